This design comes from an exercise in tuning for small area and a short achievable clock period on the open sky130 flow, not from production work.
RTL that was checked went through simulation tests only; none was proved equivalent to the original.
Order is by start time. A run may have started before the one above it ended, and the first run may already hold edits.
Some runs may be left out. An edit can pass the tests and still lose a function that they never use.
The RTL of runs 5 to 7, 10, 23 and 24 was laid out without a check of its function.
The clock cells of runs 15 to 29 come from the design's own scripts or RTL, not from TritonCTS.
The clock input has no modelled driver; a real chip could not lean on it and would need a root buffer or a full tree.
Power is estimated from default activity; no workload was simulated.

`flow/config.mk`:
```
export PLATFORM = sky130hd
export DESIGN_NAME = crc_link
export DESIGN_NICKNAME = crc_link
export VERILOG_FILES = /design/flow/design.v
export SDC_FILE = /design/flow/constraint.sdc
export NUM_CORES = 4
export LEC_CHECK = 0
export CAP_MARGIN = 20
export CORE_MARGIN = 2
export CORE_UTILIZATION = 40
export SLEW_MARGIN = 20
```
`flow/run.sh`:
```
#!/bin/bash
# synth_recipe.tcl (not shown) runs the flow's synth.tcl, then flattens the netlist and writes it again
# the make line also repeats each setting of config.mk as NAME=value (left out here)
make -C /OpenROAD-flow-scripts/flow DESIGN_CONFIG=/design/flow/config.mk WORK_HOME=/design/flow/orfs CLKGATE_MAP_FILE= SYNTH_SCRIPT=/design/flow/synth_recipe.tcl finish
```
`flow/constraint.sdc`:
```
create_clock -name core_clock -period 4.5 [get_ports {clk}]
set_input_delay 0.9000 -clock core_clock [delete_from_list [all_inputs] [get_ports {clk}]]
set_output_delay 0.9000 -clock core_clock [all_outputs]
set_load 0.01 [all_outputs]
```
`flow/design.v`:
```
module crc16_step (
    input  wire [15:0] crc_in,
    input  wire [7:0]  data,
    output wire [15:0] crc_out
);
    wire [7:0] idx = crc_in[15:8] ^ data;
    reg  [15:0] crc16_tab;
    always @* begin
        case (idx)
      8'h00: crc16_tab = 16'h0000;
      8'h01: crc16_tab = 16'h1021;
      8'h02: crc16_tab = 16'h2042;
      8'h03: crc16_tab = 16'h3063;
      8'h04: crc16_tab = 16'h4084;
      8'h05: crc16_tab = 16'h50A5;
      8'h06: crc16_tab = 16'h60C6;
      8'h07: crc16_tab = 16'h70E7;
      8'h08: crc16_tab = 16'h8108;
      8'h09: crc16_tab = 16'h9129;
      8'h0A: crc16_tab = 16'hA14A;
      8'h0B: crc16_tab = 16'hB16B;
      8'h0C: crc16_tab = 16'hC18C;
      8'h0D: crc16_tab = 16'hD1AD;
      8'h0E: crc16_tab = 16'hE1CE;
      8'h0F: crc16_tab = 16'hF1EF;
      8'h10: crc16_tab = 16'h1231;
      8'h11: crc16_tab = 16'h0210;
      8'h12: crc16_tab = 16'h3273;
      8'h13: crc16_tab = 16'h2252;
      8'h14: crc16_tab = 16'h52B5;
      8'h15: crc16_tab = 16'h4294;
      8'h16: crc16_tab = 16'h72F7;
      8'h17: crc16_tab = 16'h62D6;
      8'h18: crc16_tab = 16'h9339;
      8'h19: crc16_tab = 16'h8318;
      8'h1A: crc16_tab = 16'hB37B;
      8'h1B: crc16_tab = 16'hA35A;
      8'h1C: crc16_tab = 16'hD3BD;
      8'h1D: crc16_tab = 16'hC39C;
      8'h1E: crc16_tab = 16'hF3FF;
      8'h1F: crc16_tab = 16'hE3DE;
      8'h20: crc16_tab = 16'h2462;
      8'h21: crc16_tab = 16'h3443;
      8'h22: crc16_tab = 16'h0420;
      8'h23: crc16_tab = 16'h1401;
      8'h24: crc16_tab = 16'h64E6;
      8'h25: crc16_tab = 16'h74C7;
      8'h26: crc16_tab = 16'h44A4;
      8'h27: crc16_tab = 16'h5485;
      8'h28: crc16_tab = 16'hA56A;
      8'h29: crc16_tab = 16'hB54B;
      8'h2A: crc16_tab = 16'h8528;
      8'h2B: crc16_tab = 16'h9509;
      8'h2C: crc16_tab = 16'hE5EE;
      8'h2D: crc16_tab = 16'hF5CF;
      8'h2E: crc16_tab = 16'hC5AC;
      8'h2F: crc16_tab = 16'hD58D;
      8'h30: crc16_tab = 16'h3653;
      8'h31: crc16_tab = 16'h2672;
      8'h32: crc16_tab = 16'h1611;
      8'h33: crc16_tab = 16'h0630;
      8'h34: crc16_tab = 16'h76D7;
      8'h35: crc16_tab = 16'h66F6;
      8'h36: crc16_tab = 16'h5695;
      8'h37: crc16_tab = 16'h46B4;
      8'h38: crc16_tab = 16'hB75B;
      8'h39: crc16_tab = 16'hA77A;
      8'h3A: crc16_tab = 16'h9719;
      8'h3B: crc16_tab = 16'h8738;
      8'h3C: crc16_tab = 16'hF7DF;
      8'h3D: crc16_tab = 16'hE7FE;
      8'h3E: crc16_tab = 16'hD79D;
      8'h3F: crc16_tab = 16'hC7BC;
      8'h40: crc16_tab = 16'h48C4;
      8'h41: crc16_tab = 16'h58E5;
      8'h42: crc16_tab = 16'h6886;
      8'h43: crc16_tab = 16'h78A7;
      8'h44: crc16_tab = 16'h0840;
      8'h45: crc16_tab = 16'h1861;
      8'h46: crc16_tab = 16'h2802;
      8'h47: crc16_tab = 16'h3823;
      8'h48: crc16_tab = 16'hC9CC;
      8'h49: crc16_tab = 16'hD9ED;
      8'h4A: crc16_tab = 16'hE98E;
      8'h4B: crc16_tab = 16'hF9AF;
      8'h4C: crc16_tab = 16'h8948;
      8'h4D: crc16_tab = 16'h9969;
      8'h4E: crc16_tab = 16'hA90A;
      8'h4F: crc16_tab = 16'hB92B;
      8'h50: crc16_tab = 16'h5AF5;
      8'h51: crc16_tab = 16'h4AD4;
      8'h52: crc16_tab = 16'h7AB7;
      8'h53: crc16_tab = 16'h6A96;
      8'h54: crc16_tab = 16'h1A71;
      8'h55: crc16_tab = 16'h0A50;
      8'h56: crc16_tab = 16'h3A33;
      8'h57: crc16_tab = 16'h2A12;
      8'h58: crc16_tab = 16'hDBFD;
      8'h59: crc16_tab = 16'hCBDC;
      8'h5A: crc16_tab = 16'hFBBF;
      8'h5B: crc16_tab = 16'hEB9E;
      8'h5C: crc16_tab = 16'h9B79;
      8'h5D: crc16_tab = 16'h8B58;
      8'h5E: crc16_tab = 16'hBB3B;
      8'h5F: crc16_tab = 16'hAB1A;
      8'h60: crc16_tab = 16'h6CA6;
      8'h61: crc16_tab = 16'h7C87;
      8'h62: crc16_tab = 16'h4CE4;
      8'h63: crc16_tab = 16'h5CC5;
      8'h64: crc16_tab = 16'h2C22;
      8'h65: crc16_tab = 16'h3C03;
      8'h66: crc16_tab = 16'h0C60;
      8'h67: crc16_tab = 16'h1C41;
      8'h68: crc16_tab = 16'hEDAE;
      8'h69: crc16_tab = 16'hFD8F;
      8'h6A: crc16_tab = 16'hCDEC;
      8'h6B: crc16_tab = 16'hDDCD;
      8'h6C: crc16_tab = 16'hAD2A;
      8'h6D: crc16_tab = 16'hBD0B;
      8'h6E: crc16_tab = 16'h8D68;
      8'h6F: crc16_tab = 16'h9D49;
      8'h70: crc16_tab = 16'h7E97;
      8'h71: crc16_tab = 16'h6EB6;
      8'h72: crc16_tab = 16'h5ED5;
      8'h73: crc16_tab = 16'h4EF4;
      8'h74: crc16_tab = 16'h3E13;
      8'h75: crc16_tab = 16'h2E32;
      8'h76: crc16_tab = 16'h1E51;
      8'h77: crc16_tab = 16'h0E70;
      8'h78: crc16_tab = 16'hFF9F;
      8'h79: crc16_tab = 16'hEFBE;
      8'h7A: crc16_tab = 16'hDFDD;
      8'h7B: crc16_tab = 16'hCFFC;
      8'h7C: crc16_tab = 16'hBF1B;
      8'h7D: crc16_tab = 16'hAF3A;
      8'h7E: crc16_tab = 16'h9F59;
      8'h7F: crc16_tab = 16'h8F78;
      8'h80: crc16_tab = 16'h9188;
      8'h81: crc16_tab = 16'h81A9;
      8'h82: crc16_tab = 16'hB1CA;
      8'h83: crc16_tab = 16'hA1EB;
      8'h84: crc16_tab = 16'hD10C;
      8'h85: crc16_tab = 16'hC12D;
      8'h86: crc16_tab = 16'hF14E;
      8'h87: crc16_tab = 16'hE16F;
      8'h88: crc16_tab = 16'h1080;
      8'h89: crc16_tab = 16'h00A1;
      8'h8A: crc16_tab = 16'h30C2;
      8'h8B: crc16_tab = 16'h20E3;
      8'h8C: crc16_tab = 16'h5004;
      8'h8D: crc16_tab = 16'h4025;
      8'h8E: crc16_tab = 16'h7046;
      8'h8F: crc16_tab = 16'h6067;
      8'h90: crc16_tab = 16'h83B9;
      8'h91: crc16_tab = 16'h9398;
      8'h92: crc16_tab = 16'hA3FB;
      8'h93: crc16_tab = 16'hB3DA;
      8'h94: crc16_tab = 16'hC33D;
      8'h95: crc16_tab = 16'hD31C;
      8'h96: crc16_tab = 16'hE37F;
      8'h97: crc16_tab = 16'hF35E;
      8'h98: crc16_tab = 16'h02B1;
      8'h99: crc16_tab = 16'h1290;
      8'h9A: crc16_tab = 16'h22F3;
      8'h9B: crc16_tab = 16'h32D2;
      8'h9C: crc16_tab = 16'h4235;
      8'h9D: crc16_tab = 16'h5214;
      8'h9E: crc16_tab = 16'h6277;
      8'h9F: crc16_tab = 16'h7256;
      8'hA0: crc16_tab = 16'hB5EA;
      8'hA1: crc16_tab = 16'hA5CB;
      8'hA2: crc16_tab = 16'h95A8;
      8'hA3: crc16_tab = 16'h8589;
      8'hA4: crc16_tab = 16'hF56E;
      8'hA5: crc16_tab = 16'hE54F;
      8'hA6: crc16_tab = 16'hD52C;
      8'hA7: crc16_tab = 16'hC50D;
      8'hA8: crc16_tab = 16'h34E2;
      8'hA9: crc16_tab = 16'h24C3;
      8'hAA: crc16_tab = 16'h14A0;
      8'hAB: crc16_tab = 16'h0481;
      8'hAC: crc16_tab = 16'h7466;
      8'hAD: crc16_tab = 16'h6447;
      8'hAE: crc16_tab = 16'h5424;
      8'hAF: crc16_tab = 16'h4405;
      8'hB0: crc16_tab = 16'hA7DB;
      8'hB1: crc16_tab = 16'hB7FA;
      8'hB2: crc16_tab = 16'h8799;
      8'hB3: crc16_tab = 16'h97B8;
      8'hB4: crc16_tab = 16'hE75F;
      8'hB5: crc16_tab = 16'hF77E;
      8'hB6: crc16_tab = 16'hC71D;
      8'hB7: crc16_tab = 16'hD73C;
      8'hB8: crc16_tab = 16'h26D3;
      8'hB9: crc16_tab = 16'h36F2;
      8'hBA: crc16_tab = 16'h0691;
      8'hBB: crc16_tab = 16'h16B0;
      8'hBC: crc16_tab = 16'h6657;
      8'hBD: crc16_tab = 16'h7676;
      8'hBE: crc16_tab = 16'h4615;
      8'hBF: crc16_tab = 16'h5634;
      8'hC0: crc16_tab = 16'hD94C;
      8'hC1: crc16_tab = 16'hC96D;
      8'hC2: crc16_tab = 16'hF90E;
      8'hC3: crc16_tab = 16'hE92F;
      8'hC4: crc16_tab = 16'h99C8;
      8'hC5: crc16_tab = 16'h89E9;
      8'hC6: crc16_tab = 16'hB98A;
      8'hC7: crc16_tab = 16'hA9AB;
      8'hC8: crc16_tab = 16'h5844;
      8'hC9: crc16_tab = 16'h4865;
      8'hCA: crc16_tab = 16'h7806;
      8'hCB: crc16_tab = 16'h6827;
      8'hCC: crc16_tab = 16'h18C0;
      8'hCD: crc16_tab = 16'h08E1;
      8'hCE: crc16_tab = 16'h3882;
      8'hCF: crc16_tab = 16'h28A3;
      8'hD0: crc16_tab = 16'hCB7D;
      8'hD1: crc16_tab = 16'hDB5C;
      8'hD2: crc16_tab = 16'hEB3F;
      8'hD3: crc16_tab = 16'hFB1E;
      8'hD4: crc16_tab = 16'h8BF9;
      8'hD5: crc16_tab = 16'h9BD8;
      8'hD6: crc16_tab = 16'hABBB;
      8'hD7: crc16_tab = 16'hBB9A;
      8'hD8: crc16_tab = 16'h4A75;
      8'hD9: crc16_tab = 16'h5A54;
      8'hDA: crc16_tab = 16'h6A37;
      8'hDB: crc16_tab = 16'h7A16;
      8'hDC: crc16_tab = 16'h0AF1;
      8'hDD: crc16_tab = 16'h1AD0;
      8'hDE: crc16_tab = 16'h2AB3;
      8'hDF: crc16_tab = 16'h3A92;
      8'hE0: crc16_tab = 16'hFD2E;
      8'hE1: crc16_tab = 16'hED0F;
      8'hE2: crc16_tab = 16'hDD6C;
      8'hE3: crc16_tab = 16'hCD4D;
      8'hE4: crc16_tab = 16'hBDAA;
      8'hE5: crc16_tab = 16'hAD8B;
      8'hE6: crc16_tab = 16'h9DE8;
      8'hE7: crc16_tab = 16'h8DC9;
      8'hE8: crc16_tab = 16'h7C26;
      8'hE9: crc16_tab = 16'h6C07;
      8'hEA: crc16_tab = 16'h5C64;
      8'hEB: crc16_tab = 16'h4C45;
      8'hEC: crc16_tab = 16'h3CA2;
      8'hED: crc16_tab = 16'h2C83;
      8'hEE: crc16_tab = 16'h1CE0;
      8'hEF: crc16_tab = 16'h0CC1;
      8'hF0: crc16_tab = 16'hEF1F;
      8'hF1: crc16_tab = 16'hFF3E;
      8'hF2: crc16_tab = 16'hCF5D;
      8'hF3: crc16_tab = 16'hDF7C;
      8'hF4: crc16_tab = 16'hAF9B;
      8'hF5: crc16_tab = 16'hBFBA;
      8'hF6: crc16_tab = 16'h8FD9;
      8'hF7: crc16_tab = 16'h9FF8;
      8'hF8: crc16_tab = 16'h6E17;
      8'hF9: crc16_tab = 16'h7E36;
      8'hFA: crc16_tab = 16'h4E55;
      8'hFB: crc16_tab = 16'h5E74;
      8'hFC: crc16_tab = 16'h2E93;
      8'hFD: crc16_tab = 16'h3EB2;
      8'hFE: crc16_tab = 16'h0ED1;
      8'hFF: crc16_tab = 16'h1EF0;
      default: crc16_tab = 16'h0000;
        endcase
    end
    assign crc_out = crc16_tab ^ {crc_in[7:0], 8'h00};
endmodule
module uart_tx #(
    parameter CPB = 8
) (
    input  wire       clk,
    input  wire       rst,
    input  wire       load,
    input  wire [7:0] data,
    output wire       idle,
    output reg        txd
);
    localparam BW = $clog2(CPB);
    localparam [BW-1:0] BIT_LAST = CPB - 1;
    reg [8:0]    sr;      
    reg [3:0]    n;       
    reg [BW-1:0] bcnt;    
    assign idle = (n == 4'd0);
    always @(posedge clk) begin
        if (rst) begin
            sr   <= 9'h1FF;
            n    <= 4'd0;
            bcnt <= {BW{1'b0}};
            txd  <= 1'b1;
        end else if (n == 4'd0) begin
            if (load) begin
                txd  <= 1'b0;
                sr   <= {1'b1, data};
                n    <= 4'd10;
                bcnt <= BIT_LAST;
            end
        end else if (bcnt != {BW{1'b0}}) begin
            bcnt <= bcnt - 1'b1;
        end else begin
            n <= n - 4'd1;
            if (n != 4'd1) begin
                txd  <= sr[0];
                sr   <= {1'b1, sr[8:1]};
                bcnt <= BIT_LAST;
            end
        end
    end
endmodule
module uart_rx #(
    parameter CPB = 8
) (
    input  wire       clk,
    input  wire       rst,
    input  wire       rxd,
    output reg        push,
    output reg  [7:0] data,
    output reg        ferr
);
    localparam BW = $clog2(CPB + CPB / 2);
    localparam [BW-1:0] BIT_LAST   = CPB - 1;
    localparam [BW-1:0] FIRST_LAST = CPB + CPB / 2 - 1;
    reg          rxd_m, rxd_s;
    reg [3:0]    n;       
    reg [BW-1:0] bcnt;
    always @(posedge clk) begin
        if (rst) begin
            rxd_m <= 1'b1;
            rxd_s <= 1'b1;
            n     <= 4'd0;
            bcnt  <= {BW{1'b0}};
            data  <= 8'h00;
            push  <= 1'b0;
            ferr  <= 1'b0;
        end else begin
            rxd_m <= rxd;
            rxd_s <= rxd_m;
            push  <= 1'b0;
            ferr  <= 1'b0;
            if (n == 4'd0) begin
                if (!rxd_s) begin
                    n    <= 4'd1;
                    bcnt <= FIRST_LAST;
                end
            end else if (bcnt != {BW{1'b0}}) begin
                bcnt <= bcnt - 1'b1;
            end else if (n != 4'd9) begin
                data <= {rxd_s, data[7:1]};
                n    <= n + 4'd1;
                bcnt <= BIT_LAST;
            end else begin
                if (rxd_s)
                    push <= 1'b1;
                else
                    ferr <= 1'b1;
                n <= 4'd0;
            end
        end
    end
endmodule
module rx_fifo #(
    parameter DEPTH = 8
) (
    input  wire       clk,
    input  wire       rst,
    input  wire       push,
    input  wire [7:0] din,
    input  wire       pop,
    output wire [7:0] dout,
    output wire       not_empty,
    output wire       overrun
);
    localparam AW = $clog2(DEPTH);
    reg [7:0]  mem [0:DEPTH-1];
    reg [AW-1:0] wp, rp;
    reg [AW:0]   count;
    wire full   = (count == DEPTH);
    wire do_push = push && !full;
    wire do_pop  = pop && not_empty;
    assign not_empty = (count != 0);
    assign dout      = mem[rp];
    assign overrun   = push && full;
    always @(posedge clk) begin
        if (do_push)
            mem[wp] <= din;
    end
    always @(posedge clk) begin
        if (rst) begin
            wp    <= {AW{1'b0}};
            rp    <= {AW{1'b0}};
            count <= {(AW+1){1'b0}};
        end else begin
            if (do_push)
                wp <= wp + 1'b1;
            if (do_pop)
                rp <= rp + 1'b1;
            count <= count + do_push - do_pop;
        end
    end
endmodule
module framer (
    input  wire       clk,
    input  wire       rst,
    input  wire       start,       
    input  wire [7:0] len,
    output reg        busy,        
    output wire       txm_re,
    output wire [7:0] txm_addr,
    input  wire [7:0] txm_rdata,
    input  wire       utx_idle,
    output wire       utx_load,
    output reg  [7:0] utx_data
);
    reg [7:0]  txlen;
    reg [8:0]  txpos;       
    reg        fetch;       
    reg [15:0] tcrc;
    wire [8:0] txtotal   = {1'b0, txlen} + 9'd5;
    wire       is_payload = (txpos >= 9'd2) && (txpos < {1'b0, txlen} + 9'd2);
    wire [15:0] tcrc_next;
    crc16_step u_crc (
        .crc_in (tcrc),
        .data   (txm_rdata),
        .crc_out(tcrc_next)
    );
    assign txm_re   = busy && !fetch && utx_idle && is_payload;
    assign txm_addr = txpos[7:0] - 8'd2;
    assign utx_load = busy && fetch;
    always @* begin
        if (txpos == 9'd0)
            utx_data = 8'h02;
        else if (txpos == 9'd1)
            utx_data = txlen;
        else if (is_payload)
            utx_data = txm_rdata;
        else if (txpos == txtotal - 9'd3)
            utx_data = tcrc[15:8];
        else if (txpos == txtotal - 9'd2)
            utx_data = tcrc[7:0];
        else
            utx_data = 8'h03;
    end
    always @(posedge clk) begin
        if (rst) begin
            busy  <= 1'b0;
            txlen <= 8'h00;
            txpos <= 9'd0;
            fetch <= 1'b0;
            tcrc  <= 16'h0000;
        end else if (!busy) begin
            if (start) begin
                busy  <= 1'b1;
                txlen <= len;
                txpos <= 9'd0;
                fetch <= 1'b0;
                tcrc  <= 16'h0000;
            end
        end else if (fetch) begin
            if (is_payload)
                tcrc <= tcrc_next;
            txpos <= txpos + 9'd1;
            fetch <= 1'b0;
        end else if (utx_idle) begin
            if (txpos == txtotal)
                busy <= 1'b0;
            else
                fetch <= 1'b1;
        end
    end
endmodule
module deframer (
    input  wire        clk,
    input  wire        rst,
    input  wire        start,       
    input  wire        tick,
    input  wire        link_err,    
    input  wire        fifo_ne,
    input  wire [7:0]  fifo_dout,
    output wire        fifo_pop,
    output wire        receiving,
    output wire        done,
    output reg  [2:0]  rxerr,
    output reg  [7:0]  rxlen,
    output reg  [15:0] crccalc,
    output reg  [15:0] crcrecv,
    output wire        rxm_we,
    output wire [8:0]  rxm_addr,
    output wire [7:0]  rxm_wdata
);
    localparam RX_IDLE = 2'd0, RX_RECEIVING = 2'd1, RX_DONE = 2'd2;
    localparam ST_OK = 3'd0, ST_TRANSPORT = 3'd1, ST_TIMEOUT = 3'd2,
               ST_UNSUPPORTED = 3'd3, ST_MISMATCH = 3'd4, ST_MALFORMED = 3'd5;
    localparam RX_TIMEOUT = 7'd100;
    reg [1:0]  rxstate;
    reg [8:0]  rxcnt;
    reg [8:0]  rxtotal;
    reg [6:0]  rxtimer;
    reg [15:0] rcrc;        
    reg [7:0]  first;       
    reg [7:0]  prev1;       
    reg [7:0]  prev2;       
    wire [8:0] cnt_next = rxcnt + 9'd1;
    wire       in_payload = (rxcnt >= 9'd2) && (rxcnt < {1'b0, rxlen} + 9'd2);
    wire [15:0] rcrc_next;
    crc16_step u_crc (
        .crc_in (rcrc),
        .data   (fifo_dout),
        .crc_out(rcrc_next)
    );
    assign receiving = (rxstate == RX_RECEIVING);
    assign done      = (rxstate == RX_DONE);
    assign fifo_pop  = receiving && !link_err && fifo_ne;
    assign rxm_we    = fifo_pop;
    assign rxm_addr  = rxcnt;
    assign rxm_wdata = fifo_dout;
    always @(posedge clk) begin
        if (rst) begin
            rxstate <= RX_IDLE;
            rxcnt   <= 9'd0;
            rxlen   <= 8'h00;
            rxtotal <= 9'd0;
            rxtimer <= 7'd0;
            rxerr   <= ST_OK;
            crccalc <= 16'h0000;
            crcrecv <= 16'h0000;
            rcrc    <= 16'h0000;
            first   <= 8'h00;
            prev1   <= 8'h00;
            prev2   <= 8'h00;
        end else if (!receiving) begin
            if (start) begin
                rxstate <= RX_RECEIVING;
                rxcnt   <= 9'd0;
                rxlen   <= 8'h00;
                rxtotal <= 9'd0;
                rxtimer <= 7'd0;
                rxerr   <= ST_OK;
                crccalc <= 16'h0000;
                crcrecv <= 16'h0000;
                rcrc    <= 16'h0000;
            end
        end else if (link_err) begin
            rxstate <= RX_DONE;
            rxerr   <= ST_TRANSPORT;
        end else begin : take
            reg finished;
            finished = 1'b0;
            if (fifo_ne) begin
                rxcnt <= cnt_next;
                prev1 <= fifo_dout;
                prev2 <= prev1;
                if (cnt_next == 9'd1) begin
                    first <= fifo_dout;
                end else if (cnt_next == 9'd2) begin
                    if (first == 8'h02) begin
                        rxlen   <= fifo_dout;
                        rxtotal <= {1'b0, fifo_dout} + 9'd5;
                    end else begin
                        finished = 1'b1;
                        rxerr    <= ST_UNSUPPORTED;
                    end
                end else if (cnt_next == rxtotal) begin
                    finished = 1'b1;
                    if (fifo_dout != 8'h03) begin
                        rxerr <= ST_MALFORMED;
                    end else begin
                        crccalc <= rcrc;
                        crcrecv <= {prev2, prev1};
                        rxerr   <= (rcrc == {prev2, prev1}) ? ST_OK : ST_MISMATCH;
                    end
                end else if (in_payload) begin
                    rcrc <= rcrc_next;
                end
            end
            if (!finished && tick) begin
                rxtimer <= rxtimer + 7'd1;
                if (rxtimer + 7'd1 == RX_TIMEOUT) begin
                    finished = 1'b1;
                    rxerr    <= ST_TIMEOUT;
                end
            end
            if (finished)
                rxstate <= RX_DONE;
        end
    end
endmodule
module crc_link (
    input  wire        clk,
    input  wire        rst,
    input  wire        op_valid,
    input  wire [3:0]  op_code,
    input  wire [7:0]  op_arg,
    input  wire        tick,
    output wire [5:0]  stat,          
    output reg  [2:0]  op_status,
    output reg  [15:0] crc,
    output wire [2:0]  rx_err,
    output wire [7:0]  rx_len,
    output wire [15:0] rx_crc_calc,
    output wire [15:0] rx_crc_recv,
    output wire        txm_re,
    output wire [7:0]  txm_addr,
    input  wire [7:0]  txm_rdata,
    output wire        rxm_we,
    output wire [8:0]  rxm_addr,
    output wire [7:0]  rxm_wdata,
    output wire        txd,
    input  wire        rxd
);
    localparam CPB = 8;             
    localparam RX_FIFO_DEPTH = 8;
    localparam OP_CRC_INIT = 4'h1, OP_CRC_BYTE = 4'h2,
               OP_TX_FRAME = 4'h4, OP_RX_START = 4'h5;
    localparam ST_OK = 3'd0, ST_TRANSPORT = 3'd1;
    wire op_crc_init = op_valid && (op_code == OP_CRC_INIT);
    wire op_crc_byte = op_valid && (op_code == OP_CRC_BYTE);
    wire op_tx_frame = op_valid && (op_code == OP_TX_FRAME);
    wire op_rx_start = op_valid && (op_code == OP_RX_START);
    wire [15:0] crc_next;
    crc16_step u_crc (
        .crc_in (crc),
        .data   (op_arg),
        .crc_out(crc_next)
    );
    always @(posedge clk) begin
        if (rst)
            crc <= 16'h0000;
        else if (op_crc_init)
            crc <= 16'h0000;
        else if (op_crc_byte)
            crc <= crc_next;
    end
    wire       tx_busy;
    wire       utx_idle;
    wire       utx_load;
    wire [7:0] utx_data;
    framer u_framer (
        .clk      (clk),
        .rst      (rst),
        .start    (op_tx_frame),
        .len      (op_arg),
        .busy     (tx_busy),
        .txm_re   (txm_re),
        .txm_addr (txm_addr),
        .txm_rdata(txm_rdata),
        .utx_idle (utx_idle),
        .utx_load (utx_load),
        .utx_data (utx_data)
    );
    uart_tx #(.CPB(CPB)) u_utx (
        .clk (clk),
        .rst (rst),
        .load(utx_load),
        .data(utx_data),
        .idle(utx_idle),
        .txd (txd)
    );
    wire       urx_push;
    wire [7:0] urx_data;
    wire       urx_ferr;
    wire       fifo_ne;
    wire       fifo_pop;
    wire [7:0] fifo_dout;
    wire       fifo_ovr;
    wire       rx_busy;
    wire       rx_done;
    reg        ferr_flag;
    reg        ovr_flag;
    uart_rx #(.CPB(CPB)) u_urx (
        .clk (clk),
        .rst (rst),
        .rxd (rxd),
        .push(urx_push),
        .data(urx_data),
        .ferr(urx_ferr)
    );
    rx_fifo #(.DEPTH(RX_FIFO_DEPTH)) u_fifo (
        .clk      (clk),
        .rst      (rst),
        .push     (urx_push),
        .din      (urx_data),
        .pop      (fifo_pop),
        .dout     (fifo_dout),
        .not_empty(fifo_ne),
        .overrun  (fifo_ovr)
    );
    deframer u_deframer (
        .clk        (clk),
        .rst        (rst),
        .start      (op_rx_start && !rx_busy),
        .tick       (tick),
        .link_err   (ferr_flag || ovr_flag),
        .fifo_ne    (fifo_ne),
        .fifo_dout  (fifo_dout),
        .fifo_pop   (fifo_pop),
        .receiving  (rx_busy),
        .done       (rx_done),
        .rxerr      (rx_err),
        .rxlen      (rx_len),
        .crccalc    (rx_crc_calc),
        .crcrecv    (rx_crc_recv),
        .rxm_we     (rxm_we),
        .rxm_addr   (rxm_addr),
        .rxm_wdata  (rxm_wdata)
    );
    always @(posedge clk) begin
        if (rst) begin
            ferr_flag <= 1'b0;
            ovr_flag  <= 1'b0;
        end else begin
            if (urx_ferr)
                ferr_flag <= 1'b1;
            else if (op_rx_start && !rx_busy)
                ferr_flag <= 1'b0;
            if (fifo_ovr)
                ovr_flag <= 1'b1;
            else if (op_rx_start && !rx_busy)
                ovr_flag <= 1'b0;
        end
    end
    always @(posedge clk) begin
        if (rst)
            op_status <= ST_OK;
        else if (op_tx_frame)
            op_status <= tx_busy ? ST_TRANSPORT : ST_OK;
        else if (op_rx_start)
            op_status <= rx_busy ? ST_TRANSPORT : ST_OK;
    end
    assign stat = {ovr_flag, ferr_flag, fifo_ne, rx_done, rx_busy, tx_busy};
endmodule
```
==> impl_metrics.json, run 1 <==
{
  "status": "no timing/DRC/antenna violations",
  "dieWidth_um": 197,
  "syn_inst": 1614,
  "critPathMaxFanout": 21,
  "skew_ns": 0.0196,
  "path_cells": "buf_4 -> and3_1 -> nand3_1 -> xor2_1 -> ha_1 -> a21o_1 -> a21oi_1 -> o21ai_0 -> a21o_1 -> nor3_1 -> clkdlybuf4s50_1",
  "power_density_nw_per_um2": 348,
  "fin_tns_setup_ns": 0,
  "cp.depth": 11,
  "fmax_mhz": 233,
  "endpoint_kind": "primary output",
  "crit_slowest_cell": "clkdlybuf4s50_1",
  "ys.flop_type": "dfxtp_1",
  "hp-class": "flop to flop",
  "drc": 0,
  "ys_ff_latch": 277,
  "period_minus_slack_ns": 4.29,
  "port_buffers": 118,
  "period_share_pct": 95.3,
  "grt_pass1_vias": 11700,
  "ios": 121,
  "clock_latency_ns": 0.58,
  "wl_per_cell_um": 17.7,
  "peakVddDrop_uv": 216,
  "viasPerCell": 5.63,
  "worstMarginPinSlew_ns": 0.952,
  "cts_tree": "built",
  "rsz0062_at_grt": "false",
  "dp_cells": 2114,
  "ant_nets": 0,
  "drtIter0Drc": 840,
  "worstSetupPathType": "flop to primary output",
  "crit_path_start_kind": "flop",
  "cts-root-buf": "clkbuf_16",
  "initial_core_util_pct": 40.6,
  "final_util_pct": 47.5,
  "crit_top_cell": "a21o_1",
  "ys_types": 95,
  "crit_family": "buffers and inverters",
  "postRouteWirelength_mm": 38.4,
  "critPathBufInv": 2,
  "setup_viol": 0,
  "grt_pass1_wl_mm": 62.4,
  "grt_max_degree": 99,
  "cts.sinks": 277,
  "clk_path_buf_depth": 3,
  "drive_above_1_share_pct": 7.86,
  "final-hold-violation-count": 0,
  "async_flop_share_pct": 0,
  "slew_headroom_pct": 36.3,
  "max_stage_delay_ns": 0.63,
  "die_y_um": 197,
  "h-tree-depth": 1,
  "synth.yosys.seq_area_share_pct": 41.6,
  "fin_nets": 1757,
  "r2r_cells": 10,
  "numCtsBuffers": 31,
  "synth_area_sq_um": 14900,
  "antenna_found_initial": 1,
  "drv_slew": 0,
  "leakage_nw": 6.09,
  "worstHoldPathCells": 1,
  "yosys_warnings": 7,
  "place_hpwl_mm": 26.8,
  "drv_cap": 0,
  "dr_total_vias": 12200,
  "post_cts_buffers": 0,
  "core_region_area_sq_um": 36600,
  "cp.required_ns": 3.60,
  "gp_congestion": 0.842,
  "area_growth_pct": 17.0,
  "holdWs_ns": 0.413,
  "avgSynthCellArea_sq_um": 9.21,
  "worst-endpoint-arrival_ns": 3.39,
  "row_count": 70,
  "dr.pass1.iters": 5,
  "clk_pin_slew_ns": 0.06,
  "globalRouteTotalUtil_pct": 19.7,
  "grt_overflow": 0,
  "synth-edff-count": 64,
  "finalNonFillerCells": 2173,
  "die_area_sq_um": 38700
}
-- worst register-to-register path: stages (launching register included) --
cell and delay [ns]:
dfxtp_1 0.47, buf_4 0.26, inv_1 0.13, ha_1 0.28
a21o_1 0.29, nor3_1 0.51, nor2_1 0.19, o31a_1 0.35
a2111oi_4 0.51, nand3b_1 0.17, a31o_1 0.20
-- report_power, final --
part           switching (W)  leakage, nW  internal, W
sequential         0.0000603         2.31      0.00261
clock                0.00105        0.550      0.00168
combinational       0.000389         3.22     0.000256
-- cell type report --
cell class / instances / area [sq um]
fillers: 3452 / 19200
multi-input cells: 1167 / 7890
flip-flops and latches: 277 / 6190
repair buffers: 148 / 1410
clock buffers: 40 / 850
well taps: 468 / 586
clock inverters: 18 / 262
inverters: 54 / 203
diodes: 1 / 2.50
-- path summary, 6_finish.rpt --
| path | start | end | slack [ns] |
|---|---|---|---|
| max | u_framer.txlen[3] | txm_re | 0.21 |
| min | u_urx.rxd_m | u_urx.rxd_s | 0.41 |
| max reg2reg | u_framer.txlen[2] | u_utx.sr[1] | 1.03 |
| min reg2reg | u_urx.rxd_m | u_urx.rxd_s | 0.41 |
-- timing repair --
action                                  CTS  global route
endpoints found under the setup margin    0             1
hold buffers                              0             0
resized for setup                         0             1
-- cells by family after synthesis --
kind of cell / synth area share [%]
buffers and inverters: 5.48
adder cells (fa/ha/maj): 4.51
other: 0.0252
AND/OR/NAND/NOR: 18.7
AO/OA/AOI/OAI: 16.4
multiplexers: 4.59
flip-flops: 41.6
XOR/XNOR: 8.64
-- synth_stat cells (7+ instances only) --
cell type  count  area share (%)
xnor2_1       86             5.1
nand2b_1      12            0.51
nand4_1       82             3.5
a31oi_1       12            0.51
a211oi_1      25             1.3
a21o_1         9            0.45
or3_1         12            0.51
a221o_1        7            0.47
buf_1          7            0.18
nor2b_1       10            0.42
nor3_1        42             1.4
edfxtp_1      64              13
ha_1          52             4.4
mux4_2        10             1.5
xor2_1        58             3.4
o211ai_1       7            0.35
clkbuf_1      60             1.5
nor2_1       126             3.2
and3_1         9            0.38
inv_1         51             1.3
nor4_1        17            0.72
mux2i_1       18             1.2
and2_1         8            0.34
o21ai_0       65             2.2
nand2_1      167             4.2
nand3_1       34             1.1
a21oi_1      142             4.8
a22o_1        17             1.0
o2111ai_1      7            0.41
buf_2         31             1.0
dfxtp_1      213              29
buf_4         10            0.51
-- layer usage --
metal / vias to the layer above / routed length [um] / track usage, %
met1: 5898 / 17600 / 26.4
met3: 56 / 1960 / 2.94
met5: - / 0 / 0
li1: 5971 / - / -
met4: 0 / 893 / 5.99
met2: 302 / 18000 / 32.9
-- state kept, by name (all words and copies together) (netlist names), 9 cells and up, named ones only --
signal	cells
u_fifo.mem	64
crc	16
u_deframer.crccalc	16
u_deframer.crcrecv	16
u_deframer.rcrc	16
u_framer.tcrc	16
u_deframer.rxcnt	9
u_deframer.rxtotal	9
u_framer.txpos	9
-- metrics by stage --
| stage | power [W] | worst slack, ns | cell area (sq um) |
|---|---|---|---|
| 2_1_floorplan | 0.00320 | 1.30 | 14900 |
| 3_3_place_gp | 0.00335 | 0.860 | 16300 |
| 3_5_place_dp | 0.00336 | 0.854 | 16300 |
| 4_1_cts | 0.00611 | 0.200 | 17400 |
| 5_1_grt | 0.00630 | 0.00496 | 17400 |
| 6_report | 0.00605 | 0.213 | 17400 |
-- layout by cell type, fill, tap and decap left out, drive strengths merged, types with 6 or more instances in the layout --
cell type	count
a22o	17
mux4	16
a211oi	26
nand4	83
a221oi	6
ha	52
or3	12
dfxtp	213
inv	56
edfxtp	64
mux2i	22
a221o	7
nor4	20
o211ai	12
nand2	167
or2	6
a21oi	142
and3	10
nand3	35
xor2	58
nand2b	12
and2	9
bufinv	6
clkdlybuf4s50	117
o2111ai	7
a211o	6
a21o	9
nor2	126
o21a	6
o21ai	66
buf	31
clkbuf	40
a31oi	12
clkinv	10
nor2b	10
nor3	42
nor3b	6
xnor2	86
==> run 2, diff against run 1 <==
==> flow/design.v (replaced) <==
module crc16_step (
    input  wire [15:0] crc_in,
    input  wire [7:0]  data,
    output wire [15:0] crc_out
);
    wire [7:0] x = crc_in[15:8] ^ data;
    wire a = x[0] ^ x[4];
    wire b = x[1] ^ x[5];
    wire c = x[2] ^ x[6];
    wire d = x[3] ^ x[7];
    wire [15:0] t = {d, c, b, a ^ x[7], x[6], x[5], x[4], d,
                     c ^ x[7], b ^ x[6], a ^ x[5], x[4], d, c, b, a};
    assign crc_out = t ^ {crc_in[7:0], 8'h00};
endmodule
module crc_link (
    input  wire        clk,
    input  wire        rst,
    input  wire        op_valid,
    input  wire [3:0]  op_code,
    input  wire [7:0]  op_arg,
    input  wire        tick,
    output wire [5:0]  stat,          
    output wire [2:0]  op_status,
    output reg  [15:0] crc,
    output reg  [2:0]  rx_err,
    output reg  [7:0]  rx_len,
    output wire [15:0] rx_crc_calc,
    output wire [15:0] rx_crc_recv,
    output wire        txm_re,
    output wire [7:0]  txm_addr,
    input  wire [7:0]  txm_rdata,
    output wire        rxm_we,
    output wire [8:0]  rxm_addr,
    output wire [7:0]  rxm_wdata,
    output wire        txd,
    input  wire        rxd
);
    wire op_crc_init = op_valid && (op_code == 4'h1);
    wire op_crc_byte = op_valid && (op_code == 4'h2);
    wire op_tx_frame = op_valid && (op_code == 4'h4);
    wire op_rx_start = op_valid && (op_code == 4'h5);
    wire [15:0] crc_next;
    crc16_step u_hcrc (.crc_in(crc), .data(op_arg), .crc_out(crc_next));
    always @(posedge clk) begin
        if (rst || op_crc_init)
            crc <= 16'h0000;
        else if (op_crc_byte)
            crc <= crc_next;
    end
    reg [2:0]  tph;
    reg [7:0]  txlen;
    reg [7:0]  ta;
    reg [15:0] tcrc;
    reg [3:0]  ts;
    reg [2:0]  tbc;
    reg [7:0]  tdat;
    wire tx_busy  = (tph != 3'd0);
    wire ts_idle  = (ts == 4'd9);
    wire ts_fetch = (ts == 4'd14);
    wire pay_end  = (ta == txlen);
    wire in_pay   = (tph == 3'd3) && !pay_end;
    wire [15:0] tcrc_next;
    crc16_step u_tcrc (.crc_in(tcrc), .data(txm_rdata), .crc_out(tcrc_next));
    assign txm_re   = ts_idle && in_pay;
    assign txm_addr = ta;
    reg [7:0] tbyte;
    always @* begin
        case (tph)
            3'd1:    tbyte = 8'h02;
            3'd2:    tbyte = txlen;
            3'd3:    tbyte = pay_end ? tcrc[15:8] : txm_rdata;
            3'd4:    tbyte = tcrc[7:0];
            default: tbyte = 8'h03;
        endcase
    end
    always @(posedge clk) begin
        if (rst) begin
            tph <= 3'd0;
        end else if (!tx_busy) begin
            if (op_tx_frame) begin
                tph   <= 3'd1;
                txlen <= op_arg;
                ta    <= 8'h00;
                tcrc  <= 16'h0000;
            end
        end else if (ts_idle) begin
            if (tph == 3'd6)
                tph <= 3'd0;
        end else if (ts_fetch) begin
            if (in_pay) begin
                ta   <= ta + 8'd1;
                tcrc <= tcrc_next;
            end else begin
                tph  <= tph + 3'd1;
            end
        end
    end
    always @(posedge clk) begin
        if (rst) begin
            ts <= 4'd9;
        end else if (ts_idle) begin
            if (tx_busy && tph != 3'd6)
                ts <= 4'd14;
        end else if (ts_fetch || tbc == 3'd0) begin
            ts <= ts + 4'd1;
        end
        tbc <= ts_fetch ? 3'd7 : tbc - 3'd1;
        if (ts_fetch)
            tdat <= tbyte;
    end
    assign txd = ts[3] ? !(ts[1] && ts[0]) : tdat[ts[2:0]];
    reg       rxd_m, rxd_s;
    reg [3:0] rn;       
    reg [3:0] rb;
    reg [7:0] rdat;
    reg       push, ferr;
    always @(posedge clk) begin
        rxd_m <= rxd || rst;
        rxd_s <= rxd_m || rst;
        if (rst) begin
            rn   <= 4'd0;
            push <= 1'b0;
            ferr <= 1'b0;
        end else begin
            push <= 1'b0;
            ferr <= 1'b0;
            if (rn == 4'd0) begin
                if (!rxd_s) begin
                    rn <= 4'd1;
                    rb <= 4'd11;
                end
            end else if (rb != 4'd0) begin
                rb <= rb - 4'd1;
            end else if (rn != 4'd9) begin
                rdat <= {rxd_s, rdat[7:1]};
                rn   <= rn + 4'd1;
                rb   <= 4'd7;
            end else begin
                push <= rxd_s;
                ferr <= !rxd_s;
                rn   <= 4'd0;
            end
        end
    end
    reg [7:0] f0, f1, f2, f3, f4, f5, f6, f7;
    reg [3:0] fc;
    wire fifo_ne   = !fc[3];
    wire fifo_full = (fc == 4'd7);
    wire do_push   = push && !fifo_full;
    wire fifo_pop;
    reg [7:0] fdout;
    always @* begin
        case (fc[2:0])
            3'd0: fdout = f0;
            3'd1: fdout = f1;
            3'd2: fdout = f2;
            3'd3: fdout = f3;
            3'd4: fdout = f4;
            3'd5: fdout = f5;
            3'd6: fdout = f6;
            default: fdout = f7;
        endcase
    end
    always @(posedge clk) begin
        if (do_push) begin
            f0 <= rdat; f1 <= f0; f2 <= f1; f3 <= f2;
            f4 <= f3;   f5 <= f4; f6 <= f5; f7 <= f6;
        end
        if (rst)
            fc <= 4'hF;
        else
            fc <= fc + {3'b000, do_push} - {3'b000, fifo_pop};
    end
    reg ferr_flag, ovr_flag, opst;
    reg rx_busy, rx_done;
    wire rx_start = op_rx_start && !rx_busy;
    always @(posedge clk) begin
        if (rst) begin
            ferr_flag <= 1'b0;
            ovr_flag  <= 1'b0;
        end else begin
            if (ferr)
                ferr_flag <= 1'b1;
            else if (rx_start)
                ferr_flag <= 1'b0;
            if (push && fifo_full)
                ovr_flag <= 1'b1;
            else if (rx_start)
                ovr_flag <= 1'b0;
        end
    end
    always @(posedge clk) begin
        if (rst)
            opst <= 1'b0;
        else if (op_tx_frame)
            opst <= tx_busy;
        else if (op_rx_start)
            opst <= rx_busy;
    end
    assign op_status = {2'b00, opst};
    reg [8:0]  rxcnt;
    reg [6:0]  rxtimer;
    reg [15:0] rcrc;
    reg        f02;
    reg [7:0]  prev1, prev2;
    wire link_err = ferr_flag || ovr_flag;
    assign fifo_pop = rx_busy && !link_err && fifo_ne;
    wire [15:0] rcrc_next;
    crc16_step u_rcrc (.crc_in(rcrc), .data(fdout), .crc_out(rcrc_next));
    wire [8:0] len4 = {1'b0, rx_len} + 9'd4;
    wire [8:0] len2 = {1'b0, rx_len} + 9'd2;
    always @(posedge clk) begin : dfr
        reg fin;
        fin = 1'b0;
        if (rst) begin
            rx_busy <= 1'b0;
            rx_done <= 1'b0;
            rx_len  <= 8'h00;
            rx_err  <= 3'd0;
        end else if (!rx_busy) begin
            if (op_rx_start) begin
                rx_busy <= 1'b1;
                rx_done <= 1'b0;
                rxcnt   <= 9'd0;
                rx_len  <= 8'h00;
                rxtimer <= 7'd0;
                rx_err  <= 3'd0;
                rcrc    <= 16'h0000;
            end
        end else if (link_err) begin
            rx_busy <= 1'b0;
            rx_done <= 1'b1;
            rx_err  <= 3'd1;
        end else begin
            if (fifo_ne) begin
                rxcnt <= rxcnt + 9'd1;
                if (rxcnt != len4) begin
                    prev1 <= fdout;
                    prev2 <= prev1;
                end
                if (rxcnt == 9'd0) begin
                    f02 <= (fdout == 8'h02);
                end else if (rxcnt == 9'd1) begin
                    if (f02) begin
                        rx_len <= fdout;
                    end else begin
                        fin = 1'b1;
                        rx_err <= 3'd3;
                    end
                end else if (rxcnt == len4) begin
                    fin = 1'b1;
                    if (fdout != 8'h03)
                        rx_err <= 3'd5;
                    else if (rcrc != {prev2, prev1})
                        rx_err <= 3'd4;
                end else if (rxcnt < len2) begin
                    rcrc <= rcrc_next;
                end
            end
            if (!fin && tick) begin
                rxtimer <= rxtimer + 7'd1;
                if (rxtimer == 7'd99) begin
                    fin = 1'b1;
                    rx_err <= 3'd2;
                end
            end
            if (fin) begin
                rx_busy <= 1'b0;
                rx_done <= 1'b1;
            end
        end
    end
    wire crc_shown = rx_done && !rx_err[1] && !rx_err[0];
    assign rx_crc_calc = crc_shown ? rcrc : 16'h0000;
    assign rx_crc_recv = crc_shown ? {prev2, prev1} : 16'h0000;
    assign rxm_we    = fifo_pop;
    assign rxm_addr  = rxcnt;
    assign rxm_wdata = fdout;
    assign stat = {ovr_flag, ferr_flag, fifo_ne, rx_done, rx_busy, tx_busy};
endmodule
==> run 2 against run 1 <==
  * Flip-flop and latch count is 58 lower
  * Global-route usage is 2.5 points lower
  * Register-to-register slack better by 0.12 ns
  * Hold slack worse by 0.030 ns
  * Die area is 25% lower
  * Highest routed layer unchanged
==> impl_metrics.json, run 2 <==
{
  "antenna_cells": 0,
  "final_cell_mix": "edfxtp_1, clkdlybuf4s50_1, nor2_1",
  "fin_nets": 1127,
  "yosys-top-cells-area": "edfxtp_1, dfxtp_1, xnor2_1",
  "multi_input_area_sq_um": 4590,
  "seqCellArea_sq_um": 6040,
  "worstMarginPinSlew_ns": 0.916,
  "synth_comb_area_leader": "simple AND/OR/NAND/NOR gates",
  "synthMuxAreaShare_pct": 3.48,
  "top_usage_layer": "met2",
  "ys_types": 77,
  "worstSetupPathType": "flop to primary output",
  "row_count": 60,
  "leakage_nw": 4.62,
  "postRouteWirelength_mm": 24.8,
  "crit_start": "fc[1]",
  "slew_headroom_pct": 38.7,
  "synth_common_cells": "edfxtp_1, nor2_1, xnor2_1, nand2_1, dfxtp_1",
  "avgSynthCellArea_sq_um": 11.5,
  "postCtsHoldBufs": 0,
  "yosys_warnings": 1,
  "period_minus_slack_ns": 4.07,
  "final-hold-violation-count": 0,
  "die_area_sq_um": 28900,
  "drv_cap": 0,
  "gp_congestion": 0.803,
  "dr.pass1.iters": 5,
  "syn_inst": 957,
  "hold_path_startpoint": "tbc[0]",
  "path_cells": "nand2b_2 -> o22a_1 -> a21oi_1 -> clkdlybuf4s50_1",
  "dieWidth_um": 170,
  "met2_usage_pct": 27.3,
  "power_density_nw_per_um2": 344,
  "h-tree-depth": 1,
  "crit_slowest_cell": "dfxtp_1",
  "synth_area_sq_um": 11000,
  "synth_compound_area_share_pct": 8.96,
  "num-fill-cells": 2438,
  "critPathMaxFanout": 20,
  "ant_nets": 0,
  "drtIter0Drc": 563,
  "hp-class": "flop to flop",
  "yosys.area_share.simple_pct": 14.6,
  "final_common_cell": "edfxtp_1",
  "post-synth-top-count-cell": "edfxtp_1",
  "cts.sinks": 219,
  "status": "no timing/DRC/antenna violations",
  "clock_latency_ns": 0.52,
  "dr_total_vias": 7448,
  "ys.flop_type": "edfxtp_1",
  "drv_slew": 0,
  "antenna_found_initial": 0,
  "cts_resized": 0,
  "fin_tns_setup_ns": 0,
  "cts_tree": "built",
  "skew_ns": 0.0165,
  "use_met3_pct": 3.19,
  "setup_viol": 0,
  "rsz0062_at_grt": "false",
  "grtUsageMet1_pct": 24.4,
  "die_y_um": 170,
  "synth_top_area_share_pct": 45.0,
  "drive_above_1_share_pct": 8.67,
  "place_hpwl_mm": 17.5,
  "cp.required_ns": 3.60,
  "grt_pass1_wl_mm": 39.7,
  "dpl_worst_slack_ns": 0.775,
  "grt_overflow": 0,
  "drc": 0,
  "ios": 121,
  "reg_top3": "crc x16, rcrc x16, tcrc x16",
  "crit_path_start_kind": "flop",
  "fmax_mhz": 246,
  "port_buffers": 118,
  "viasPerCell": 5.23,
  "r2r_start": "rx_len[3]",
  "synth-edff-count": 165,
  "async_flop_share_pct": 0,
  "wl_per_cell_um": 17.4,
  "yosysTopAreaCell": "edfxtp_1",
  "grt_pass1_vias": 7296,
  "setup_slack_ns": 0.432,
  "worst-endpoint-arrival_ns": 3.17,
  "synth.yosys.seq_area_share_pct": 54.8,
  "endpoint_kind": "primary output",
  "cts-root-buf": "clkbuf_16",
  "ys_ff_latch": 219,
  "max_stage_delay_ns": 0.89,
  "synth_fa_ha_area_share_pct": 4.16,
  "initial_core_util_pct": 40.8,
  "core_region_area_sq_um": 27000,
  "post_cts_buffers": 0,
  "synth_xor_area_share_pct": 10.2,
  "area_growth_pct": 20.3,
  "grt_max_degree": 36,
  "period_share_pct": 90.4,
  "finalPower_w": 0.00455,
  "globalRouteTotalUtil_pct": 17.2,
  "numCtsBuffers": 24,
  "clk_pin_slew_ns": 0.06,
  "peakVddDrop_uv": 211,
  "clk_path_buf_depth": 3
}
-- run 2: cell count changes in the layout (fill, tap and decap cells not counted), sizes merged, moves of 13 or more --
cell,previous run,this run
nor3,42,17
inv,56,33
o21ai,66,22
buf,31,16
ha,52,35
nand4,83,16
nor4,20,7
and2,9,41
a21oi,142,53
edfxtp,64,165
nor2,126,89
dfxtp,213,54
a22o,17,0
nand2,167,61
-- run 2: worst max-delay path, delay by kind of cell, from the launching register on --
kind	cells	cell delay, ns
flip-flops	1	0.89
buffers and inverters	1	0.68
AND/OR/NAND/NOR	1	0.24
AO/OA/AOI/OAI	2	0.83
-- run 2: through the flow --
stage / hold WS (ns) / area [sq um] / cells / util, %
floorplan: 0.358 / 11000 / 958 / -
global placement: 0.366 / 12500 / 1381 / 46.3
detailed placement: 0.376 / 12500 / 1381 / 46.3
CTS: 0.390 / 13200 / 1425 / 49.1
global route: 0.408 / 13200 / 1425 / 49.1
finish: 0.384 / 13200 / 1425 / 49.1
-- run 2: metal layers --
layer	up-vias	share of wire, %	wire length (um)
li1	3643	-	-
met1	3557	47	11700
met2	209	45	11100
met3	39	6.4	1590
met4	0	2.1	521
met5	-	0	0
-- run 2: power breakdown --
group          internal, W  switching [W]  total, W
Sequential         0.00220      0.0000330   0.00224
Clock              0.00112       0.000808   0.00192
Combinational     0.000162       0.000231  0.000393
Total              0.00348        0.00107   0.00455
-- run 2: final timing paths --
| path | end | slack, ns | cells after the start |
|---|---|---|---|
| worst max-delay path | rxm_wdata[4] | 0.43 | 4 |
| worst min-delay path | tbc[0] | 0.38 | 1 |
| worst max register to register | rxtimer[0] | 1.15 | 8 |
| worst min register to register | tbc[0] | 0.38 | 1 |
-- run 2: cell families after synthesis --
family                   count (synthesis)
flip-flops                             219
buffers and inverters                   84
XOR/XNOR                               126
AND/OR/NAND/NOR                        319
AO/OA/AOI/OAI                          141
adder cells (fa/ha/maj)                 36
other                                    1
multiplexers                            31
-- run 2: final cells by class --
cell class / count / share of cell area, %
sequential: 219 / 45.6
multi-input combinational: 655 / 34.6
timing repair buffer: 134 / 9.83
clock buffer: 29 / 4.75
tap: 341 / 3.22
clock inverter: 15 / 1.06
inverter: 32 / 0.907
==> run 3, diff against run 2 <==
--- a/flow/config.mk
+++ b/flow/config.mk
@@ -6,6 +6,8 @@
 export NUM_CORES = 4
 export LEC_CHECK = 0
+export ABC_CLOCK_PERIOD_IN_PS = 2500
 export CAP_MARGIN = 20
 export CORE_MARGIN = 2
 export CORE_UTILIZATION = 40
+export SETUP_SLACK_MARGIN = 2.0
 export SLEW_MARGIN = 20
==> run 3 against run 2 <==
  * Highest routed layer unchanged
  * Hold slack worse by 0.00071 ns
  * Core utilization up 7.1 points
  * Clock skew up 0.0053 ns
  * Non-clock buffer count up 108
  * Flip-flop and latch count unchanged
  * Maximum frequency up 44%
==> impl_metrics.json, run 3 <==
{
  "clock_latency_ns": 0.52,
  "grt_overflow": 0,
  "synth_area_sq_um": 11000,
  "crit_path_start_kind": "flop",
  "worstMarginPinSlew_ns": 0.942,
  "antenna_found_initial": 0,
  "cts_tree": "built",
  "cts-root-buf": "clkbuf_16",
  "yosys_warnings": 1,
  "viasPerCell": 5.31,
  "period_share_pct": 62.8,
  "worst-endpoint-arrival_ns": 1.93,
  "die_y_um": 170,
  "r2r_start": "fc[2]",
  "fmax_mhz": 354,
  "synth.yosys.seq_area_share_pct": 54.8,
  "drv_slew": 0,
  "ys_types": 77,
  "area_growth_pct": 37.6,
  "skew_ns": 0.0218,
  "slew_headroom_pct": 37.2,
  "worstSetupPathType": "flop to primary output",
  "synth_common_cells": "edfxtp_1, nor2_1, xnor2_1, nand2_1, dfxtp_1",
  "antenna_cells": 0,
  "endpoint_kind": "primary output",
  "final-hold-violation-count": 0,
  "globalRouteTotalUtil_pct": 19.3,
  "ys_ff_latch": 219,
  "yosysTopAreaCell": "edfxtp_1",
  "die_area_sq_um": 28900,
  "synth_top_area_share_pct": 45.0,
  "final_cell_mix": "edfxtp_1, buf_4, nor2_1",
  "final_common_cell": "edfxtp_1",
  "r2r_setup_slack_ns": 1.85,
  "top_layer": "met4",
  "dr_total_vias": 8153,
  "num-fill-cells": 2251,
  "dpl_worst_slack_ns": 1.04,
  "setup_viol": 0,
  "ant_nets": 0,
  "worstHoldPathCells": 1,
  "place_hpwl_mm": 17.5,
  "postCtsHoldBufs": 0,
  "gp_congestion": 0.786,
  "row_count": 60,
  "cp.required_ns": 3.60,
  "finalPower_w": 0.00465,
  "dieWidth_um": 170,
  "peakVddDrop_uv": 266,
  "h-tree-depth": 1,
  "cts.sinks": 219,
  "wl_met3_mm": 1.65,
  "ios": 121,
  "numCtsBuffers": 24,
  "postRouteWirelength_mm": 28.7,
  "wl_per_cell_um": 18.7,
  "drive_above_1_share_pct": 31.3,
  "grt_max_degree": 40,
  "avgSynthCellArea_sq_um": 11.5,
  "leakage_nw": 5.58,
  "drc": 0,
  "rsz0062_at_grt": "true",
  "reg2reg_to": "rx_err[0]",
  "wl_met1_mm": 12.7,
  "met2_wirelength_mm": 13.8,
  "grt_pass1_vias": 7870,
  "critPathMaxFanout": 8,
  "reg_top3": "crc x16, rcrc x16, tcrc x16",
  "dr.pass1.iters": 5,
  "drtIter0Drc": 557,
  "setup_slack_ns": 1.67,
  "clk_path_buf_depth": 3,
  "synth-edff-count": 165,
  "initial_core_util_pct": 40.8,
  "clk_pin_slew_ns": 0.06,
  "hp-class": "flop to flop",
  "post-synth-top-count-cell": "edfxtp_1",
  "r2r_cells": 12,
  "port_buffers": 118,
  "crit_start": "fc[1]",
  "fin_nets": 1237,
  "grt_pass1_wl_mm": 43.9,
  "yosys-top-cells-area": "edfxtp_1, dfxtp_1, xnor2_1",
  "async_flop_share_pct": 0,
  "drv_cap": 0,
  "core_region_area_sq_um": 27000,
  "power_density_nw_per_um2": 307,
  "fin_tns_setup_ns": 0,
  "status": "no timing/DRC/antenna violations",
  "syn_inst": 957,
  "hold_path_startpoint": "tbc[0]",
  "ys.flop_type": "edfxtp_1",
  "hold_end": "tbc[0]",
  "period_minus_slack_ns": 2.83
}
run 3: cell counts after synthesis:
Identical to the previous run, type by type.
run 3: through the flow:
| step | instance area, sq um | utilization [%] | hold slack [ns] | instances |
|---|---|---|---|---|
| floorplan | 11100 | - | 0.358 | 958 |
| global placement | 12500 | 46.2 | 0.365 | 1374 |
| detailed placement | 12500 | 46.2 | 0.369 | 1374 |
| CTS | 14400 | 53.3 | 0.383 | 1505 |
| global route | 15100 | 56.2 | 0.415 | 1535 |
| finish | 15100 | 56.2 | 0.383 | 1535 |
run 3: kinds of logic (layout without fill, tap and decap cells):
logic type / after synthesis / in the layout / synth area share [%]
multiplexers: 31 / 31 / 3.48
adder cells (fa/ha/maj): 36 / 36 / 4.16
AO/OA/AOI/OAI: 141 / 142 / 8.96
AND/OR/NAND/NOR: 319 / 320 / 14.6
XOR/XNOR: 126 / 126 / 10.2
buffers and inverters: 84 / 318 / 3.76
other: 1 / 2 / 0.0341
flip-flops: 219 / 219 / 54.8
run 3: final cells by class:
type                            count  area (sq um)  share of cell area [%]
Tap cell                          341           427                    2.82
Clock inverter                     14           150                   0.992
Sequential cell                   219          6090                    40.2
Timing Repair Buffer              242          2370                    15.6
Clock buffer                       30           653                    4.31
Inverter                           32           128                   0.843
Multi-Input combinational cell    657          5330                    35.2
run 3: how the worst max path moves through the flow:
stage,slack (ns),endpoint,cells past startpoint
2_1_floorplan,2.01,rxtimer[0],8
3_3_place_gp,1.16,rcrc[12],7
3_5_place_dp,1.04,rxm_wdata[7],4
4_1_cts,1.63,txd,5
5_1_grt,1.60,rxm_wdata[0],5
6_report,1.67,rxm_wdata[0],5
run 3: routing by layer:
layer	vias to the layer above	global-route usage, %
met5	-	0
met4	0	4.79
met3	43	3.79
met2	246	31.8
met1	3993	26.2
li1	3871	-
run 3: what timing repair did:
item,4_1_cts,5_1_grt
endpoints found under the setup margin,164,178
gates resized for setup,332,118
endpoints found under the hold margin,0,0
pin swaps,44,43
setup buffers,79,30
gates cloned,8,0
run 3: critical path, cell delays in order (launching register included):
cell      delay [ns]
dfxtp_4         0.40
buf_4           0.16
nand2b_4        0.17
o22ai_2         0.13
a211oi_4        0.35
buf_2           0.20
run 3: power by group:
group,leakage [nW],total (W),internal (W),switching (W)
combinational,3.25,0.000438,0.000185,0.000254
clock,0.391,0.00198,0.00120,0.000786
sequential,1.94,0.00223,0.00220,0.0000297
==> run 4, diff against run 3 <==
--- a/flow/config.mk
+++ b/flow/config.mk
@@ -6,8 +6,8 @@
 export NUM_CORES = 4
 export LEC_CHECK = 0
-export ABC_CLOCK_PERIOD_IN_PS = 2500
+export ABC_CLOCK_PERIOD_IN_PS = 1900
 export CAP_MARGIN = 20
 export CORE_MARGIN = 2
 export CORE_UTILIZATION = 40
-export SETUP_SLACK_MARGIN = 2.0
+export SETUP_SLACK_MARGIN = 2.6
 export SLEW_MARGIN = 20
==> run 4 against run 3 <==
  * Maximum frequency up 0.26%
  * Sequential share of layout area decreased by 4.6 points
  * Synthesized cell count is the same
  * Still clean on timing, DRC and antenna
  * Combinational power is 39% higher
  * Critical endpoint is now txd
  * Hold slack better by 0.0056 ns
  * Via count grew 7.1%
  * Global-route usage rose by 1.6 points
  * Non-clock buffer count increased by 116
  * Setup slack better by 0.0075 ns
==> impl_metrics.json, run 4 <==
{
  "area_growth_pct": 56.8,
  "reg_top3": "crc x16, rcrc x16, tcrc x16",
  "reg2reg_to": "rx_err[2]",
  "peakVddDrop_uv": 328,
  "ys.flop_type": "edfxtp_1",
  "skew_ns": 0.0101,
  "synth_area_sq_um": 11000,
  "drv_cap": 0,
  "hold_path_startpoint": "tbc[0]",
  "power_density_nw_per_um2": 281,
  "period_share_pct": 62.7,
  "top_layer": "met4",
  "synth_top_area_share_pct": 45.0,
  "drive_above_1_share_pct": 49.4,
  "finalPower_w": 0.00484,
  "antenna_found_initial": 0,
  "clock_latency_ns": 0.52,
  "drc": 0,
  "worstSetupPathType": "flop to primary output",
  "worstHoldPathCells": 1,
  "ios": 121,
  "dr.pass1.iters": 5,
  "async_flop_share_pct": 0,
  "globalRouteTotalUtil_pct": 20.8,
  "status": "no timing/DRC/antenna violations",
  "die_area_sq_um": 28900,
  "dieWidth_um": 170,
  "ys_ff_latch": 219,
  "yosys-top-cells-area": "edfxtp_1, dfxtp_1, xnor2_1",
  "setup_slack_ns": 1.68,
  "cts_tree": "built",
  "ant_nets": 0,
  "final_cell_mix": "buf_6, edfxtp_1, buf_4",
  "clk_pin_slew_ns": 0.06,
  "cp.required_ns": 3.60,
  "fin_nets": 1355,
  "place_hpwl_mm": 18.0,
  "hold_end": "tbc[0]",
  "r2r_setup_slack_ns": 1.85,
  "hp-class": "flop to flop",
  "final_util_pct": 64.1,
  "grt_max_degree": 65,
  "die_y_um": 170,
  "row_count": 60,
  "synth.yosys.seq_area_share_pct": 54.8,
  "dpl_worst_slack_ns": 0.949,
  "period_minus_slack_ns": 2.82,
  "crit_path_start_kind": "flop",
  "leakage_nw": 6.63,
  "avgSynthCellArea_sq_um": 11.5,
  "ys_types": 77,
  "syn_inst": 957,
  "setup_viol": 0,
  "rsz0062_at_grt": "true",
  "cts.sinks": 219,
  "postRouteWirelength_mm": 32.1,
  "numCtsBuffers": 25,
  "viasPerCell": 5.28,
  "fmax_mhz": 355,
  "grt_pass1_wl_mm": 47.2,
  "fin_tns_setup_ns": 0,
  "synth-edff-count": 165,
  "dp_cells": 1371,
  "slew_headroom_pct": 53.7,
  "met2_wirelength_mm": 15.9,
  "core_region_area_sq_um": 27000,
  "r2r_start": "fc[2]",
  "antenna_cells": 0,
  "final-hold-violation-count": 0,
  "drtIter0Drc": 451,
  "initial_core_util_pct": 40.8,
  "port_buffers": 118,
  "worstMarginPinSlew_ns": 0.688,
  "clk_path_buf_depth": 3,
  "grt_overflow": 0,
  "critPathMaxFanout": 3,
  "synth_common_cells": "edfxtp_1, nor2_1, xnor2_1, nand2_1, dfxtp_1",
  "yosys_warnings": 1,
  "gp_congestion": 0.817,
  "cts-root-buf": "clkbuf_16",
  "finalNonFillerCells": 1654,
  "drv_slew": 0,
  "endpoint_kind": "primary output",
  "yosysTopAreaCell": "edfxtp_1",
  "h-tree-depth": 1,
  "dr_total_vias": 8735,
  "r2r_cells": 13,
  "wl_met3_mm": 1.45,
  "final_common_cell": "buf_6",
  "postCtsHoldBufs": 0,
  "post-synth-top-count-cell": "edfxtp_1",
  "grt_pass1_vias": 8558,
  "wl_met1_mm": 13.8,
  "wl_per_cell_um": 19.4,
  "worst-endpoint-arrival_ns": 1.92
}
==> run 4: worst max path at each step <==
| stage | startpoint | endpoint | slack [ns] | depth (start not counted) |
|---|---|---|---|---|
| 2_1_floorplan | op_code[3] | rcrc[0] | 2.10 | 5 |
| 3_3_place_gp | fc[2] | rxm_wdata[0] | 0.97 | 4 |
| 3_5_place_dp | fc[2] | rxm_wdata[0] | 0.95 | 4 |
| 4_1_cts | ts[0] | txd | 1.66 | 5 |
| 5_1_grt | ts[0] | txd | 1.60 | 5 |
| 6_report | ts[0] | txd | 1.68 | 5 |
==> run 4: kinds of logic after synthesis <==
logic type / Yosys count / share of synthesized area, %
and+or+nand+nor: 319 / 14.6
DFF: 219 / 54.8
AOI/OAI and AO/OA: 141 / 8.96
xor gates and xnor gates: 126 / 10.2
buffers and inverters: 84 / 3.76
adders and majority gates: 36 / 4.16
muxes: 31 / 3.48
other: 1 / 0.0341
==> run 4: cell type report <==
class                           count  area [sq um]
Clock buffer                       30           644
Clock inverter                     16           164
Fill cell                        1940          9690
Inverter                           32           154
Multi-Input combinational cell    657          6020
Sequential cell                   219          6140
Tap cell                          341           427
Timing Repair Buffer              358          3700
Timing Repair inverter              1          8.76
==> run 4: critical path, cell delays in order, from the launching register on <==
cell and delay, ns:
dfxtp_4 0.37, mux4_2 0.48, nor2b_1 0.15, a211oi_2 0.18
a21oi_2 0.07, buf_2 0.15
==> run 4: power breakdown <==
| part | leakage [nW] | internal [W] | switching [W] |
|---|---|---|---|
| clock network | 0.387 | 0.00119 | 0.000816 |
| registers | 1.95 | 0.00219 | 0.0000316 |
| logic | 4.29 | 0.000278 | 0.000328 |
==> run 4: what timing repair did <==
action,in CTS,in global routing
setup buffers,174,49
gates resized for setup,661,185
endpoints found under the setup margin,329,318
pin swaps,71,65
gates cloned,8,6
==> run 4: metal layers <==
metal  up-vias  global-route usage, %
li1       4113                      -
met1      4318                   27.7
met2       244                   35.8
met3        60                   3.12
met4         0                   5.54
met5         -                      0
==> run 4: through the flow <==
| stage | hold slack, ns | cell area (sq um) |
|---|---|---|
| after floorplan | 0.358 | 11600 |
| after global placement | 0.367 | 12900 |
| after detailed placement | 0.370 | 12900 |
| after CTS | 0.385 | 15900 |
| after global routing | 0.396 | 17300 |
| final | 0.389 | 17300 |
==> run 5, diff against run 4 <==
--- a/flow/design.v
+++ b/flow/design.v
@@ -58,10 +58,13 @@
     wire ts_idle  = (ts == 4'd9);
     wire ts_fetch = (ts == 4'd14);
+    wire ts_start = (ts == 4'd15);
     wire pay_end  = (ta == txlen);
     wire in_pay   = (tph == 3'd3) && !pay_end;
-    wire [15:0] tcrc_next;
-    crc16_step u_tcrc (.crc_in(tcrc), .data(txm_rdata), .crc_out(tcrc_next));
     assign txm_re   = ts_idle && in_pay;
     assign txm_addr = ta;
+    wire [2:0] tsel   = ts[3] ? tbc : ts[2:0];
+    wire       tbit   = tdat[tsel];
+    wire       crc_on = ts_start && (((tph == 3'd3) && (ta != 8'h00)) || (tph == 3'd4));
+    wire       tfb    = tcrc[15] ^ tbit;
     reg [7:0] tbyte;
     always @* begin
@@ -70,5 +73,5 @@
             3'd2:    tbyte = txlen;
             3'd3:    tbyte = pay_end ? tcrc[15:8] : txm_rdata;
-            3'd4:    tbyte = tcrc[7:0];
+            3'd4:    tbyte = tcrc[15:8];
             default: tbyte = 8'h03;
         endcase
@@ -84,14 +87,17 @@
                 tcrc  <= 16'h0000;
             end
-        end else if (ts_idle) begin
-            if (tph == 3'd6)
-                tph <= 3'd0;
-        end else if (ts_fetch) begin
-            if (in_pay) begin
-                ta   <= ta + 8'd1;
-                tcrc <= tcrc_next;
-            end else begin
-                tph  <= tph + 3'd1;
-            end
+        end else begin
+            if (ts_idle) begin
+                if (tph == 3'd6)
+                    tph <= 3'd0;
+            end else if (ts_fetch) begin
+                if (in_pay)
+                    ta  <= ta + 8'd1;
+                else
+                    tph <= tph + 3'd1;
+            end
+            if (crc_on)
+                tcrc <= {tcrc[14:12], tcrc[11] ^ tfb, tcrc[10:5], tcrc[4] ^ tfb,
+                         tcrc[3:0], tfb};
         end
     end
@@ -109,5 +115,5 @@
             tdat <= tbyte;
     end
-    assign txd = ts[3] ? !(ts[1] && ts[0]) : tdat[ts[2:0]];
+    assign txd = ts[3] ? !(ts[1] && ts[0]) : tbit;
     reg       rxd_m, rxd_s;
     reg [3:0] rn;       
@@ -143,5 +149,6 @@
         end
     end
-    reg [7:0] f0, f1, f2, f3, f4, f5, f6, f7;
+    reg [7:0] f0, f1, f2, f3, f4, f5, f6;
+    reg [7:0] fdout;
     reg [3:0] fc;
     wire fifo_ne   = !fc[3];
@@ -149,22 +156,14 @@
     wire do_push   = push && !fifo_full;
     wire fifo_pop;
-    reg [7:0] fdout;
-    always @* begin
-        case (fc[2:0])
-            3'd0: fdout = f0;
-            3'd1: fdout = f1;
-            3'd2: fdout = f2;
-            3'd3: fdout = f3;
-            3'd4: fdout = f4;
-            3'd5: fdout = f5;
-            3'd6: fdout = f6;
-            default: fdout = f7;
-        endcase
-    end
+    reg [7:0] fnext;    
+    wire [63:0] fsel = {f6, f5, f4, f3, f2, f1, f0, rdat};
+    always @* fnext = fc[3] ? rdat : fsel[fc[2:0]*8 +: 8];
     always @(posedge clk) begin
         if (do_push) begin
             f0 <= rdat; f1 <= f0; f2 <= f1; f3 <= f2;
-            f4 <= f3;   f5 <= f4; f6 <= f5; f7 <= f6;
-        end
+            f4 <= f3;   f5 <= f4; f6 <= f5;
+        end
+        if (fifo_pop || (push && !fifo_ne))
+            fdout <= fnext;
         if (rst)
             fc <= 4'hF;
@@ -200,5 +199,5 @@
     assign op_status = {2'b00, opst};
     reg [8:0]  rxcnt;
-    reg [6:0]  rxtimer;
+    reg [6:0]  rxtimer;     
     reg [15:0] rcrc;
     reg        f02;
@@ -208,6 +207,8 @@
     wire [15:0] rcrc_next;
     crc16_step u_rcrc (.crc_in(rcrc), .data(fdout), .crc_out(rcrc_next));
-    wire [8:0] len4 = {1'b0, rx_len} + 9'd4;
+    reg [1:0] dtail;
     wire [8:0] len2 = {1'b0, rx_len} + 9'd2;
+    wire hdr   = (rxcnt[8:1] == 8'h00);
+    wire crchi = (rxcnt == len2);
     always @(posedge clk) begin : dfr
         reg fin;
@@ -224,7 +225,8 @@
                 rxcnt   <= 9'd0;
                 rx_len  <= 8'h00;
-                rxtimer <= 7'd0;
+                rxtimer <= 7'h7F;
                 rx_err  <= 3'd0;
                 rcrc    <= 16'h0000;
+                dtail   <= 2'd0;
             end
         end else if (link_err) begin
@@ -235,12 +237,12 @@
             if (fifo_ne) begin
                 rxcnt <= rxcnt + 9'd1;
-                if (rxcnt != len4) begin
+                if (dtail != 2'd2) begin
                     prev1 <= fdout;
                     prev2 <= prev1;
                 end
-                if (rxcnt == 9'd0) begin
-                    f02 <= (fdout == 8'h02);
-                end else if (rxcnt == 9'd1) begin
-                    if (f02) begin
+                if (hdr) begin
+                    if (!rxcnt[0]) begin
+                        f02 <= (fdout == 8'h02);
+                    end else if (f02) begin
                         rx_len <= fdout;
                     end else begin
@@ -248,5 +250,5 @@
                         rx_err <= 3'd3;
                     end
-                end else if (rxcnt == len4) begin
+                end else if (dtail == 2'd2) begin
                     fin = 1'b1;
                     if (fdout != 8'h03)
@@ -254,11 +256,13 @@
                     else if (rcrc != {prev2, prev1})
                         rx_err <= 3'd4;
-                end else if (rxcnt < len2) begin
+                end else if (dtail == 2'd1 || crchi) begin
+                    dtail <= dtail + 2'd1;
+                end else begin
                     rcrc <= rcrc_next;
                 end
             end
             if (!fin && tick) begin
-                rxtimer <= rxtimer + 7'd1;
-                if (rxtimer == 7'd99) begin
+                rxtimer <= {rxtimer[5:0], rxtimer[6] ^ rxtimer[5]};
+                if (rxtimer == 7'h34) begin
                     fin = 1'b1;
                     rx_err <= 3'd2;
--- a/flow/config.mk
+++ b/flow/config.mk
@@ -6,8 +6,8 @@
 export NUM_CORES = 4
 export LEC_CHECK = 0
-export ABC_CLOCK_PERIOD_IN_PS = 1900
+export ABC_CLOCK_PERIOD_IN_PS = 2500
 export CAP_MARGIN = 20
 export CORE_MARGIN = 2
 export CORE_UTILIZATION = 40
-export SETUP_SLACK_MARGIN = 2.6
+export SETUP_SLACK_MARGIN = 2.0
 export SLEW_MARGIN = 20
==> run 5 against run 4 <==
  * Synthesized area fell by 2.5%
  * Highest routed layer unchanged
  * Critical endpoint unchanged
  * Still clean
  * Global-route usage fell by 3.4 points
  * Critical path depth rose by 2
  * Maximum frequency rose by 1.9%
  * Largest power group unchanged
  * Largest cell class unchanged
  * Count of clock-buffer cells in the layout rose by 12
  * Final cell count fell by 15%
==> impl_metrics.json, run 5 <==
{
  "status": "no timing/DRC/antenna violations",
  "crit_family": "multiplexers",
  "crit_slowest_cell": "dfxtp_4",
  "drtIter0Drc": 476,
  "crit_start": "ts[3]",
  "worst-endpoint-arrival_ns": 1.87,
  "syn_inst": 892,
  "reg_top3": "crc x16, rcrc x16, tcrc x16",
  "cts.sinks": 221,
  "ios": 121,
  "dr_total_vias": 7363,
  "setup_viol": 0,
  "h-tree-depth": 1,
  "dieWidth_um": 168,
  "period_minus_slack_ns": 2.77,
  "synth.yosys.seq_area_share_pct": 56.8,
  "die_area_sq_um": 28200,
  "fin_tns_setup_ns": 0,
  "die_y_um": 168,
  "fin_nets": 1111,
  "worstSetupPathType": "flop to primary output",
  "crit_path_start_kind": "flop",
  "r2r_cells": 6,
  "cts_tree": "built",
  "dr.pass1.iters": 5,
  "ys.flop_type": "edfxtp_1",
  "synth_fa_ha_area_share_pct": 3.10,
  "ys_ff_latch": 221,
  "critPathMaxFanout": 7,
  "final-hold-violation-count": 0,
  "cp.depth": 7,
  "clock_latency_ns": 0.52,
  "synth_top_area_share_pct": 46.7,
  "grt_max_degree": 55,
  "r2r_setup_slack_ns": 2.18,
  "synth_compound_area_share_pct": 7.13,
  "leakage_nw": 5.04,
  "synth_area_sq_um": 10700,
  "grt_pass1_wl_mm": 39.3,
  "numCtsBuffers": 24,
  "worstMarginPinSlew_ns": 0.725,
  "avgSynthCellArea_sq_um": 12.0,
  "yosys_warnings": 1,
  "peakVddDrop_uv": 233,
  "ys_types": 68,
  "slew_headroom_pct": 51.6,
  "port_buffers": 118,
  "r2r_start": "txlen[6]",
  "power_density_nw_per_um2": 315,
  "period_share_pct": 61.5,
  "place_hpwl_mm": 16.4,
  "postRouteWirelength_mm": 25.1,
  "clk_path_buf_depth": 3,
  "finalPower_w": 0.00434,
  "area_growth_pct": 28.5,
  "worstHoldPathCells": 1,
  "antenna_found_initial": 0,
  "post-synth-top-count-cell": "edfxtp_1",
  "drc": 0,
  "gp_congestion": 0.817,
  "synth_xor_area_share_pct": 8.49,
  "postCtsHoldBufs": 0,
  "drive_above_1_share_pct": 22.6,
  "final_cell_mix": "edfxtp_1, xnor2_1, clkdlybuf4s50_1",
  "synth_comb_area_leader": "simple AND/OR/NAND/NOR gates",
  "cts-root-buf": "clkbuf_16",
  "row_count": 59,
  "critPathCapture": "txd",
  "grt_pass1_vias": 7011,
  "cp.required_ns": 3.60,
  "async_flop_share_pct": 0,
  "grt_overflow": 0,
  "critPathBufInv": 1,
  "core_region_area_sq_um": 26200,
  "antenna_cells": 0,
  "yosysTopAreaCell": "edfxtp_1",
  "path_cells": "mux2i_4 -> and2_1 -> o21ai_2 -> nand2_1 -> o21ai_1 -> mux2i_1 -> buf_2",
  "globalRouteTotalUtil_pct": 17.5,
  "drv_cap": 0,
  "wl_per_cell_um": 17.8,
  "synth-edff-count": 167,
  "dp_cells": 1316,
  "fmax_mhz": 361,
  "reg2reg_to": "tdat[5]",
  "max_stage_delay_ns": 0.41,
  "synthMuxAreaShare_pct": 5.20,
  "hp-class": "flop to flop",
  "viasPerCell": 5.21,
  "rsz0062_at_grt": "true",
  "finalNonFillerCells": 1413,
  "skew_ns": 0.0197,
  "initial_core_util_pct": 41.0,
  "yosys-top-cells-area": "edfxtp_1, dfxtp_1, xnor2_1",
  "synth_common_cells": "edfxtp_1, xnor2_1, nand2_1, and2_1, dfxtp_1",
  "drv_slew": 0,
  "final_common_cell": "edfxtp_1",
  "endpoint_kind": "primary output",
  "ant_nets": 0,
  "yosys.area_share.simple_pct": 15.7,
  "clk_pin_slew_ns": 0.06
}
-- run 5: layout make-up --
cell class | count | area [sq um]
flip-flops and latches | 221 | 6130
clock inverters | 2 | 10.0
multi-input cells | 593 | 4540
inverters | 37 | 144
fillers | 2277 | 12400
clock buffers | 42 | 729
repair buffers | 183 | 1820
well taps | 335 | 419
-- run 5: logic make-up (layout without fill, tap and decap cells) --
group,after synthesis,count (layout)
and+or+nand+nor,305,305
DFF,221,221
AOI/OAI and AO/OA,120,121
xor gates and xnor gates,104,104
buffers and inverters,80,264
muxes,35,35
adders and majority gates,26,26
other,1,2
-- run 5: what timing repair did --
action,4_1_cts,5_1_grt
hold endpoints to repair,0,0
endpoints found under the setup margin,110,107
pin swaps,10,9
gates cloned,4,1
setup buffers,41,7
resized for setup,203,89
-- run 5: how the worst min path moves through the flow --
stage,from,endpoint,slack (ns)
2_1_floorplan,rxd_m,rxd_s,0.39
4_1_cts,rxd_m,rxd_s,0.41
6_report,rxd_m,rxd_s,0.41
3_3_place_gp,rxd_m,rxd_s,0.39
5_1_grt,rxd_m,rxd_s,0.42
3_5_place_dp,rxd_m,rxd_s,0.40
-- run 5: routing by layer --
layer / global-route usage, % / wire [um]
met5: 0 / 0
met4: 3.93 / 368
met3: 2.59 / 1140
met2: 26.9 / 11400
met1: 26.2 / 12200
-- run 5: where the power goes --
group | switching (W) | internal (W) | total, W
sequential | 0.0000261 | 0.00219 | 0.00221
clock | 0.000762 | 0.00109 | 0.00185
combinational | 0.000145 | 0.000130 | 0.000276
total | 0.000934 | 0.00341 | 0.00434
-- run 5: metrics by stage --
stage	utilization, %	hold WS (ns)	cell area (sq um)	worst slack, ns
detailed placement	46.8	0.397	12300	1.17
global placement	46.7	0.392	12200	1.22
floorplan	-	0.389	10800	2.01
CTS	50.9	0.412	13300	1.70
global route	52.6	0.420	13800	1.61
finish	52.6	0.411	13800	1.73
==> run 6, diff against run 5 <==
--- a/flow/design.v
+++ b/flow/design.v
@@ -54,15 +54,18 @@
     reg [3:0]  ts;
     reg [2:0]  tbc;
-    reg [7:0]  tdat;
+    reg [8:0]  tsr;       
+    reg        pay_end;   
+    reg        tre;
     wire tx_busy  = (tph != 3'd0);
     wire ts_idle  = (ts == 4'd9);
     wire ts_fetch = (ts == 4'd14);
     wire ts_start = (ts == 4'd15);
-    wire pay_end  = (ta == txlen);
+    wire tstep    = !ts_idle && !ts_fetch && (tbc == 3'd0);
     wire in_pay   = (tph == 3'd3) && !pay_end;
-    assign txm_re   = ts_idle && in_pay;
+    assign txm_re   = tre;
     assign txm_addr = ta;
-    wire [2:0] tsel   = ts[3] ? tbc : ts[2:0];
-    wire       tbit   = tdat[tsel];
+    assign txd      = tsr[0];
+    wire [7:0] tbits  = tsr[8:1];
+    wire       tbit   = tbits[tbc];
     wire       crc_on = ts_start && (((tph == 3'd3) && (ta != 8'h00)) || (tph == 3'd4));
     wire       tfb    = tcrc[15] ^ tbit;
@@ -101,4 +104,6 @@
                          tcrc[3:0], tfb};
         end
+        pay_end <= (ta == txlen);
+        tre <= !rst && (tph == 3'd3) && !pay_end && (ts == 4'd8) && (tbc == 3'd0);
     end
     always @(posedge clk) begin
@@ -113,7 +118,14 @@
         tbc <= ts_fetch ? 3'd7 : tbc - 3'd1;
         if (ts_fetch)
-            tdat <= tbyte;
-    end
-    assign txd = ts[3] ? !(ts[1] && ts[0]) : tbit;
+            tsr[8:1] <= tbyte;
+        else if (tstep)
+            tsr[8:1] <= {1'b1, tsr[8:2]};
+        if (rst)
+            tsr[0] <= 1'b1;
+        else if (ts_fetch)
+            tsr[0] <= 1'b0;
+        else if (tstep)
+            tsr[0] <= tsr[1];
+    end
     reg       rxd_m, rxd_s;
     reg [3:0] rn;       
@@ -275,5 +287,10 @@
         end
     end
-    wire crc_shown = rx_done && !rx_err[1] && !rx_err[0];
+    reg crc_shown;
+    always @(posedge clk)
+        if (rst || rx_start)
+            crc_shown <= 1'b0;
+        else if (rx_busy && !link_err && fifo_ne && !hdr && dtail == 2'd2 && fdout == 8'h03)
+            crc_shown <= 1'b1;
     assign rx_crc_calc = crc_shown ? rcrc : 16'h0000;
     assign rx_crc_recv = crc_shown ? {prev2, prev1} : 16'h0000;
--- a/flow/config.mk
+++ b/flow/config.mk
@@ -10,4 +10,6 @@
 export CORE_MARGIN = 2
 export CORE_UTILIZATION = 40
+export CTS_CLUSTER_DIAMETER = 60
+export CTS_CLUSTER_SIZE = 20
 export SETUP_SLACK_MARGIN = 2.0
 export SLEW_MARGIN = 20
==> run 6 against run 5 <==
  * Critical path depth down 2
  * Hold slack worse by 0.0079 ns
  * Die area up 0.76%
  * Design area down 1.8%
  * Largest power group unchanged
  * Critical path type unchanged
  * Setup slack better by 0.15 ns
  * Register-to-register slack worse by 0.10 ns
  * Maximum frequency up 5.8%
  * Final cell count down 0.28%
  * Still clean on timing, DRC and antenna
  * Highest routed layer unchanged
==> impl_metrics.json, run 6 <==
{
  "critPathBufInv": 3,
  "worst-endpoint-arrival_ns": 1.71,
  "crit_slowest_cell": "dfxtp_2",
  "power_density_nw_per_um2": 318,
  "synth_common_cells": "edfxtp_1, nor2_1, xnor2_1, and2_1, dfxtp_1",
  "avgSynthCellArea_sq_um": 12.1,
  "dr_total_vias": 7308,
  "yosys-top-cells-area": "edfxtp_1, dfxtp_1, xnor2_1",
  "p_sw_share_pct": 22.8,
  "setup_viol": 0,
  "synth_top_area_share_pct": 46.4,
  "globalRouteTotalUtil_pct": 17.1,
  "crit_path_start_kind": "flop",
  "grt_pass1_vias": 6998,
  "power.share.combinational_pct": 4.7,
  "slew_headroom_pct": 38.5,
  "holdWs_ns": 0.403,
  "viasPerCell": 5.19,
  "status": "no timing/DRC/antenna violations",
  "ys_ff_latch": 225,
  "final_util_pct": 50.7,
  "reg_top3": "crc x16, rcrc x16, tcrc x16",
  "clk_pin_slew_ns": 0.08,
  "place_hpwl_mm": 16.3,
  "gp_congestion": 0.829,
  "drc": 0,
  "fin_tns_setup_ns": 0,
  "period_minus_slack_ns": 2.61,
  "p_int_w": 0.00332,
  "fin_nets": 1105,
  "initial_core_util_pct": 40.5,
  "clk_path_buf_depth": 3,
  "cts.sinks": 225,
  "die_area_sq_um": 28400,
  "port_buffers": 118,
  "row_count": 60,
  "max_stage_delay_ns": 0.34,
  "rsz0062_at_grt": "true",
  "cp.required_ns": 3.60,
  "drtIter0Drc": 502,
  "core_region_area_sq_um": 26700,
  "clock_latency_ns": 0.51,
  "p_switching_w": 0.000983,
  "critPathMaxFanout": 4,
  "wl_per_cell_um": 17.8,
  "grt_max_degree": 57,
  "cts_tree": "built",
  "endpoint_kind": "primary output",
  "pwr-share-seq_pct": 52.3,
  "grt_pass1_wl_mm": 38.9,
  "antenna_found_initial": 1,
  "drv_slew": 0,
  "numCtsBuffers": 21,
  "p_clk_share_pct": 43.0,
  "worstMarginPinSlew_ns": 0.922,
  "dieWidth_um": 168,
  "cts-root-buf": "clkbuf_16",
  "peakVddDrop_uv": 254,
  "ios": 121,
  "path_cells": "inv_2 -> ha_2 -> nor2b_4 -> clkinvlp_4 -> dlygate4sd2_1",
  "syn_inst": 893,
  "h-tree-depth": 1,
  "dr.pass1.iters": 5,
  "drive_above_1_share_pct": 16.2,
  "synth.yosys.seq_area_share_pct": 57.1,
  "yosysTopAreaCell": "edfxtp_1",
  "post-synth-top-count-cell": "edfxtp_1",
  "final_common_cell": "edfxtp_1",
  "yosys_warnings": 1,
  "drv_cap": 0,
  "fmax_mhz": 382,
  "period_share_pct": 58.1,
  "postRouteWirelength_mm": 25.1,
  "hp-class": "flop to flop",
  "area_growth_pct": 25.2,
  "crit_family": "buffers and inverters",
  "synth_area_sq_um": 10800,
  "grt_overflow": 0,
  "synth-edff-count": 167,
  "skew_ns": 0.0225,
  "ys.flop_type": "edfxtp_1",
  "async_flop_share_pct": 0,
  "final-hold-violation-count": 0,
  "ant_nets": 0,
  "final_cell_mix": "edfxtp_1, clkdlybuf4s50_1, nor2_1",
  "leakage_nw": 4.82,
  "worstSetupPathType": "flop to primary output",
  "die_y_um": 168,
  "antenna_cells": 0,
  "ys_types": 77
}
## run 6: cell families after synthesis
group / synth area share (%)
muxes: 6.45
other: 0.0347
xor gates and xnor gates: 8.10
AOI/OAI and AO/OA: 6.56
DFF: 57.1
adders and majority gates: 3.19
and+or+nand+nor: 15.1
buffers and inverters: 3.48
## run 6: per-layer routing
layer  wire length (um)  vias up  share of wire, %  GRT usage [%]
li1                   -     3519                 -              -
met1              11900     3585                48           25.0
met2              11600      179                46           27.4
met3               1060       25               4.2           2.50
met4                423        0               1.7           3.52
met5                  0        -                 0              0
## run 6: path summary, 6_finish.rpt
kind	slack, ns	cells after the start	to	from
worst max-delay path	1.89	5	stat[0]	tph[0]
worst min-delay path	0.40	1	rxd_s	rxd_m
worst max register to register	2.08	6	rxtimer[5]	rxcnt[5]
worst min register to register	0.40	1	rxd_s	rxd_m
## run 6: what timing repair did
item | 4_1_cts | 5_1_grt
resized for setup | 60 | 19
hold buffers | 0 | 0
setup buffers | 33 | 18
endpoints found under the setup margin | 116 | 94
pin swaps | 4 | 6
gates cloned | 1 | 1
## run 6: per-stage QoR
stage          area, sq um  std cells  setup WS [ns]  power (W)
2_1_floorplan        10900        894           1.95    0.00242
3_5_place_dp         12300       1318           1.09    0.00249
6_report             13500       1409           1.89    0.00430
4_1_cts              13300       1390           1.84    0.00435
3_3_place_gp         12300       1318           1.09    0.00249
5_1_grt              13500       1409           1.80    0.00446
## run 6: layout make-up
type / instances / area (sq um)
Sequential cell: 225 / 6190
Clock inverter: 12 / 154
Tap cell: 341 / 427
Multi-Input combinational cell: 591 / 4460
Inverter: 37 / 146
Clock buffer: 26 / 566
Fill cell: 2353 / 13200
Timing Repair inverter: 1 / 5.00
Timing Repair Buffer: 176 / 1600
## run 6: power by group through the flow
stage	sequential (W)	clock [W]	combinational (W)
after floorplan	0.00229	0	0.000130
after global placement	0.00230	0	0.000193
after detailed placement	0.00230	0	0.000193
after CTS	0.00225	0.00190	0.000199
after global routing	0.00225	0.00199	0.000221
final	0.00225	0.00185	0.000201
==> run 7, diff against run 6 <==
--- a/flow/config.mk
+++ b/flow/config.mk
@@ -10,6 +10,4 @@
 export CORE_MARGIN = 2
 export CORE_UTILIZATION = 40
-export CTS_CLUSTER_DIAMETER = 60
-export CTS_CLUSTER_SIZE = 20
 export SETUP_SLACK_MARGIN = 2.0
 export SLEW_MARGIN = 20
==> run 7 against run 6 <==
  * Non-clock buffer count increased by 5
  * Clock power grew 4%
  * Register-to-register slack got worse by 0.02 ns
  * Maximum frequency is 1.8% higher
  * Still clean
  * First-iteration DRC count fell by 1.2%
  * Highest routed layer unchanged
  * Synthesized area unchanged
  * Setup slack gained 0.045 ns
==> impl_metrics.json, run 7 <==
{
  "met2_usage_pct": 27.6,
  "post_dp_cell_area_sq_um": 12300,
  "grt_overflow": 0,
  "fin_nets": 1113,
  "die_area_sq_um": 28400,
  "cts_tree": "built",
  "antenna_found_initial": 0,
  "hold_end": "rxd_s",
  "async_flop_share_pct": 0,
  "wl_per_cell_um": 17.7,
  "globalRouteTotalUtil_pct": 17.2,
  "setup_viol": 0,
  "peakVddDrop_uv": 187,
  "hp-class": "flop to flop",
  "skew_ns": 0.0213,
  "final_cell_mix": "edfxtp_1, clkdlybuf4s50_1, nor2_1",
  "r2r_setup_slack_ns": 2.06,
  "slew_headroom_pct": 38.6,
  "dpl_worst_slack_ns": 1.09,
  "r2r_cells": 6,
  "final_common_cell": "edfxtp_1",
  "worstSetupPathType": "flop to primary output",
  "ios": 121,
  "grtUsageMet1_pct": 25.0,
  "synth_xor_area_share_pct": 8.10,
  "leakage_nw": 4.90,
  "power_density_nw_per_um2": 322,
  "synth_comb_area_leader": "simple AND/OR/NAND/NOR gates",
  "yosys.area_share.simple_pct": 15.1,
  "status": "no timing/DRC/antenna violations",
  "synth_compound_area_share_pct": 6.56,
  "numCtsBuffers": 25,
  "worstMarginPinSlew_ns": 0.919,
  "initial_core_util_pct": 40.5,
  "endpoint_kind": "primary output",
  "drtIter0Drc": 496,
  "synth_common_cells": "edfxtp_1, nor2_1, xnor2_1, and2_1, dfxtp_1",
  "setup_slack_ns": 1.93,
  "critPathMaxFanout": 4,
  "final_util_pct": 51.0,
  "rsz0062_at_grt": "true",
  "clk_path_buf_depth": 3,
  "yosys-top-cells-area": "edfxtp_1, dfxtp_1, xnor2_1",
  "clock_latency_ns": 0.54,
  "synth_area_sq_um": 10800,
  "synth.yosys.seq_area_share_pct": 57.1,
  "postRouteWirelength_mm": 25.1,
  "top_usage_layer": "met2",
  "ys_types": 77,
  "row_count": 60,
  "hold_path_startpoint": "rxd_m",
  "use_met3_pct": 2.55,
  "antenna_cells": 0,
  "final_area_sq_um": 13600,
  "fmax_mhz": 389,
  "drv_slew": 0,
  "area_growth_pct": 26.1,
  "synth_top_area_share_pct": 46.4,
  "period_share_pct": 57.1,
  "reg2reg_to": "rxtimer[3]",
  "post-synth-top-count-cell": "edfxtp_1",
  "synthMuxAreaShare_pct": 6.45,
  "synth-edff-count": 167,
  "r2r_start": "rxcnt[5]",
  "reg_top3": "crc x16, rcrc x16, tcrc x16",
  "dr_total_vias": 7292,
  "port_buffers": 118,
  "drc": 0,
  "crit_path_start_kind": "flop",
  "viasPerCell": 5.13,
  "place_hpwl_mm": 16.3,
  "cts.sinks": 225,
  "ys.flop_type": "edfxtp_1",
  "syn_inst": 893,
  "cp.required_ns": 3.60,
  "avgSynthCellArea_sq_um": 12.1,
  "final-hold-violation-count": 0,
  "grt_pass1_wl_mm": 39.0,
  "grt_pass1_vias": 7000,
  "drive_above_1_share_pct": 16.6,
  "grt_max_degree": 57,
  "core_region_area_sq_um": 26700,
  "ant_nets": 0,
  "ys_ff_latch": 225,
  "yosysTopAreaCell": "edfxtp_1",
  "synth_fa_ha_area_share_pct": 3.19,
  "cts-root-buf": "clkbuf_16",
  "fin_tns_setup_ns": 0,
  "drv_cap": 0,
  "period_minus_slack_ns": 2.57,
  "yosys_warnings": 1,
  "gp_congestion": 0.829,
  "die_y_um": 168,
  "worstHoldPathCells": 1,
  "dr.pass1.iters": 5,
  "worst-endpoint-arrival_ns": 1.67,
  "dieWidth_um": 168,
  "h-tree-depth": 1,
  "clk_pin_slew_ns": 0.06
}
[run 7: cell counts after synthesis]
No cell type changed its count.
[run 7: metrics by stage]
stage	power, W	hold slack [ns]	instances
finish	0.00439	0.409	1421
global route	0.00454	0.417	1421
CTS	0.00444	0.412	1402
detailed placement	0.00249	0.399	1318
global placement	0.00249	0.397	1318
floorplan	0.00242	0.389	894
[run 7: kinds of logic after synthesis]
family / count (synthesis)
simple gates: 308
flops: 225
compound gates: 107
xor+xnor: 100
buf+inv: 79
mux: 46
fa+ha+maj: 27
other cells: 1
[run 7: what timing repair did]
| item | 4_1_cts | 5_1_grt |
|---|---|---|
| hold buffers | 0 | 0 |
| hold endpoints to repair | 0 | 0 |
| endpoints found under the setup margin | 121 | 94 |
| setup buffers | 37 | 19 |
| resized for setup | 63 | 20 |
| gates cloned | 1 | 0 |
| pin swaps | 4 | 6 |
[run 7: metal layers]
layer / wire, um / vias up / share of wire (%)
met5: 0 / - / 0
met4: 387 / 0 / 1.5
met3: 1090 / 27 / 4.3
met2: 11600 / 166 / 46
met1: 12000 / 3562 / 48
li1: - / 3537 / -
[run 7: worst max-delay path: stages (launching register included)]
cell and delay [ns]:
dfxtp_1 0.34, inv_2 0.08, ha_2 0.19, nor2b_4 0.18, clkinvlp_4 0.11, clkdlybuf4s15_1 0.24
[run 7: worst max path at each step]
stage / start / cells past startpoint / slack [ns] / end
6_report: tph[0] / 5 / 1.93 / stat[0]
5_1_grt: tph[0] / 5 / 1.84 / stat[0]
4_1_cts: tph[0] / 5 / 1.83 / stat[0]
3_5_place_dp: op_code[1] / 5 / 1.09 / rcrc[10]
3_3_place_gp: op_code[1] / 5 / 1.09 / rcrc[10]
2_1_floorplan: op_code[3] / 4 / 1.95 / rcrc[0]
[run 7: power breakdown]
part	total, W	switching (W)	internal, W	leakage [nW]
Clock	0.00193	0.000832	0.00110	0.376
Combinational	0.000201	0.000102	0.0000989	2.55
Sequential	0.00225	0.0000240	0.00223	1.97
Total	0.00439	0.000958	0.00343	4.90
[run 7: area by class of cell]
class	count	area, sq um
Clock buffer	38	714
Timing Repair Buffer	181	1660
Inverter	37	146
Clock inverter	8	58.8
Fill cell	2362	13100
Tap cell	341	427
Sequential cell	225	6190
Multi-Input combinational cell	590	4440
Timing Repair inverter	1	5.00
==> run 8, diff against run 7 <==
--- a/flow/design.v
+++ b/flow/design.v
@@ -57,5 +57,5 @@
     reg        pay_end;   
     reg        tre;
-    wire tx_busy  = (tph != 3'd0);
+    reg        tx_busy;   
     wire ts_idle  = (ts == 4'd9);
     wire ts_fetch = (ts == 4'd14);
@@ -82,8 +82,10 @@
     always @(posedge clk) begin
         if (rst) begin
-            tph <= 3'd0;
+            tph     <= 3'd0;
+            tx_busy <= 1'b0;
         end else if (!tx_busy) begin
             if (op_tx_frame) begin
-                tph   <= 3'd1;
+                tph     <= 3'd1;
+                tx_busy <= 1'b1;
                 txlen <= op_arg;
                 ta    <= 8'h00;
@@ -92,6 +94,8 @@
         end else begin
             if (ts_idle) begin
-                if (tph == 3'd6)
-                    tph <= 3'd0;
+                if (tph == 3'd6) begin
+                    tph     <= 3'd0;
+                    tx_busy <= 1'b0;
+                end
             end else if (ts_fetch) begin
                 if (in_pay)
==> run 8 against run 7 <==
  * Hold slack worse by 0.0022 ns
  * Maximum frequency is 4.0% higher
  * Via count is 1.7% higher
  * Final cell count is 0.14% lower
  * Combinational power is 6% higher
  * Routed wire length is 0.74% lower
  * Synthesized cell count is 1.1% higher
  * Largest cell class unchanged
  * Highest routed layer unchanged
==> impl_metrics.json, run 8 <==
{
  "status": "no timing/DRC/antenna violations",
  "peakVddDrop_uv": 243,
  "worstSetupPathType": "flop to primary output",
  "synth-edff-count": 167,
  "drv_cap": 0,
  "crit_slowest_cell": "clkdlybuf4s50_1",
  "async_flop_share_pct": 0,
  "initial_core_util_pct": 40.5,
  "num-fill-cells": 2341,
  "r2r_setup_slack_ns": 2.08,
  "ys.flop_type": "edfxtp_1",
  "postRouteWirelength_mm": 24.9,
  "drc": 0,
  "skew_ns": 0.0132,
  "slew_headroom_pct": 32.3,
  "postCtsHoldBufs": 0,
  "ant_nets": 0,
  "crit_path_start_kind": "flop",
  "synthMuxAreaShare_pct": 5.68,
  "h-tree-depth": 1,
  "yosys-top-cells-area": "edfxtp_1, dfxtp_1, xnor2_1",
  "setup_viol": 0,
  "reg_top3": "crc x16, rcrc x16, tcrc x16",
  "port_buffers": 118,
  "synth_xor_area_share_pct": 7.91,
  "cts_tree": "built",
  "core_region_area_sq_um": 26800,
  "yosys.area_share.simple_pct": 15.3,
  "final_cell_mix": "edfxtp_1, clkdlybuf4s50_1, xnor2_1",
  "leakage_nw": 4.88,
  "crit_start": "rxcnt[6]",
  "avgSynthCellArea_sq_um": 12.0,
  "r2r_start": "rxcnt[2]",
  "power_density_nw_per_um2": 325,
  "synth.yosys.seq_area_share_pct": 57.1,
  "hp-class": "flop to flop",
  "yosys_warnings": 1,
  "wl_per_cell_um": 17.6,
  "post_dp_cell_area_sq_um": 12400,
  "worst-endpoint-arrival_ns": 1.57,
  "fin_tns_setup_ns": 0,
  "antenna_cells": 0,
  "final_area_sq_um": 13700,
  "antenna_found_initial": 0,
  "post-synth-top-count-cell": "edfxtp_1",
  "path_cells": "clkdlybuf4s50_1",
  "ys_types": 71,
  "gp_congestion": 0.811,
  "synth_compound_area_share_pct": 7.64,
  "critPathCapture": "rxm_addr[6]",
  "synth_area_sq_um": 10900,
  "period_share_pct": 54.9,
  "grt_pass1_wl_mm": 38.9,
  "final_common_cell": "edfxtp_1",
  "synth_fa_ha_area_share_pct": 3.18,
  "synth_common_cells": "edfxtp_1, xnor2_1, and2_1, nand2_1, dfxtp_1",
  "cp.required_ns": 3.60,
  "final-hold-violation-count": 0,
  "reg2reg_to": "rxtimer[6]",
  "drive_above_1_share_pct": 15.2,
  "multi_input_area_sq_um": 4510,
  "yosysTopAreaCell": "edfxtp_1",
  "clk_pin_slew_ns": 0.06,
  "r2r_cells": 7,
  "cts.sinks": 226,
  "cp.depth": 1,
  "ios": 121,
  "worstMarginPinSlew_ns": 1.01,
  "clk_path_buf_depth": 3,
  "globalRouteTotalUtil_pct": 17.2,
  "hold_path_startpoint": "rxd_m",
  "area_growth_pct": 26.0,
  "synth_comb_area_leader": "simple AND/OR/NAND/NOR gates",
  "dieWidth_um": 169,
  "rsz0062_at_grt": "true",
  "row_count": 60,
  "critPathBufInv": 1,
  "fin_nets": 1113,
  "fmax_mhz": 405,
  "endpoint_kind": "primary output",
  "seqCellArea_sq_um": 6210,
  "dr.pass1.iters": 7,
  "numCtsBuffers": 24,
  "crit_family": "buffers and inverters",
  "synth_top_area_share_pct": 46.2,
  "max_stage_delay_ns": 0.59,
  "critPathMaxFanout": 6,
  "drtIter0Drc": 724,
  "place_hpwl_mm": 16.7,
  "syn_inst": 903,
  "viasPerCell": 5.23,
  "dr_total_vias": 7417,
  "period_minus_slack_ns": 2.47,
  "die_y_um": 169,
  "die_area_sq_um": 28500,
  "drv_slew": 0,
  "grt_pass1_vias": 7104,
  "clock_latency_ns": 0.52,
  "grt_overflow": 0,
  "grt_max_degree": 57,
  "ys_ff_latch": 226,
  "cts-root-buf": "clkbuf_16"
}
-- run 8: metrics by stage --
stage               total power, W  instances  util, %  setup WS, ns  hold slack (ns)
global placement           0.00252       1329     46.2          1.34            0.395
CTS                        0.00450       1400     50.1          1.79            0.407
global route               0.00460       1419     51.1          1.95            0.421
floorplan                  0.00245        904        -          1.95            0.389
detailed placement         0.00252       1329     46.2          1.28            0.392
finish                     0.00445       1419     51.1          2.03            0.407
-- run 8: cell families (layout without fill, tap and decap cells) --
| group | Yosys count | in the layout |
|---|---|---|
| adder cells (fa/ha/maj) | 27 | 27 |
| multiplexers | 38 | 38 |
| AO/OA/AOI/OAI | 125 | 126 |
| buffers and inverters | 79 | 252 |
| flip-flops | 226 | 226 |
| other | 1 | 2 |
| XOR/XNOR | 98 | 98 |
| AND/OR/NAND/NOR | 309 | 309 |
-- run 8: metal layers --
metal  part of all wire (%)  global-route usage (%)  vias to the layer above
met3                    4.1                    2.48                       31
met4                    2.0                    4.39                        0
met2                     46                    26.8                      159
met1                     48                    25.3                     3631
li1                       -                       -                     3596
met5                      0                       0                        -
-- run 8: worst register-to-register path, cell delays in order (launching register included) --
cell and delay, ns:
edfxtp_1 0.48, buf_4 0.19, or4_4 0.54, o21ai_4 0.24, a21o_1 0.18, a31oi_1 0.12
nor3_4 0.24, buf_12 0.14
-- run 8: report_power, final --
group	leakage (nW)	internal (W)	switching, W
clock	0.379	0.00117	0.000798
sequential	1.97	0.00224	0.0000267
combinational	2.53	0.000107	0.000108
-- run 8: layout make-up --
cell class / instances / area share (%)
sequential: 226 / 45.4
multi-input combinational: 600 / 33.0
clock buffer: 30 / 4.63
clock inverter: 13 / 1.12
timing repair buffer: 174 / 11.8
tap: 341 / 3.12
inverter: 35 / 0.988
-- run 8: worst min path at each step --
stage / end / slack (ns) / cells past startpoint
floorplan: rxd_s / 0.39 / 1
global placement: rxd_s / 0.39 / 1
detailed placement: rxd_s / 0.39 / 1
CTS: rxd_s / 0.41 / 1
global route: rxd_s / 0.42 / 1
finish: rxd_s / 0.41 / 1
-- run 8: repair_timing --
item / in CTS / in global routing
resized for setup: 57 / 22
cloned: 1 / 0
setup endpoints to repair: 164 / 91
pin swaps: 1 / 5
setup buffers: 27 / 19
==> run 9, diff against run 8 <==
--- a/flow/config.mk
+++ b/flow/config.mk
@@ -9,5 +9,7 @@
 export CAP_MARGIN = 20
 export CORE_MARGIN = 2
-export CORE_UTILIZATION = 40
+export CORE_UTILIZATION = 65
+export CTS_CLUSTER_DIAMETER = 80
+export CTS_CLUSTER_SIZE = 40
 export SETUP_SLACK_MARGIN = 2.0
 export SLEW_MARGIN = 20
==> run 9 against run 8 <==
  * Highest routed layer unchanged
  * Clock power is 39% lower
  * Clock skew up 0.0051 ns
  * Total power is 17% lower
  * Still clean on timing, DRC and antenna
==> impl_metrics.json, run 9 <==
{
  "initial_core_util_pct": 65.9,
  "worstMarginPinSlew_ns": 0.985,
  "period_minus_slack_ns": 2.49,
  "clk_pin_slew_ns": 0.09,
  "core_region_area_sq_um": 16500,
  "port_buffers": 118,
  "die_y_um": 133,
  "crit_slowest_cell": "clkdlybuf4s50_1",
  "synth.yosys.seq_area_share_pct": 57.1,
  "fmax_mhz": 401,
  "globalRouteTotalUtil_pct": 27.1,
  "pwr-share-seq_pct": 61.5,
  "numCtsBuffers": 12,
  "p_switching_w": 0.000779,
  "r2r_cells": 6,
  "setup_viol": 0,
  "cts-root-buf": "clkbuf_16",
  "dr_total_vias": 7651,
  "yosysTopAreaCell": "edfxtp_1",
  "path_cells": "clkdlybuf4s50_1",
  "area_growth_pct": 20.4,
  "cts.sinks": 226,
  "cp.depth": 1,
  "period_share_pct": 55.4,
  "crit_family": "buffers and inverters",
  "slew_headroom_pct": 33.8,
  "power_density_nw_per_um2": 282,
  "antenna_found_initial": 0,
  "skew_ns": 0.0183,
  "drtIter0Drc": 699,
  "final-hold-violation-count": 0,
  "clock_latency_ns": 0.48,
  "reg_top3": "crc x16, rcrc x16, tcrc x16",
  "post-synth-top-count-cell": "edfxtp_1",
  "max_stage_delay_ns": 0.60,
  "final_cell_mix": "edfxtp_1, clkdlybuf4s50_1, xnor2_1",
  "syn_inst": 903,
  "clk_path_buf_depth": 3,
  "critPathMaxFanout": 6,
  "synth_common_cells": "edfxtp_1, xnor2_1, and2_1, nand2_1, dfxtp_1",
  "drv_slew": 0,
  "avgSynthCellArea_sq_um": 12.0,
  "antenna_cells": 0,
  "wl_per_cell_um": 19.4,
  "dieWidth_um": 133,
  "worstSetupPathType": "flop to primary output",
  "p_clk_share_pct": 32.8,
  "finalNonFillerCells": 1269,
  "reg2reg_to": "rx_len[6]",
  "grt_pass1_wl_mm": 38.5,
  "fin_tns_setup_ns": 0,
  "final_common_cell": "edfxtp_1",
  "drc": 0,
  "ys_types": 71,
  "synth-edff-count": 167,
  "drive_above_1_share_pct": 13.2,
  "post_dp_cell_area_sq_um": 12200,
  "finalPower_w": 0.00368,
  "final_area_sq_um": 13100,
  "postCtsHoldBufs": 0,
  "ys_ff_latch": 226,
  "row_count": 47,
  "r2r_setup_slack_ns": 2.06,
  "r2r_start": "rxcnt[2]",
  "rsz0062_at_grt": "true",
  "status": "no timing/DRC/antenna violations",
  "endpoint_kind": "primary output",
  "critPathBufInv": 1,
  "crit_start": "rxcnt[6]",
  "critPathCapture": "rxm_addr[6]",
  "ios": 121,
  "grt_max_degree": 34,
  "grt_pass1_vias": 7369,
  "leakage_nw": 4.60,
  "synth_top_area_share_pct": 46.2,
  "cp.required_ns": 3.60,
  "grt_overflow": 0,
  "viasPerCell": 6.03,
  "p_int_w": 0.00290,
  "peakVddDrop_uv": 332,
  "h-tree-depth": 1,
  "place_hpwl_mm": 16.6,
  "hp-class": "flop to flop",
  "dr.pass1.iters": 7,
  "gp_congestion": 0.865,
  "final_util_pct": 79.3,
  "power.share.combinational_pct": 5.7,
  "synth_area_sq_um": 10900,
  "p_sw_share_pct": 21.2,
  "dp_cells": 1204,
  "crit_path_start_kind": "flop",
  "drv_cap": 0,
  "fin_nets": 1095,
  "yosys_warnings": 1,
  "ys.flop_type": "edfxtp_1",
  "async_flop_share_pct": 0,
  "worst-endpoint-arrival_ns": 1.59,
  "cts_tree": "built",
  "ant_nets": 0,
  "die_area_sq_um": 17800,
  "yosys-top-cells-area": "edfxtp_1, dfxtp_1, xnor2_1",
  "postRouteWirelength_mm": 24.6
}
-- run 9: cell counts after synthesis --
No cell type changed its count.
-- run 9: layer usage --
layer  wire (um)  vias to the layer above  GRT usage (%)
li1            -                     3540              -
met1       10100                     3734           38.2
met2       12300                      338           45.7
met3        1790                       39           3.69
met4         395                        0           6.21
met5           0                        -              0
-- run 9: area by class of cell --
cell class | count | area (sq um)
clock buffers | 17 | 350
repair inverters | 1 | 7.51
fillers | 989 | 3400
repair buffers | 167 | 1550
well taps | 220 | 275
inverters | 35 | 143
flip-flops and latches | 226 | 6210
clock inverters | 3 | 28.8
multi-input cells | 600 | 4500
-- run 9: worst min-delay path by stage --
stage | cells after the start | end | slack, ns | start
2_1_floorplan | 1 | rxd_s | 0.39 | rxd_m
3_3_place_gp | 1 | rxd_s | 0.39 | rxd_m
3_5_place_dp | 1 | rxd_s | 0.39 | rxd_m
4_1_cts | 1 | rxd_s | 0.42 | rxd_m
5_1_grt | 1 | rxd_s | 0.43 | rxd_m
6_report | 1 | rxd_s | 0.42 | rxd_m
-- run 9: cell families after synthesis --
family | Yosys count | synth area share (%)
XOR/XNOR | 98 | 7.91
multiplexers | 38 | 5.68
other | 1 | 0.0345
adder cells (fa/ha/maj) | 27 | 3.18
flip-flops | 226 | 57.1
AND/OR/NAND/NOR | 309 | 15.3
AO/OA/AOI/OAI | 125 | 7.64
buffers and inverters | 79 | 3.18
-- run 9: metrics by stage --
step	worst slack (ns)	hold slack (ns)
floorplan	1.95	0.389
global placement	1.22	0.392
detailed placement	1.17	0.393
CTS	1.88	0.415
global route	1.97	0.428
finish	2.01	0.416
-- run 9: power by group through the flow --
stage	clock [W]	sequential, W	combinational [W]
4_1_cts	0.00123	0.00227	0.000205
3_3_place_gp	0	0.00231	0.000190
6_report	0.00121	0.00227	0.000210
3_5_place_dp	0	0.00232	0.000197
5_1_grt	0.00129	0.00227	0.000230
2_1_floorplan	0	0.00231	0.000136
-- run 9: timing repair --
| action | in CTS | in global routing |
|---|---|---|
| gates resized for setup | 56 | 21 |
| pin swaps | 2 | 5 |
| setup endpoints to repair | 160 | 83 |
| gates cloned | 2 | 0 |
| setup buffers | 24 | 19 |
==> run 10, diff against run 9 <==
--- a/flow/design.v
+++ b/flow/design.v
@@ -241,5 +241,4 @@
                 rxcnt   <= 9'd0;
                 rx_len  <= 8'h00;
-                rxtimer <= 7'h7F;
                 rx_err  <= 3'd0;
                 rcrc    <= 16'h0000;
@@ -278,10 +277,7 @@
                 end
             end
-            if (!fin && tick) begin
-                rxtimer <= {rxtimer[5:0], rxtimer[6] ^ rxtimer[5]};
-                if (rxtimer == 7'h34) begin
-                    fin = 1'b1;
-                    rx_err <= 3'd2;
-                end
+            if (!fin && tick && rxtimer == 7'h34) begin
+                fin = 1'b1;
+                rx_err <= 3'd2;
             end
             if (fin) begin
@@ -291,4 +287,9 @@
         end
     end
+    always @(posedge clk)
+        if (rx_start)
+            rxtimer <= 7'h7F;
+        else if (tick)
+            rxtimer <= {rxtimer[5:0], rxtimer[6] ^ rxtimer[5]};
     reg crc_shown;
     always @(posedge clk)
==> flow/flow/run.sh (new file) <==
#!/bin/bash
# Layout: the standard ORFS flow, unchanged except that the port
# buffers buffer_ports inserts during global placement are
# sky130_fd_sc_hd__buf_1 (timing repair still resizes them as needed)
# instead of the flow's default pick, clkdlybuf4s50_1.
set -euo pipefail
cd "$(dirname "$0")/.."
export BUFFER_PORTS_ARGS="-buffer_cell sky130_fd_sc_hd__buf_1"
bash standard.sh finish > standard_flow.log 2>&1
==> flow/standard.sh (new file) <==
#!/bin/bash
# synth_recipe.tcl (not shown) runs the flow's synth.tcl, then flattens the netlist and writes it again
# the make line also repeats each setting of config.mk as NAME=value (left out here)
make -C /OpenROAD-flow-scripts/flow DESIGN_CONFIG=/design/flow/config.mk WORK_HOME=/design/flow/orfs CLKGATE_MAP_FILE= SYNTH_SCRIPT=/design/flow/synth_recipe.tcl "${@:-finish}"
==> flow/config.mk (replaced) <==
export PLATFORM = sky130hd
export DESIGN_NAME = crc_link
export DESIGN_NICKNAME = crc_link
export VERILOG_FILES = /design/flow/design.v
export SDC_FILE = /design/flow/constraint.sdc
export NUM_CORES = 4
export LEC_CHECK = 0
export ABC_CLOCK_PERIOD_IN_PS = 2000
export CAP_MARGIN = 20
export CORE_MARGIN = 2
export CORE_UTILIZATION = 65
export CTS_CLUSTER_DIAMETER = 60
export CTS_CLUSTER_SIZE = 30
export SETUP_SLACK_MARGIN = 2.4
export SLEW_MARGIN = 20
removed: flow/run.sh
==> run 10 against run 9 <==
  * Still clean
  * Synthesized cell count fell by 1.3%
  * Non-clock buffer count up 50
  * Design area grew 2.3%
  * Clock power increased by 38%
  * Highest routed layer unchanged
==> impl_metrics.json, run 10 <==
{
  "power.share.combinational_pct": 5.8,
  "r2r_start": "rxcnt[5]",
  "synth-edff-count": 160,
  "grt_pass1_wl_mm": 41.2,
  "p_switching_w": 0.00107,
  "leakage_nw": 4.84,
  "dieWidth_um": 132,
  "clk_path_buf_depth": 3,
  "synth_common_cells": "edfxtp_1, xnor2_1, nand2_1, nor2_1, dfxtp_1",
  "hold_path_startpoint": "rxd_m",
  "ant_nets": 0,
  "fin_tns_setup_ns": 0,
  "yosys_warnings": 1,
  "drc": 0,
  "avgSynthCellArea_sq_um": 12.0,
  "ys.flop_type": "edfxtp_1",
  "cts.sinks": 226,
  "clock_latency_ns": 0.52,
  "gp_congestion": 0.886,
  "period_minus_slack_ns": 2.32,
  "multi_input_area_sq_um": 4610,
  "reg_top3": "crc x16, rcrc x16, tcrc x16",
  "hold_end": "rxd_s",
  "drv_slew": 0,
  "final_area_sq_um": 13400,
  "rsz0062_at_grt": "true",
  "cp.required_ns": 3.60,
  "p_sw_share_pct": 25.2,
  "wl_met1_mm": 10.5,
  "p_int_w": 0.00316,
  "final_cell_mix": "edfxtp_1, buf_4, xnor2_1, buf_1, nand2_1",
  "grt_max_degree": 33,
  "slew_headroom_pct": 51.7,
  "dr.pass1.iters": 6,
  "drive_above_1_share_pct": 25.9,
  "max_stage_delay_ns": 0.44,
  "worst-endpoint-arrival_ns": 1.42,
  "port_buffers": 118,
  "r2r_setup_slack_ns": 2.20,
  "wl_per_cell_um": 21.1,
  "period_share_pct": 51.5,
  "final_common_cell": "edfxtp_1",
  "antenna_found_initial": 1,
  "final-hold-violation-count": 0,
  "numCtsBuffers": 16,
  "skew_ns": 0.0235,
  "seqCellArea_sq_um": 6150,
  "synth_area_sq_um": 10700,
  "crit_path_start_kind": "flop",
  "die_area_sq_um": 17500,
  "async_flop_share_pct": 0,
  "ys_ff_latch": 226,
  "holdWs_ns": 0.430,
  "hp-class": "flop to flop",
  "cts_tree": "built",
  "met2_wirelength_mm": 14.0,
  "h-tree-depth": 1,
  "p_clk_share_pct": 39.4,
  "yosys-top-cells-area": "edfxtp_1, dfxtp_1, xnor2_1",
  "postRouteWirelength_mm": 27.8,
  "crit_slowest_cell": "dfxtp_4",
  "num-fill-cells": 825,
  "grt_pass1_vias": 7613,
  "path_cells": "buf_12 -> and2_1 -> clkbuf_2",
  "worstHoldPathCells": 1,
  "fin_nets": 1140,
  "drtIter0Drc": 777,
  "drv_cap": 0,
  "post-synth-top-count-cell": "edfxtp_1",
  "status": "no timing/DRC/antenna violations",
  "synth.yosys.seq_area_share_pct": 57.4,
  "grt_overflow": 0,
  "setup_viol": 0,
  "final_util_pct": 83.5,
  "reg2reg_to": "rx_err[2]",
  "top_layer": "met4",
  "syn_inst": 891,
  "cts-root-buf": "clkbuf_16",
  "area_growth_pct": 25.1,
  "pwr-share-seq_pct": 54.7,
  "dr_total_vias": 7838,
  "ios": 121,
  "viasPerCell": 5.96,
  "yosysTopAreaCell": "edfxtp_1",
  "globalRouteTotalUtil_pct": 29.8,
  "r2r_cells": 6,
  "ys_types": 63,
  "initial_core_util_pct": 66.8,
  "worstSetupPathType": "flop to primary output",
  "peakVddDrop_uv": 325,
  "synth_top_area_share_pct": 45.0,
  "fmax_mhz": 432,
  "place_hpwl_mm": 16.3,
  "critPathMaxFanout": 9,
  "finalPower_w": 0.00423,
  "worstMarginPinSlew_ns": 0.723,
  "power_density_nw_per_um2": 316,
  "die_y_um": 132,
  "postCtsHoldBufs": 0,
  "clk_pin_slew_ns": 0.10,
  "endpoint_kind": "primary output",
  "row_count": 46,
  "wl_met3_mm": 2.16,
  "post_dp_cell_area_sq_um": 11400,
  "core_region_area_sq_um": 16000
}
==> run 10: cell types whose count changed in the layout (fill, tap and decap cells not counted), sizes merged, moves of 10 or more <==
cell           delta
buf             +145
clkdlybuf4s50    -82
dlygate4sd2      -34
clkbuf           +20
nor2             +12
nor3             +10
==> run 10: worst max path at each step <==
stage | from | endpoint | slack [ns] | cells after the start
2_1_floorplan | op_code[3] | rcrc[0] | 2.02 | 4
3_3_place_gp | op_code[1] | rcrc[15] | 1.55 | 5
3_5_place_dp | op_code[1] | rcrc[8] | 1.46 | 5
4_1_cts | crc_shown | rx_crc_recv[3] | 2.21 | 3
5_1_grt | crc_shown | rx_crc_recv[7] | 2.17 | 3
6_report | crc_shown | rx_crc_recv[7] | 2.18 | 3
==> run 10: timing repair <==
item,4_1_cts,5_1_grt
endpoints found under the setup margin,205,120
pin swaps,19,13
gates cloned,4,2
setup buffers,68,21
resized for setup,87,76
==> run 10: kinds of logic after synthesis <==
| group | Yosys count | share of synthesized area [%] |
|---|---|---|
| AND/OR/NAND/NOR | 322 | 15.9 |
| flip-flops | 226 | 57.4 |
| XOR/XNOR | 106 | 8.69 |
| AO/OA/AOI/OAI | 95 | 5.73 |
| buffers and inverters | 71 | 2.83 |
| multiplexers | 43 | 6.23 |
| adder cells (fa/ha/maj) | 27 | 3.23 |
| other | 1 | 0.0351 |
==> run 10: worst max-delay path, delay by kind of cell, from the launching register on <==
family	cells	cell delay [ns]
and+or+nand+nor	1	0.17
DFF	1	0.44
buffers and inverters	2	0.29
==> run 10: cell type report <==
type / count / area share, %
multi-input cells: 595 / 34.5
flip-flops and latches: 226 / 46.0
clock inverters: 11 / 1.48
inverters: 30 / 0.936
well taps: 216 / 2.02
clock buffers: 17 / 3.18
repair buffers: 217 / 11.8
repair inverters: 2 / 0.0936
diodes: 1 / 0.0187
==> run 10: power groups by stage <==
stage | logic [W] | registers (W) | clock network, W
finish | 0.000246 | 0.00231 | 0.00167
global placement | 0.000206 | 0.00235 | 0
CTS | 0.000239 | 0.00231 | 0.00168
global route | 0.000271 | 0.00232 | 0.00176
floorplan | 0.000171 | 0.00235 | 0
detailed placement | 0.000221 | 0.00236 | 0
==> run 10: stage by stage <==
step,cells,setup slack [ns]
after floorplan,892,2.02
after global placement,1191,1.55
after detailed placement,1191,1.46
after CTS,1291,2.21
after global routing,1314,2.17
final,1315,2.18
==> run 10: layer usage <==
layer | GRT usage, % | vias to the layer above
li1 | - | 3564
met1 | 38.9 | 3816
met2 | 51.3 | 364
met3 | 4.58 | 94
met4 | 10.3 | 0
met5 | 0 | -
==> run 11, diff against run 10 <==
--- a/flow/design.v
+++ b/flow/design.v
@@ -49,4 +49,5 @@
     end
     reg [2:0]  tph;
+    reg        tx_busy;   
     reg [7:0]  txlen;
     reg [7:0]  ta;
@@ -57,5 +58,4 @@
     reg        pay_end;   
     reg        tre;
-    reg        tx_busy;   
     wire ts_idle  = (ts == 4'd9);
     wire ts_fetch = (ts == 4'd14);
@@ -88,20 +88,20 @@
                 tph     <= 3'd1;
                 tx_busy <= 1'b1;
-                txlen <= op_arg;
-                ta    <= 8'h00;
-                tcrc  <= 16'h0000;
-            end
-        end else begin
-            if (ts_idle) begin
-                if (tph == 3'd6) begin
-                    tph     <= 3'd0;
-                    tx_busy <= 1'b0;
-                end
-            end else if (ts_fetch) begin
-                if (in_pay)
-                    ta  <= ta + 8'd1;
-                else
-                    tph <= tph + 3'd1;
-            end
+            end
+        end else if (ts_idle) begin
+            if (tph == 3'd6) begin
+                tph     <= 3'd0;
+                tx_busy <= 1'b0;
+            end
+        end else if (ts_fetch && !in_pay) begin
+            tph <= tph + 3'd1;
+        end
+        if (!tx_busy) begin
+            txlen <= op_arg;
+            ta    <= 8'h00;
+            tcrc  <= 16'h0000;
+        end else begin
+            if (ts_fetch && in_pay)
+                ta <= ta + 8'd1;
             if (crc_on)
                 tcrc <= {tcrc[14:12], tcrc[11] ^ tfb, tcrc[10:5], tcrc[4] ^ tfb,
@@ -172,7 +172,7 @@
     wire do_push   = push && !fifo_full;
     wire fifo_pop;
-    reg [7:0] fnext;    
-    wire [63:0] fsel = {f6, f5, f4, f3, f2, f1, f0, rdat};
-    always @* fnext = fc[3] ? rdat : fsel[fc[2:0]*8 +: 8];
+    wire [63:0] fsel  = {f6, f5, f4, f3, f2, f1, f0, rdat};
+    wire [7:0]  fnext = fc[3] ? rdat : fsel[fc[2:0]*8 +: 8];   
+    wire [3:0]  fc_d  = rst ? 4'hF : fc + {3'b000, do_push} - {3'b000, fifo_pop};
     always @(posedge clk) begin
         if (do_push) begin
@@ -182,28 +182,14 @@
         if (fifo_pop || (push && !fifo_ne))
             fdout <= fnext;
-        if (rst)
-            fc <= 4'hF;
-        else
-            fc <= fc + {3'b000, do_push} - {3'b000, fifo_pop};
+        fc <= fc_d;
     end
     reg ferr_flag, ovr_flag, opst;
     reg rx_busy, rx_done;
     wire rx_start = op_rx_start && !rx_busy;
-    always @(posedge clk) begin
-        if (rst) begin
-            ferr_flag <= 1'b0;
-            ovr_flag  <= 1'b0;
-        end else begin
-            if (ferr)
-                ferr_flag <= 1'b1;
-            else if (rx_start)
-                ferr_flag <= 1'b0;
-            if (push && fifo_full)
-                ovr_flag <= 1'b1;
-            else if (rx_start)
-                ovr_flag <= 1'b0;
-        end
-    end
-    always @(posedge clk) begin
+    wire ferr_d = !rst && (ferr || (ferr_flag && !rx_start));
+    wire ovr_d  = !rst && ((push && fifo_full) || (ovr_flag && !rx_start));
+    always @(posedge clk) begin
+        ferr_flag <= ferr_d;
+        ovr_flag  <= ovr_d;
         if (rst)
             opst <= 1'b0;
@@ -214,4 +200,7 @@
     end
     assign op_status = {2'b00, opst};
+    localparam D_H0 = 3'd0, D_H1 = 3'd1, D_PAY = 3'd2, D_CH = 3'd3,
+               D_CL = 3'd4, D_END = 3'd5;
+    reg [2:0]  dph;         
     reg [8:0]  rxcnt;
     reg [6:0]  rxtimer;     
@@ -219,17 +208,20 @@
     reg        f02;
     reg [7:0]  prev1, prev2;
+    reg        take;        
+    reg        crc_shown;
     wire link_err = ferr_flag || ovr_flag;
-    assign fifo_pop = rx_busy && !link_err && fifo_ne;
+    assign fifo_pop = take;
     wire [15:0] rcrc_next;
     crc16_step u_rcrc (.crc_in(rcrc), .data(fdout), .crc_out(rcrc_next));
-    reg [1:0] dtail;
-    wire [8:0] len2 = {1'b0, rx_len} + 9'd2;
-    wire hdr   = (rxcnt[8:1] == 8'h00);
-    wire crchi = (rxcnt == len2);
-    always @(posedge clk) begin : dfr
-        reg fin;
-        fin = 1'b0;
-        if (rst) begin
-            rx_busy <= 1'b0;
+    wire pay_last = (rxcnt == {1'b0, rx_len} + 9'd1);
+    wire bad_hdr  = take && (dph == D_H1) && !f02;
+    wire at_end   = take && (dph == D_END);
+    wire timeout  = tick && (rxtimer == 7'h34);
+    wire fin      = link_err || bad_hdr || at_end || timeout;
+    wire busy_d   = !rst && (rx_busy ? !fin : op_rx_start);
+    always @(posedge clk) begin
+        rx_busy <= busy_d;
+        take    <= busy_d && !ferr_d && !ovr_d && !fc_d[3];
+        if (rst) begin
             rx_done <= 1'b0;
             rx_len  <= 8'h00;
@@ -237,68 +229,60 @@
         end else if (!rx_busy) begin
             if (op_rx_start) begin
-                rx_busy <= 1'b1;
                 rx_done <= 1'b0;
-                rxcnt   <= 9'd0;
                 rx_len  <= 8'h00;
                 rx_err  <= 3'd0;
-                rcrc    <= 16'h0000;
-                dtail   <= 2'd0;
-            end
-        end else if (link_err) begin
-            rx_busy <= 1'b0;
-            rx_done <= 1'b1;
-            rx_err  <= 3'd1;
-        end else begin
-            if (fifo_ne) begin
+            end
+        end else begin
+            if (fin)
+                rx_done <= 1'b1;
+            if (link_err)
+                rx_err <= 3'd1;
+            else if (bad_hdr)
+                rx_err <= 3'd3;
+            else if (at_end)
+                rx_err <= (fdout != 8'h03) ? 3'd5 : (rcrc != {prev2, prev1}) ? 3'd4 : 3'd0;
+            else if (timeout)
+                rx_err <= 3'd2;
+            if (take && dph == D_H1 && f02)
+                rx_len <= fdout;
+        end
+        if (rst || rx_start)
+            crc_shown <= 1'b0;
+        else if (at_end && fdout == 8'h03)
+            crc_shown <= 1'b1;
+        if (!rx_busy) begin
+            rxcnt   <= 9'd0;
+            dph     <= D_H0;
+            rxtimer <= 7'h7F;
+        end else begin
+            if (tick)
+                rxtimer <= {rxtimer[5:0], rxtimer[6] ^ rxtimer[5]};
+            if (take) begin
                 rxcnt <= rxcnt + 9'd1;
-                if (dtail != 2'd2) begin
+                if (dph != D_END) begin
                     prev1 <= fdout;
                     prev2 <= prev1;
                 end
-                if (hdr) begin
-                    if (!rxcnt[0]) begin
-                        f02 <= (fdout == 8'h02);
-                    end else if (f02) begin
-                        rx_len <= fdout;
-                    end else begin
-                        fin = 1'b1;
-                        rx_err <= 3'd3;
+                case (dph)
+                    D_H0: begin
+                        f02  <= (fdout == 8'h02);
+                        rcrc <= 16'h0000;
+                        dph  <= D_H1;
                     end
-                end else if (dtail == 2'd2) begin
-                    fin = 1'b1;
-                    if (fdout != 8'h03)
-                        rx_err <= 3'd5;
-                    else if (rcrc != {prev2, prev1})
-                        rx_err <= 3'd4;
-                end else if (dtail == 2'd1 || crchi) begin
-                    dtail <= dtail + 2'd1;
-                end else begin
-                    rcrc <= rcrc_next;
-                end
-            end
-            if (!fin && tick && rxtimer == 7'h34) begin
-                fin = 1'b1;
-                rx_err <= 3'd2;
-            end
-            if (fin) begin
-                rx_busy <= 1'b0;
-                rx_done <= 1'b1;
-            end
-        end
-    end
-    always @(posedge clk)
-        if (rx_start)
-            rxtimer <= 7'h7F;
-        else if (tick)
-            rxtimer <= {rxtimer[5:0], rxtimer[6] ^ rxtimer[5]};
-    reg crc_shown;
-    always @(posedge clk)
-        if (rst || rx_start)
-            crc_shown <= 1'b0;
-        else if (rx_busy && !link_err && fifo_ne && !hdr && dtail == 2'd2 && fdout == 8'h03)
-            crc_shown <= 1'b1;
+                    D_H1: dph <= (fdout == 8'h00) ? D_CH : D_PAY;
+                    D_PAY: begin
+                        rcrc <= rcrc_next;
+                        if (pay_last)
+                            dph <= D_CH;
+                    end
+                    D_CH: dph <= D_CL;
+                    default: dph <= D_END;
+                endcase
+            end
+        end
+    end
     assign rx_crc_calc = crc_shown ? rcrc : 16'h0000;
     assign rx_crc_recv = crc_shown ? {prev2, prev1} : 16'h0000;
-    assign rxm_we    = fifo_pop;
+    assign rxm_we    = take;
     assign rxm_addr  = rxcnt;
     assign rxm_wdata = fdout;
==> run 11 against run 10 <==
  * Final cell count decreased by 3.4%
  * Core utilization decreased by 5.0 points
  * First-iteration DRC count decreased by 18%
  * Combinational power decreased by 31%
  * Still clean
  * Highest routed layer unchanged
  * Critical endpoint is now rx_crc_calc[4]
  * Die area decreased by 2.5%
  * Flip-flop and latch count increased by 2
  * Total power decreased by 8.8%
==> impl_metrics.json, run 11 <==
{
  "status": "no timing/DRC/antenna violations",
  "grt_pass1_wl_mm": 35.9,
  "cts.sinks": 228,
  "num-fill-cells": 1012,
  "seqCellArea_sq_um": 5860,
  "path_cells": "buf_12 -> buf_8 -> and2_1 -> clkbuf_2",
  "drc": 0,
  "drv_cap": 0,
  "core_region_area_sq_um": 15800,
  "ios": 121,
  "final-hold-violation-count": 0,
  "numCtsBuffers": 15,
  "antenna_cells": 0,
  "async_flop_share_pct": 0,
  "crit_family": "flip-flops",
  "synth_area_sq_um": 10400,
  "critPathMaxFanout": 8,
  "cts_tree": "built",
  "synth_common_cells": "edfxtp_1, dfxtp_1, nor2_1, nand2_1, xnor2_1",
  "ys.flop_type": "edfxtp_1",
  "drive_above_1_share_pct": 19.4,
  "grt_max_degree": 40,
  "leakage_nw": 4.32,
  "holdWs_ns": 0.426,
  "fmax_mhz": 432,
  "period_minus_slack_ns": 2.31,
  "port_buffers": 118,
  "multi_input_area_sq_um": 4520,
  "initial_core_util_pct": 66.0,
  "worstSetupPathType": "flop to primary output",
  "ant_nets": 0,
  "endpoint_kind": "primary output",
  "die_area_sq_um": 17000,
  "max_stage_delay_ns": 0.41,
  "cts-root-buf": "clkbuf_16",
  "drtIter0Drc": 638,
  "clock_latency_ns": 0.50,
  "skew_ns": 0.0326,
  "die_y_um": 131,
  "dieWidth_um": 131,
  "worst-endpoint-arrival_ns": 1.41,
  "grt_overflow": 0,
  "clk_path_buf_depth": 3,
  "fin_nets": 1095,
  "yosys-top-cells-area": "edfxtp_1, dfxtp_1, xnor2_1",
  "syn_inst": 910,
  "reg_top3": "crc x16, rcrc x16, tcrc x16",
  "peakVddDrop_uv": 471,
  "synth_top_area_share_pct": 36.1,
  "hp-class": "flop to flop",
  "finalPower_w": 0.00385,
  "slew_headroom_pct": 32.9,
  "area_growth_pct": 19.1,
  "setup_viol": 0,
  "viasPerCell": 5.92,
  "h-tree-depth": 1,
  "globalRouteTotalUtil_pct": 26.8,
  "yosys_warnings": 1,
  "final_common_cell": "edfxtp_1",
  "ys_types": 68,
  "post-synth-top-count-cell": "edfxtp_1",
  "avgSynthCellArea_sq_um": 11.4,
  "synth-edff-count": 125,
  "cp.required_ns": 3.60,
  "gp_congestion": 0.871,
  "row_count": 46,
  "drv_slew": 0,
  "crit_slowest_cell": "dfxtp_4",
  "final_cell_mix": "edfxtp_1, dfxtp_1, nor2_1, buf_1, nand2_1",
  "rsz0062_at_grt": "true",
  "synth.yosys.seq_area_share_pct": 55.9,
  "grt_pass1_vias": 6897,
  "place_hpwl_mm": 15.4,
  "dr_total_vias": 7520,
  "clk_pin_slew_ns": 0.10,
  "crit_path_start_kind": "flop",
  "antenna_found_initial": 0,
  "wl_per_cell_um": 18.8,
  "dr.pass1.iters": 6,
  "ys_ff_latch": 228,
  "postRouteWirelength_mm": 23.9,
  "critPathBufInv": 3,
  "fin_tns_setup_ns": 0,
  "worstMarginPinSlew_ns": 1.01,
  "power_density_nw_per_um2": 311,
  "period_share_pct": 51.4,
  "yosysTopAreaCell": "edfxtp_1"
}
## run 11: area by class of cell
class / instances / share of cell area, %
clock buffers: 15 / 3.03
clock inverters: 11 / 1.07
inverters: 30 / 0.959
multi-input cells: 610 / 36.5
flip-flops and latches: 228 / 47.2
well taps: 216 / 2.18
repair buffers: 159 / 8.94
repair inverters: 1 / 0.0606
## run 11: where the power goes
part / total (W) / leakage [nW] / internal (W) / switching [W]
logic: 0.000169 / 2.11 / 0.0000724 / 0.0000970
clock network: 0.00146 / 0.251 / 0.000673 / 0.000785
registers: 0.00223 / 1.96 / 0.00220 / 0.0000285
total: 0.00385 / 4.32 / 0.00294 / 0.000910
## run 11: path summary, 6_finish.rpt
check                               start        endpoint  slack [ns]  cells after the start
worst max-delay path            crc_shown  rx_crc_calc[4]        2.19                      4
worst min-delay path                rxd_m           rxd_s        0.43                      1
worst max register to register      ta[0]        tcrc[15]        2.42                      8
worst min register to register      rxd_m           rxd_s        0.43                      1
## run 11: cell families after synthesis
kind of cell	count (synthesis)	share of synthesized area [%]
other	1	0.0360
adders and majority gates	25	3.08
xor gates and xnor gates	101	8.50
and+or+nand+nor	312	15.2
DFF	228	55.9
buffers and inverters	75	3.22
muxes	49	6.88
AOI/OAI and AO/OA	119	7.13
## run 11: timing repair
action	4_1_cts	5_1_grt
pin swaps	1	3
hold buffers	0	0
setup buffers	20	14
gates resized for setup	65	88
gates cloned	6	1
setup endpoints to repair	150	80
## run 11: per-layer routing
metal / vias up / part of all wire, % / GRT usage (%) / routed length [um]
met5: - / 0 / 0 / 0
met4: 0 / 2.2 / 7.01 / 516
met3: 45 / 6.0 / 3.38 / 1430
met2: 265 / 49 / 44.8 / 11700
met1: 3714 / 43 / 37.8 / 10200
li1: 3496 / - / - / -
## run 11: metrics by stage
| stage | instances | util [%] | setup WS [ns] | area, sq um |
|---|---|---|---|---|
| 5_1_grt | 1270 | 78.6 | 2.15 | 12400 |
| 4_1_cts | 1255 | 76.1 | 2.16 | 12000 |
| 6_report | 1270 | 78.6 | 2.19 | 12400 |
| 3_3_place_gp | 1203 | 69.7 | 2.05 | 11000 |
| 2_1_floorplan | 911 | - | 2.37 | 10500 |
| 3_5_place_dp | 1203 | 69.7 | 1.92 | 11000 |
==> run 12, diff against run 11 <==
==> flow/flow/run.sh (replaced) <==
#!/bin/bash
# Layout: the standard ORFS flow (standard.sh), unchanged except for
# two settings passed through the environment to ORFS:
#  - the port buffers that buffer_ports inserts during global placement are
#    sky130_fd_sc_hd__buf_1 (timing repair still resizes them as needed)
#    instead of the flow's default pick, clkdlybuf4s50_1;
#  - clock tree synthesis runs without dummy loads.
# The whole make output goes to standard_flow.log; ORFS keeps each step's
# own log under orfs/logs/.
set -euo pipefail
cd "$(dirname "$0")/.."
export BUFFER_PORTS_ARGS="-buffer_cell sky130_fd_sc_hd__buf_1"
export CTS_ARGS="-sink_clustering_enable -repair_clock_nets -dont_use_dummy_load -sink_clustering_size 30 -sink_clustering_max_diameter 60"
bash standard.sh finish > standard_flow.log 2>&1
--- a/flow/config.mk
+++ b/flow/config.mk
@@ -6,5 +6,5 @@
 export NUM_CORES = 4
 export LEC_CHECK = 0
-export ABC_CLOCK_PERIOD_IN_PS = 2000
+export ABC_CLOCK_PERIOD_IN_PS = 2200
 export CAP_MARGIN = 20
 export CORE_MARGIN = 2
@@ -12,4 +12,4 @@
 export CTS_CLUSTER_DIAMETER = 60
 export CTS_CLUSTER_SIZE = 30
-export SETUP_SLACK_MARGIN = 2.4
+export SETUP_SLACK_MARGIN = 2.2
 export SLEW_MARGIN = 20
==> run 12 against run 11 <==
  * Global-route usage fell by 1.4 points
  * Die area stayed put
  * Synthesized cell count unchanged
  * Combinational power is 4% lower
  * Core utilization down 6.0 points
  * Flip-flop and latch count did not move
  * Largest cell class unchanged
  * Register-to-register slack lost 0.10 ns
  * Still clean on timing, DRC and antenna
  * Setup slack better by 0.078 ns
  * Design area is 7.6% lower
  * Clock skew increased by 0.032 ns
  * Non-clock buffer count shrank 33
  * Routed wire length fell by 8.8%
==> impl_metrics.json, run 12 <==
{
  "cts.sinks": 228,
  "worstMarginPinSlew_ns": 0.920,
  "initial_core_util_pct": 66.0,
  "peakVddDrop_uv": 317,
  "synthMuxAreaShare_pct": 6.88,
  "status": "no timing/DRC/antenna violations",
  "dr_total_vias": 7107,
  "numCtsBuffers": 15,
  "power_density_nw_per_um2": 317,
  "clk_pin_slew_ns": 0.10,
  "synth_xor_area_share_pct": 8.50,
  "synth_fa_ha_area_share_pct": 3.08,
  "drv_slew": 0,
  "final_cell_mix": "edfxtp_1, buf_1, dfxtp_1",
  "avgSynthCellArea_sq_um": 11.4,
  "crit_path_start_kind": "flop",
  "reg_top3": "crc x16, rcrc x16, tcrc x16",
  "drtIter0Drc": 501,
  "yosys.area_share.simple_pct": 15.2,
  "hp-class": "flop to flop",
  "core_region_area_sq_um": 15800,
  "die_y_um": 131,
  "dr.pass1.iters": 5,
  "grt_max_degree": 40,
  "synth_top_area_share_pct": 36.1,
  "yosys_warnings": 1,
  "gp_congestion": 0.847,
  "period_share_pct": 49.7,
  "ios": 121,
  "ant_nets": 0,
  "antenna_found_initial": 0,
  "drc": 0,
  "viasPerCell": 5.81,
  "num-fill-cells": 1131,
  "ys.flop_type": "edfxtp_1",
  "globalRouteTotalUtil_pct": 25.4,
  "yosys-top-cells-area": "edfxtp_1, dfxtp_1, xnor2_1",
  "skew_ns": 0.0645,
  "syn_inst": 910,
  "period_minus_slack_ns": 2.23,
  "row_count": 46,
  "fin_tns_setup_ns": 0,
  "postRouteWirelength_mm": 21.8,
  "fin_nets": 1060,
  "final_common_cell": "edfxtp_1",
  "synth-edff-count": 125,
  "slew_headroom_pct": 38.6,
  "area_growth_pct": 10.1,
  "cp.required_ns": 3.60,
  "ys_ff_latch": 228,
  "finalPower_w": 0.00363,
  "post-synth-top-count-cell": "edfxtp_1",
  "yosysTopAreaCell": "edfxtp_1",
  "die_area_sq_um": 17000,
  "drive_above_1_share_pct": 7.44,
  "critPathMaxFanout": 33,
  "drv_cap": 0,
  "synth.yosys.seq_area_share_pct": 55.9,
  "fmax_mhz": 448,
  "wl_per_cell_um": 17.8,
  "endpoint_kind": "primary output",
  "clk_path_buf_depth": 3,
  "clock_latency_ns": 0.50,
  "cts-root-buf": "clkbuf_16",
  "synth_comb_area_leader": "simple AND/OR/NAND/NOR gates",
  "grt_pass1_vias": 6873,
  "async_flop_share_pct": 0,
  "place_hpwl_mm": 15.2,
  "h-tree-depth": 1,
  "worstSetupPathType": "flop to primary output",
  "leakage_nw": 3.82,
  "worst-endpoint-arrival_ns": 1.33,
  "synth_common_cells": "edfxtp_1, dfxtp_1, nor2_1, nand2_1, xnor2_1",
  "cts_tree": "built",
  "ys_types": 68,
  "postCtsHoldBufs": 0,
  "setup_viol": 0,
  "grt_pass1_wl_mm": 34.3,
  "synth_compound_area_share_pct": 7.13,
  "final-hold-violation-count": 0,
  "synth_area_sq_um": 10400,
  "antenna_cells": 0,
  "grt_overflow": 0,
  "dieWidth_um": 131,
  "port_buffers": 118,
  "rsz0062_at_grt": "true"
}
## run 12: worst paths after layout
check            start             end  slack [ns]  cells after the start
max          crc_shown  rx_crc_recv[8]        2.27                      2
min              rxd_m           rxd_s        0.38                      1
max reg2reg      fc[3]            take        2.32                     12
min reg2reg      rxd_m           rxd_s        0.38                      1
## run 12: where the power goes
group | switching, W | internal [W] | total [W]
registers | 0.0000296 | 0.00220 | 0.00223
logic | 0.0000929 | 0.0000689 | 0.000162
clock network | 0.000643 | 0.000595 | 0.00124
## run 12: cells by family (layout without fill, tap and decap cells)
| group | after synthesis | count (layout) |
|---|---|---|
| other | 1 | 2 |
| DFF | 228 | 228 |
| adders and majority gates | 25 | 25 |
| muxes | 49 | 49 |
| AOI/OAI and AO/OA | 119 | 119 |
| and+or+nand+nor | 312 | 312 |
| xor gates and xnor gates | 101 | 101 |
| buffers and inverters | 75 | 172 |
## run 12: metal layers
metal / global-route usage (%) / part of all wire (%) / vias up
met1: 36.3 / 45 / 3409
li1: - / - / 3408
met4: 7.70 / 2.4 / 0
met3: 3.34 / 5.8 / 41
met2: 41.4 / 47 / 249
met5: 0 / 0 / -
## run 12: through the flow
stage	std cells	utilization [%]	instance area (sq um)	setup WS [ns]	hold WS [ns]
after detailed placement	1204	69.4	10900	1.62	0.403
after floorplan	911	-	10500	2.21	0.389
final	1224	72.6	11500	2.27	0.384
after CTS	1224	72.4	11400	2.20	0.385
after global routing	1224	72.6	11500	2.18	0.397
after global placement	1204	69.4	10900	1.85	0.402
## run 12: timing repair
| action | CTS | global route |
|---|---|---|
| gates resized for setup | 16 | 8 |
| setup buffers | 4 | 0 |
| hold endpoints to repair | 0 | 0 |
| gates cloned | 1 | 0 |
| endpoints found under the setup margin | 112 | 24 |
| pin swaps | 1 | 2 |
## run 12: cell type report
cell class	count	area, sq um	share of cell area, %
timing repair inverter	1	7.51	0.0656
tap	216	270	2.36
clock buffer	15	375	3.28
multi-input combinational	608	4340	37.9
timing repair buffer	126	517	4.51
sequential	228	5830	50.9
inverter	30	116	1.02
## run 12: critical path, stage by stage (launching register included)
cell and delay (ns):
dfxtp_4 0.50, and2_1 0.17, buf_1 0.17
==> run 13, diff against run 12 <==
--- a/flow/design.v
+++ b/flow/design.v
@@ -210,9 +210,10 @@
     reg        take;        
     reg        crc_shown;
+    reg        crc_match;   
     wire link_err = ferr_flag || ovr_flag;
     assign fifo_pop = take;
     wire [15:0] rcrc_next;
     crc16_step u_rcrc (.crc_in(rcrc), .data(fdout), .crc_out(rcrc_next));
-    wire pay_last = (rxcnt == {1'b0, rx_len} + 9'd1);
+    reg pay_last;
     wire bad_hdr  = take && (dph == D_H1) && !f02;
     wire at_end   = take && (dph == D_END);
@@ -241,5 +242,5 @@
                 rx_err <= 3'd3;
             else if (at_end)
-                rx_err <= (fdout != 8'h03) ? 3'd5 : (rcrc != {prev2, prev1}) ? 3'd4 : 3'd0;
+                rx_err <= (fdout != 8'h03) ? 3'd5 : crc_match ? 3'd0 : 3'd4;
             else if (timeout)
                 rx_err <= 3'd2;
@@ -260,4 +261,5 @@
             if (take) begin
                 rxcnt <= rxcnt + 9'd1;
+                pay_last <= (dph == D_H1) ? (fdout == 8'h01) : (rxcnt[7:0] == rx_len);
                 if (dph != D_END) begin
                     prev1 <= fdout;
@@ -276,6 +278,13 @@
                             dph <= D_CH;
                     end
-                    D_CH: dph <= D_CL;
-                    default: dph <= D_END;
+                    D_CH: begin
+                        crc_match <= (fdout == rcrc[15:8]);
+                        dph <= D_CL;
+                    end
+                    D_CL: begin
+                        crc_match <= crc_match && (fdout == rcrc[7:0]);
+                        dph <= D_END;
+                    end
+                    default: ;
                 endcase
             end
==> run 13 against run 12 <==
  * Still clean on timing, DRC and antenna
  * Total power up 0.96%
  * Setup slack worse by 0.052 ns
  * Critical path depth grew 10
  * Highest routed layer unchanged
==> impl_metrics.json, run 13 <==
{
  "status": "no timing/DRC/antenna violations",
  "peakVddDrop_uv": 277,
  "critPathCapture": "take",
  "finalPower_w": 0.00366,
  "leakage_nw": 3.92,
  "r2r_setup_slack_ns": 2.21,
  "ys_types": 71,
  "crit_path_start_kind": "flop",
  "yosysTopAreaCell": "edfxtp_1",
  "reg2reg_to": "take",
  "rsz0062_at_grt": "true",
  "final_area_sq_um": 11600,
  "initial_core_util_pct": 66.3,
  "ys.flop_type": "edfxtp_1",
  "dp_cells": 1204,
  "synth_area_sq_um": 10500,
  "r2r_start": "fc[3]",
  "fmax_mhz": 437,
  "grt_pass1_wl_mm": 34.8,
  "dr_total_vias": 7051,
  "post-synth-top-count-cell": "edfxtp_1",
  "cp.required_ns": 4.89,
  "worst-endpoint-arrival_ns": 2.68,
  "antenna_cells": 0,
  "viasPerCell": 5.75,
  "period_share_pct": 50.8,
  "grt_max_degree": 57,
  "r2r_cells": 12,
  "fin_nets": 1061,
  "hp-class": "flop to flop",
  "avgSynthCellArea_sq_um": 11.5,
  "clk_pin_slew_ns": 0.09,
  "final_cell_mix": "edfxtp_1, buf_1, dfxtp_1",
  "gp_congestion": 0.905,
  "clk_path_buf_depth": 3,
  "synth.yosys.seq_area_share_pct": 55.8,
  "drive_above_1_share_pct": 8.51,
  "finalNonFillerCells": 1226,
  "skew_ns": 0.0483,
  "seqCellArea_sq_um": 5890,
  "final_common_cell": "edfxtp_1",
  "ant_nets": 0,
  "yosys_warnings": 1,
  "top_layer": "met4",
  "max_stage_delay_ns": 0.37,
  "endpoint_kind": "flop",
  "h-tree-depth": 1,
  "async_flop_share_pct": 0,
  "die_area_sq_um": 17200,
  "multi_input_area_sq_um": 4410,
  "numCtsBuffers": 16,
  "synth-edff-count": 127,
  "area_growth_pct": 10.3,
  "crit_slowest_cell": "dfxtp_4",
  "place_hpwl_mm": 14.6,
  "ys_ff_latch": 230,
  "drv_slew": 0,
  "period_minus_slack_ns": 2.29,
  "grt_overflow": 0,
  "globalRouteTotalUtil_pct": 24.3,
  "critPathMaxFanout": 6,
  "clock_latency_ns": 0.49,
  "port_buffers": 118,
  "reg_top3": "crc x16, rcrc x16, tcrc x16",
  "dr.pass1.iters": 5,
  "cts_tree": "built",
  "slew_headroom_pct": 38.0,
  "core_region_area_sq_um": 15900,
  "worstMarginPinSlew_ns": 0.929,
  "yosys-top-cells-area": "edfxtp_1, dfxtp_1, xnor2_1",
  "drv_cap": 0,
  "synth_common_cells": "edfxtp_1, dfxtp_1, nand2_1, nor2_1, xnor2_1",
  "wl_met3_mm": 1.20,
  "power_density_nw_per_um2": 315,
  "num-fill-cells": 1140,
  "worstSetupPathType": "flop to flop",
  "final_util_pct": 73.2,
  "die_y_um": 131,
  "ios": 121,
  "cts.sinks": 230,
  "final-hold-violation-count": 0,
  "drtIter0Drc": 505,
  "wl_met1_mm": 9.48,
  "drc": 0,
  "met2_wirelength_mm": 10.3,
  "cts-root-buf": "clkbuf_16",
  "row_count": 46,
  "antenna_found_initial": 0,
  "synth_top_area_share_pct": 36.2,
  "path_cells": "inv_1 -> ha_1 -> nand3_1 -> nand2_2 -> ha_2 -> inv_1 -> ha_1 -> a21o_1 -> a21oi_1 -> xor2_1 -> nand2b_1 -> nor3_1",
  "postRouteWirelength_mm": 21.4,
  "fin_tns_setup_ns": 0,
  "grt_pass1_vias": 6832,
  "crit_start": "fc[3]",
  "syn_inst": 918,
  "post_dp_cell_area_sq_um": 11000,
  "wl_per_cell_um": 17.4,
  "setup_viol": 0,
  "dieWidth_um": 131
}
-- run 13: cell types whose count changed in the layout (fill, tap and decap cells not counted), moves of 8 or more --
cell / before / now
xor2_1: 28 / 38
o21ai_0: 28 / 20
mux2_2: 0 / 8
a21oi_1: 44 / 35
nor2_1: 84 / 76
xnor2_1: 73 / 55
nand2_1: 76 / 84
-- run 13: timing repair --
| item | 4_1_cts | 5_1_grt |
|---|---|---|
| hold buffers | 0 | 0 |
| pin swaps | 1 | 1 |
| gates resized for setup | 10 | 16 |
| endpoints found under the hold margin | 0 | 0 |
| endpoints found under the setup margin | 123 | 39 |
| cloned | 0 | 2 |
| setup buffers | 0 | 3 |
-- run 13: stage by stage --
stage	hold WS (ns)	setup slack, ns
4_1_cts	0.421	2.02
2_1_floorplan	0.389	2.21
6_report	0.422	2.21
5_1_grt	0.440	2.07
3_3_place_gp	0.393	1.84
3_5_place_dp	0.410	1.72
-- run 13: logic make-up after synthesis --
| logic type | Yosys count | synth area share [%] |
|---|---|---|
| adders and majority gates | 24 | 2.92 |
| xor gates and xnor gates | 93 | 7.73 |
| buffers and inverters | 81 | 3.47 |
| DFF | 230 | 55.8 |
| AOI/OAI and AO/OA | 109 | 6.78 |
| other | 1 | 0.0356 |
| and+or+nand+nor | 319 | 15.4 |
| muxes | 61 | 7.91 |
-- run 13: how the worst min path moves through the flow --
| stage | cells past startpoint | to | start | slack, ns |
|---|---|---|---|---|
| after global placement | 1 | rxd_s | rxd_m | 0.39 |
| after floorplan | 1 | rxd_s | rxd_m | 0.39 |
| after CTS | 0 | f3[0] | f2[0] | 0.42 |
| after global routing | 0 | f3[0] | f2[0] | 0.44 |
| after detailed placement | 1 | rxd_s | rxd_m | 0.41 |
| final | 0 | f3[0] | f2[0] | 0.42 |
-- run 13: report_power, final --
group	switching, W	internal (W)
sequential	0.0000223	0.00222
combinational	0.0000875	0.0000643
clock	0.000640	0.000633
-- run 13: worst max-delay path: cells and delay by family, from the launching register on --
kind,cells,cell delay [ns]
compound gates,2,0.36
fa+ha+maj,3,0.65
simple gates,4,0.48
flops,1,0.37
xor+xnor,1,0.18
buf+inv,2,0.15
-- run 13: layout make-up --
cell class                      instances  area share [%]
Clock buffer                           16            3.44
Inverter                               28           0.969
Multi-Input combinational cell        609            38.0
Sequential cell                       230            50.6
Tap cell                              216            2.33
Timing Repair Buffer                  126            4.62
Timing Repair inverter                  1          0.0431
-- run 13: metal layers --
layer	track usage, %	vias to the layer above
met2	40.8	199
met1	34.0	3405
met3	4.05	33
li1	-	3414
met5	0	-
met4	4.95	0
==> run 14, diff against run 13 <==
--- a/flow/config.mk
+++ b/flow/config.mk
@@ -6,5 +6,5 @@
 export NUM_CORES = 4
 export LEC_CHECK = 0
-export ABC_CLOCK_PERIOD_IN_PS = 2200
+export ABC_CLOCK_PERIOD_IN_PS = 2000
 export CAP_MARGIN = 20
 export CORE_MARGIN = 2
@@ -12,4 +12,4 @@
 export CTS_CLUSTER_DIAMETER = 60
 export CTS_CLUSTER_SIZE = 30
-export SETUP_SLACK_MARGIN = 2.2
+export SETUP_SLACK_MARGIN = 2.4
 export SLEW_MARGIN = 20
==> run 14 against run 13 <==
  * Sequential power about the same
  * Via count up 2.5%
  * Count of clock-buffer cells in the layout shrank 1
  * Sequential share of layout area down 0.98 points
  * Setup slack better by 0.099 ns
==> impl_metrics.json, run 14 <==
{
  "status": "no timing/DRC/antenna violations",
  "cp.required_ns": 3.60,
  "post-synth-top-count-cell": "edfxtp_1",
  "hp-class": "flop to flop",
  "r2r_cells": 7,
  "core_region_area_sq_um": 15900,
  "skew_ns": 0.0572,
  "synth_common_cells": "edfxtp_1, dfxtp_1, nand2_1, nor2_1, xnor2_1",
  "worstHoldPathCells": 1,
  "globalRouteTotalUtil_pct": 25.0,
  "power_density_nw_per_um2": 304,
  "grt_overflow": 0,
  "ant_nets": 0,
  "clock_latency_ns": 0.49,
  "synth_area_sq_um": 10500,
  "drive_above_1_share_pct": 15.2,
  "dr.pass1.iters": 5,
  "num-fill-cells": 1103,
  "final_area_sq_um": 11900,
  "final-hold-violation-count": 0,
  "area_growth_pct": 12.9,
  "clk_path_buf_depth": 3,
  "fin_tns_setup_ns": 0,
  "h-tree-depth": 1,
  "fin_nets": 1081,
  "final_common_cell": "edfxtp_1",
  "synth-edff-count": 127,
  "antenna_found_initial": 0,
  "ys_types": 71,
  "rsz0062_at_grt": "true",
  "crit_start": "crc_shown",
  "die_y_um": 131,
  "final_util_pct": 74.9,
  "crit_path_start_kind": "flop",
  "top_usage_layer": "met2",
  "setup_viol": 0,
  "ys.flop_type": "edfxtp_1",
  "final_cell_mix": "edfxtp_1, dfxtp_1, buf_1",
  "postRouteWirelength_mm": 22.0,
  "wl_per_cell_um": 17.6,
  "period_minus_slack_ns": 2.19,
  "reg_top3": "crc x16, rcrc x16, tcrc x16",
  "synth.yosys.seq_area_share_pct": 55.8,
  "dp_cells": 1204,
  "p_clk_share_pct": 33.9,
  "drv_cap": 0,
  "antenna_cells": 0,
  "power.share.combinational_pct": 4.2,
  "drv_slew": 0,
  "p_sw_share_pct": 20.4,
  "avgSynthCellArea_sq_um": 11.5,
  "yosys-top-cells-area": "edfxtp_1, dfxtp_1, xnor2_1",
  "grt_pass1_vias": 6974,
  "finalPower_w": 0.00361,
  "finalNonFillerCells": 1246,
  "initial_core_util_pct": 66.3,
  "grt_pass1_wl_mm": 35.5,
  "numCtsBuffers": 15,
  "yosysTopAreaCell": "edfxtp_1",
  "endpoint_kind": "primary output",
  "use_met3_pct": 3.55,
  "reg2reg_to": "tph[2]",
  "ios": 121,
  "leakage_nw": 4.16,
  "critPathCapture": "rx_crc_calc[12]",
  "worstSetupPathType": "flop to primary output",
  "dieWidth_um": 131,
  "gp_congestion": 0.898,
  "grtUsageMet1_pct": 34.5,
  "die_area_sq_um": 17200,
  "row_count": 46,
  "dr_total_vias": 7224,
  "grt_max_degree": 43,
  "cts-root-buf": "clkbuf_16",
  "cts.sinks": 230,
  "peakVddDrop_uv": 292,
  "critPathMaxFanout": 16,
  "ys_ff_latch": 230,
  "post_dp_cell_area_sq_um": 11100,
  "met2_usage_pct": 42.4,
  "pwr-share-seq_pct": 61.9,
  "yosys_warnings": 1,
  "syn_inst": 918,
  "clk_pin_slew_ns": 0.10,
  "p_int_w": 0.00287,
  "worstMarginPinSlew_ns": 1.02,
  "port_buffers": 118,
  "drtIter0Drc": 504,
  "period_share_pct": 48.6,
  "worst-endpoint-arrival_ns": 1.29,
  "fmax_mhz": 457,
  "p_switching_w": 0.000738,
  "r2r_start": "tph[2]",
  "drc": 0,
  "r2r_setup_slack_ns": 2.40,
  "viasPerCell": 5.80,
  "async_flop_share_pct": 0,
  "cts_tree": "built",
  "synth_top_area_share_pct": 36.2,
  "slew_headroom_pct": 31.8,
  "place_hpwl_mm": 14.8
}
==> run 14: how the worst min path moves through the flow <==
stage,slack [ns],endpoint,from
after global placement,0.39,rxd_s,rxd_m
final,0.42,rxd_s,rxd_m
after CTS,0.41,rxd_s,rxd_m
after floorplan,0.39,rxd_s,rxd_m
after global routing,0.43,f3[4],f2[4]
after detailed placement,0.39,rxd_s,rxd_m
==> run 14: repair_timing <==
item	CTS	global route
setup buffers	18	6
hold buffers	0	0
cloned	3	0
pin swaps	2	3
resized for setup	64	13
endpoints found under the setup margin	155	79
==> run 14: critical path, stage by stage, from the launching register on <==
cell and delay, ns:
dfxtp_4 0.38, buf_12 0.14, and2_1 0.14, buf_2 0.13
==> run 14: routing by layer <==
layer / routed length, um / vias up
met5: 0 / -
met4: 425 / 0
met3: 1270 / 36
met2: 10600 / 235
met1: 9630 / 3488
li1: - / 3465
==> run 14: area by class of cell <==
type                    instances  area [sq um]  share of cell area (%)
multi-input cells             610          4490                    37.8
well taps                     216           270                    2.27
repair inverters                1          7.51                  0.0631
clock buffers                  15           375                    3.16
repair buffers                146           727                    6.11
inverters                      28           111                   0.936
flip-flops and latches        230          5910                    49.7
==> run 14: power by group through the flow <==
stage / registers (W) / logic [W] / clock network, W
after global routing: 0.00224 / 0.000169 / 0.00132
after CTS: 0.00224 / 0.000151 / 0.00125
after global placement: 0.00229 / 0.000143 / 0
after floorplan: 0.00228 / 0.000113 / 0
final: 0.00224 / 0.000152 / 0.00122
after detailed placement: 0.00229 / 0.000148 / 0
==> run 14: kinds of logic (layout without fill, tap and decap cells) <==
| kind of cell | Yosys count | after routing | share of synthesized area (%) |
|---|---|---|---|
| DFF | 230 | 230 | 55.8 |
| xor gates and xnor gates | 93 | 93 | 7.73 |
| and+or+nand+nor | 319 | 319 | 15.4 |
| buffers and inverters | 81 | 190 | 3.47 |
| adders and majority gates | 24 | 24 | 2.92 |
| other | 1 | 2 | 0.0356 |
| AOI/OAI and AO/OA | 109 | 111 | 6.78 |
| muxes | 61 | 61 | 7.91 |
==> run 14: per-stage QoR <==
stage          hold slack [ns]  setup slack, ns
2_1_floorplan            0.389             2.39
3_3_place_gp             0.393             1.85
3_5_place_dp             0.392             1.70
4_1_cts                  0.415             2.30
5_1_grt                  0.426             2.26
6_report                 0.415             2.31
==> run 15, diff against run 14 <==
==> flow/flow/run.sh (replaced) <==
#!/bin/bash
# Layout: the standard ORFS flow (standard.sh), with these changes passed
# to ORFS through the environment:
#  - the port buffers that buffer_ports inserts during global placement are
#    sky130_fd_sc_hd__buf_1 (timing repair still resizes them as needed)
#    instead of the flow's default pick, clkdlybuf4s50_1;
#  - the clock tree is built by flow/pre_cts.tcl (ORFS's PRE_CTS_TCL hook):
#    two levels of clkbuf_16 in place of TritonCTS's three.
# The whole make output goes to standard_flow.log; ORFS keeps each step's
# own log under orfs/logs/.
set -euo pipefail
cd "$(dirname "$0")/.."
export BUFFER_PORTS_ARGS="-buffer_cell sky130_fd_sc_hd__buf_1"
export PRE_CTS_TCL="$PWD/flow/pre_cts.tcl"
bash standard.sh finish > standard_flow.log 2>&1
==> flow/flow/manual_cts.tcl (new file) <==
# Clock tree built by hand, in place of TritonCTS: the clock port drives
# one root clkbuf_16, which drives one leaf clkbuf_16 per cluster of about
# CTS_LEAF_SINKS flip-flops (k-means on their placed positions); each leaf
# buffer drives its cluster's clock pins. All leaves hang off the one root
# net, so every register's clock goes through the same two buffers.
proc manual_cts_build {} {
  set db [ord::get_db]
  set block [ord::get_db_block]
  set clk_net [$block findNet clk]
  set rootc sky130_fd_sc_hd__clkbuf_16
  set leafc sky130_fd_sc_hd__clkbuf_16
  if { [info exists ::env(CTS_ROOT_CELL)] } { set rootc $::env(CTS_ROOT_CELL) }
  if { [info exists ::env(CTS_LEAF_CELL)] } { set leafc $::env(CTS_LEAF_CELL) }
  set rootm [$db findMaster $rootc]
  set leafm [$db findMaster $leafc]
  set rout [expr {[string match *inv* $rootc] ? "Y" : "X"}]
  set lout [expr {[string match *inv* $leafc] ? "Y" : "X"}]
  set per 28
  if { [info exists ::env(CTS_LEAF_SINKS)] } { set per $::env(CTS_LEAF_SINKS) }

  set sinks {}
  foreach it [$clk_net getITerms] {
    set inst [$it getInst]
    set b [$inst getBBox]
    lappend sinks [list $it [expr {([$b xMin] + [$b xMax]) / 2.0}] [expr {([$b yMin] + [$b yMax]) / 2.0}]]
  }
  set n [llength $sinks]
  set k [expr {int(ceil(double($n) / $per))}]
  if { $k < 1 } { set k 1 }
  puts "manual_cts: $n sinks, $k leaf buffers"

  # k-means, seeded along the sinks sorted by x then y
  set sorted [lsort -real -index 1 $sinks]
  set cx {}; set cy {}
  for {set c 0} {$c < $k} {incr c} {
    set s [lindex $sorted [expr {int(($c + 0.5) * $n / $k)}]]
    lappend cx [lindex $s 1]; lappend cy [lindex $s 2]
  }
  for {set iter 0} {$iter < 40} {incr iter} {
    set sx [lrepeat $k 0.0]; set sy [lrepeat $k 0.0]; set cnt [lrepeat $k 0]
    set assign {}
    foreach s $sinks {
      set best 0; set bd 1e30
      for {set c 0} {$c < $k} {incr c} {
        set dx [expr {[lindex $s 1] - [lindex $cx $c]}]
        set dy [expr {[lindex $s 2] - [lindex $cy $c]}]
        set d [expr {abs($dx) + abs($dy)}]
        if { $d < $bd } { set bd $d; set best $c }
      }
      lappend assign $best
      lset sx $best [expr {[lindex $sx $best] + [lindex $s 1]}]
      lset sy $best [expr {[lindex $sy $best] + [lindex $s 2]}]
      lset cnt $best [expr {[lindex $cnt $best] + 1}]
    }
    for {set c 0} {$c < $k} {incr c} {
      if { [lindex $cnt $c] > 0 } {
        lset cx $c [expr {[lindex $sx $c] / [lindex $cnt $c]}]
        lset cy $c [expr {[lindex $sy $c] / [lindex $cnt $c]}]
      }
    }
  }

  # root buffers: the leaf buffers split into nroot groups by x, each
  # group driven by one root buffer at its centre
  set nroot 1
  if { [info exists ::env(CTS_ROOTS)] } { set nroot $::env(CTS_ROOTS) }
  set order [lsort -real -index 1 [lmap c [lsearch -all $cx *] {list $c [lindex $cx $c] [lindex $cy $c]}]]
  set leafnets [lrepeat $k {}]
  for {set r 0} {$r < $nroot} {incr r} {
    set lo [expr {$r * $k / $nroot}]
    set hi [expr {($r + 1) * $k / $nroot}]
    set grp [lrange $order $lo [expr {$hi - 1}]]
    set rx 0.0; set ry 0.0
    foreach g $grp { set rx [expr {$rx + [lindex $g 1]}]; set ry [expr {$ry + [lindex $g 2]}] }
    set rx [expr {int($rx / [llength $grp])}]; set ry [expr {int($ry / [llength $grp])}]
    set root [odb::dbInst_create $block $rootm clkbuf_root_$r]
    $root setLocation $rx $ry
    $root setPlacementStatus PLACED
    set rnet [odb::dbNet_create $block clknet_root_$r]
    $rnet setSigType CLOCK
    [$root findITerm A] connect $clk_net
    [$root findITerm $rout] connect $rnet
    foreach g $grp {
      set c [lindex $g 0]
      set leaf [odb::dbInst_create $block $leafm clkbuf_leaf_$c]
      $leaf setLocation [expr {int([lindex $cx $c])}] [expr {int([lindex $cy $c])}]
      $leaf setPlacementStatus PLACED
      set lnet [odb::dbNet_create $block clknet_leaf_$c]
      $lnet setSigType CLOCK
      [$leaf findITerm A] connect $rnet
      [$leaf findITerm $lout] connect $lnet
      lset leafnets $c $lnet
    }
  }
  set i 0
  foreach s $sinks {
    set it [lindex $s 0]
    set c [lindex $assign $i]
    $it disconnect
    $it connect [lindex $leafnets $c]
    incr i
  }
  $clk_net setSigType CLOCK
  puts "manual_cts: cluster sizes [lsort -integer $cnt]"
}
==> flow/flow/pre_cts.tcl (new file) <==
# ORFS PRE_CTS hook: build the clock tree by hand (manual_cts.tcl) with four
# root clkbuf_16 on the clock port, each driving the leaf clkbuf_16 of about
# a quarter of the die, and one leaf per cluster of about 28 flip-flops.
# TritonCTS's clock_tree_synthesis then has nothing left to do, so it is
# replaced by a no-op; the rest of ORFS's cts step (placement legalization,
# timing repair) runs as usual.
set ::env(CTS_ROOTS) 4
set ::env(CTS_LEAF_SINKS) 28
source [file join [file dirname [info script]] manual_cts.tcl]
manual_cts_build
set_propagated_clock [all_clocks]
proc clock_tree_synthesis { args } {
  puts "clock_tree_synthesis skipped: the clock tree was built by pre_cts.tcl"
}
--- a/flow/config.mk
+++ b/flow/config.mk
@@ -10,6 +10,4 @@
 export CORE_MARGIN = 2
 export CORE_UTILIZATION = 65
-export CTS_CLUSTER_DIAMETER = 60
-export CTS_CLUSTER_SIZE = 30
-export SETUP_SLACK_MARGIN = 2.4
+export SETUP_SLACK_MARGIN = 2.5
 export SLEW_MARGIN = 20
==> run 15 against run 14 <==
  * Maximum frequency up 5.6%
  * Clock skew is 0.016 ns lower
  * Hold slack improved by 0.0035 ns
  * Largest cell class unchanged
==> impl_metrics.json, run 15 <==
{
  "synth_fa_ha_area_share_pct": 2.92,
  "critPathMaxFanout": 9,
  "yosys-top-cells-area": "edfxtp_1, dfxtp_1, xnor2_1",
  "fmax_mhz": 483,
  "yosys_warnings": 1,
  "worstSetupPathType": "flop to primary output",
  "worstMarginPinSlew_ns": 0.608,
  "fin_tns_setup_ns": 0,
  "clock_latency_ns": 0.31,
  "antenna_found_initial": 0,
  "gp_congestion": 0.879,
  "synth_xor_area_share_pct": 7.73,
  "synth-edff-count": 127,
  "die_y_um": 131,
  "final_cell_mix": "edfxtp_1, dfxtp_1, nand2_1, buf_1, nor2_1",
  "period_share_pct": 46.0,
  "wl_per_cell_um": 18.2,
  "cp.required_ns": 3.60,
  "grt_pass1_vias": 7090,
  "fin_nets": 1096,
  "grt_overflow": 0,
  "area_growth_pct": 17.6,
  "dieWidth_um": 131,
  "avgSynthCellArea_sq_um": 11.5,
  "yosysTopAreaCell": "edfxtp_1",
  "antenna_cells": 0,
  "globalRouteTotalUtil_pct": 25.1,
  "yosys.area_share.simple_pct": 15.4,
  "setup_viol": 0,
  "drive_above_1_share_pct": 19.7,
  "power_density_nw_per_um2": 282,
  "multi_input_area_sq_um": 4670,
  "final-hold-violation-count": 0,
  "drv_cap": 0,
  "skew_ns": 0.0409,
  "core_region_area_sq_um": 15900,
  "drc": 0,
  "synth_top_area_share_pct": 36.2,
  "p_switching_w": 0.000694,
  "final_area_sq_um": 12400,
  "row_count": 46,
  "clk_pin_slew_ns": 0.11,
  "die_area_sq_um": 17200,
  "place_hpwl_mm": 14.8,
  "synth.yosys.seq_area_share_pct": 55.8,
  "final_util_pct": 78.0,
  "drv_slew": 0,
  "p_clk_share_pct": 31.4,
  "holdWs_ns": 0.419,
  "seqCellArea_sq_um": 5900,
  "pwr-share-seq_pct": 63.9,
  "period_minus_slack_ns": 2.07,
  "crit_path_start_kind": "flop",
  "leakage_nw": 4.33,
  "ios": 121,
  "ys_types": 71,
  "initial_core_util_pct": 66.3,
  "synth_compound_area_share_pct": 6.78,
  "port_buffers": 118,
  "rsz0062_at_grt": "true",
  "viasPerCell": 5.86,
  "peakVddDrop_uv": 294,
  "grt_pass1_wl_mm": 36.1,
  "ant_nets": 0,
  "synth_area_sq_um": 10500,
  "synth_comb_area_leader": "simple AND/OR/NAND/NOR gates",
  "postRouteWirelength_mm": 23.0,
  "p_sw_share_pct": 19.8,
  "ys_ff_latch": 230,
  "synthMuxAreaShare_pct": 7.91,
  "dr_total_vias": 7387,
  "post_dp_cell_area_sq_um": 11100,
  "status": "no timing/DRC/antenna violations",
  "post-synth-top-count-cell": "edfxtp_1",
  "power.share.combinational_pct": 4.7,
  "worst-endpoint-arrival_ns": 1.17,
  "slew_headroom_pct": 59.3,
  "syn_inst": 918,
  "dr.pass1.iters": 4,
  "endpoint_kind": "primary output",
  "hp-class": "flop to flop",
  "postCtsHoldBufs": 0,
  "ys.flop_type": "edfxtp_1",
  "drtIter0Drc": 471,
  "num-fill-cells": 1027,
  "grt_max_degree": 43,
  "final_common_cell": "edfxtp_1",
  "async_flop_share_pct": 0,
  "reg_top3": "crc x16, rcrc x16, tcrc x16",
  "synth_common_cells": "edfxtp_1, dfxtp_1, nand2_1, nor2_1, xnor2_1",
  "p_int_w": 0.00281
}
==> run 15: cell counts after synthesis <==
Identical to the previous run, type by type.
==> run 15: what timing repair did <==
action                                  CTS  global route
cloned                                    4             2
pin swaps                                11             9
setup buffers                            22            15
gates resized for setup                  60            92
endpoints found under the setup margin  164           103
hold endpoints to repair                  0             0
==> run 15: area by class of cell <==
cell class	instances	share of cell area, %
flip-flops and latches	230	47.6
multi-input cells	609	37.7
repair buffers	163	8.82
plain buffers	13	2.62
well taps	216	2.18
inverters	28	0.929
repair inverters	2	0.101
==> run 15: cells by family after synthesis <==
kind of cell | Yosys count
buffers and inverters | 81
other | 1
adders and majority gates | 24
muxes | 61
and+or+nand+nor | 319
AOI/OAI and AO/OA | 109
xor gates and xnor gates | 93
DFF | 230
==> run 15: stage by stage <==
stage / power (W) / instances / setup slack [ns]
global placement: 0.00243 / 1205 / 2.07
global route: 0.00360 / 1261 / 2.38
CTS: 0.00351 / 1244 / 2.49
floorplan: 0.00240 / 919 / 2.41
detailed placement: 0.00244 / 1205 / 1.88
finish: 0.00350 / 1261 / 2.43
==> run 15: critical path: stages (launching register included) <==
cell and delay, ns:
dfxtp_4 0.44, buf_12 0.14, and2_1 0.15, clkbuf_2 0.14
==> run 15: per-layer routing <==
metal  GRT usage (%)  part of all wire, %
met4            4.53                  2.1
met3            1.74                  4.9
met1            35.3                   43
met2            43.9                   50
met5               0                    0
==> run 15: power by group through the flow <==
stage	Sequential, W	Combinational (W)	Clock [W]
2_1_floorplan	0.00228	0.000115	0
3_5_place_dp	0.00229	0.000150	0
6_report	0.00224	0.000164	0.00110
4_1_cts	0.00224	0.000155	0.00112
5_1_grt	0.00224	0.000181	0.00118
3_3_place_gp	0.00229	0.000144	0
==> run 15: path summary, 6_finish.rpt <==
path | from | end | slack [ns] | cells past startpoint
hold reg to reg | rxd_m | rxd_s | 0.42 | 1
hold / removal | rxd_m | rxd_s | 0.42 | 1
setup / recovery | crc_shown | rx_crc_calc[12] | 2.43 | 3
setup reg to reg | fc[3] | take | 2.49 | 12
==> run 16, diff against run 15 <==
--- a/flow/config.mk
+++ b/flow/config.mk
@@ -10,4 +10,4 @@
 export CORE_MARGIN = 2
 export CORE_UTILIZATION = 65
-export SETUP_SLACK_MARGIN = 2.5
+export SETUP_SLACK_MARGIN = 2.7
 export SLEW_MARGIN = 20
==> run 16 against run 15 <==
  * Still clean
  * Flip-flop and latch count unchanged
  * Via count increased by 4.4%
  * Synthesized cell count unchanged
  * Maximum frequency decreased by 0.36%
  * Sequential share of layout area decreased by 2.4 points
  * Critical path type is now flop to flop
  * Critical endpoint is now take
==> impl_metrics.json, run 16 <==
{
  "ys_types": 71,
  "core_region_area_sq_um": 15900,
  "ios": 121,
  "reg2reg_to": "take",
  "ys.flop_type": "edfxtp_1",
  "fin_tns_setup_ns": 0,
  "r2r_cells": 12,
  "crit_slowest_cell": "dfxtp_4",
  "peakVddDrop_uv": 297,
  "port_buffers": 118,
  "antenna_found_initial": 0,
  "ant_nets": 0,
  "setup_viol": 0,
  "postRouteWirelength_mm": 25.8,
  "die_y_um": 131,
  "grt_max_degree": 43,
  "critPathMaxFanout": 2,
  "drv_cap": 0,
  "reg_top3": "crc x16, rcrc x16, tcrc x16",
  "status": "no timing/DRC/antenna violations",
  "viasPerCell": 5.94,
  "r2r_start": "fc[3]",
  "worstHoldPathCells": 1,
  "drtIter0Drc": 485,
  "wl_per_cell_um": 19.9,
  "grt_pass1_vias": 7636,
  "clock_latency_ns": 0.31,
  "crit_path_start_kind": "flop",
  "power.share.combinational_pct": 5.5,
  "period_share_pct": 46.2,
  "hold_end": "rxd_s",
  "worstMarginPinSlew_ns": 0.795,
  "num-fill-cells": 872,
  "syn_inst": 918,
  "skew_ns": 0.0232,
  "async_flop_share_pct": 0,
  "yosysTopAreaCell": "edfxtp_1",
  "dieWidth_um": 131,
  "final-hold-violation-count": 0,
  "max_stage_delay_ns": 0.37,
  "drive_above_1_share_pct": 31.8,
  "yosys-top-cells-area": "edfxtp_1, dfxtp_1, xnor2_1",
  "p_int_w": 0.00282,
  "area_growth_pct": 25.0,
  "fin_nets": 1133,
  "finalNonFillerCells": 1298,
  "synth_area_sq_um": 10500,
  "p_clk_share_pct": 31.3,
  "dr.pass1.iters": 5,
  "leakage_nw": 4.74,
  "hp-class": "flop to flop",
  "pwr-share-seq_pct": 63.2,
  "die_area_sq_um": 17200,
  "synth.yosys.seq_area_share_pct": 55.8,
  "p_sw_share_pct": 20.2,
  "postCtsHoldBufs": 0,
  "grt_overflow": 0,
  "row_count": 46,
  "synth_common_cells": "edfxtp_1, dfxtp_1, nand2_1, nor2_1, xnor2_1",
  "grt_pass1_wl_mm": 38.9,
  "period_minus_slack_ns": 2.08,
  "synth-edff-count": 127,
  "endpoint_kind": "flop",
  "antenna_cells": 0,
  "dr_total_vias": 7709,
  "gp_congestion": 0.890,
  "dpl_worst_slack_ns": 1.92,
  "path_cells": "inv_4 -> ha_4 -> nand3_4 -> nand2_4 -> ha_4 -> inv_2 -> ha_4 -> a21o_1 -> a21oi_2 -> xor2_1 -> nand2b_1 -> nor3_1",
  "r2r_setup_slack_ns": 2.42,
  "globalRouteTotalUtil_pct": 27.3,
  "rsz0062_at_grt": "true",
  "drc": 0,
  "cp.required_ns": 4.70,
  "post-synth-top-count-cell": "edfxtp_1",
  "dp_cells": 1203,
  "power_density_nw_per_um2": 268,
  "slew_headroom_pct": 46.8,
  "hold_path_startpoint": "rxd_m",
  "p_switching_w": 0.000715,
  "ys_ff_latch": 230,
  "place_hpwl_mm": 14.8,
  "final_cell_mix": "edfxtp_1, nand2_1, nor2_1",
  "yosys_warnings": 1,
  "drv_slew": 0,
  "clk_pin_slew_ns": 0.11,
  "synth_top_area_share_pct": 36.2,
  "final_common_cell": "edfxtp_1",
  "initial_core_util_pct": 66.3,
  "avgSynthCellArea_sq_um": 11.5,
  "worstSetupPathType": "flop to flop",
  "crit_top_cell": "ha_4",
  "worst-endpoint-arrival_ns": 2.28,
  "holdWs_ns": 0.442,
  "setup_slack_ns": 2.42,
  "finalPower_w": 0.00353,
  "fmax_mhz": 481
}
==> run 16: changes by cell type in the layout (fill, tap and decap cells not counted), sizes merged <==
cell	change
a21oi	+2
buf	+32
bufbuf	+1
clkinvlp	+2
==> run 16: worst max-delay path: cells and delay by family, from the launching register on <==
| family | cells | cell delay [ns] |
|---|---|---|
| adder cells (fa/ha/maj) | 3 | 0.52 |
| AND/OR/NAND/NOR | 4 | 0.48 |
| flip-flops | 1 | 0.37 |
| AO/OA/AOI/OAI | 2 | 0.33 |
| XOR/XNOR | 1 | 0.18 |
| buffers and inverters | 2 | 0.10 |
==> run 16: cell type report <==
type | count | area (sq um) | share of cell area [%]
well taps | 216 | 270 | 2.05
plain buffers | 13 | 325 | 2.47
repair inverters | 4 | 27.5 | 0.209
inverters | 28 | 120 | 0.912
repair buffers | 196 | 1390 | 10.5
flip-flops and latches | 230 | 5960 | 45.3
multi-input cells | 611 | 5080 | 38.6
==> run 16: metal layers <==
metal	global-route usage, %	part of all wire [%]
met2	47.3	51
met3	2.16	5.1
met1	37.3	41
met5	0	0
met4	7.79	2.9
==> run 16: what timing repair did <==
item,CTS,global route
setup buffers,46,23
gates resized for setup,140,111
endpoints found under the setup margin,258,229
pin swaps,13,37
endpoints found under the hold margin,0,0
cloned,8,5
==> run 16: cell families after synthesis <==
group,after synthesis,synth area share (%)
DFF,230,55.8
xor gates and xnor gates,93,7.73
other,1,0.0356
buffers and inverters,81,3.47
adders and majority gates,24,2.92
and+or+nand+nor,319,15.4
muxes,61,7.91
AOI/OAI and AO/OA,109,6.78
==> run 16: stage by stage <==
step                      instance area (sq um)  util [%]
after detailed placement                  11300      70.9
after floorplan                           10900         -
final                                     13200      82.9
after global placement                    11300      70.8
after CTS                                 12500      78.9
after global routing                      13200      82.9
==> run 16: power groups by stage <==
stage	logic, W	clock network (W)	registers (W)
after floorplan	0.000123	0	0.00228
final	0.000194	0.00111	0.00223
after detailed placement	0.000154	0	0.00229
after global placement	0.000150	0	0.00229
after CTS	0.000171	0.00112	0.00223
after global routing	0.000206	0.00117	0.00224
==> run 16: how the worst max path moves through the flow <==
stage,end,startpoint,slack [ns],cells past startpoint
after floorplan,f0[0],fc[3],2.42,7
after global placement,rx_err[1],op_code[3],2.03,6
after detailed placement,tcrc[8],tph[2],1.92,6
after CTS,tcrc[7],ta[0],2.46,8
after global routing,take,fc[3],2.34,12
final,take,fc[3],2.42,12
==> run 17, diff against run 16 <==
--- a/flow/config.mk
+++ b/flow/config.mk
@@ -10,4 +10,4 @@
 export CORE_MARGIN = 2
 export CORE_UTILIZATION = 65
-export SETUP_SLACK_MARGIN = 2.7
+export SETUP_SLACK_MARGIN = 2.4
 export SLEW_MARGIN = 20
==> run 17 against run 16 <==
  * Still clean
  * Combinational power down about 20%
  * Core utilization decreased by 8.8 points
  * Synthesized area did not move
  * Setup slack about the same
  * Die area stayed put
  * Maximum frequency about the same
  * Critical path type is now input pin to flop
  * Critical endpoint is now tph[2]
==> impl_metrics.json, run 17 <==
{
  "fin_nets": 1076,
  "crit_path_start_kind": "input pin",
  "port_buffers": 118,
  "globalRouteTotalUtil_pct": 24.0,
  "seqCellArea_sq_um": 5900,
  "post-synth-top-count-cell": "edfxtp_1",
  "drive_above_1_share_pct": 11.7,
  "yosysTopAreaCell": "edfxtp_1",
  "worst-endpoint-arrival_ns": 2.29,
  "final_cell_mix": "edfxtp_1, buf_1, dfxtp_1",
  "die_area_sq_um": 17200,
  "avgSynthCellArea_sq_um": 11.5,
  "leakage_nw": 3.97,
  "hp-class": "flop to flop",
  "dr_total_vias": 7141,
  "clk_pin_slew_ns": 0.10,
  "postCtsHoldBufs": 0,
  "ys_ff_latch": 230,
  "fmax_mhz": 481,
  "multi_input_area_sq_um": 4500,
  "synth.yosys.seq_area_share_pct": 55.8,
  "place_hpwl_mm": 14.8,
  "worstMarginPinSlew_ns": 0.908,
  "critPathMaxFanout": 6,
  "rsz0062_at_grt": "true",
  "grt_max_degree": 43,
  "postRouteWirelength_mm": 21.6,
  "setup_viol": 0,
  "synth_area_sq_um": 10500,
  "period_minus_slack_ns": 2.08,
  "grt_pass1_wl_mm": 34.7,
  "period_share_pct": 46.2,
  "drc": 0,
  "synth-edff-count": 127,
  "yosys-top-cells-area": "edfxtp_1, dfxtp_1, xnor2_1",
  "wl_per_cell_um": 17.4,
  "holdWs_ns": 0.415,
  "clock_latency_ns": 0.31,
  "row_count": 46,
  "die_y_um": 131,
  "antenna_found_initial": 0,
  "drv_slew": 0,
  "power_density_nw_per_um2": 296,
  "area_growth_pct": 11.7,
  "endpoint_kind": "flop",
  "final-hold-violation-count": 0,
  "async_flop_share_pct": 0,
  "final_common_cell": "edfxtp_1",
  "cp.required_ns": 4.71,
  "grt_pass1_vias": 6880,
  "worstSetupPathType": "input pin to flop",
  "ant_nets": 0,
  "ys_types": 71,
  "num-fill-cells": 1137,
  "syn_inst": 918,
  "initial_core_util_pct": 66.3,
  "grt_overflow": 0,
  "core_region_area_sq_um": 15900,
  "reg_top3": "crc x16, rcrc x16, tcrc x16",
  "status": "no timing/DRC/antenna violations",
  "dr.pass1.iters": 5,
  "fin_tns_setup_ns": 0,
  "ys.flop_type": "edfxtp_1",
  "gp_congestion": 0.898,
  "antenna_cells": 0,
  "skew_ns": 0.0385,
  "synth_top_area_share_pct": 36.2,
  "drv_cap": 0,
  "dieWidth_um": 131,
  "viasPerCell": 5.75,
  "ios": 121,
  "synth_common_cells": "edfxtp_1, dfxtp_1, nand2_1, nor2_1, xnor2_1",
  "peakVddDrop_uv": 348,
  "yosys_warnings": 1,
  "drtIter0Drc": 450,
  "slew_headroom_pct": 39.5
}
## run 17: power breakdown
group	total, W	internal, W	switching (W)	leakage, nW
registers	0.00224	0.00221	0.0000218	1.94
logic	0.000155	0.0000665	0.0000885	1.87
clock network	0.00109	0.000521	0.000574	0.160
total	0.00349	0.00280	0.000684	3.97
## run 17: routing by layer
metal / track usage [%] / routed length, um / up-vias / part of all wire, %
met5: 0 / 0 / - / 0
met4: 4.89 / 438 / 0 / 2.0
met3: 1.77 / 932 / 29 / 4.3
met2: 41.8 / 10500 / 184 / 49
met1: 33.6 / 9700 / 3486 / 45
li1: - / - / 3442 / -
## run 17: worst paths after layout
check	depth (start not counted)	end	slack [ns]	from
max reg2reg	7	tph[2]	2.48	tph[0]
max	6	tph[2]	2.42	op_code[3]
min	1	rxd_s	0.42	rxd_m
min reg2reg	1	rxd_s	0.42	rxd_m
## run 17: per-stage QoR
stage / area (sq um) / cells / util (%) / setup slack (ns) / power, W
floorplan: 10600 / 919 / - / 2.39 / 0.00239
global placement: 11100 / 1204 / 69.8 / 1.85 / 0.00243
detailed placement: 11100 / 1204 / 69.8 / 1.70 / 0.00244
CTS: 11600 / 1229 / 73.2 / 2.35 / 0.00351
global route: 11800 / 1241 / 74.1 / 2.36 / 0.00360
finish: 11800 / 1241 / 74.1 / 2.42 / 0.00349
## run 17: cell type report
| class | count | share of cell area (%) |
|---|---|---|
| plain buffers | 13 | 2.76 |
| inverters | 28 | 0.978 |
| multi-input cells | 610 | 38.3 |
| flip-flops and latches | 230 | 50.2 |
| well taps | 216 | 2.30 |
| repair buffers | 142 | 5.42 |
| repair inverters | 2 | 0.106 |
## run 17: kinds of logic (layout without fill, tap and decap cells)
logic type      count (synthesis)  in the layout  synth area share, %
mux                            61             61                 7.91
buf+inv                        81            185                 3.47
xor+xnor                       93             93                 7.73
simple gates                  319            319                 15.4
flops                         230            230                 55.8
compound gates                109            111                 6.78
other cells                     1              2               0.0356
fa+ha+maj                      24             24                 2.92
## run 17: worst max-delay path, cell delays in order
cell	delay, ns
buf_1	0.10
and4bb_4	0.40
nor3b_2	0.21
a21oi_1	0.11
or4_1	0.42
a21oi_1	0.14
## run 17: repair_timing
| action | 4_1_cts | 5_1_grt |
|---|---|---|
| setup buffers | 8 | 12 |
| resized for setup | 31 | 13 |
| pin swaps | 3 | 7 |
| cloned | 4 | 0 |
| endpoints found under the setup margin | 141 | 53 |
==> run 18, diff against run 17 <==
--- a/flow/config.mk
+++ b/flow/config.mk
@@ -6,5 +6,5 @@
 export NUM_CORES = 4
 export LEC_CHECK = 0
-export ABC_CLOCK_PERIOD_IN_PS = 2000
+export ABC_AREA = 1
 export CAP_MARGIN = 20
 export CORE_MARGIN = 2
==> run 18 against run 17 <==
  * Still clean
  * Routed wire length is 4.3% higher
  * Clock skew shrank 0.010 ns
  * Final cell count is 20% higher
  * Combinational power up 88%
  * Clock power barely moved
  * Largest power group unchanged
  * Highest routed layer unchanged
==> impl_metrics.json, run 18 <==
{
  "endpoint_kind": "flop",
  "power_density_nw_per_um2": 310,
  "final_cell_mix": "inv_1, nand2_1, edfxtp_1",
  "reg2reg_to": "take",
  "viasPerCell": 5.46,
  "skew_ns": 0.0282,
  "yosysTopAreaCell": "edfxtp_1",
  "place_hpwl_mm": 15.3,
  "avgSynthCellArea_sq_um": 9.22,
  "rsz0062_at_grt": "true",
  "wl_per_cell_um": 15.1,
  "final-hold-violation-count": 0,
  "reg_top3": "crc x16, rcrc x16, tcrc x16",
  "async_flop_share_pct": 0,
  "ys_ff_latch": 230,
  "r2r_start": "fc[3]",
  "grt_overflow": 0,
  "drc": 0,
  "core_region_area_sq_um": 16400,
  "postCtsHoldBufs": 0,
  "ios": 121,
  "synth_common_cells": "inv_1, nand2_1, edfxtp_1, nor2_1, dfxtp_1",
  "gp_congestion": 0.904,
  "dieWidth_um": 133,
  "slew_headroom_pct": 54.6,
  "syn_inst": 1168,
  "clock_latency_ns": 0.30,
  "postRouteWirelength_mm": 22.6,
  "seqCellArea_sq_um": 5900,
  "synth_top_area_share_pct": 35.4,
  "ys.flop_type": "edfxtp_1",
  "clk_pin_slew_ns": 0.11,
  "critPathCapture": "take",
  "antenna_found_initial": 0,
  "worstMarginPinSlew_ns": 0.676,
  "port_buffers": 118,
  "area_growth_pct": 10.4,
  "row_count": 47,
  "worstSetupPathType": "input pin to flop",
  "hp-class": "flop to flop",
  "r2r_setup_slack_ns": 2.48,
  "fin_nets": 1322,
  "synth_area_sq_um": 10800,
  "grt_pass1_vias": 7361,
  "drive_above_1_share_pct": 8.18,
  "worst-endpoint-arrival_ns": 2.29,
  "initial_core_util_pct": 65.6,
  "synth-edff-count": 127,
  "leakage_nw": 4.72,
  "yosys_warnings": 1,
  "ant_nets": 0,
  "die_area_sq_um": 17600,
  "drv_cap": 0,
  "path_cells": "buf_1 -> buf_4 -> clkinvlp_4 -> nand2_1 -> o21a_1 -> nand3_1 -> nor2_1",
  "post_dp_cell_area_sq_um": 11300,
  "crit_slowest_cell": "clkinvlp_4",
  "ys_types": 51,
  "final_area_sq_um": 11900,
  "crit_start": "rst",
  "cp.required_ns": 4.75,
  "peakVddDrop_uv": 289,
  "dr_total_vias": 8139,
  "fin_tns_setup_ns": 0,
  "period_share_pct": 45.3,
  "multi_input_area_sq_um": 4070,
  "period_minus_slack_ns": 2.04,
  "drv_slew": 0,
  "max_stage_delay_ns": 0.40,
  "setup_viol": 0,
  "num-fill-cells": 1292,
  "fmax_mhz": 490,
  "post-synth-top-count-cell": "inv_1",
  "status": "no timing/DRC/antenna violations",
  "antenna_cells": 0,
  "drtIter0Drc": 547,
  "grt_max_degree": 43,
  "crit_path_start_kind": "input pin",
  "critPathMaxFanout": 22,
  "yosys-top-cells-area": "edfxtp_1, dfxtp_1, inv_1",
  "die_y_um": 133,
  "synth.yosys.seq_area_share_pct": 54.6,
  "globalRouteTotalUtil_pct": 24.7,
  "grt_pass1_wl_mm": 36.4,
  "dr.pass1.iters": 5,
  "r2r_cells": 14
}
==> run 18: changes by cell type after synthesis, moves of 14 or more <==
cell	delta
inv_1	+130
nand2_1	+70
o21ai_1	+50
nor2_1	+43
and2_1	-38
mux2i_1	-36
o21ai_0	+36
a21oi_1	+35
nand3_1	+35
xnor2_1	-29
o211ai_1	+18
mux4_2	-17
xor2_1	-16
inv_2	+14
==> run 18: critical path, delay by kind of cell <==
family	cells	cell delay (ns)
buffers and inverters	3	0.77
AND/OR/NAND/NOR	3	0.45
AO/OA/AOI/OAI	1	0.16
==> run 18: kinds of logic after synthesis <==
group	count (synthesis)	share of synthesized area, %
DFF	230	54.6
adders and majority gates	24	2.86
AOI/OAI and AO/OA	236	12.4
buffers and inverters	222	8.30
other	1	0.0348
and+or+nand+nor	399	16.7
xor gates and xnor gates	56	5.11
==> run 18: worst min-delay path by stage <==
| stage | from | to | slack [ns] | cells after the start |
|---|---|---|---|---|
| final | rxd_m | rxd_s | 0.41 | 1 |
| after global routing | rxd_m | rxd_s | 0.43 | 1 |
| after CTS | rxd_m | rxd_s | 0.42 | 1 |
| after detailed placement | rxd_m | rxd_s | 0.40 | 1 |
| after global placement | rxd_m | rxd_s | 0.39 | 1 |
| after floorplan | rxd_m | rxd_s | 0.39 | 1 |
==> run 18: report_power, final <==
part	switching, W	internal [W]
clock	0.000595	0.000522
combinational	0.000190	0.000101
sequential	0.0000404	0.00224
total	0.000826	0.00286
==> run 18: timing repair <==
| action | in CTS | in global routing |
|---|---|---|
| endpoints found under the setup margin | 107 | 23 |
| setup buffers | 5 | 5 |
| resized for setup | 13 | 22 |
| pin swaps | 1 | 6 |
| cloned | 1 | 1 |
==> run 18: cell type report <==
class	count	share of cell area, %
Timing Repair inverter	1	0.0631
Inverter	175	5.71
Tap cell	220	2.32
Sequential cell	230	49.6
Timing Repair Buffer	135	5.36
Buffer	13	2.74
Multi-Input combinational cell	717	34.2
==> run 18: stage by stage <==
step	instances	util (%)	hold slack (ns)	total power (W)	worst slack, ns
after global routing	1491	72.5	0.434	0.00382	2.33
final	1491	72.5	0.412	0.00369	2.46
after global placement	1466	69.0	0.393	0.00261	1.89
after detailed placement	1466	69.0	0.402	0.00262	1.85
after CTS	1485	71.5	0.416	0.00371	2.32
after floorplan	1169	-	0.389	0.00254	2.41
==> run 18: per-layer routing <==
metal | up-vias | track usage [%] | wire (um)
met5 | - | 0 | 0
met2 | 202 | 39.3 | 10300
li1 | 4096 | - | -
met1 | 3808 | 37.9 | 10700
met4 | 0 | 4.96 | 467
met3 | 33 | 1.65 | 1030
==> run 19, diff against run 18 <==
--- a/flow/config.mk
+++ b/flow/config.mk
@@ -6,8 +6,8 @@
 export NUM_CORES = 4
 export LEC_CHECK = 0
-export ABC_AREA = 1
+export ABC_CLOCK_PERIOD_IN_PS = 2000
 export CAP_MARGIN = 20
 export CORE_MARGIN = 2
-export CORE_UTILIZATION = 65
+export CORE_UTILIZATION = 75
 export SETUP_SLACK_MARGIN = 2.4
 export SLEW_MARGIN = 20
==> run 19 against run 18 <==
  * Still clean
  * Design area is 1.2% lower
  * Register-to-register slack worse by 0.25 ns
  * Die area is 15% lower
  * Flip-flop and latch count stayed put
  * Synthesized area is 2.1% lower
  * Via count is 6.4% lower
  * Combinational power is 43% lower
  * Core utilization is 12 points higher
  * Clock power hardly changed
  * Critical path depth is 1 lower
  * Final cell count is 20% lower
  * Total power is 4.7% lower
==> impl_metrics.json, run 19 <==
{
  "synth.yosys.seq_area_share_pct": 55.8,
  "core_region_area_sq_um": 13800,
  "die_area_sq_um": 15000,
  "cp.required_ns": 4.63,
  "status": "no timing/DRC/antenna violations",
  "syn_inst": 918,
  "ys_types": 71,
  "place_hpwl_mm": 15.6,
  "r2r_setup_slack_ns": 2.23,
  "reg_top3": "crc x16, rcrc x16, tcrc x16",
  "finalNonFillerCells": 1200,
  "hp-class": "flop to flop",
  "drtIter0Drc": 786,
  "grt_pass1_wl_mm": 38.1,
  "synth-edff-count": 127,
  "endpoint_kind": "flop",
  "dr_total_vias": 7622,
  "peakVddDrop_uv": 320,
  "leakage_nw": 3.95,
  "final_cell_mix": "edfxtp_1, buf_1, dfxtp_1",
  "ys.flop_type": "edfxtp_1",
  "port_buffers": 118,
  "rsz0062_at_grt": "true",
  "period_share_pct": 50.4,
  "clk_pin_slew_ns": 0.10,
  "critPathMaxFanout": 5,
  "dieWidth_um": 123,
  "ant_nets": 0,
  "ios": 121,
  "period_minus_slack_ns": 2.27,
  "worst-endpoint-arrival_ns": 2.40,
  "ys_ff_latch": 230,
  "grt_pass1_vias": 7228,
  "antenna_found_initial": 0,
  "crit_family": "simple AND/OR/NAND/NOR gates",
  "fin_tns_setup_ns": 0,
  "wl_per_cell_um": 21.2,
  "final_common_cell": "edfxtp_1",
  "postRouteWirelength_mm": 25.4,
  "grt_overflow": 0,
  "gp_congestion": 0.884,
  "die_y_um": 123,
  "slew_headroom_pct": 40.0,
  "final_util_pct": 85.0,
  "grt_max_degree": 43,
  "synth_common_cells": "edfxtp_1, dfxtp_1, nand2_1, nor2_1, xnor2_1",
  "fin_nets": 1071,
  "initial_core_util_pct": 76.2,
  "r2r_start": "rb[0]",
  "post_dp_cell_area_sq_um": 11000,
  "max_stage_delay_ns": 0.52,
  "yosys_warnings": 1,
  "final-hold-violation-count": 0,
  "dr.pass1.iters": 6,
  "postCtsHoldBufs": 0,
  "r2r_cells": 6,
  "drv_cap": 0,
  "drc": 0,
  "power_density_nw_per_um2": 299,
  "area_growth_pct": 11.5,
  "synth_top_area_share_pct": 36.2,
  "antenna_cells": 0,
  "row_count": 43,
  "clock_latency_ns": 0.32,
  "setup_viol": 0,
  "critPathCapture": "rn[0]",
  "viasPerCell": 6.35,
  "crit_path_start_kind": "flop",
  "yosys-top-cells-area": "edfxtp_1, dfxtp_1, xnor2_1",
  "reg2reg_to": "rn[0]",
  "crit_start": "rb[0]",
  "skew_ns": 0.0488,
  "path_cells": "inv_1 -> ha_1 -> or3b_2 -> mux2i_4 -> nor2_1 -> a211oi_1",
  "worstMarginPinSlew_ns": 0.900,
  "final_area_sq_um": 11700,
  "worstSetupPathType": "flop to flop",
  "drive_above_1_share_pct": 11.5,
  "post-synth-top-count-cell": "edfxtp_1",
  "yosysTopAreaCell": "edfxtp_1",
  "fmax_mhz": 441,
  "critPathBufInv": 1,
  "dp_cells": 1167,
  "async_flop_share_pct": 0,
  "avgSynthCellArea_sq_um": 11.5,
  "synth_area_sq_um": 10500,
  "finalPower_w": 0.00352,
  "globalRouteTotalUtil_pct": 32.4,
  "cp.depth": 6,
  "crit_slowest_cell": "or3b_2",
  "drv_slew": 0
}
## run 19: cell count changes after synthesis, sizes merged, moves of 16 or more
cell	delta
a21oi	-34
and2	+38
inv	-144
mux2i	+36
mux4	+17
nand2	-79
nand3	-39
nor2	-46
o211ai	-18
o21ai	-86
xnor2	+21
xor2	+16
## run 19: kinds of logic (layout without fill, tap and decap cells)
kind of cell / count (synthesis) / count (layout) / share of synthesized area [%]
fa+ha+maj: 24 / 24 / 2.92
simple gates: 319 / 319 / 15.4
other cells: 1 / 2 / 0.0356
xor+xnor: 93 / 93 / 7.73
buf+inv: 81 / 179 / 3.47
mux: 61 / 61 / 7.91
flops: 230 / 230 / 55.8
compound gates: 109 / 112 / 6.78
## run 19: how the worst min path moves through the flow
stage          start    end  cells after the start
6_report       rxd_m  rxd_s                      1
5_1_grt        rxd_m  rxd_s                      1
4_1_cts        rxd_m  rxd_s                      1
3_5_place_dp   rxd_m  rxd_s                      1
3_3_place_gp   rxd_m  rxd_s                      1
2_1_floorplan  rxd_m  rxd_s                      1
## run 19: layout make-up
class | count | area, sq um
repair inverters | 2 | 12.5
flip-flops and latches | 230 | 5900
inverters | 28 | 113
well taps | 180 | 225
multi-input cells | 611 | 4560
plain buffers | 13 | 325
repair buffers | 136 | 617
fillers | 691 | 2080
## run 19: stage by stage
step	hold WS, ns	setup slack, ns
after global routing	0.440	2.19
after CTS	0.430	2.40
after detailed placement	0.407	1.71
after floorplan	0.389	2.39
final	0.434	2.23
after global placement	0.393	1.89
## run 19: layer usage
metal / part of all wire [%] / vias up / GRT usage [%]
li1: - / 3436 / -
met1: 38 / 3671 / 43.7
met2: 50 / 434 / 55.6
met3: 7.6 / 81 / 2.83
met4: 4.2 / 0 / 11.4
met5: 0 / - / 0
## run 19: power breakdown
group / total (W) / switching (W) / internal (W) / leakage, nW
Sequential: 0.00224 / 0.0000231 / 0.00222 / 1.94
Combinational: 0.000167 / 0.0000990 / 0.0000684 / 1.84
Clock: 0.00111 / 0.000589 / 0.000521 / 0.160
Total: 0.00352 / 0.000711 / 0.00281 / 3.95
## run 19: what timing repair did
item / in CTS / in global routing
setup endpoints to repair: 146 / 82
gates resized for setup: 28 / 21
pin swaps: 5 / 7
cloned: 5 / 0
setup buffers: 6 / 9
==> run 20, diff against run 19 <==
--- a/flow/config.mk
+++ b/flow/config.mk
@@ -9,5 +9,5 @@
 export CAP_MARGIN = 20
 export CORE_MARGIN = 2
-export CORE_UTILIZATION = 75
-export SETUP_SLACK_MARGIN = 2.4
+export CORE_UTILIZATION = 65
+export SETUP_SLACK_MARGIN = 2.3
 export SLEW_MARGIN = 20
==> run 20 against run 19 <==
  * Combinational power is 9.6% lower
  * Via count shrank 5.9%
  * Critical path depth rose by 1
  * Sequential power is essentially flat
  * Design area fell by 1.4%
  * Maximum frequency is 7.3% higher
  * Synthesized cell count unchanged
==> impl_metrics.json, run 20 <==
{
  "ios": 121,
  "p_clk_share_pct": 31.4,
  "core_region_area_sq_um": 15900,
  "drc": 0,
  "synth_common_cells": "edfxtp_1, dfxtp_1, nand2_1, nor2_1, xnor2_1",
  "r2r_start": "ta[0]",
  "rsz0062_at_grt": "true",
  "ant_nets": 0,
  "antenna_found_initial": 0,
  "grt_pass1_vias": 6937,
  "avgSynthCellArea_sq_um": 11.5,
  "clock_latency_ns": 0.30,
  "hp-class": "flop to flop",
  "power_density_nw_per_um2": 301,
  "slew_headroom_pct": 40.6,
  "row_count": 46,
  "globalRouteTotalUtil_pct": 24.4,
  "clk_pin_slew_ns": 0.10,
  "final_common_cell": "edfxtp_1",
  "dr.pass1.iters": 4,
  "dr_total_vias": 7169,
  "period_share_pct": 47.0,
  "setup_viol": 0,
  "worst-endpoint-arrival_ns": 2.28,
  "yosys_warnings": 1,
  "dp_cells": 1204,
  "grt_overflow": 0,
  "hold_end": "rxd_s",
  "grt_max_degree": 43,
  "drv_slew": 0,
  "r2r_setup_slack_ns": 2.39,
  "endpoint_kind": "flop",
  "fin_nets": 1060,
  "drv_cap": 0,
  "holdWs_ns": 0.449,
  "synth_top_area_share_pct": 36.2,
  "final_util_pct": 72.9,
  "post-synth-top-count-cell": "edfxtp_1",
  "power.share.combinational_pct": 4.3,
  "reg_top3": "crc x16, rcrc x16, tcrc x16",
  "synth.yosys.seq_area_share_pct": 55.8,
  "fin_tns_setup_ns": 0,
  "final_cell_mix": "edfxtp_1, buf_1, dfxtp_1",
  "period_minus_slack_ns": 2.11,
  "grt_pass1_wl_mm": 35.4,
  "ys.flop_type": "edfxtp_1",
  "die_y_um": 131,
  "fmax_mhz": 473,
  "setup_slack_ns": 2.39,
  "cp.required_ns": 4.66,
  "worstHoldPathCells": 1,
  "final-hold-violation-count": 0,
  "leakage_nw": 3.90,
  "drtIter0Drc": 555,
  "wl_per_cell_um": 17.8,
  "drive_above_1_share_pct": 9.02,
  "antenna_cells": 0,
  "die_area_sq_um": 17200,
  "yosys-top-cells-area": "edfxtp_1, dfxtp_1, xnor2_1",
  "status": "no timing/DRC/antenna violations",
  "p_switching_w": 0.000685,
  "ys_types": 71,
  "gp_congestion": 0.880,
  "critPathBufInv": 1,
  "area_growth_pct": 9.90,
  "dieWidth_um": 131,
  "initial_core_util_pct": 66.3,
  "critPathMaxFanout": 10,
  "hold_path_startpoint": "rxd_m",
  "port_buffers": 118,
  "place_hpwl_mm": 15.0,
  "syn_inst": 918,
  "crit_start": "ta[0]",
  "finalNonFillerCells": 1225,
  "crit_family": "compound AO/OA/AOI/OAI gates",
  "crit_path_start_kind": "flop",
  "async_flop_share_pct": 0,
  "path_cells": "inv_1 -> ha_1 -> or4b_1 -> o41ai_4 -> a21oi_2 -> nand4_1 -> o221ai_1",
  "p_int_w": 0.00280,
  "yosysTopAreaCell": "edfxtp_1",
  "crit_slowest_cell": "or4b_1",
  "synth-edff-count": 127,
  "p_sw_share_pct": 19.6,
  "worstMarginPinSlew_ns": 0.892,
  "pwr-share-seq_pct": 64.2,
  "dpl_worst_slack_ns": 1.74,
  "worstSetupPathType": "flop to flop",
  "postRouteWirelength_mm": 21.8,
  "viasPerCell": 5.85,
  "reg2reg_to": "tcrc[5]",
  "r2r_cells": 7,
  "synth_area_sq_um": 10500,
  "ys_ff_latch": 230,
  "max_stage_delay_ns": 0.50,
  "skew_ns": 0.0195,
  "peakVddDrop_uv": 318
}
-- run 20: cell families after synthesis --
kind of cell	Yosys count	share of synthesized area, %
compound gates	109	6.78
xor+xnor	93	7.73
fa+ha+maj	24	2.92
buf+inv	81	3.47
flops	230	55.8
mux	61	7.91
other cells	1	0.0356
simple gates	319	15.4
-- run 20: worst max-delay path by stage --
stage	endpoint	slack [ns]	cells after the start
after CTS	take	2.23	11
after global routing	take	2.24	12
after detailed placement	rdat[3]	1.74	2
after floorplan	take	2.31	14
after global placement	rdat[5]	1.84	2
final	tcrc[5]	2.39	7
-- run 20: worst register-to-register path: stages (launching register included) --
cell and delay [ns]:
dfxtp_1 0.40, inv_1 0.10, ha_1 0.15, or4b_1 0.50, o41ai_4 0.34, a21oi_2 0.23
nand4_1 0.16, o221ai_1 0.11
-- run 20: power by group through the flow --
stage                     Clock, W  Combinational [W]  Sequential (W)
after global placement           0           0.000141         0.00229
after floorplan                  0           0.000113         0.00228
final                      0.00110           0.000151         0.00224
after detailed placement         0           0.000146         0.00229
after CTS                  0.00112           0.000149         0.00224
after global routing       0.00118           0.000168         0.00224
-- run 20: cell type report --
type	instances	area [sq um]
inverter	28	113
buffer	13	325
tap	216	270
multi-input combinational	609	4420
fill	1135	4300
timing repair inverter	2	12.5
sequential	230	5890
timing repair buffer	127	549
-- run 20: stage by stage --
stage               cell area, sq um  power, W
CTS                            11500   0.00351
detailed placement             11000   0.00244
floorplan                      10600   0.00239
finish                         11600   0.00349
global route                   11600   0.00359
global placement               11000   0.00243
-- run 20: what timing repair did --
action / in CTS / in global routing
setup buffers: 1 / 4
resized for setup: 19 / 16
gates cloned: 2 / 1
pin swaps: 1 / 2
hold buffers: 0 / 0
endpoints found under the setup margin: 141 / 55
-- run 20: metal layers --
layer	vias up	routed length, um	global-route usage [%]
met4	0	519	5.62
met2	240	10500	41.5
met1	3473	9640	35.0
met5	-	0	0
li1	3419	-	-
met3	37	1080	1.35
==> run 21, diff against run 20 <==
--- a/flow/flow/pre_cts.tcl
+++ b/flow/flow/pre_cts.tcl
@@ -7,4 +7,6 @@
 set ::env(CTS_ROOTS) 4
 set ::env(CTS_LEAF_SINKS) 28
+set ::env(CTS_ROOT_CELL) sky130_fd_sc_hd__buf_12
+set ::env(CTS_LEAF_CELL) sky130_fd_sc_hd__buf_12
 source [file join [file dirname [info script]] manual_cts.tcl]
 manual_cts_build
--- a/flow/config.mk
+++ b/flow/config.mk
@@ -10,4 +10,4 @@
 export CORE_MARGIN = 2
 export CORE_UTILIZATION = 65
-export SETUP_SLACK_MARGIN = 2.3
+export SETUP_SLACK_MARGIN = 2.4
 export SLEW_MARGIN = 20
==> run 21 against run 20 <==
  * Critical endpoint is now tph[2]
  * Sequential share of layout area down 0.47 points
  * Hold slack worse by 0.033 ns
  * Critical path depth down 1
  * Clock power decreased by 5%
  * Maximum frequency hardly changed
  * Synthesized cell count stayed put
  * Critical path type is now input pin to flop
  * Largest power group unchanged
  * Flip-flop and latch count unchanged
==> impl_metrics.json, run 21 <==
{
  "yosys-top-cells-area": "edfxtp_1, dfxtp_1, xnor2_1",
  "dr.pass1.iters": 5,
  "dr_total_vias": 7135,
  "fmax_mhz": 473,
  "period_share_pct": 47.0,
  "grt_pass1_vias": 6845,
  "avgSynthCellArea_sq_um": 11.5,
  "drc": 0,
  "synth_common_cells": "edfxtp_1, dfxtp_1, nand2_1, nor2_1, xnor2_1",
  "leakage_nw": 3.93,
  "worstSetupPathType": "input pin to flop",
  "synth.yosys.seq_area_share_pct": 55.8,
  "final_util_pct": 73.7,
  "fin_nets": 1077,
  "rsz0062_at_grt": "true",
  "grt_max_degree": 43,
  "viasPerCell": 5.74,
  "dieWidth_um": 131,
  "syn_inst": 918,
  "num-fill-cells": 1153,
  "synth_top_area_share_pct": 36.2,
  "finalPower_w": 0.00344,
  "worst-endpoint-arrival_ns": 2.28,
  "crit_path_start_kind": "input pin",
  "drv_slew": 0,
  "worstHoldPathCells": 1,
  "gp_congestion": 0.898,
  "antenna_found_initial": 0,
  "yosysTopAreaCell": "edfxtp_1",
  "r2r_start": "tph[0]",
  "place_hpwl_mm": 14.8,
  "endpoint_kind": "flop",
  "reg_top3": "crc x16, rcrc x16, tcrc x16",
  "drive_above_1_share_pct": 11.8,
  "clk_pin_slew_ns": 0.10,
  "setup_viol": 0,
  "r2r_cells": 7,
  "async_flop_share_pct": 0,
  "power_density_nw_per_um2": 293,
  "drtIter0Drc": 530,
  "dp_cells": 1204,
  "postRouteWirelength_mm": 21.5,
  "peakVddDrop_uv": 363,
  "hold_end": "rxd_s",
  "skew_ns": 0.0321,
  "grt_pass1_wl_mm": 34.5,
  "reg2reg_to": "tph[2]",
  "antenna_cells": 0,
  "final_cell_mix": "edfxtp_1, buf_1, dfxtp_1",
  "ys_ff_latch": 230,
  "fin_tns_setup_ns": 0,
  "drv_cap": 0,
  "post-synth-top-count-cell": "edfxtp_1",
  "ys_types": 71,
  "die_y_um": 131,
  "r2r_setup_slack_ns": 2.43,
  "row_count": 46,
  "wl_per_cell_um": 17.3,
  "die_area_sq_um": 17200,
  "final-hold-violation-count": 0,
  "globalRouteTotalUtil_pct": 24.0,
  "final_common_cell": "edfxtp_1",
  "worstMarginPinSlew_ns": 0.829,
  "core_region_area_sq_um": 15900,
  "ant_nets": 0,
  "slew_headroom_pct": 44.8,
  "hp-class": "flop to flop",
  "finalNonFillerCells": 1242,
  "hold_path_startpoint": "rxd_m",
  "period_minus_slack_ns": 2.12,
  "clock_latency_ns": 0.27,
  "synth_area_sq_um": 10500,
  "status": "no timing/DRC/antenna violations",
  "cp.required_ns": 4.66,
  "grt_overflow": 0,
  "yosys_warnings": 1,
  "port_buffers": 118,
  "area_growth_pct": 11.1,
  "ios": 121,
  "synth-edff-count": 127,
  "initial_core_util_pct": 66.3,
  "ys.flop_type": "edfxtp_1",
  "critPathMaxFanout": 4
}
[run 21: repair_timing]
action,4_1_cts,5_1_grt
cloned,4,1
pin swaps,5,12
setup buffers,8,12
setup endpoints to repair,144,50
resized for setup,29,16
hold buffers,0,0
[run 21: through the flow]
| step | hold WS, ns | cell area (sq um) | setup slack [ns] |
|---|---|---|---|
| finish | 0.416 | 11700 | 2.38 |
| detailed placement | 0.392 | 11100 | 1.70 |
| floorplan | 0.389 | 10600 | 2.39 |
| CTS | 0.415 | 11600 | 2.40 |
| global route | 0.431 | 11700 | 2.34 |
| global placement | 0.393 | 11100 | 1.85 |
[run 21: layout make-up]
class / count / area (sq um) / area share, %
sequential: 230 / 5900 / 50.4
multi-input combinational: 611 / 4510 / 38.5
timing repair buffer: 142 / 642 / 5.48
tap: 216 / 270 / 2.31
buffer: 13 / 260 / 2.22
inverter: 28 / 115 / 0.983
timing repair inverter: 2 / 12.5 / 0.107
[run 21: how the worst max path moves through the flow]
stage	from	slack (ns)	to	cells past startpoint
global placement	fc[1]	1.85	f1[1]	3
global route	tph[0]	2.34	tph[2]	7
CTS	op_code[1]	2.40	tph[2]	6
detailed placement	fc[1]	1.70	f6[1]	3
floorplan	fc[3]	2.39	f0[0]	7
finish	op_code[3]	2.38	tph[2]	6
[run 21: worst max-delay path: stages]
cell and delay [ns]:
buf_1 0.10, and4bb_4 0.39, nor3b_4 0.20, a21oi_1 0.10, or4_1 0.43, a21oi_1 0.16
[run 21: cells by family (layout without fill, tap and decap cells)]
kind of cell,after synthesis,in the layout,synth area share (%)
AND/OR/NAND/NOR,319,319,15.4
multiplexers,61,61,7.91
XOR/XNOR,93,93,7.73
other,1,2,0.0356
AO/OA/AOI/OAI,109,112,6.78
adder cells (fa/ha/maj),24,24,2.92
buffers and inverters,81,185,3.47
flip-flops,230,230,55.8
[run 21: per-layer routing]
metal | global-route usage (%) | vias up | wire length (um)
li1 | - | 3443 | -
met1 | 34.0 | 3458 | 9460
met2 | 41.3 | 208 | 10600
met3 | 1.66 | 26 | 1010
met4 | 4.95 | 0 | 439
met5 | 0 | - | 0
[run 21: power by group]
group | leakage [nW] | switching (W) | internal [W] | total (W)
logic | 1.87 | 0.0000890 | 0.0000673 | 0.000156
registers | 1.94 | 0.0000218 | 0.00222 | 0.00224
clock network | 0.122 | 0.000582 | 0.000460 | 0.00104
==> run 22, diff against run 21 <==
--- a/flow/flow/pre_cts.tcl
+++ b/flow/flow/pre_cts.tcl
@@ -7,6 +7,4 @@
 set ::env(CTS_ROOTS) 4
 set ::env(CTS_LEAF_SINKS) 28
-set ::env(CTS_ROOT_CELL) sky130_fd_sc_hd__buf_12
-set ::env(CTS_LEAF_CELL) sky130_fd_sc_hd__buf_12
 source [file join [file dirname [info script]] manual_cts.tcl]
 manual_cts_build
--- a/flow/config.mk
+++ b/flow/config.mk
@@ -12,2 +12,3 @@
 export SETUP_SLACK_MARGIN = 2.4
 export SLEW_MARGIN = 20
+export TNS_END_PERCENT = 10
==> run 22 against run 21 <==
  * Still clean on timing, DRC and antenna
  * Hold slack gained 0.011 ns
  * Sequential power is essentially flat
  * Core utilization grew 0.57 points
  * Critical path depth shrank 4
  * Synthesized cell count is the same
  * Combinational power shrank 3%
  * Die area is the same
  * Synthesized area is the same
  * Total power grew 1.7%
  * Setup slack lost 0.055 ns
  * Critical path type is now flop to primary output
==> impl_metrics.json, run 22 <==
{
  "status": "no timing/DRC/antenna violations",
  "yosys_warnings": 1,
  "avgSynthCellArea_sq_um": 11.5,
  "ys.flop_type": "edfxtp_1",
  "yosysTopAreaCell": "edfxtp_1",
  "place_hpwl_mm": 14.8,
  "peakVddDrop_uv": 289,
  "synth.yosys.seq_area_share_pct": 55.8,
  "ys_ff_latch": 230,
  "slew_headroom_pct": 39.6,
  "crit_path_start_kind": "flop",
  "final_cell_mix": "edfxtp_1, buf_1, dfxtp_1",
  "ios": 121,
  "viasPerCell": 5.83,
  "fmax_mhz": 461,
  "synth-edff-count": 127,
  "port_buffers": 118,
  "cp.required_ns": 3.60,
  "dr_total_vias": 7206,
  "setup_viol": 0,
  "r2r_setup_slack_ns": 2.40,
  "clock_latency_ns": 0.31,
  "drv_cap": 0,
  "grt_pass1_vias": 6850,
  "drive_above_1_share_pct": 11.2,
  "worstHoldPathCells": 1,
  "initial_core_util_pct": 66.3,
  "syn_inst": 918,
  "gp_congestion": 0.863,
  "dieWidth_um": 131,
  "grt_pass1_wl_mm": 35.2,
  "synth_common_cells": "edfxtp_1, dfxtp_1, nand2_1, nor2_1, xnor2_1",
  "grt_overflow": 0,
  "row_count": 46,
  "yosys-top-cells-area": "edfxtp_1, dfxtp_1, xnor2_1",
  "period_share_pct": 48.2,
  "core_region_area_sq_um": 15900,
  "post_dp_cell_area_sq_um": 11100,
  "ys_types": 71,
  "reg_top3": "crc x16, rcrc x16, tcrc x16",
  "post-synth-top-count-cell": "edfxtp_1",
  "worstMarginPinSlew_ns": 0.905,
  "hold_end": "rxd_s",
  "critPathMaxFanout": 33,
  "clk_pin_slew_ns": 0.11,
  "power_density_nw_per_um2": 296,
  "worst-endpoint-arrival_ns": 1.27,
  "leakage_nw": 3.99,
  "grt_max_degree": 57,
  "area_growth_pct": 12.0,
  "synth_area_sq_um": 10500,
  "worstSetupPathType": "flop to primary output",
  "period_minus_slack_ns": 2.17,
  "rsz0062_at_grt": "true",
  "endpoint_kind": "primary output",
  "drv_slew": 0,
  "num-fill-cells": 1097,
  "hold_path_startpoint": "rxd_m",
  "final_area_sq_um": 11800,
  "reg2reg_to": "rdat[6]",
  "die_area_sq_um": 17200,
  "postCtsHoldBufs": 0,
  "r2r_start": "rb[0]",
  "antenna_cells": 0,
  "antenna_found_initial": 0,
  "r2r_cells": 5,
  "skew_ns": 0.0268,
  "die_y_um": 131,
  "globalRouteTotalUtil_pct": 24.4,
  "async_flop_share_pct": 0,
  "postRouteWirelength_mm": 22.0,
  "ant_nets": 0,
  "fin_nets": 1072,
  "final-hold-violation-count": 0,
  "synth_top_area_share_pct": 36.2,
  "drtIter0Drc": 568,
  "wl_per_cell_um": 17.8,
  "dr.pass1.iters": 5,
  "final_common_cell": "edfxtp_1",
  "drc": 0,
  "hp-class": "flop to flop",
  "fin_tns_setup_ns": 0
}
[run 22: cell counts after synthesis]
Identical to the previous run, type by type.
[run 22: cell families after synthesis]
logic type	synth area share [%]
simple gates	15.4
flops	55.8
compound gates	6.78
xor+xnor	7.73
buf+inv	3.47
mux	7.91
fa+ha+maj	2.92
other cells	0.0356
[run 22: metal layers]
layer	GRT usage (%)	vias to the layer above	part of all wire, %
met5	0	-	0
li1	-	3444	-
met1	36.0	3504	45
met2	40.4	232	49
met3	2.12	26	4.9
met4	4.47	0	1.7
[run 22: critical path, cell delays in order, from the launching register on]
cell,delay [ns]
dfxtp_2,0.60
and2_1,0.20
buf_1,0.16
[run 22: where the power goes]
| part | switching (W) | internal (W) |
|---|---|---|
| Sequential | 0.0000236 | 0.00222 |
| Combinational | 0.0000860 | 0.0000664 |
| Clock | 0.000582 | 0.000521 |
| Total | 0.000692 | 0.00280 |
[run 22: timing repair]
action,CTS,global route
setup endpoints to repair,145,114
pin swaps,2,3
gates resized for setup,20,36
endpoints found under the hold margin,0,0
gates cloned,1,2
setup buffers,8,8
[run 22: how the worst max path moves through the flow]
stage,start,endpoint,cells past startpoint
floorplan,tick,rx_err[1],6
global placement,rst,rdat[2],2
detailed placement,rst,rdat[5],2
CTS,fc[0],f0[1],4
global route,crc_shown,rx_crc_calc[12],2
finish,crc_shown,rx_crc_calc[14],2
[run 22: layout make-up]
type	count	area (sq um)	area share, %
plain buffers	13	325	2.76
inverters	28	115	0.976
multi-input cells	609	4500	38.1
flip-flops and latches	230	5900	50.0
well taps	216	270	2.29
repair buffers	140	684	5.80
repair inverters	1	5.00	0.0424
[run 22: metrics by stage]
step	utilization [%]	hold slack (ns)	setup slack, ns	cells	power [W]
final	74.3	0.427	2.33	1237	0.00350
after global routing	74.3	0.451	2.21	1237	0.00361
after CTS	72.5	0.420	2.11	1226	0.00352
after detailed placement	69.6	0.393	1.77	1204	0.00244
after global placement	69.6	0.394	1.87	1204	0.00243
after floorplan	-	0.389	2.34	919	0.00239
==> run 23, diff against run 22 <==
--- a/flow/design.v
+++ b/flow/design.v
@@ -1,14 +1,20 @@
-module crc16_step (
-    input  wire [15:0] crc_in,
-    input  wire [7:0]  data,
-    output wire [15:0] crc_out
+module crc16_tab (
+    input  wire [7:0]  x,
+    output wire [15:0] t
 );
-    wire [7:0] x = crc_in[15:8] ^ data;
     wire a = x[0] ^ x[4];
     wire b = x[1] ^ x[5];
     wire c = x[2] ^ x[6];
     wire d = x[3] ^ x[7];
-    wire [15:0] t = {d, c, b, a ^ x[7], x[6], x[5], x[4], d,
-                     c ^ x[7], b ^ x[6], a ^ x[5], x[4], d, c, b, a};
+    assign t = {d, c, b, a ^ x[7], x[6], x[5], x[4], d,
+                c ^ x[7], b ^ x[6], a ^ x[5], x[4], d, c, b, a};
+endmodule
+module crc16_step (
+    input  wire [15:0] crc_in,
+    input  wire [7:0]  data,
+    output wire [15:0] crc_out
+);
+    wire [15:0] t;
+    crc16_tab u_tab (.x(crc_in[15:8] ^ data), .t(t));
     assign crc_out = t ^ {crc_in[7:0], 8'h00};
 endmodule
@@ -70,4 +76,5 @@
     wire       crc_on = ts_start && (((tph == 3'd3) && (ta != 8'h00)) || (tph == 3'd4));
     wire       tfb    = tcrc[15] ^ tbit;
+    wire       tcfb   = crc_on && tfb;
     reg [7:0] tbyte;
     always @* begin
@@ -100,12 +107,10 @@
             txlen <= op_arg;
             ta    <= 8'h00;
-            tcrc  <= 16'h0000;
-        end else begin
-            if (ts_fetch && in_pay)
-                ta <= ta + 8'd1;
-            if (crc_on)
-                tcrc <= {tcrc[14:12], tcrc[11] ^ tfb, tcrc[10:5], tcrc[4] ^ tfb,
-                         tcrc[3:0], tfb};
+        end else if (ts_fetch && in_pay) begin
+            ta <= ta + 8'd1;
         end
+        if (crc_on || !tph[2] && !(tph[1] && tph[0]))
+            tcrc <= {tcrc[14:12], tcrc[11] ^ tcfb, tcrc[10:5], tcrc[4] ^ tcfb,
+                     tcrc[3:0], tcfb};
         pay_end <= (ta == txlen);
         tre <= !rst && (tph == 3'd3) && !pay_end && (ts == 4'd8) && (tbc == 3'd0);
@@ -213,6 +218,7 @@
     wire link_err = ferr_flag || ovr_flag;
     assign fifo_pop = take;
-    wire [15:0] rcrc_next;
-    crc16_step u_rcrc (.crc_in(rcrc), .data(fdout), .crc_out(rcrc_next));
+    wire [15:0] rtab;
+    crc16_tab u_rtab (.x((rcrc[15:8] ^ fdout) & {8{dph == D_PAY}}), .t(rtab));
+    wire [15:0] rcrc_next = rtab ^ {rcrc[7:0], 8'h00};
     reg pay_last;
     wire bad_hdr  = take && (dph == D_H1) && !f02;
@@ -269,8 +275,11 @@
                     D_H0: begin
                         f02  <= (fdout == 8'h02);
-                        rcrc <= 16'h0000;
+                        rcrc <= rcrc_next;
                         dph  <= D_H1;
                     end
-                    D_H1: dph <= (fdout == 8'h00) ? D_CH : D_PAY;
+                    D_H1: begin
+                        rcrc <= rcrc_next;
+                        dph  <= (fdout == 8'h00) ? D_CH : D_PAY;
+                    end
                     D_PAY: begin
                         rcrc <= rcrc_next;
--- a/flow/config.mk
+++ b/flow/config.mk
@@ -10,5 +10,4 @@
 export CORE_MARGIN = 2
 export CORE_UTILIZATION = 65
-export SETUP_SLACK_MARGIN = 2.4
+export SETUP_SLACK_MARGIN = 2.3
 export SLEW_MARGIN = 20
-export TNS_END_PERCENT = 10
==> run 23 against run 22 <==
  * Final cell count shrank 4.9%
  * Routed wire length is 6.5% lower
  * Register-to-register slack got worse by 0.04 ns
  * Hold slack got worse by 0.039 ns
  * First-iteration DRC count down 6.9%
  * Flip-flop and latch count unchanged
  * Total power up 0.34%
  * Setup slack gained 0.030 ns
  * Global-route usage shrank 1.1 points
  * Synthesized area is 2.0% lower
  * Sequential share of layout area grew 3.0 points
  * Clock skew rose by 0.0067 ns
  * Critical endpoint is now rb[2]
  * Largest cell class unchanged
==> impl_metrics.json, run 23 <==
{
  "p_clk_share_pct": 31.2,
  "ys_ff_latch": 230,
  "setup_viol": 0,
  "die_y_um": 130,
  "status": "no timing/DRC/antenna violations",
  "synth_top_area_share_pct": 41.6,
  "gp_congestion": 0.875,
  "p_int_w": 0.00283,
  "grt_max_degree": 34,
  "postCtsHoldBufs": 0,
  "crit_path_start_kind": "flop",
  "final_common_cell": "edfxtp_1",
  "post-synth-top-count-cell": "edfxtp_1",
  "crit_slowest_cell": "or3b_2",
  "syn_inst": 858,
  "avgSynthCellArea_sq_um": 12.0,
  "drtIter0Drc": 529,
  "ys.flop_type": "edfxtp_1",
  "place_hpwl_mm": 14.4,
  "worstMarginPinSlew_ns": 0.777,
  "row_count": 46,
  "ys_types": 61,
  "synth_common_cells": "edfxtp_1, dfxtp_1, nand2_1, xnor2_1, nor2_1",
  "grt_overflow": 0,
  "slew_headroom_pct": 48.2,
  "peakVddDrop_uv": 290,
  "die_area_sq_um": 16900,
  "finalNonFillerCells": 1177,
  "viasPerCell": 5.79,
  "dr.pass1.iters": 7,
  "dieWidth_um": 130,
  "power_density_nw_per_um2": 307,
  "yosysTopAreaCell": "edfxtp_1",
  "rsz0062_at_grt": "true",
  "drv_slew": 0,
  "wl_per_cell_um": 17.5,
  "drive_above_1_share_pct": 9.37,
  "max_stage_delay_ns": 0.50,
  "postRouteWirelength_mm": 20.6,
  "crit_family": "simple AND/OR/NAND/NOR gates",
  "p_switching_w": 0.000677,
  "synth.yosys.seq_area_share_pct": 58.4,
  "leakage_nw": 3.91,
  "cp.required_ns": 4.46,
  "drv_cap": 0,
  "antenna_found_initial": 0,
  "yosys-top-cells-area": "edfxtp_1, dfxtp_1, xnor2_1",
  "reg_top3": "crc x16, rcrc x16, tcrc x16",
  "dp_cells": 1155,
  "fin_nets": 1013,
  "critPathBufInv": 1,
  "worstSetupPathType": "flop to flop",
  "period_share_pct": 47.6,
  "path_cells": "inv_1 -> ha_1 -> or3b_2 -> and2_1 -> a221oi_2",
  "pwr-share-seq_pct": 64.6,
  "grt_pass1_wl_mm": 31.9,
  "async_flop_share_pct": 0,
  "critPathMaxFanout": 4,
  "final_cell_mix": "edfxtp_1, buf_1, dfxtp_1",
  "dr_total_vias": 6810,
  "area_growth_pct": 10.5,
  "yosys_warnings": 1,
  "ios": 121,
  "globalRouteTotalUtil_pct": 23.3,
  "worst-endpoint-arrival_ns": 2.10,
  "ant_nets": 0,
  "skew_ns": 0.0335,
  "fin_tns_setup_ns": 0,
  "hp-class": "flop to flop",
  "initial_core_util_pct": 65.8,
  "fmax_mhz": 467,
  "port_buffers": 118,
  "synth_area_sq_um": 10300,
  "antenna_cells": 0,
  "clk_pin_slew_ns": 0.11,
  "drc": 0,
  "final-hold-violation-count": 0,
  "core_region_area_sq_um": 15700,
  "grt_pass1_vias": 6333,
  "synth-edff-count": 143,
  "period_minus_slack_ns": 2.14,
  "power.share.combinational_pct": 4.2,
  "endpoint_kind": "flop",
  "clock_latency_ns": 0.31,
  "p_sw_share_pct": 19.3
}
==> run 23: changes by cell type in the layout (fill, tap and decap cells not counted), sizes merged, moves of 8 or more <==
cell / delta
buf: -10
dfxtp: -16
edfxtp: +16
mux2i: -19
nand2: -15
nand3: +10
nor2: -15
nor2b: -8
==> run 23: power by group through the flow <==
stage | registers [W] | logic, W | clock network [W]
final | 0.00227 | 0.000147 | 0.00109
after global routing | 0.00227 | 0.000165 | 0.00118
after CTS | 0.00227 | 0.000147 | 0.00112
after detailed placement | 0.00231 | 0.000144 | 0
after global placement | 0.00231 | 0.000137 | 0
after floorplan | 0.00231 | 0.000113 | 0
==> run 23: kinds of logic (layout without fill, tap and decap cells) <==
family	count (synthesis)	count (layout)	share of synthesized area (%)
DFF	230	230	58.4
adders and majority gates	25	25	3.10
AOI/OAI and AO/OA	106	106	6.71
buffers and inverters	75	177	3.26
and+or+nand+nor	283	283	14.0
xor gates and xnor gates	95	95	8.05
muxes	43	43	6.44
other	1	2	0.0363
==> run 23: area by class of cell <==
cell class | count | area (sq um)
fill | 1113 | 4300
buffer | 13 | 325
inverter | 34 | 135
timing repair buffer | 129 | 564
multi-input combinational | 554 | 4070
tap | 216 | 270
sequential | 230 | 6050
timing repair inverter | 1 | 7.51
==> run 23: repair_timing <==
| item | CTS | global route |
|---|---|---|
| gates resized for setup | 17 | 11 |
| cloned | 1 | 0 |
| endpoints found under the hold margin | 0 | 0 |
| pin swaps | 1 | 4 |
| setup endpoints to repair | 146 | 80 |
| setup buffers | 3 | 5 |
==> run 23: final timing paths <==
path / endpoint / from / cells after the start / slack, ns
hold / removal: tbc[0] / tbc[0] / 1 / 0.39
hold reg to reg: tbc[0] / tbc[0] / 1 / 0.39
setup / recovery: rb[2] / rn[1] / 5 / 2.36
setup reg to reg: rb[2] / rn[1] / 5 / 2.36
==> run 23: routing by layer <==
layer	vias to the layer above	part of all wire, %	track usage [%]
met4	0	2.2	5.19
met2	192	48	39.3
met5	-	0	0
li1	3257	-	-
met1	3330	45	33.6
met3	31	4.8	2.05
==> run 23: through the flow <==
stage	hold slack, ns	area [sq um]	total power, W	setup WS [ns]	utilization (%)
after global routing	0.405	11400	0.00361	2.22	72.7
final	0.389	11400	0.00351	2.36	72.7
after global placement	0.364	10900	0.00245	1.82	69.3
after detailed placement	0.369	10900	0.00246	1.67	69.3
after floorplan	0.358	10400	0.00242	2.30	-
after CTS	0.390	11300	0.00353	2.29	71.9
==> run 24, diff against run 23 <==
--- a/flow/config.mk
+++ b/flow/config.mk
@@ -10,4 +10,4 @@
 export CORE_MARGIN = 2
 export CORE_UTILIZATION = 65
-export SETUP_SLACK_MARGIN = 2.3
+export SETUP_SLACK_MARGIN = 2.4
 export SLEW_MARGIN = 20
==> run 24 against run 23 <==
  * Critical path type is now flop to primary output
  * Die area unchanged
  * Register-to-register slack better by 0.10 ns
  * Synthesized area stayed put
  * Sequential share of layout area is 0.38 points lower
  * Design area is 0.67% higher
  * Core utilization rose by 0.49 points
  * Clock power about the same
  * First-iteration DRC count decreased by 14%
  * Maximum frequency increased by 3.9%
  * Setup slack improved by 0.081 ns
  * Critical endpoint is now rx_crc_calc[11]
  * Clock skew grew 0.013 ns
  * Total power increased by 0.13%
==> impl_metrics.json, run 24 <==
{
  "status": "no timing/DRC/antenna violations",
  "globalRouteTotalUtil_pct": 23.1,
  "grt_max_degree": 34,
  "seqCellArea_sq_um": 6050,
  "setup_slack_ns": 2.44,
  "worstHoldPathCells": 1,
  "synth_top_area_share_pct": 41.6,
  "antenna_found_initial": 0,
  "viasPerCell": 5.74,
  "cp.required_ns": 3.60,
  "synth.yosys.seq_area_share_pct": 58.4,
  "gp_congestion": 0.909,
  "dr.pass1.iters": 5,
  "crit_family": "flip-flops",
  "clk_pin_slew_ns": 0.11,
  "synth_common_cells": "edfxtp_1, dfxtp_1, nand2_1, xnor2_1, nor2_1",
  "postCtsHoldBufs": 0,
  "crit_path_start_kind": "flop",
  "die_area_sq_um": 16900,
  "fin_tns_setup_ns": 0,
  "syn_inst": 858,
  "ys_types": 61,
  "drv_slew": 0,
  "die_y_um": 130,
  "ys.flop_type": "edfxtp_1",
  "row_count": 46,
  "worstSetupPathType": "flop to primary output",
  "reg_top3": "crc x16, rcrc x16, tcrc x16",
  "dpl_worst_slack_ns": 1.86,
  "synth-edff-count": 143,
  "post-synth-top-count-cell": "edfxtp_1",
  "place_hpwl_mm": 14.3,
  "critPathBufInv": 2,
  "grt_pass1_wl_mm": 31.8,
  "dp_cells": 1157,
  "grt_overflow": 0,
  "leakage_nw": 3.94,
  "peakVddDrop_uv": 338,
  "final_cell_mix": "edfxtp_1, buf_1, dfxtp_1",
  "dieWidth_um": 130,
  "synth_area_sq_um": 10300,
  "core_region_area_sq_um": 15700,
  "final-hold-violation-count": 0,
  "ios": 121,
  "worstMarginPinSlew_ns": 0.766,
  "endpoint_kind": "primary output",
  "period_minus_slack_ns": 2.06,
  "async_flop_share_pct": 0,
  "crit_slowest_cell": "dfxtp_4",
  "area_growth_pct": 11.3,
  "finalPower_w": 0.00351,
  "power_density_nw_per_um2": 306,
  "r2r_cells": 12,
  "grt_pass1_vias": 6309,
  "avgSynthCellArea_sq_um": 12.0,
  "clock_latency_ns": 0.32,
  "multi_input_area_sq_um": 4090,
  "max_stage_delay_ns": 0.38,
  "finalNonFillerCells": 1182,
  "path_cells": "buf_6 -> and2_1 -> buf_1",
  "critPathMaxFanout": 16,
  "fmax_mhz": 485,
  "cp.depth": 3,
  "port_buffers": 118,
  "initial_core_util_pct": 65.8,
  "num-fill-cells": 1113,
  "drtIter0Drc": 453,
  "final_common_cell": "edfxtp_1",
  "fin_nets": 1018,
  "postRouteWirelength_mm": 20.6,
  "hp-class": "flop to flop",
  "dr_total_vias": 6779,
  "yosys-top-cells-area": "edfxtp_1, dfxtp_1, xnor2_1",
  "setup_viol": 0,
  "drive_above_1_share_pct": 9.83,
  "rsz0062_at_grt": "true",
  "worst-endpoint-arrival_ns": 1.16,
  "yosysTopAreaCell": "edfxtp_1",
  "drc": 0,
  "drv_cap": 0,
  "wl_per_cell_um": 17.5,
  "antenna_cells": 0,
  "period_share_pct": 45.8,
  "ant_nets": 0,
  "slew_headroom_pct": 48.9,
  "ys_ff_latch": 230,
  "skew_ns": 0.0470,
  "yosys_warnings": 1
}
run 24: cell counts after synthesis:
No cell type changed its count.
run 24: area by class of cell:
type	count	share of cell area (%)
sequential	230	52.6
multi-input combinational	554	35.6
timing repair buffer	134	5.38
buffer	13	2.83
tap	216	2.35
inverter	34	1.18
timing repair inverter	1	0.0653
run 24: timing repair:
item | in CTS | in global routing
cloned | 1 | 0
setup buffers | 4 | 7
pin swaps | 1 | 1
endpoints found under the setup margin | 163 | 89
resized for setup | 16 | 9
run 24: logic make-up after synthesis:
family / Yosys count / share of synthesized area [%]
multiplexers: 43 / 6.44
adder cells (fa/ha/maj): 25 / 3.10
flip-flops: 230 / 58.4
XOR/XNOR: 95 / 8.05
AO/OA/AOI/OAI: 106 / 6.71
AND/OR/NAND/NOR: 283 / 14.0
buffers and inverters: 75 / 3.26
other: 1 / 0.0363
run 24: worst paths after layout:
kind | to | slack, ns | from
worst max-delay path | rx_crc_calc[11] | 2.44 | crc_shown
worst min-delay path | tbc[0] | 0.40 | tbc[0]
worst max register to register | take | 2.46 | fc[3]
worst min register to register | tbc[0] | 0.40 | tbc[0]
run 24: where the power goes:
part / switching [W] / internal, W / total (W)
logic: 0.0000747 / 0.0000735 / 0.000148
clock network: 0.000578 / 0.000521 / 0.00110
registers: 0.0000279 / 0.00224 / 0.00227
run 24: metrics by stage:
step / utilization [%] / instance area (sq um) / hold WS (ns)
2_1_floorplan: - / 10400 / 0.358
3_3_place_gp: 69.6 / 10900 / 0.364
3_5_place_dp: 69.6 / 10900 / 0.373
4_1_cts: 72.4 / 11400 / 0.399
5_1_grt: 73.1 / 11500 / 0.411
6_report: 73.1 / 11500 / 0.398
run 24: metal layers:
metal  global-route usage, %  vias to the layer above  part of all wire (%)
li1                        -                     3258                     -
met5                       0                        -                     0
met4                    5.25                        0                   2.5
met2                    37.9                      159                    47
met1                    34.7                     3331                    46
met3                    1.23                       31                   3.7
==> run 25, diff against run 24 <==
--- a/flow/design.v
+++ b/flow/design.v
@@ -210,9 +210,10 @@
     reg [8:0]  rxcnt;
     reg [6:0]  rxtimer;     
-    reg [15:0] rcrc;
+    reg [15:0] rcrc_n;      
+    wire [15:0] rcrc = ~rcrc_n;
     reg        f02;
-    reg [7:0]  prev1, prev2;
+    reg [7:0]  prev1_n, prev2_n;    
     reg        take;        
-    reg        crc_shown;
+    reg        crc_hide;    
     reg        crc_match;   
     wire link_err = ferr_flag || ovr_flag;
@@ -255,7 +256,7 @@
         end
         if (rst || rx_start)
-            crc_shown <= 1'b0;
+            crc_hide <= 1'b1;
         else if (at_end && fdout == 8'h03)
-            crc_shown <= 1'b1;
+            crc_hide <= 1'b0;
         if (!rx_busy) begin
             rxcnt   <= 9'd0;
@@ -269,19 +270,19 @@
                 pay_last <= (dph == D_H1) ? (fdout == 8'h01) : (rxcnt[7:0] == rx_len);
                 if (dph != D_END) begin
-                    prev1 <= fdout;
-                    prev2 <= prev1;
+                    prev1_n <= ~fdout;
+                    prev2_n <= prev1_n;
                 end
                 case (dph)
                     D_H0: begin
                         f02  <= (fdout == 8'h02);
-                        rcrc <= rcrc_next;
+                        rcrc_n <= ~rcrc_next;
                         dph  <= D_H1;
                     end
                     D_H1: begin
-                        rcrc <= rcrc_next;
+                        rcrc_n <= ~rcrc_next;
                         dph  <= (fdout == 8'h00) ? D_CH : D_PAY;
                     end
                     D_PAY: begin
-                        rcrc <= rcrc_next;
+                        rcrc_n <= ~rcrc_next;
                         if (pay_last)
                             dph <= D_CH;
@@ -300,6 +301,6 @@
         end
     end
-    assign rx_crc_calc = crc_shown ? rcrc : 16'h0000;
-    assign rx_crc_recv = crc_shown ? {prev2, prev1} : 16'h0000;
+    assign rx_crc_calc = ~(rcrc_n | {16{crc_hide}});
+    assign rx_crc_recv = ~({prev2_n, prev1_n} | {16{crc_hide}});
     assign rxm_we    = take;
     assign rxm_addr  = rxcnt;
--- a/flow/config.mk
+++ b/flow/config.mk
@@ -10,4 +10,4 @@
 export CORE_MARGIN = 2
 export CORE_UTILIZATION = 65
-export SETUP_SLACK_MARGIN = 2.4
+export SETUP_SLACK_MARGIN = 2.5
 export SLEW_MARGIN = 20
==> run 25 against run 24 <==
  * Sequential power about the same
  * Total power decreased by 0.30%
  * Clock power hardly changed
  * Synthesized cell count grew 3.3%
  * Routed wire length is 5.2% higher
  * Via count increased by 4.1%
  * Global-route usage increased by 1.3 points
  * Highest routed layer unchanged
==> impl_metrics.json, run 25 <==
{
  "drtIter0Drc": 482,
  "area_growth_pct": 14.6,
  "synth-edff-count": 143,
  "synth_top_area_share_pct": 41.4,
  "crit_family": "flip-flops",
  "critPathBufInv": 2,
  "drive_above_1_share_pct": 17.6,
  "grt_pass1_wl_mm": 33.4,
  "ys_ff_latch": 230,
  "grt_overflow": 0,
  "dr.pass1.iters": 5,
  "drv_slew": 0,
  "row_count": 46,
  "drc": 0,
  "setup_viol": 0,
  "ant_nets": 0,
  "antenna_found_initial": 0,
  "gp_congestion": 0.893,
  "hold_path_startpoint": "rxd_m",
  "avgSynthCellArea_sq_um": 11.7,
  "initial_core_util_pct": 65.8,
  "place_hpwl_mm": 14.5,
  "max_stage_delay_ns": 0.36,
  "synth.yosys.seq_area_share_pct": 58.1,
  "reg_top3": "crc x16, rcrc_n x16, tcrc x16",
  "yosys_warnings": 1,
  "syn_inst": 886,
  "skew_ns": 0.0446,
  "fin_nets": 1063,
  "ys_types": 68,
  "leakage_nw": 4.08,
  "grt_pass1_vias": 6433,
  "path_cells": "buf_12 -> nor2_1 -> buf_1",
  "yosys-top-cells-area": "edfxtp_1, dfxtp_1, xnor2_1",
  "final-hold-violation-count": 0,
  "viasPerCell": 5.75,
  "yosysTopAreaCell": "edfxtp_1",
  "finalPower_w": 0.00350,
  "critPathMaxFanout": 17,
  "dieWidth_um": 130,
  "port_buffers": 118,
  "hp-class": "flop to flop",
  "crit_start": "crc_hide",
  "globalRouteTotalUtil_pct": 24.4,
  "setup_slack_ns": 2.49,
  "wl_per_cell_um": 17.7,
  "die_y_um": 130,
  "status": "no timing/DRC/antenna violations",
  "r2r_start": "ta[0]",
  "period_share_pct": 44.6,
  "endpoint_kind": "primary output",
  "async_flop_share_pct": 0,
  "die_area_sq_um": 17000,
  "final_cell_mix": "edfxtp_1, nand2_1, buf_1",
  "dr_total_vias": 7054,
  "cp.required_ns": 3.60,
  "ios": 121,
  "worstMarginPinSlew_ns": 0.560,
  "core_region_area_sq_um": 15800,
  "final_common_cell": "edfxtp_1",
  "dpl_worst_slack_ns": 1.65,
  "crit_slowest_cell": "dfxtp_4",
  "clk_pin_slew_ns": 0.10,
  "worst-endpoint-arrival_ns": 1.11,
  "dp_cells": 1174,
  "period_minus_slack_ns": 2.01,
  "slew_headroom_pct": 62.6,
  "worstSetupPathType": "flop to primary output",
  "ys.flop_type": "edfxtp_1",
  "fin_tns_setup_ns": 0,
  "postCtsHoldBufs": 0,
  "finalNonFillerCells": 1227,
  "post-synth-top-count-cell": "edfxtp_1",
  "grt_max_degree": 36,
  "crit_path_start_kind": "flop",
  "postRouteWirelength_mm": 21.7,
  "antenna_cells": 0,
  "synth_area_sq_um": 10400,
  "synth_common_cells": "edfxtp_1, nand2_1, dfxtp_1, nor2_1, xnor2_1",
  "clock_latency_ns": 0.33,
  "power_density_nw_per_um2": 294,
  "fmax_mhz": 498,
  "rsz0062_at_grt": "true",
  "peakVddDrop_uv": 300,
  "drv_cap": 0
}
-- run 25: changes by cell type in the layout (fill, tap and decap cells not counted), moves of 15 or more --
| cell | before | now |
|---|---|---|
| and2_1 | 41 | 9 |
| buf_1 | 117 | 90 |
| nand2_1 | 69 | 93 |
| buf_4 | 11 | 34 |
| clkbuf_2 | 1 | 16 |
-- run 25: worst register-to-register path: cells and delay by family, from the launching register on --
kind | cells | cell delay, ns
and+or+nand+nor | 2 | 0.77
AOI/OAI and AO/OA | 2 | 0.47
DFF | 1 | 0.36
adders and majority gates | 1 | 0.14
buffers and inverters | 1 | 0.05
-- run 25: worst paths after layout --
path | endpoint | slack (ns) | cells after the start
setup / recovery | rx_crc_recv[7] | 2.49 | 3
hold / removal | rxd_s | 0.42 | 1
setup reg to reg | tcrc[15] | 2.50 | 6
hold reg to reg | rxd_s | 0.42 | 1
-- run 25: area by class of cell --
cell class	instances	area (sq um)
multi-input combinational	567	4200
fill	1075	3870
timing repair buffer	159	860
sequential	230	6070
timing repair inverter	1	7.51
inverter	41	164
buffer	13	325
tap	216	270
-- run 25: layer usage --
metal	track usage [%]	vias to the layer above	part of all wire [%]
li1	-	3362	-
met1	36.4	3449	45
met2	40.9	218	49
met3	1.67	25	4.6
met4	4.07	0	1.8
met5	0	-	0
-- run 25: logic make-up (layout without fill, tap and decap cells) --
family	count (synthesis)	in the layout	share of synthesized area, %
compound gates	104	104	6.52
xor+xnor	96	96	8.10
fa+ha+maj	25	25	3.09
buf+inv	91	214	3.88
flops	230	230	58.1
mux	42	42	6.44
other cells	1	2	0.0361
simple gates	297	298	13.8
-- run 25: timing repair --
item / in CTS / in global routing
resized for setup: 28 / 73
setup buffers: 18 / 20
cloned: 2 / 0
pin swaps: 4 / 13
setup endpoints to repair: 204 / 83
-- run 25: power breakdown --
group,switching (W),internal (W),leakage [nW]
Clock,0.000576,0.000521,0.160
Sequential,0.0000234,0.00223,1.99
Combinational,0.0000791,0.0000680,1.93
Total,0.000678,0.00282,4.08
-- run 25: stage by stage --
stage / hold slack (ns) / util [%] / area [sq um]
floorplan: 0.389 / - / 10500
global placement: 0.392 / 69.6 / 11000
detailed placement: 0.394 / 69.6 / 11000
CTS: 0.420 / 73.3 / 11600
global route: 0.453 / 75.4 / 11900
finish: 0.419 / 75.4 / 11900
==> run 26, diff against run 25 <==
--- a/flow/config.mk
+++ b/flow/config.mk
@@ -10,4 +10,4 @@
 export CORE_MARGIN = 2
 export CORE_UTILIZATION = 65
-export SETUP_SLACK_MARGIN = 2.5
+export SETUP_SLACK_MARGIN = 2.4
 export SLEW_MARGIN = 20
==> run 26 against run 25 <==
  * Combinational power is 4% lower
  * Critical path depth up 3
  * Register-to-register slack got worse by 0.04 ns
  * Synthesized cell count unchanged
  * Critical endpoint is now tcrc[13]
  * Design area decreased by 2.5%
  * Hold slack better by 0.0085 ns
==> impl_metrics.json, run 26 <==
{
  "path_cells": "inv_1 -> ha_1 -> or4b_1 -> o41ai_4 -> a21oi_2 -> or2_4",
  "die_area_sq_um": 17000,
  "setup_viol": 0,
  "drive_above_1_share_pct": 10.9,
  "synth_common_cells": "edfxtp_1, nand2_1, dfxtp_1, nor2_1, xnor2_1",
  "yosys_warnings": 1,
  "die_y_um": 130,
  "post-synth-top-count-cell": "edfxtp_1",
  "fmax_mhz": 491,
  "skew_ns": 0.0215,
  "final_cell_mix": "edfxtp_1, buf_1, nand2_1",
  "r2r_start": "ta[0]",
  "setup_slack_ns": 2.46,
  "r2r_setup_slack_ns": 2.46,
  "cp.required_ns": 4.56,
  "worst-endpoint-arrival_ns": 2.10,
  "r2r_cells": 6,
  "clk_pin_slew_ns": 0.10,
  "slew_headroom_pct": 56.8,
  "syn_inst": 886,
  "critPathMaxFanout": 8,
  "drc": 0,
  "finalPower_w": 0.00349,
  "dr_total_vias": 6863,
  "drv_cap": 0,
  "worstSetupPathType": "flop to flop",
  "dpl_worst_slack_ns": 1.90,
  "core_region_area_sq_um": 15800,
  "grt_overflow": 0,
  "async_flop_share_pct": 0,
  "rsz0062_at_grt": "true",
  "hp-class": "flop to flop",
  "dp_cells": 1175,
  "gp_congestion": 0.923,
  "worstMarginPinSlew_ns": 0.645,
  "crit_path_start_kind": "flop",
  "dr.pass1.iters": 5,
  "ys_types": 68,
  "wl_per_cell_um": 17.1,
  "dieWidth_um": 130,
  "final_common_cell": "edfxtp_1",
  "drtIter0Drc": 557,
  "globalRouteTotalUtil_pct": 23.4,
  "ys.flop_type": "edfxtp_1",
  "synth.yosys.seq_area_share_pct": 58.1,
  "fin_nets": 1040,
  "leakage_nw": 3.86,
  "critPathCapture": "tcrc[13]",
  "finalNonFillerCells": 1204,
  "row_count": 46,
  "yosysTopAreaCell": "edfxtp_1",
  "area_growth_pct": 11.7,
  "synth-edff-count": 143,
  "ys_ff_latch": 230,
  "seqCellArea_sq_um": 6060,
  "reg2reg_to": "tcrc[13]",
  "max_stage_delay_ns": 0.48,
  "ant_nets": 0,
  "antenna_found_initial": 0,
  "fin_tns_setup_ns": 0,
  "period_minus_slack_ns": 2.04,
  "final-hold-violation-count": 0,
  "multi_input_area_sq_um": 4120,
  "ios": 121,
  "initial_core_util_pct": 65.8,
  "yosys-top-cells-area": "edfxtp_1, dfxtp_1, xnor2_1",
  "viasPerCell": 5.70,
  "clock_latency_ns": 0.31,
  "peakVddDrop_uv": 227,
  "grt_max_degree": 36,
  "num-fill-cells": 1104,
  "port_buffers": 118,
  "synth_top_area_share_pct": 41.4,
  "postRouteWirelength_mm": 20.6,
  "endpoint_kind": "flop",
  "final_util_pct": 73.5,
  "place_hpwl_mm": 14.3,
  "reg_top3": "crc x16, rcrc_n x16, tcrc x16",
  "crit_start": "ta[0]",
  "period_share_pct": 45.3,
  "status": "no timing/DRC/antenna violations",
  "power_density_nw_per_um2": 301,
  "synth_area_sq_um": 10400,
  "grt_pass1_vias": 6286,
  "crit_slowest_cell": "or4b_1",
  "antenna_cells": 0,
  "avgSynthCellArea_sq_um": 11.7,
  "drv_slew": 0,
  "grt_pass1_wl_mm": 32.4
}
## run 26: cell counts after synthesis
Identical to the previous run, type by type.
## run 26: stage by stage
step	hold WS, ns	area (sq um)
6_report	0.428	11600
5_1_grt	0.436	11600
4_1_cts	0.426	11400
3_5_place_dp	0.403	10900
3_3_place_gp	0.393	10900
2_1_floorplan	0.389	10500
## run 26: critical path, delay by kind of cell (launching register included)
| family | cells | cell delay (ns) |
|---|---|---|
| AOI/OAI and AO/OA | 2 | 0.41 |
| adders and majority gates | 1 | 0.13 |
| buffers and inverters | 1 | 0.08 |
| DFF | 1 | 0.39 |
| and+or+nand+nor | 2 | 0.78 |
## run 26: area by class of cell
cell class | instances | area share, %
sequential | 230 | 52.2
multi-input combinational | 567 | 35.5
timing repair buffer | 136 | 5.61
buffer | 13 | 2.81
tap | 216 | 2.33
inverter | 41 | 1.41
timing repair inverter | 1 | 0.0648
## run 26: how the worst min path moves through the flow
stage | endpoint | slack [ns] | cells after the start | start
after floorplan | rxd_s | 0.39 | 1 | rxd_m
after detailed placement | rxd_s | 0.40 | 1 | rxd_m
after global placement | rxd_s | 0.39 | 1 | rxd_m
after CTS | tcrc[6] | 0.43 | 0 | tcrc[5]
after global routing | tcrc[1] | 0.44 | 0 | tcrc[0]
final | tcrc[6] | 0.43 | 0 | tcrc[5]
## run 26: per-layer routing
layer,wire length [um],GRT usage (%),vias up
li1,-,-,3316
met1,9770,35.6,3355
met2,9760,38.6,162
met3,707,1.51,30
met4,391,4.01,0
met5,0,0,-
## run 26: timing repair
item | in CTS | in global routing
pin swaps | 0 | 5
resized for setup | 23 | 21
gates cloned | 1 | 2
endpoints found under the setup margin | 183 | 56
hold endpoints to repair | 0 | 0
hold buffers | 0 | 0
setup buffers | 4 | 9
## run 26: report_power, final
part	internal (W)	total, W	switching (W)	leakage, nW
Clock	0.000521	0.00109	0.000574	0.160
Sequential	0.00224	0.00226	0.0000231	1.99
Combinational	0.0000666	0.000141	0.0000746	1.71
Total	0.00282	0.00349	0.000672	3.86
## run 26: kinds of logic (layout without fill, tap and decap cells)
group | Yosys count | in the layout | share of synthesized area, %
XOR/XNOR | 96 | 96 | 8.10
other | 1 | 2 | 0.0361
buffers and inverters | 91 | 191 | 3.88
AO/OA/AOI/OAI | 104 | 104 | 6.52
flip-flops | 230 | 230 | 58.1
AND/OR/NAND/NOR | 297 | 298 | 13.8
multiplexers | 42 | 42 | 6.44
adder cells (fa/ha/maj) | 25 | 25 | 3.09
==> run 27, diff against run 26 <==
--- a/flow/flow/pre_cts.tcl
+++ b/flow/flow/pre_cts.tcl
@@ -6,5 +6,5 @@
 # timing repair) runs as usual.
 set ::env(CTS_ROOTS) 4
-set ::env(CTS_LEAF_SINKS) 28
+set ::env(CTS_LEAF_SINKS) 24
 source [file join [file dirname [info script]] manual_cts.tcl]
 manual_cts_build
==> run 27 against run 26 <==
  * Sequential share of layout area shrank 0.063 points
  * Sequential power about the same
  * Design area up 0.14%
  * First-iteration DRC count down 12%
  * Setup slack improved by 0.016 ns
  * Core utilization rose by 0.10 points
  * Critical path type unchanged
  * Still clean on timing, DRC and antenna
  * Maximum frequency grew 0.81%
  * Synthesized cell count stayed put
  * Largest power group unchanged
  * Register-to-register slack better by 0.02 ns
  * Routed wire length is 0.56% higher
  * Die area unchanged
  * Highest routed layer unchanged
  * Via count increased by 0.25%
==> impl_metrics.json, run 27 <==
{
  "ys_types": 68,
  "r2r_start": "ta[0]",
  "clk_pin_slew_ns": 0.08,
  "grt_pass1_vias": 6285,
  "num-fill-cells": 1108,
  "crit_path_start_kind": "flop",
  "slew_headroom_pct": 56.6,
  "critPathBufInv": 1,
  "skew_ns": 0.0462,
  "final_area_sq_um": 11600,
  "postRouteWirelength_mm": 20.7,
  "hp-class": "flop to flop",
  "place_hpwl_mm": 14.3,
  "synth_area_sq_um": 10400,
  "crit_family": "simple AND/OR/NAND/NOR gates",
  "endpoint_kind": "flop",
  "status": "no timing/DRC/antenna violations",
  "antenna_cells": 0,
  "ys.flop_type": "edfxtp_1",
  "clock_latency_ns": 0.31,
  "dr_total_vias": 6880,
  "ant_nets": 0,
  "fmax_mhz": 495,
  "worstMarginPinSlew_ns": 0.647,
  "synth_common_cells": "edfxtp_1, nand2_1, dfxtp_1, nor2_1, xnor2_1",
  "wl_per_cell_um": 17.2,
  "row_count": 46,
  "gp_congestion": 0.923,
  "syn_inst": 886,
  "drv_cap": 0,
  "dr.pass1.iters": 5,
  "final_common_cell": "edfxtp_1",
  "grt_pass1_wl_mm": 32.5,
  "leakage_nw": 3.87,
  "synth_top_area_share_pct": 41.4,
  "area_growth_pct": 11.8,
  "drive_above_1_share_pct": 11.1,
  "fin_tns_setup_ns": 0,
  "period_share_pct": 44.9,
  "finalNonFillerCells": 1209,
  "antenna_found_initial": 0,
  "port_buffers": 118,
  "power_density_nw_per_um2": 305,
  "drtIter0Drc": 491,
  "p_int_w": 0.00286,
  "drc": 0,
  "reg_top3": "crc x16, rcrc_n x16, tcrc x16",
  "p_switching_w": 0.000680,
  "grt_overflow": 0,
  "post-synth-top-count-cell": "edfxtp_1",
  "grt_max_degree": 36,
  "worst-endpoint-arrival_ns": 2.08,
  "power.share.combinational_pct": 4.0,
  "critPathMaxFanout": 8,
  "core_region_area_sq_um": 15800,
  "peakVddDrop_uv": 221,
  "final-hold-violation-count": 0,
  "p_clk_share_pct": 32.2,
  "synth.yosys.seq_area_share_pct": 58.1,
  "period_minus_slack_ns": 2.02,
  "drv_slew": 0,
  "avgSynthCellArea_sq_um": 11.7,
  "die_area_sq_um": 17000,
  "crit_slowest_cell": "or4b_1",
  "final_cell_mix": "edfxtp_1, buf_1, nand2_1",
  "initial_core_util_pct": 65.8,
  "rsz0062_at_grt": "true",
  "yosysTopAreaCell": "edfxtp_1",
  "fin_nets": 1045,
  "async_flop_share_pct": 0,
  "dieWidth_um": 130,
  "globalRouteTotalUtil_pct": 23.6,
  "yosys_warnings": 1,
  "viasPerCell": 5.69,
  "post_dp_cell_area_sq_um": 10900,
  "ys_ff_latch": 230,
  "final_util_pct": 73.6,
  "p_sw_share_pct": 19.2,
  "dp_cells": 1175,
  "path_cells": "inv_1 -> ha_1 -> or4b_1 -> o41ai_2 -> a21oi_1 -> or2_4",
  "worstSetupPathType": "flop to flop",
  "ios": 121,
  "max_stage_delay_ns": 0.45,
  "cp.required_ns": 4.55,
  "yosys-top-cells-area": "edfxtp_1, dfxtp_1, xnor2_1",
  "pwr-share-seq_pct": 63.8,
  "crit_start": "ta[0]",
  "hold_path_startpoint": "tcrc[5]",
  "setup_viol": 0,
  "synth-edff-count": 143,
  "die_y_um": 130
}
[run 27: cell counts after synthesis]
No cell type changed its count.
[run 27: power groups by stage]
stage	clock network [W]	registers, W	logic, W
after floorplan	0	0.00230	0.000111
after global placement	0	0.00231	0.000134
after detailed placement	0	0.00231	0.000138
after global routing	0.00123	0.00226	0.000159
final	0.00114	0.00226	0.000141
after CTS	0.00116	0.00226	0.000140
[run 27: layer usage]
layer,up-vias,part of all wire [%],track usage (%)
li1,3322,-,-
met1,3356,46,35.8
met2,179,48,39.1
met3,23,3.9,1.30
met4,0,1.5,3.69
met5,-,0,0
[run 27: worst paths after layout]
| check | end | slack (ns) | cells past startpoint |
|---|---|---|---|
| worst max-delay path | tcrc[13] | 2.48 | 6 |
| worst min-delay path | tcrc[6] | 0.42 | 0 |
| worst max register to register | tcrc[13] | 2.48 | 6 |
| worst min register to register | tcrc[6] | 0.42 | 0 |
[run 27: cell families (layout without fill, tap and decap cells)]
kind of cell | count (synthesis) | after routing | share of synthesized area, %
buffers and inverters | 91 | 196 | 3.88
and+or+nand+nor | 297 | 298 | 13.8
muxes | 42 | 42 | 6.44
xor gates and xnor gates | 96 | 96 | 8.10
adders and majority gates | 25 | 25 | 3.09
AOI/OAI and AO/OA | 104 | 104 | 6.52
DFF | 230 | 230 | 58.1
other | 1 | 2 | 0.0361
[run 27: worst register-to-register path, stage by stage (launching register included)]
cell and delay [ns]:
dfxtp_1 0.38, inv_1 0.08, ha_1 0.13, or4b_1 0.45, o41ai_2 0.28, a21oi_1 0.18, or2_4 0.31
[run 27: cell type report]
class	count	area, sq um	share of cell area, %
plain buffers	14	350	3.02
inverters	41	164	1.41
multi-input cells	567	4080	35.1
flip-flops and latches	230	6060	52.2
well taps	216	270	2.33
repair buffers	140	681	5.86
repair inverters	1	7.51	0.0647
[run 27: stage by stage]
step                hold WS, ns  total power [W]  worst slack (ns)
floorplan                 0.389          0.00241              2.38
global placement          0.393          0.00244              2.04
detailed placement        0.403          0.00245              1.90
CTS                       0.424          0.00356              2.41
global route              0.434          0.00365              2.32
finish                    0.425          0.00354              2.48
[run 27: repair_timing]
action / 4_1_cts / 5_1_grt
gates resized for setup: 23 / 16
hold buffers: 0 / 0
setup buffers: 5 / 12
endpoints found under the setup margin: 181 / 52
pin swaps: 0 / 5
hold endpoints to repair: 0 / 0
cloned: 1 / 2
==> run 28, diff against run 27 <==
--- a/flow/flow/pre_cts.tcl
+++ b/flow/flow/pre_cts.tcl
@@ -6,5 +6,5 @@
 # timing repair) runs as usual.
 set ::env(CTS_ROOTS) 4
-set ::env(CTS_LEAF_SINKS) 24
+set ::env(CTS_LEAF_SINKS) 28
 source [file join [file dirname [info script]] manual_cts.tcl]
 manual_cts_build
--- a/flow/config.mk
+++ b/flow/config.mk
@@ -9,5 +9,5 @@
 export CAP_MARGIN = 20
 export CORE_MARGIN = 2
-export CORE_UTILIZATION = 65
+export CORE_UTILIZATION = 58
 export SETUP_SLACK_MARGIN = 2.4
 export SLEW_MARGIN = 20
==> run 28 against run 27 <==
  * Sequential power is essentially flat
  * Routed wire length is 0.74% higher
  * Clock skew barely moved
  * Clock power shrank 4%
  * Total power is 1.4% lower
  * Final cell count did not move
==> impl_metrics.json, run 28 <==
{
  "final_common_cell": "edfxtp_1",
  "rsz0062_at_grt": "true",
  "postRouteWirelength_mm": 20.9,
  "syn_inst": 886,
  "clock_latency_ns": 0.31,
  "ant_nets": 0,
  "drv_cap": 0,
  "fin_tns_setup_ns": 0,
  "status": "no timing/DRC/antenna violations",
  "grt_overflow": 0,
  "leakage_nw": 3.81,
  "slew_headroom_pct": 58.7,
  "synth_xor_area_share_pct": 8.10,
  "antenna_cells": 0,
  "cp.required_ns": 3.60,
  "hp-class": "flop to flop",
  "fin_nets": 1036,
  "ys.flop_type": "edfxtp_1",
  "synthMuxAreaShare_pct": 6.44,
  "final_cell_mix": "edfxtp_1, buf_1, nand2_1",
  "port_buffers": 118,
  "yosysTopAreaCell": "edfxtp_1",
  "final_area_sq_um": 11500,
  "synth_fa_ha_area_share_pct": 3.09,
  "max_stage_delay_ns": 0.57,
  "finalPower_w": 0.00349,
  "endpoint_kind": "primary output",
  "die_y_um": 138,
  "drtIter0Drc": 429,
  "dr.pass1.iters": 5,
  "path_cells": "nor2_1 -> buf_1",
  "area_growth_pct": 11.1,
  "setup_viol": 0,
  "worstSetupPathType": "flop to primary output",
  "async_flop_share_pct": 0,
  "post_dp_cell_area_sq_um": 11000,
  "post-synth-top-count-cell": "edfxtp_1",
  "clk_pin_slew_ns": 0.11,
  "grt_pass1_wl_mm": 33.0,
  "skew_ns": 0.0459,
  "worst-endpoint-arrival_ns": 1.16,
  "gp_congestion": 0.955,
  "synth_common_cells": "edfxtp_1, nand2_1, dfxtp_1, nor2_1, xnor2_1",
  "wl_per_cell_um": 17.3,
  "dieWidth_um": 138,
  "grt_pass1_vias": 6446,
  "synth_compound_area_share_pct": 6.52,
  "dr_total_vias": 6794,
  "reg_top3": "crc x16, rcrc_n x16, tcrc x16",
  "viasPerCell": 5.62,
  "period_minus_slack_ns": 2.06,
  "critPathBufInv": 1,
  "globalRouteTotalUtil_pct": 21.5,
  "antenna_found_initial": 0,
  "yosys_warnings": 1,
  "drc": 0,
  "die_area_sq_um": 19000,
  "ys_types": 68,
  "peakVddDrop_uv": 290,
  "worstMarginPinSlew_ns": 0.616,
  "initial_core_util_pct": 59.6,
  "final-hold-violation-count": 0,
  "critPathMaxFanout": 33,
  "synth_area_sq_um": 10400,
  "fmax_mhz": 485,
  "crit_slowest_cell": "dfxtp_4",
  "synth_top_area_share_pct": 41.4,
  "synth-edff-count": 143,
  "power_density_nw_per_um2": 303,
  "row_count": 48,
  "yosys.area_share.simple_pct": 13.8,
  "place_hpwl_mm": 14.5,
  "drive_above_1_share_pct": 10.2,
  "avgSynthCellArea_sq_um": 11.7,
  "grt_max_degree": 36,
  "core_region_area_sq_um": 17400,
  "crit_path_start_kind": "flop",
  "period_share_pct": 45.8,
  "synth.yosys.seq_area_share_pct": 58.1,
  "yosys-top-cells-area": "edfxtp_1, dfxtp_1, xnor2_1",
  "ios": 121,
  "drv_slew": 0,
  "synth_comb_area_leader": "simple AND/OR/NAND/NOR gates",
  "ys_ff_latch": 230,
  "crit_family": "flip-flops"
}
==> run 28: metrics by stage <==
stage	util, %	std cells	hold slack, ns	worst slack [ns]
finish	66.2	1209	0.422	2.44
floorplan	-	887	0.389	2.38
CTS	65.4	1201	0.426	2.40
global route	66.2	1209	0.439	2.28
global placement	62.9	1184	0.393	2.02
detailed placement	62.9	1184	0.400	1.90
==> run 28: final timing paths <==
check,end,start,cells after the start,slack (ns)
worst max-delay path,rx_crc_calc[15],crc_hide,2,2.44
worst min-delay path,rxd_s,rxd_m,1,0.42
worst max register to register,take,fc[3],12,2.49
worst min register to register,rxd_s,rxd_m,1,0.42
==> run 28: cell type report <==
cell class                      count  area [sq um]
Tap cell                          225           282
Fill cell                        1339          5880
Buffer                             13           325
Sequential cell                   230          6050
Multi-Input combinational cell    567          4100
Timing Repair inverter              1          7.51
Inverter                           41           161
Timing Repair Buffer              132           604
==> run 28: repair_timing <==
action                                  4_1_cts  5_1_grt
endpoints found under the setup margin      199       68
hold buffers                                  0        0
gates cloned                                  1        2
resized for setup                            24       13
pin swaps                                     0        3
setup buffers                                 3        6
==> run 28: cells by family after synthesis <==
logic type | Yosys count
fa+ha+maj | 25
compound gates | 104
xor+xnor | 96
buf+inv | 91
mux | 42
other cells | 1
flops | 230
simple gates | 297
==> run 28: routing by layer <==
| layer | global-route usage, % | wire length (um) | up-vias |
|---|---|---|---|
| li1 | - | - | 3316 |
| met1 | 31.7 | 9750 | 3283 |
| met2 | 35.0 | 9710 | 168 |
| met3 | 1.69 | 966 | 27 |
| met4 | 4.82 | 471 | 0 |
| met5 | 0 | 0 | - |
==> run 28: where the power goes <==
part / total (W) / switching, W / internal (W)
combinational: 0.000143 / 0.0000753 / 0.0000674
clock: 0.00109 / 0.000569 / 0.000520
sequential: 0.00226 / 0.0000239 / 0.00224
total: 0.00349 / 0.000669 / 0.00282
==> run 29, diff against run 28 <==
--- a/flow/config.mk
+++ b/flow/config.mk
@@ -9,5 +9,5 @@
 export CAP_MARGIN = 20
 export CORE_MARGIN = 2
-export CORE_UTILIZATION = 58
+export CORE_UTILIZATION = 70
 export SETUP_SLACK_MARGIN = 2.4
 export SLEW_MARGIN = 20
==> run 29 against run 28 <==
  * Still clean
  * Clock skew is 0.0089 ns lower
  * Flip-flop and latch count unchanged
  * First-iteration DRC count rose by 21%
  * Setup slack better by 0.023 ns
  * Total power hardly changed
  * Critical path depth increased by 4
  * Core utilization rose by 13 points
  * Final cell count shrank 3.3%
  * Synthesized area unchanged
  * Synthesized cell count stayed put
  * Critical path type is now flop to flop
  * Critical endpoint is now tcrc[2]
  * Largest cell class unchanged
  * Largest power group unchanged
  * Highest routed layer unchanged
==> impl_metrics.json, run 29 <==
{
  "yosys-top-cells-area": "edfxtp_1, dfxtp_1, xnor2_1",
  "antenna_found_initial": 0,
  "grt_pass1_wl_mm": 33.3,
  "period_share_pct": 45.3,
  "fmax_mhz": 491,
  "path_cells": "inv_1 -> ha_1 -> or4b_1 -> o41ai_2 -> a21oi_1 -> or2_4",
  "hold_path_startpoint": "rxd_m",
  "crit_slowest_cell": "or4b_1",
  "critPathMaxFanout": 8,
  "grt_overflow": 0,
  "wl_per_cell_um": 17.6,
  "dr.pass1.iters": 5,
  "initial_core_util_pct": 71.4,
  "ys.flop_type": "edfxtp_1",
  "setup_viol": 0,
  "yosysTopAreaCell": "edfxtp_1",
  "status": "no timing/DRC/antenna violations",
  "area_growth_pct": 10.5,
  "row_count": 44,
  "avgSynthCellArea_sq_um": 11.7,
  "skew_ns": 0.0370,
  "drc": 0,
  "core_region_area_sq_um": 14500,
  "hp-class": "flop to flop",
  "cp.required_ns": 4.56,
  "r2r_cells": 6,
  "post_dp_cell_area_sq_um": 10900,
  "gp_congestion": 0.899,
  "critPathBufInv": 1,
  "reg2reg_to": "tcrc[2]",
  "final_common_cell": "edfxtp_1",
  "slew_headroom_pct": 61.8,
  "async_flop_share_pct": 0,
  "die_y_um": 126,
  "fin_nets": 1037,
  "final_cell_mix": "edfxtp_1, buf_1, nand2_1",
  "place_hpwl_mm": 14.6,
  "met2_wirelength_mm": 10.0,
  "synth_area_sq_um": 10400,
  "ios": 121,
  "drtIter0Drc": 519,
  "worst-endpoint-arrival_ns": 2.10,
  "wl_met3_mm": 1.09,
  "holdWs_ns": 0.417,
  "worstSetupPathType": "flop to flop",
  "die_area_sq_um": 15800,
  "fin_tns_setup_ns": 0,
  "worstMarginPinSlew_ns": 0.572,
  "port_buffers": 118,
  "crit_family": "simple AND/OR/NAND/NOR gates",
  "viasPerCell": 5.95,
  "r2r_start": "ta[0]",
  "dr_total_vias": 6955,
  "leakage_nw": 3.82,
  "final_area_sq_um": 11500,
  "r2r_setup_slack_ns": 2.46,
  "clock_latency_ns": 0.31,
  "post-synth-top-count-cell": "edfxtp_1",
  "clk_pin_slew_ns": 0.10,
  "synth.yosys.seq_area_share_pct": 58.1,
  "drv_cap": 0,
  "ys_types": 68,
  "reg_top3": "crc x16, rcrc_n x16, tcrc x16",
  "endpoint_kind": "flop",
  "synth_top_area_share_pct": 41.4,
  "top_layer": "met4",
  "synth-edff-count": 143,
  "peakVddDrop_uv": 281,
  "yosys_warnings": 1,
  "postRouteWirelength_mm": 20.6,
  "max_stage_delay_ns": 0.45,
  "syn_inst": 886,
  "hold_end": "rxd_s",
  "synth_common_cells": "edfxtp_1, nand2_1, dfxtp_1, nor2_1, xnor2_1",
  "crit_path_start_kind": "flop",
  "power_density_nw_per_um2": 305,
  "final-hold-violation-count": 0,
  "worstHoldPathCells": 1,
  "wl_met1_mm": 9.09,
  "rsz0062_at_grt": "true",
  "dieWidth_um": 126,
  "grt_max_degree": 36,
  "antenna_cells": 0,
  "ys_ff_latch": 230,
  "period_minus_slack_ns": 2.04,
  "drv_slew": 0,
  "grt_pass1_vias": 6636,
  "globalRouteTotalUtil_pct": 25.2,
  "ant_nets": 0,
  "num-fill-cells": 915,
  "finalPower_w": 0.00349,
  "drive_above_1_share_pct": 10.3
}
-- run 29: cell counts after synthesis --
No cell type changed its count.
-- run 29: area by class of cell --
type	count	area [sq um]	share of cell area (%)
plain buffers	13	325	2.84
repair inverters	1	7.51	0.0655
inverters	41	164	1.43
flip-flops and latches	230	6050	52.8
well taps	184	230	2.01
repair buffers	133	582	5.07
multi-input cells	567	4110	35.8
-- run 29: logic make-up after synthesis --
logic type	synth area share (%)
multiplexers	6.44
AO/OA/AOI/OAI	6.52
AND/OR/NAND/NOR	13.8
flip-flops	58.1
other	0.0361
adder cells (fa/ha/maj)	3.09
buffers and inverters	3.88
XOR/XNOR	8.10
-- run 29: routing by layer --
| layer | global-route usage [%] | vias to the layer above |
|---|---|---|
| li1 | - | 3315 |
| met5 | 0 | - |
| met3 | 2.17 | 37 |
| met4 | 4.65 | 0 |
| met2 | 43.2 | 226 |
| met1 | 36.4 | 3377 |
-- run 29: worst max path at each step --
stage | from | slack [ns] | cells after the start | end
after floorplan | rx_busy | 2.38 | 4 | rcrc_n[0]
after global placement | fc[1] | 1.86 | 3 | f4[3]
after detailed placement | fc[1] | 1.72 | 3 | f2[4]
after CTS | fc[3] | 2.40 | 12 | take
after global routing | ta[0] | 2.39 | 6 | tcrc[2]
final | ta[0] | 2.46 | 6 | tcrc[2]
-- run 29: power breakdown --
part,switching (W),internal (W)
sequential,0.0000237,0.00224
clock,0.000566,0.000520
combinational,0.0000794,0.0000670
total,0.000669,0.00282
-- run 29: repair_timing --
| action | in CTS | in global routing |
|---|---|---|
| resized for setup | 23 | 11 |
| cloned | 1 | 1 |
| endpoints found under the setup margin | 167 | 49 |
| hold buffers | 0 | 0 |
| setup buffers | 5 | 5 |
| pin swaps | 0 | 5 |
-- run 29: per-stage QoR --
stage,cells,util (%),setup WS (ns)
finish,1169,78.9,2.46
global placement,1144,75.1,1.86
global route,1169,78.9,2.39
detailed placement,1144,75.1,1.72
CTS,1163,78.2,2.40
floorplan,887,-,2.38
-- run 29: worst register-to-register path, stage by stage (launching register included) --
cell and delay (ns):
dfxtp_1 0.39, inv_1 0.08, ha_1 0.13, or4b_1 0.45
o41ai_2 0.26, a21oi_1 0.19, or2_4 0.32

-- separate check: timing with driven ports --
Ports are ideal in the flow. The routed layouts listed here were re-timed in OpenROAD. Step 1: set_driving_cell puts a clkbuf_16 on clk and a buf_2 on each other input, an assumption about the parent block. Step 2 also shifts input and output timing later by t, the mid clock arrival at the registers, as if the neighbouring blocks saw the same clock. Slacks: ideal / step 1 / step 2; pairs: ideal / step 1.
run | shift t [ns] | setup WS [ns] | worst setup path at the end
run 1 | 0.626 | 0.213 / 0.161 / 0.787 | register to output
run 2 | 0.561 | 0.432 / 0.383 / 0.770 | input to register
run 3 | 0.559 | 1.672 / 1.623 / 1.450 | input to register
run 4 | 0.566 | 1.680 / 1.631 / 1.846 | register to register
run 5 | 0.549 | 1.733 / 1.691 / 1.599 | input to register
run 6 | 0.549 | 1.885 / 1.839 / 1.525 | input to register
run 7 | 0.577 | 1.930 / 1.884 / 1.586 | input to register
run 8 | 0.558 | 2.030 / 1.983 / 1.517 | input to register
run 9 | 0.512 | 2.009 / 1.964 / 1.546 | input to register
run 10 | 0.548 | 2.183 / 2.137 / 1.857 | input to register
run 11 | 0.522 | 2.188 / 2.145 / 1.989 | input to register
run 12 | 0.510 | 2.266 / 2.223 / 1.925 | input to register
run 13 | 0.506 | 2.214 / 2.214 / 1.869 | input to register
run 14 | 0.509 | 2.313 / 2.269 / 1.958 | input to register
run 15 | 0.369 | 2.429 / 2.348 / 2.197 | input to register
run 16 | 0.374 | 2.421 / 2.402 / 2.182 | input to register
run 17 | 0.374 | 2.421 / 2.407 / 2.078 | input to register
run 18 | 0.378 | 2.459 / 2.394 / 2.142 | input to register
run 19 | 0.382 | 2.233 / 2.233 / 2.033 | input to register
run 20 | 0.380 | 2.386 / 2.342 / 2.103 | input to register
run 21 | 0.336 | 2.384 / 2.425 / 2.089 | input to register
run 22 | 0.382 | 2.329 / 2.243 / 2.045 | input to register
run 23 | 0.381 | 2.359 / 2.340 / 2.142 | input to register
run 24 | 0.370 | 2.440 / 2.362 / 2.150 | input to register
run 25 | 0.387 | 2.493 / 2.411 / 2.201 | input to register
run 26 | 0.380 | 2.461 / 2.383 / 2.177 | input to register
run 27 | 0.375 | 2.478 / 2.398 / 2.188 | input to register
run 28 | 0.374 | 2.439 / 2.354 / 2.207 | input to register
run 29 | 0.370 | 2.461 / 2.413 / 2.209 | input to register
After both steps every run listed still meets setup and hold. The setup slack of run 8, which loses most, moves by -0.047 ns with the drivers and by -0.513 ns with both steps.
